This design comes from an exercise in tuning for small area on the open sky130 flow, not from production work.
Where RTL was checked, it was by simulation tests only, not by an equivalence proof against the original.
Runs are listed by start time; runs that overlapped did not see each other's results, and the first one shown may already differ from the original design.
The series may have gaps, and a smaller design here may also do less where the tests do not look.
The RTL of runs 2 to 8, 17 and 19 to 21 was laid out without a check of its function.
The flow treats the clock pin as an ideal source, which a real chip does not have.
No activity file was given, so power comes from the tool's default toggle rates.

### design/flow/run.sh
#!/bin/bash
# synth_recipe.tcl (not shown) runs the flow's synth.tcl, then flattens the netlist and writes it again
# the make line also repeats each setting of config.mk as NAME=value (left out here)
make -C /OpenROAD-flow-scripts/flow DESIGN_CONFIG=/design/flow/config.mk WORK_HOME=/design/flow/orfs CLKGATE_MAP_FILE= SYNTH_SCRIPT=/design/flow/synth_recipe.tcl finish
### design/flow/design.v
module a362m (
    input  wire        clk,
    input  wire        rst_n,
    input  wire        cmd_valid,
    input  wire [39:0] cmd_word,
    output wire        cmd_ready,
    output reg         done_valid,
    output wire [2:0]  done_status,
    output reg  [15:0] rd,
    output reg  [15:0] fx,
    output reg  [15:0] fy,
    output reg  [15:0] fz,
    output reg  [15:0] ft,
    output reg  [63:0] burst_buf,
    output reg  [3:0]  bufn,
    output reg  [7:0]  want,
    output reg  [7:0]  echo,
    output reg  [2:0]  status,
    output reg  [3:0]  err,
    output wire        busy,
    output wire        cs_open,
    output wire        tx_valid,
    output wire [7:0]  tx_byte,
    input  wire        rx_valid,
    input  wire [7:0]  rx_byte,
    input  wire        bus_fail
);
    localparam [4:0] OP_RD1    = 5'h01, OP_WR1   = 5'h02, OP_RD2    = 5'h03,
                     OP_WR2    = 5'h04, OP_RDB   = 5'h05, OP_DEC    = 5'h08,
                     OP_RDS8   = 5'h09, OP_RDS12 = 5'h0A, OP_RDXYZT = 5'h0B,
                     OP_WRC    = 5'h10, OP_SETB  = 5'h11, OP_SETF   = 5'h12,
                     OP_RDF    = 5'h13, OP_MEASON= 5'h14, OP_SRESET = 5'h15,
                     OP_CFGACT = 5'h18, OP_CFGINACT = 5'h19;
    localparam [2:0] ST_OK = 3'd0, ST_TF = 3'd1, ST_VM = 3'd2, ST_IF = 3'd3,
                     ST_IC = 3'd4;
    localparam [1:0] S_IDLE = 2'd0, S_XFER = 2'd1, S_GAP = 2'd2, S_LOOP = 2'd3;
    reg [1:0]  state;
    reg [2:0]  step;
    reg [3:0]  bidx;         
    reg [4:0]  op;
    reg        flag;         
    reg        al, bad;      
    reg [7:0]  b [0:7];
    wire [39:0] c   = cmd_word;
    wire [4:0]  cop = c[39:35];
    wire z0  = (c[7:0]   == 8'd0);
    wire z1  = (c[15:8]  == 8'd0);
    wire z2  = (c[23:16] == 8'd0);
    wire z3  = (c[31:24] == 8'd0);
    wire z72 = (c[7:2]   == 6'd0);
    wire r3  = (c[34:32] == 3'd0);
    wire r2  = (c[33:32] == 2'd0);
    reg c_legal;
    always @(*) begin
        case (cop)
            OP_RD1, OP_RD2:     c_legal = r3 & z0 & z1 & z2;
            OP_WR1, OP_RDB,
            OP_WRC:             c_legal = r3 & z1 & z2;
            OP_WR2:             c_legal = r3 & z2;
            OP_DEC:             c_legal = r2 & z2 & z3;
            OP_RDS8:            c_legal = r3 & z72 & z1 & z2 & z3;
            OP_RDS12:           c_legal = r2 & z72 & z1 & z2 & z3;
            OP_RDXYZT:          c_legal = r2 & z0 & z1 & z2 & z3;
            OP_SETB, OP_RDF:    c_legal = r3 & z0 & z1;
            OP_SETF:            c_legal = r3 & z1;
            OP_MEASON,
            OP_SRESET:          c_legal = r3 & z0 & z1 & z2 & z3;
            OP_CFGACT,
            OP_CFGINACT:        c_legal = ~c[34] & ~c[32];
            default:            c_legal = 1'b0;
        endcase
    end
    wire c_ctrl_bad = !((c[31:28] == 4'h2) && (c[27:24] != 4'hF));
    reg c_inval;
    always @(*) begin
        case (cop)
            OP_RDB:      c_inval = z0 | (c[7:3] != 5'd0 && c[7:0] != 8'd8);
            OP_RDS8:     c_inval = (c[1:0] == 2'd3);
            OP_WRC, OP_SETB, OP_SETF, OP_RDF:
                         c_inval = c_ctrl_bad;
            OP_CFGACT:   c_inval = (c[31:27] != 5'd0) | ~z1;
            OP_CFGINACT: c_inval = (c[31:27] != 5'd0);
            default:     c_inval = 1'b0;
        endcase
    end
    wire c_dec  = (cop == OP_DEC);
    wire c_setb = (cop == OP_SETB);
    wire c_loop = (cop == OP_SETF) | (cop == OP_RDF);
    reg [2:0] c_step;
    always @(*) begin
        case (cop)
            OP_CFGACT, OP_CFGINACT:       c_step = 3'd0;
            OP_SETB, OP_SETF, OP_MEASON:  c_step = 3'd2;
            OP_WR1, OP_WR2, OP_WRC,
            OP_SRESET:                    c_step = 3'd3;
            default:                      c_step = 3'd5;
        endcase
    end
    wire [7:0] c_b0 = c[7:0] | (c_setb ? c[23:16] : 8'h00) |
                      ((cop == OP_MEASON) ? 8'h02 : 8'h00) |
                      ((cop == OP_SRESET) ? 8'h52 : 8'h00);
    wire [7:0] c_b1 = {c[15:12] & {4{c[34] | ~c_dec}}, c[11:8]};
    wire o_cfg   = (op[4:1] == 4'b1100);
    wire o_act   = o_cfg & ~op[0];
    wire o_setf  = (op == OP_SETF);
    wire o_rdf   = (op == OP_RDF);
    wire o_rdb   = (op == OP_RDB);
    wire o_xyzt  = (op == OP_RDXYZT);
    wire o_rds12 = (op == OP_RDS12);
    wire o_rds8  = (op == OP_RDS8);
    wire o_meas  = (op == OP_MEASON);
    wire o_srst  = (op == OP_SRESET);
    wire o_wr2   = (op == OP_WR2);
    wire o_rd2   = (op == OP_RD2);
    wire wr_frame = (step == 3'd0) | (step == 3'd1) | (step == 3'd3);
    wire off1     = (step == 3'd2) | (step == 3'd4);
    reg [7:0] f_addr;
    always @(*) begin
        case (step)
            3'd0: f_addr = o_act ? 8'h20 : 8'h23;
            3'd1: f_addr = o_act ? 8'h22 : 8'h25;
            3'd4: f_addr = 8'h27;
            default: begin
                if (o_cfg)            f_addr = 8'h27;
                else if (o_meas)      f_addr = 8'h2D;
                else if (o_srst)      f_addr = 8'h1F;
                else if (o_rds8)      f_addr = {6'b000010, b[0][1:0]};
                else if (o_rds12)     f_addr = {4'h0, 1'b1, b[0][1:0], 1'b0} + 8'h06;
                else if (o_xyzt)      f_addr = 8'h0E;
                else                  f_addr = b[3];
            end
        endcase
    end
    reg [2:0] f_lastj;
    always @(*) begin
        if (step == 3'd0 || (step == 3'd1 && !o_act) ||
            (step == 3'd3 && o_wr2) ||
            (step == 3'd5 && (o_rd2 || o_rds12)))
            f_lastj = 3'd1;
        else if (step == 3'd5 && o_xyzt) f_lastj = 3'd7;
        else if (step == 3'd5 && o_rdb)  f_lastj = b[7][2:0] - 3'd1;
        else f_lastj = 3'd0;
    end
    wire [7:0] p0 = (step == 3'd0) ? b[2] : b[0];
    wire [7:0] p1 = (step == 3'd0) ? b[3] : b[1];
    wire hdr = bidx[3];
    assign tx_byte = hdr ? (bidx[0] ? f_addr : {7'b0000101, ~wr_frame}) :
                     !wr_frame ? 8'h00 : (bidx[0] ? p1 : p0);
    assign tx_valid    = (state == S_XFER);
    assign cs_open     = tx_valid;
    assign cmd_ready   = (state == S_IDLE);
    assign busy        = !cmd_ready;
    assign done_status = status;
    wire last = !hdr && (bidx[2:0] == f_lastj);
    wire hmask = bidx[0] & ~flag & (o_rds12 | o_xyzt);
    wire [7:0] rx_eff = {rx_byte[7:4] & {4{~hmask}}, rx_byte[3:0]} &
                        (o_rdf ? b[2] : 8'hFF);
    wire [2:0] wj = bidx[2:0] + {2'b00, off1};
    wire aligning = !al & b[2][0];
    wire thermo_bad = |(b[2][7:1] & ~b[2][6:0]);
    wire val_bad = o_setf & |(b[0] & ~b[2]);
    wire rot0 = o_setf ? (al | b[2][0]) : (!al & !b[2][0]);
    wire need_vfy = o_cfg | ((op == OP_WRC || op == OP_SETB || o_setf) && b[3] == 8'h27);
    wire [7:0] cmp_b0 = (b[1] & ~(b[2] & {8{~o_cfg}})) | (b[0] & {8{~o_cfg}}) |
                        (o_cfg ? (op[0] ? (flag ? 8'h0C : 8'h04)
                                        : (flag ? 8'h03 : 8'h01)) : 8'h00);
    integer i;
    task finish(input [2:0] code);
        begin
            status     <= code;
            done_valid <= 1'b1;
            case (code)
                ST_TF:   err[0] <= 1'b1;
                ST_VM:   err[1] <= 1'b1;
                ST_IF:   err[2] <= 1'b1;
                ST_IC:   err[3] <= 1'b1;
                default: ;
            endcase
            state <= S_IDLE;
        end
    endtask
    task commit;
        begin
            if (o_xyzt) begin
                fx <= {b[1], b[0]};
                fy <= {b[3], b[2]};
                fz <= {b[5], b[4]};
                ft <= {b[7], b[6]};
            end else if (o_rdb) begin
                for (i = 0; i < 8; i = i + 1)
                    if (i < bidx) burst_buf[8*i +: 8] <= b[i];
                bufn <= bidx;
            end else begin
                rd <= {b[1] & {8{o_rd2 | o_rds12 | (op == OP_DEC)}}, b[0]};
            end
            finish(ST_OK);
        end
    endtask
    always @(posedge clk) begin
        if (!rst_n) begin
            state      <= S_IDLE;
            done_valid <= 1'b0;
            rd         <= 16'h0;
            fx         <= 16'h0;
            fy         <= 16'h0;
            fz         <= 16'h0;
            ft         <= 16'h0;
            burst_buf  <= 64'h0;
            bufn       <= 4'h0;
            want       <= 8'h00;
            echo       <= 8'h00;
            status     <= ST_OK;
            err        <= 4'h0;
        end else begin
            done_valid <= 1'b0;
            case (state)
                S_IDLE: if (cmd_valid) begin
                    op    <= cop;
                    flag  <= (cop[4:1] == 4'b1100) ? c[33] : c[34];
                    b[0]  <= c_b0;
                    b[1]  <= c_b1;
                    b[2]  <= c[23:16];
                    b[3]  <= c[31:24];
                    b[7][2:0] <= c[2:0];
                    step  <= c_step;
                    bidx  <= c_loop ? 4'd0 : 4'd14;
                    al    <= 1'b0;
                    bad   <= 1'b0;
                    if (!c_legal)     finish(ST_IC);
                    else if (c_inval) finish(ST_IF);
                    else state <= c_dec ? S_GAP : c_loop ? S_LOOP : S_XFER;
                end
                S_XFER: begin
                    if (bus_fail) begin
                        finish(ST_TF);
                    end else if (rx_valid) begin
                        if (!hdr && !wr_frame) b[wj] <= rx_eff;
                        bidx <= bidx + 4'd1;
                        if (last) state <= S_GAP;
                    end
                end
                S_LOOP: begin
                    if (!bidx[3]) begin
                        b[2] <= {b[2][0], b[2][7:1]};
                        if (rot0) b[0] <= {b[0][0], b[0][7:1]};
                        if (aligning) begin
                            al <= 1'b1;
                            bad <= thermo_bad | val_bad;
                        end
                        bidx <= bidx + 4'd1;
                    end else if (step == 3'd6) begin
                        commit();
                    end else if (!al || bad) begin
                        finish(ST_IF);
                    end else begin
                        bidx  <= 4'd14;
                        state <= S_XFER;
                    end
                end
                S_GAP: begin
                    bidx <= 4'd14;
                    state <= S_XFER;
                    case (step)
                        3'd0: step <= 3'd1;
                        3'd1: step <= 3'd2;
                        3'd2: begin
                            b[0] <= cmp_b0;
                            step <= 3'd3;
                        end
                        3'd3: begin
                            if (need_vfy) step <= 3'd4;
                            else finish(ST_OK);
                        end
                        3'd4: begin
                            want <= b[0];
                            echo <= b[1];
                            finish((b[0] == b[1]) ? ST_OK : ST_VM);
                        end
                        default: begin
                            if (o_rdf) begin
                                step  <= 3'd6;
                                bidx  <= 4'd0;
                                al    <= 1'b0;
                                bad   <= 1'b0;
                                state <= S_LOOP;
                            end else begin
                                commit();
                            end
                        end
                    endcase
                end
            endcase
        end
    end
endmodule
### design/flow/constraint.sdc
create_clock -name core_clock -period 7.0 [get_ports {clk}]
set_input_delay 1.4000 -clock core_clock [delete_from_list [all_inputs] [get_ports {clk}]]
set_output_delay 1.4000 -clock core_clock [all_outputs]
set_load 0.01 [all_outputs]
### design/flow/config.mk
export PLATFORM = sky130hd
export DESIGN_NAME = a362m
export DESIGN_NICKNAME = a362m
export VERILOG_FILES = /design/flow/design.v
export SDC_FILE = /design/flow/constraint.sdc
export NUM_CORES = 4
export LEC_CHECK = 0
export CAP_MARGIN = 20
export CORE_MARGIN = 2
export CORE_UTILIZATION = 40
export PLACE_DENSITY = 0.6
export SLEW_MARGIN = 20
==> summary.md, run 1 <==
| Metric | Value |
|---|---|
| Outcome | timing/DRC/antenna clean |
| R2R Path End | b[3][4] |
| P&R area growth vs syn | 29.7% |
| Simple-gate portion of the synthesized area | 20.2% |
| Fillers | 2798 |
| Min-delay worst type | reg2reg |
| Post-Syn Area | 11900 sq um |
| Synth Area per Inst | 9.15 sq um |
| I/O pins | 240 |
| Initial core utilization | 40.5% |
| Compound-gate portion of the synthesized area | 15.2% |
| Hold path depth | 2 |
| Worst Path Required | 5.60 ns |
| Crit share post-route | 69.7% |
| Crit-path slowest cell | or3b_1 |
| Most common cell in the netlist | nand2_1 |
| Detailed Routing Iterations Pass 1 | 5 |
| Nature of the critical path endpoint | output pin |
| ANT nets after route | 0 |
| Main combinational cell family by area after synthesis | simple AND/OR/NAND/NOR gates |
| Clock Skew | 0.0140 ns |
| CP most frequent cell | a211oi_1 |
| GPL Wtd Cong | 0.957 |
| Vias in the first global route | 9976 |
| Die Y | 177 um |
| Post-synthesis sequential area ratio | 49.1% |
| VDD IR max | 0.183 mV |
| Netlist cell types | 88 |
| Vias/cell | 5.47 |
| # H-tree levels | 1 |
| Slowest cell delay on critical path | 0.65 ns |
| RSZ-0062 raised after global routing | no |
| Layout Nets | 1569 |
| Worst setup SP type | flop |
| # diodes | 0 |
| Post-route DRC | 0 |
| Crit path kind | reg2out |
| CTS tree | built |
| Adder-Cell Fraction of Synth Area | 1.26% |
| Worst slack at placement | 1.82 ns |
| P_leak | 5.89 nW |
| Final worst slack | 2.12 ns |
| Cells taking the most area after synthesis | dfxtp_1 29%, edfxtp_1 20%, a21oi_1 6.2%, mux2i_1 6.0%, nand2_1 5.9% |
| DPL Wire Length | 29.9 mm |
| Most frequent cells after synthesis | 189 x nand2_1, 180 x nor2_1, 174 x dfxtp_1 |
| Number of synthesized flops with an enable pin | 79 |
| Xor and xnor area share after synthesis | 1.03% |
| Total track usage | 25.6% |
| Wirelength per Cell | 21.3 um |
| Yosys Warn Count | 1 |
| IO Port Bufs | 239 |
| Maxcap violations | 0 |
| First-pass GRT wire length | 61.1 mm |
| Die Width | 177 um |
| Via count | 10500 |
| # rows | 63 |
| Synth area leader | dfxtp_1 |
| Final hold violations | 0 |
| Clock latency at the later pin of the worst-skew pair | 0.57 ns |
| Mux cell area share after synthesis | 8.49% |
| Worst-margin pin slew | 0.966 ns |
| CP Cell Sequence | or3b_1, a221oi_1, a211oi_1, a211oi_1, nor4_1, nor3_1, clkdlybuf4s50_1 |
| Hold wc startpoint | fx[3] |
| R2R Setup Slk | 3.15 ns |
| Syn nets | 1369 |
| GRT overflow | 0 |
| Synth top area share | 29.2% |
| Power Density | 222 nW/um^2 |
| Worst-path fanout max | 13 |
| Utilization after layout | 52.5% |
| Final slew viol count | 0 |
| F_max | 205 MHz |
| Hold-fix buffer count after cts | 0 |
| Crit path DAT | 3.48 ns |
| Root Driver | clkbuf_16 |
| Post-Syn Instances | 1304 |
| DRT iter0 DRCs | 884 |
| Largest net degree at the start of global routing | 95 |
| Die footprint | 31200 sq um |
| Total core area | 29500 sq um |
| CTS clk-pin slew, worst paths | 0.06 ns |
| R2r startpoint | step[0] |
| Initial antenna violation count | 0 |
| Top_reg_cell synth | dfxtp_1 |
| Final min period | 4.88 ns |
| Cts bufs inserted | 29 |
| Worst hold endpoint | fx[3] |
| Sink Count | 253 |
| Final setup fails | 0 |
| Post-CTS Setup Bufs | 0 |
| Register bit total from synthesis | 253 |
| Slew HR | 35.6% |
| Fraction of layout cells with a size suffix above 1 | 7.94% |
| DRT Wirelength | 40.8 mm |
| Post-CTS Resized | 0 |
| Setup TNS | 0 ns |
| Clk buf depth | 3 |
| Worst reg2reg path depth | 10 |
| Synth async-reset ratio | 0% |
[state kept, by name (all words and copies together) (netlist names)]
| signal | count |
|---|---|
| err | 4 |
| rd | 16 |
| step | 3 |
| fx | 16 |
| bufn | 4 |
| burst_buf | 64 |
| bad | 1 |
| b | 64 |
| state | 2 |
| want | 8 |
| fy | 16 |
| al | 1 |
| ft | 16 |
| op | 5 |
| flag | 1 |
| bidx | 4 |
| echo | 8 |
| status | 3 |
| fz | 16 |
| done_valid | 1 |
[worst max-delay path, delay by kind of cell, from the launching register on]
kind / cells / cell delay, ns
buffers and inverters: 1 / 0.59
AOI/OAI and AO/OA: 3 / 0.78
DFF: 1 / 0.58
and+or+nand+nor: 3 / 0.97
[layout make-up]
type                    count  area (sq um)  area share [%]
clock buffers              42           856            5.53
well taps                 390           488            3.15
repair buffers            259          2540            16.4
inverters                  40           153           0.986
flip-flops and latches    253          5860            37.8
multi-input cells         921          5530            35.7
clock inverters             8          58.8           0.380
[kinds of logic (layout without fill, tap and decap cells)]
| logic type | Yosys count | in the layout |
|---|---|---|
| AND/OR/NAND/NOR | 510 | 510 |
| adder cells (fa/ha/maj) | 12 | 12 |
| flip-flops | 253 | 253 |
| XOR/XNOR | 14 | 14 |
| buffers and inverters | 130 | 349 |
| multiplexers | 90 | 90 |
| AO/OA/AOI/OAI | 295 | 295 |
[worst max-delay path by stage]
stage | depth (start not counted) | from | slack (ns) | endpoint
finish | 7 | op[4] | 2.12 | tx_byte[1]
global placement | 6 | rst_n | 1.90 | b[0][5]
CTS | 7 | op[4] | 2.12 | tx_byte[1]
global route | 7 | op[4] | 1.95 | tx_byte[1]
floorplan | 8 | op[2] | 3.51 | tx_byte[1]
detailed placement | 6 | rst_n | 1.82 | b[0][1]
[cells in the final DEF (no fill, tap or decap), types with 7 or more instances in the layout]
master,instances
clkdlybuf4s50_1,239
o211ai_1,14
a21oi_1,148
edfxtp_1,79
mux2_2,10
clkbuf_16,30
nor4_1,10
inv_1,39
a211oi_1,13
nor3_1,20
mux4_2,8
nor2b_1,15
dfxtp_1,174
o21ai_0,43
nand3_1,15
nor2_1,180
nor3b_1,7
mux2i_1,72
xor2_1,12
nand2b_1,14
o22ai_1,9
ha_1,12
buf_4,20
nand2_1,189
[where the power goes]
group	internal (W)	switching (W)
Sequential	0.00155	0.0000710
Combinational	0.000153	0.000209
Clock	0.000845	0.000611
Total	0.00255	0.000891
[per-layer routing]
layer	track usage (%)	up-vias	routed length (um)
li1	-	4970	-
met1	35.3	5003	18000
met2	41.4	434	18900
met3	4.34	65	2950
met4	7.23	0	999
met5	0	-	0
[stage by stage]
step | total power (W) | hold WS, ns | area (sq um) | cells
after floorplan | 0.00183 | 0.479 | 11900 | 1304
after CTS | 0.00346 | 0.454 | 15500 | 1913
final | 0.00344 | 0.453 | 15500 | 1913
after global routing | 0.00355 | 0.470 | 15500 | 1913
after detailed placement | 0.00201 | 0.444 | 14600 | 1863
after global placement | 0.00201 | 0.443 | 14500 | 1862
==> run 2: changes to the inputs <==
--- a/design/flow/design.v
+++ b/design/flow/design.v
@@ -165,53 +165,65 @@
                         (o_cfg ? (op[0] ? (flag ? 8'h0C : 8'h04)
                                         : (flag ? 8'h03 : 8'h01)) : 8'h00);
-    integer i;
-    task finish(input [2:0] code);
-        begin
-            status     <= code;
-            done_valid <= 1'b1;
-            case (code)
-                ST_TF:   err[0] <= 1'b1;
-                ST_VM:   err[1] <= 1'b1;
-                ST_IF:   err[2] <= 1'b1;
-                ST_IC:   err[3] <= 1'b1;
-                default: ;
-            endcase
-            state <= S_IDLE;
+    wire accept   = (state == S_IDLE) & cmd_valid;
+    wire in_gap   = (state == S_GAP);
+    wire in_loop  = (state == S_LOOP);
+    wire loop_end = in_loop & bidx[3];
+    wire commit   = (in_gap & (step == 3'd5) & ~o_rdf) | (loop_end & (step == 3'd6));
+    wire vfy_end  = in_gap & (step == 3'd4);
+    wire wr_end   = in_gap & (step == 3'd3) & ~need_vfy;
+    wire chk_fail = loop_end & (step != 3'd6) & (~al | bad);
+    wire tf       = tx_valid & bus_fail;
+    wire vm       = vfy_end & (b[0] != b[1]);
+    wire fin_ic = accept & ~c_legal;
+    wire fin_if = (accept & c_legal & c_inval) | chk_fail;
+    wire fin    = fin_ic | fin_if | tf | commit | vfy_end | wr_end;
+    wire [2:0] code = fin_ic ? ST_IC : fin_if ? ST_IF : tf ? ST_TF :
+                      vm ? ST_VM : ST_OK;
+    wire en_rd   = commit & ~o_xyzt & ~o_rdb;
+    wire rd_hi   = o_rd2 | o_rds12 | (op == OP_DEC);
+    wire en_xyzt = commit & o_xyzt;
+    wire en_rdb  = commit & o_rdb;
+    wire k_rd    = rst_n & en_rd;
+    wire k_rdh   = rst_n & en_rd & rd_hi;
+    wire h_rd    = rst_n & ~en_rd;
+    wire k_xyzt  = rst_n & en_xyzt;
+    wire h_xyzt  = rst_n & ~en_xyzt;
+    wire k_vfy   = rst_n & vfy_end;
+    wire h_vfy   = rst_n & ~vfy_end;
+    wire k_fin   = rst_n & fin;
+    wire h_fin   = rst_n & ~fin;
+    wire k_bn    = rst_n & en_rdb;
+    wire h_bn    = rst_n & ~en_rdb;
+    always @(posedge clk) begin
+        rd[7:0]  <= ({8{k_rd}}  & b[0]) | ({8{h_rd}} & rd[7:0]);
+        rd[15:8] <= ({8{k_rdh}} & b[1]) | ({8{h_rd}} & rd[15:8]);
+        fx <= ({16{k_xyzt}} & {b[1], b[0]}) | ({16{h_xyzt}} & fx);
+        fy <= ({16{k_xyzt}} & {b[3], b[2]}) | ({16{h_xyzt}} & fy);
+        fz <= ({16{k_xyzt}} & {b[5], b[4]}) | ({16{h_xyzt}} & fz);
+        ft <= ({16{k_xyzt}} & {b[7], b[6]}) | ({16{h_xyzt}} & ft);
+        want <= ({8{k_vfy}} & b[0]) | ({8{h_vfy}} & want);
+        echo <= ({8{k_vfy}} & b[1]) | ({8{h_vfy}} & echo);
+        bufn <= ({4{k_bn}} & bidx) | ({4{h_bn}} & bufn);
+        status <= ({3{k_fin}} & code) | ({3{h_fin}} & status);
+        err[0] <= rst_n & (err[0] | (fin & (code == ST_TF)));
+        err[1] <= rst_n & (err[1] | (fin & (code == ST_VM)));
+        err[2] <= rst_n & (err[2] | (fin & (code == ST_IF)));
+        err[3] <= rst_n & (err[3] | (fin & (code == ST_IC)));
+        done_valid <= rst_n & fin;
+    end
+    genvar gi;
+    generate
+        for (gi = 0; gi < 8; gi = gi + 1) begin : g_burst
+            wire en_i = en_rdb & (gi < bidx);
+            wire k_i  = rst_n & en_i;
+            wire h_i  = rst_n & ~en_i;
+            always @(posedge clk)
+                burst_buf[8*gi +: 8] <= ({8{k_i}} & b[gi]) | ({8{h_i}} & burst_buf[8*gi +: 8]);
         end
-    endtask
-    task commit;
-        begin
-            if (o_xyzt) begin
-                fx <= {b[1], b[0]};
-                fy <= {b[3], b[2]};
-                fz <= {b[5], b[4]};
-                ft <= {b[7], b[6]};
-            end else if (o_rdb) begin
-                for (i = 0; i < 8; i = i + 1)
-                    if (i < bidx) burst_buf[8*i +: 8] <= b[i];
-                bufn <= bidx;
-            end else begin
-                rd <= {b[1] & {8{o_rd2 | o_rds12 | (op == OP_DEC)}}, b[0]};
-            end
-            finish(ST_OK);
-        end
-    endtask
+    endgenerate
     always @(posedge clk) begin
         if (!rst_n) begin
-            state      <= S_IDLE;
-            done_valid <= 1'b0;
-            rd         <= 16'h0;
-            fx         <= 16'h0;
-            fy         <= 16'h0;
-            fz         <= 16'h0;
-            ft         <= 16'h0;
-            burst_buf  <= 64'h0;
-            bufn       <= 4'h0;
-            want       <= 8'h00;
-            echo       <= 8'h00;
-            status     <= ST_OK;
-            err        <= 4'h0;
+            state <= S_IDLE;
         end else begin
-            done_valid <= 1'b0;
             case (state)
                 S_IDLE: if (cmd_valid) begin
@@ -227,11 +239,10 @@
                     al    <= 1'b0;
                     bad   <= 1'b0;
-                    if (!c_legal)     finish(ST_IC);
-                    else if (c_inval) finish(ST_IF);
-                    else state <= c_dec ? S_GAP : c_loop ? S_LOOP : S_XFER;
+                    if (c_legal && !c_inval)
+                        state <= c_dec ? S_GAP : c_loop ? S_LOOP : S_XFER;
                 end
                 S_XFER: begin
                     if (bus_fail) begin
-                        finish(ST_TF);
+                        state <= S_IDLE;
                     end else if (rx_valid) begin
                         if (!hdr && !wr_frame) b[wj] <= rx_eff;
@@ -249,8 +260,6 @@
                         end
                         bidx <= bidx + 4'd1;
-                    end else if (step == 3'd6) begin
-                        commit();
-                    end else if (!al || bad) begin
-                        finish(ST_IF);
+                    end else if (step == 3'd6 || !al || bad) begin
+                        state <= S_IDLE;
                     end else begin
                         bidx  <= 4'd14;
@@ -270,11 +279,7 @@
                         3'd3: begin
                             if (need_vfy) step <= 3'd4;
-                            else finish(ST_OK);
+                            else state <= S_IDLE;
                         end
-                        3'd4: begin
-                            want <= b[0];
-                            echo <= b[1];
-                            finish((b[0] == b[1]) ? ST_OK : ST_VM);
-                        end
+                        3'd4: state <= S_IDLE;
                         default: begin
                             if (o_rdf) begin
@@ -285,5 +290,5 @@
                                 state <= S_LOOP;
                             end else begin
-                                commit();
+                                state <= S_IDLE;
                             end
                         end
--- a/design/flow/config.mk
+++ b/design/flow/config.mk
@@ -9,4 +9,5 @@
 export CORE_MARGIN = 2
 export CORE_UTILIZATION = 40
+export CTS_BUF_LIST = sky130_fd_sc_hd__clkbuf_4
 export PLACE_DENSITY = 0.6
 export SLEW_MARGIN = 20
==> summary.md, run 2 <==
| Metric | Value |
|---|---|
| Outcome | timing/DRC/antenna clean |
| Power Density | 207 nW/um^2 (-6.8%) |
| Register bit total from synthesis | 253 (unchanged) |
| Wirelength per Cell | 22.0 um (+2.9%) |
| Worst Path Required | 5.60 ns (about the same) |
| Hold-fix buffer count after cts | 0 (unchanged) |
| Post-Syn Instances | 1172 (-10%) |
| Post-CTS Resized | 0 (unchanged) |
| Crit path DAT | 3.48 ns (about the same) |
| Initial core utilization | 40.9% (+0.46 points) |
| Maxcap violations | 0 (unchanged) |
| GPL Wtd Cong | 0.948 (-0.94%) |
| Die Width | 173 um (-1.9%) |
| Final non-filler cell total | 1829 (-4.4%) |
| Synth Area per Inst | 9.79 sq um (+6.9%) |
| ANT nets after route | 0 (unchanged) |
| Clock latency at the later pin of the worst-skew pair | 0.70 ns (+0.13 ns) |
| Total track usage | 25.9% (+0.32 points) |
| Nature of the critical path endpoint | output pin |
| Cts bufs inserted | 67 (+130%) |
| Yosys Warn Count | 1 (unchanged) |
| Most frequent cells in the layout | 239 x clkdlybuf4s50_1, 174 x dfxtp_1, 148 x nor2_1, 107 x nand2_1, 101 x clkbuf_4 |
| # rows | 61 (-3.2%) |
| Post-CTS Setup Bufs | 0 (unchanged) |
| Crit path kind | reg2out |
| Slew HR | 20.2% (-15 points) |
| Worst-margin pin slew | 1.19 ns (+0.223 ns) |
| P_leak | 5.65 nW (-4.1%) |
| Number of synthesized flops with an enable pin | 79 (unchanged) |
| Post-synthesis sequential area ratio | 51.1% (+2.0 points) |
| Post-Syn Area | 11500 sq um (-3.9%) |
| Most frequent cells after synthesis | 174 x dfxtp_1, 148 x nor2_1, 107 x nand2_1 |
| GRT overflow | 0 (unchanged) |
| Clk buf depth | 3 (unchanged) |
| Initial antenna violation count | 1 (+1) |
| Root Driver | clkbuf_4 |
| Via count | 10400 (-1.1%) |
| P&R area growth vs syn | 30.3% |
| Die footprint | 30000 sq um (-3.8%) |
| DRT iter0 DRCs | 978 (+11%) |
| Syn nets | 1237 (-9.6%) |
| Setup TNS | 0 ns (unchanged) |
| Final slew viol count | 0 (unchanged) |
| Die Y | 173 um (-1.9%) |
| Synth top area share | 30.4% (+1.2 points) |
| Sink Count | 253 (unchanged) |
| Final hold violations | 0 (unchanged) |
| Crit share post-route | 69.8% (about the same) |
| VDD IR max | 0.107 mV (-42%) |
| Most common cell in the netlist | dfxtp_1 |
| Worst setup SP type | flop |
| Worst-path fanout max | 21 (+8) |
| First-pass GRT wire length | 60.0 mm (-1.8%) |
| DRT Wirelength | 40.2 mm (-1.6%) |
| Total core area | 28000 sq um (-5.0%) |
| Biggest registers after layout | b: 64 flops, burst_buf: 64 flops |
| Vias/cell | 5.66 (+3.5%) |
| Cells taking the most area after synthesis | dfxtp_1 30%, edfxtp_1 21%, a22o_1 5.8%, mux2i_1 5.3%, nor2_1 4.8% |
| Vias in the first global route | 9680 (-3.0%) |
| # H-tree levels | 3 (+2) |
| DPL Wire Length | 28.8 mm (-3.6%) |
| Commonest non-fill, non-tap cell in the layout | clkdlybuf4s50_1 |
| IO Port Bufs | 239 (unchanged) |
| Final setup fails | 0 (unchanged) |
| Post-route DRC | 0 (unchanged) |
| Largest net degree at the start of global routing | 77 (-19%) |
| Synth async-reset ratio | 0% (unchanged) |
| F_max | 205 MHz (about the same) |
| Detailed Routing Iterations Pass 1 | 8 (+3) |
| Top_reg_cell synth | dfxtp_1 |
| Netlist cell types | 82 (-6.8%) |
| Final min period | 4.88 ns (+0.00473 ns) |
| Synth area leader | dfxtp_1 |
| Min-delay worst type | reg2reg |
| Clock Skew | 0.0518 ns (+0.0378 ns) |
| DP Cell Count | 1711 (-8.2%) |
| CTS clk-pin slew, worst paths | 0.06 ns (about the same) |
| Layout Nets | 1467 (-6.5%) |
| CTS tree | built |
| Fraction of layout cells with a size suffix above 1 | 11.3% (+3.4 points) |
| RSZ-0062 raised after global routing | no |
| I/O pins | 240 (unchanged) |
## run 2: worst max-delay path, stage by stage, from the launching register on
cell             delay, ns
edfxtp_1              0.65
nand4bb_1             0.62
o21ai_0               0.38
a21boi_0              0.12
o21ai_0               0.28
a22o_1                0.22
clkdlybuf4s50_1       0.55
## run 2: through the flow
stage          util [%]  hold WS [ns]  setup slack [ns]  area [sq um]  power [W]
6_report           53.4         0.454              2.12         14900    0.00309
5_1_grt            53.3         0.448              1.91         14900    0.00322
4_1_cts            53.3         0.438              2.14         14900    0.00312
3_5_place_dp       50.2         0.449              2.41         14100    0.00180
3_3_place_gp       50.2         0.444              2.49         14100    0.00180
2_1_floorplan         -         0.460              3.64         11500    0.00169
## run 2: worst paths after layout
kind | start | end | slack (ns) | cells after the start
max | op[1] | tx_byte[1] | 2.12 | 6
min | want[1] | want[1] | 0.45 | 2
max reg2reg | step[2] | b[0][1] | 3.30 | 11
min reg2reg | want[1] | want[1] | 0.45 | 2
## run 2: cell families after synthesis
logic type      after synthesis  share of synthesized area [%]
compound gates              307                           18.5
mux                          78                           7.78
buf+inv                     129                           4.79
xor+xnor                     16                           1.22
fa+ha+maj                    12                           1.31
simple gates                377                           15.3
flops                       253                           51.1
## run 2: final cells by class
class | instances | area [sq um]
Sequential cell | 253 | 5860
Clock inverter | 15 | 106
Inverter | 38 | 144
Tap cell | 378 | 473
Timing Repair Buffer | 252 | 2490
Antenna cell | 2 | 5.00
Multi-Input combinational cell | 790 | 5110
Clock buffer | 101 | 758
Fill cell | 2569 | 13100
## run 2: routing by layer
layer	vias to the layer above	GRT usage [%]	share of wire, %
met5	-	0	0
met2	518	39.7	44
met4	0	7.84	2.3
li1	4767	-	-
met3	75	6.23	9.5
met1	4998	36.3	44
## run 2: where the power goes
part	internal [W]	switching [W]
Sequential	0.00153	0.0000408
Clock	0.000699	0.000623
Combinational	0.0000830	0.000120
Total	0.00231	0.000784
==> run 3: changes to the inputs <==
--- a/design/flow/config.mk
+++ b/design/flow/config.mk
@@ -9,5 +9,6 @@
 export CORE_MARGIN = 2
 export CORE_UTILIZATION = 40
-export CTS_BUF_LIST = sky130_fd_sc_hd__clkbuf_4
+export CTS_BUF_LIST = sky130_fd_sc_hd__clkbuf_2 sky130_fd_sc_hd__clkbuf_4 sky130_fd_sc_hd__clkbuf_8
+export CTS_CLUSTER_SIZE = 20
 export PLACE_DENSITY = 0.6
 export SLEW_MARGIN = 20
==> summary.md, run 3 <==
| Metric | Value |
|---|---|
| DRT Wirelength | 39.8 mm (-0.82%) |
| Register bit total from synthesis | 253 (unchanged) |
| Final min period | 4.81 ns (-0.0719 ns) |
| Clk buf depth | 3 (unchanged) |
| Root Driver | clkbuf_8 |
| Die footprint | 30000 sq um (unchanged) |
| Simple-gate portion of the synthesized area | 15.3% (unchanged) |
| Cts bufs inserted | 42 (-37%) |
| GRT overflow | 0 (unchanged) |
| Grt peak-use layer | met2 |
| Worst reg2reg path depth | 11 (unchanged) |
| Met3 GRT Util | 4.80% (-1.4 points) |
| R2R Setup Slk | 3.24 ns (-0.06 ns) |
| Fraction of layout cells with a size suffix above 1 | 9.10% (-2.2 points) |
| Layout Nets | 1442 (-1.7%) |
| CTS tree | built |
| Final slew viol count | 0 (unchanged) |
| Main combinational cell family by area after synthesis | compound AO/OA/AOI/OAI gates |
| P_leak | 5.58 nW (-1.1%) |
| # rows | 61 (unchanged) |
| Yosys Warn Count | 1 (unchanged) |
| Largest net degree at the start of global routing | 77 (unchanged) |
| Wirelength per Cell | 22.3 um (+1.6%) |
| RSZ-0062 raised after global routing | no |
| Maxcap violations | 0 (unchanged) |
| Synth async-reset ratio | 0% (unchanged) |
| Vias/cell | 5.72 (+1.1%) |
| R2r startpoint | step[2] |
| Biggest registers after layout | b: 64 flops, burst_buf: 64 flops |
| Total core area | 28000 sq um (unchanged) |
| Hold-fix buffer count after cts | 0 (unchanged) |
| Crit share post-route | 68.7% (-1.0 points) |
| Worst Path Required | 5.60 ns (about the same) |
| GPL Wtd Cong | 0.948 (unchanged) |
| CTS clk-pin slew, worst paths | 0.06 ns (about the same) |
| # H-tree levels | 2 (-1) |
| Crit path kind | reg2out |
| Initial core utilization | 40.9% (unchanged) |
| DP Cell Count | 1711 (unchanged) |
| Most frequent cells after synthesis | 174 x dfxtp_1, 148 x nor2_1, 107 x nand2_1 |
| Clock latency at the later pin of the worst-skew pair | 0.57 ns (-0.13 ns) |
| Synth area leader | dfxtp_1 |
| Post-Syn Area | 11500 sq um (unchanged) |
| Final hold violations | 0 (unchanged) |
| Post-Syn Instances | 1172 (unchanged) |
| VDD IR max | 0.106 mV (-1.3%) |
| Crit path DAT | 3.41 ns (-0.07 ns) |
| P&R area growth vs syn | 30.0% |
| Die Y | 173 um (unchanged) |
| I/O pins | 240 (unchanged) |
| Compound-gate portion of the synthesized area | 18.5% (unchanged) |
| Number of synthesized flops with an enable pin | 79 (unchanged) |
| Power Density | 207 nW/um^2 (-0.24%) |
| Grt met2 use | 38.8% (-0.88 points) |
| Total track usage | 25.6% (-0.37 points) |
| DRT iter0 DRCs | 1127 (+15%) |
| Detailed Routing Iterations Pass 1 | 5 (-3) |
| Worst-margin pin slew | 1.23 ns (+0.0431 ns) |
| Die Width | 173 um (unchanged) |
| Post-CTS Setup Bufs | 0 (unchanged) |
| Xor and xnor area share after synthesis | 1.22% (unchanged) |
| Final setup fails | 0 (unchanged) |
| Final non-filler cell total | 1785 (-2.4%) |
| Sink Count | 253 (unchanged) |
| Slew HR | 17.1% (-3.1 points) |
| Initial antenna violation count | 0 (-1) |
| Most frequent cells in the layout | 239 x clkdlybuf4s50_1, 174 x dfxtp_1, 148 x nor2_1, 107 x nand2_1, 99 x a21oi_1 |
| First-pass GRT wire length | 59.3 mm (-1.1%) |
| R2R Path End | b[0][3] |
| Nature of the critical path endpoint | output pin |
| Vias in the first global route | 9361 (-3.3%) |
| Clock Skew | 0.0366 ns (-0.0152 ns) |
| Top_reg_cell synth | dfxtp_1 |
| Worst setup SP type | flop |
| Crit path to | tx_byte[1] |
| DPL Wire Length | 28.8 mm (unchanged) |
| Mux cell area share after synthesis | 7.78% (unchanged) |
| Via count | 10200 (-1.3%) |
| Outcome | timing/DRC/antenna clean |
| Synth Area per Inst | 9.79 sq um (unchanged) |
| Post-synthesis sequential area ratio | 51.1% (unchanged) |
| F_max | 208 MHz (+1.5%) |
| Synth top area share | 30.4% (unchanged) |
| Commonest non-fill, non-tap cell in the layout | clkdlybuf4s50_1 |
| Adder-Cell Fraction of Synth Area | 1.31% (unchanged) |
| Worst-path fanout max | 21 (unchanged) |
| Post-route DRC | 0 (unchanged) |
| Met1 usage | 37.2% (+0.89 points) |
| Cells taking the most area after synthesis | dfxtp_1 30%, edfxtp_1 21%, a22o_1 5.8%, mux2i_1 5.3%, nor2_1 4.8% |
| Setup TNS | 0 ns (unchanged) |
| Worst Setup SP | op[1] |
| IO Port Bufs | 239 (unchanged) |
| Post-CTS Resized | 0 (unchanged) |
| Syn nets | 1237 (unchanged) |
| Most common cell in the netlist | dfxtp_1 |
| Netlist cell types | 82 (unchanged) |
| ANT nets after route | 0 (unchanged) |
| Min-delay worst type | reg2reg |
-- run 3: cell counts after synthesis --
No cell type changed its count.
-- run 3: cell type report --
class	instances	area [sq um]
antenna	1	2.50
clock buffer	60	732
clock inverter	13	105
fill	2542	13100
inverter	38	144
multi-input combinational	790	5110
sequential	253	5860
tap	378	473
timing repair buffer	252	2490
-- run 3: worst min-delay path by stage --
stage / slack [ns] / depth (start not counted) / end / start
final: 0.45 / 2 / want[1] / want[1]
after global routing: 0.48 / 2 / want[1] / want[1]
after CTS: 0.46 / 2 / err[2] / err[2]
after detailed placement: 0.45 / 2 / want[1] / want[1]
after global placement: 0.44 / 2 / err[2] / err[2]
after floorplan: 0.46 / 1 / ft[0] / b[6][0]
-- run 3: cells by family after synthesis --
group,count (synthesis)
buffers and inverters,129
AOI/OAI and AO/OA,307
xor gates and xnor gates,16
muxes,78
and+or+nand+nor,377
DFF,253
adders and majority gates,12
-- run 3: power breakdown --
| group | internal, W | leakage (nW) | switching, W |
|---|---|---|---|
| clock network | 0.000714 | 0.447 | 0.000593 |
| logic | 0.0000829 | 3.01 | 0.000120 |
| registers | 0.00153 | 2.12 | 0.0000412 |
| total | 0.00233 | 5.58 | 0.000754 |
-- run 3: worst max-delay path, cell delays in order (launching register included) --
cell and delay (ns):
edfxtp_1 0.66, nand4bb_1 0.63, o21ai_0 0.38, a21boi_0 0.13, o21ai_0 0.28, a22o_1 0.23, clkdlybuf4s50_1 0.56
-- run 3: routing by layer --
metal,wire length [um],vias to the layer above
li1,-,4686
met1,18200,4994
met2,17600,480
met3,3260,59
met4,782,0
met5,0,-
-- run 3: per-stage QoR --
stage / setup slack, ns / cell area, sq um / hold WS (ns) / total power, W / util (%)
6_report: 2.19 / 14900 / 0.453 / 0.00308 / 53.2
5_1_grt: 2.03 / 14900 / 0.477 / 0.00319 / 53.2
4_1_cts: 2.27 / 14900 / 0.457 / 0.00310 / 53.2
3_5_place_dp: 2.41 / 14100 / 0.449 / 0.00180 / 50.2
3_3_place_gp: 2.49 / 14100 / 0.444 / 0.00180 / 50.2
2_1_floorplan: 3.64 / 11500 / 0.460 / 0.00169 / -
==> run 4: changes to the inputs <==
==> design/flow/flow/run.sh (new file) <==
#!/bin/bash
# Standard ORFS flow (standard.sh), with the port buffers and the
# clock tree built from smaller cells.
export BUFFER_PORTS_ARGS="-buffer_cell sky130_fd_sc_hd__buf_1"
export CTS_ARGS="-sink_clustering_enable -repair_clock_nets -dont_use_dummy_load -buf_list sky130_fd_sc_hd__clkbuf_8 -sink_clustering_size 15 -sink_clustering_max_diameter 50"
bash standard.sh > standard.log 2>&1
==> design/flow/standard.sh (new file) <==
#!/bin/bash
# synth_recipe.tcl (not shown) runs the flow's synth.tcl, then flattens the netlist and writes it again
# the make line also repeats each setting of config.mk as NAME=value (left out here)
make -C /OpenROAD-flow-scripts/flow DESIGN_CONFIG=/design/flow/config.mk WORK_HOME=/design/flow/orfs CLKGATE_MAP_FILE= SYNTH_SCRIPT=/design/flow/synth_recipe.tcl "${@:-finish}"
--- a/design/flow/config.mk
+++ b/design/flow/config.mk
@@ -9,6 +9,4 @@
 export CORE_MARGIN = 2
 export CORE_UTILIZATION = 40
-export CTS_BUF_LIST = sky130_fd_sc_hd__clkbuf_2 sky130_fd_sc_hd__clkbuf_4 sky130_fd_sc_hd__clkbuf_8
-export CTS_CLUSTER_SIZE = 20
 export PLACE_DENSITY = 0.6
 export SLEW_MARGIN = 20
removed: design/flow/run.sh
==> summary.md, run 4 <==
| Metric | Value |
|---|---|
| Initial antenna violation count | 1 (+1) |
| Sink Count | 253 (unchanged) |
| Fraction of layout cells with a size suffix above 1 | 6.04% (-3.1 points) |
| Grt met2 use | 37.6% (-1.2 points) |
| Crit path DAT | 3.03 ns (-0.38 ns) |
| Final setup fails | 0 (unchanged) |
| Vias/cell | 5.72 (-0.16%) |
| DRT Wirelength | 38.2 mm (-4.2%) |
| Netlist cell types | 82 (unchanged) |
| Main combinational cell family by area after synthesis | compound AO/OA/AOI/OAI gates |
| Setup TNS | 0 ns (unchanged) |
| Top_reg_cell synth | dfxtp_1 |
| Min-delay worst type | reg2reg |
| ANT nets after route | 0 (unchanged) |
| Xor and xnor area share after synthesis | 1.22% (unchanged) |
| Biggest registers after layout | b: 64 flops, burst_buf: 64 flops |
| Cells taking the most area after synthesis | dfxtp_1 30%, edfxtp_1 21%, a22o_1 5.8%, mux2i_1 5.3%, nor2_1 4.8% |
| Final min period | 4.43 ns (-0.381 ns) |
| Final hold violations | 0 (unchanged) |
| Post-CTS Resized | 0 (unchanged) |
| Crit path kind | reg2out |
| Crit share post-route | 63.3% (-5.4 points) |
| CTS tree | built |
| P&R area growth vs syn | 12.6% |
| Worst Path Required | 5.60 ns (about the same) |
| Post-Syn Instances | 1172 (unchanged) |
| Synth Area per Inst | 9.79 sq um (unchanged) |
| VDD IR max | 0.137 mV (+29%) |
| I/O pins | 240 (unchanged) |
| Synth async-reset ratio | 0% (unchanged) |
| GPL Wtd Cong | 0.973 (+2.7%) |
| R2r startpoint | step[2] |
| DPL Wire Length | 27.7 mm (-3.8%) |
| Nature of the critical path endpoint | output pin |
| RSZ-0062 raised after global routing | no |
| Die footprint | 30000 sq um (unchanged) |
| Yosys Warn Count | 1 (unchanged) |
| Syn nets | 1237 (unchanged) |
| Detailed Routing Iterations Pass 1 | 5 (unchanged) |
| Post-synthesis sequential area ratio | 51.1% (unchanged) |
| Synth area leader | dfxtp_1 |
| Clock Skew | 0.0958 ns (+0.0592 ns) |
| Post-Syn Area | 11500 sq um (unchanged) |
| IO Port Bufs | 239 (unchanged) |
| Cts bufs inserted | 25 (-40%) |
| Most frequent cells in the layout | 239 x buf_1, 174 x dfxtp_1, 148 x nor2_1, 107 x nand2_1, 99 x a21oi_1 |
| Total core area | 28000 sq um (unchanged) |
| CTS clk-pin slew, worst paths | 0.08 ns (+0.02 ns) |
| Total track usage | 24.3% (-1.2 points) |
| R2R Path End | b[0][7] |
| Register bit total from synthesis | 253 (unchanged) |
| GRT overflow | 0 (unchanged) |
| Post-route DRC | 0 (unchanged) |
| Tot Pwr | 0.00254 W (-18%) |
| Vias in the first global route | 9099 (-2.8%) |
| Root Driver | clkbuf_8 |
| Synth top area share | 30.4% (unchanged) |
| R2R Setup Slk | 3.12 ns (-0.12 ns) |
| Worst setup SP type | flop |
| Commonest non-fill, non-tap cell in the layout | buf_1 |
| Adder-Cell Fraction of Synth Area | 1.31% (unchanged) |
| Clock latency at the later pin of the worst-skew pair | 0.59 ns (+0.02 ns) |
| Worst-margin pin slew | 1.33 ns (+0.0958 ns) |
| P_leak | 4.76 nW (-15%) |
| Met1 usage | 35.2% (-2.1 points) |
| Hold-fix buffer count after cts | 0 (unchanged) |
| Power Density | 196 nW/um^2 (-5.0%) |
| Worst hold endpoint | err[2] |
| Most common cell in the netlist | dfxtp_1 |
| Via count | 9928 (-2.8%) |
| Outcome | timing/DRC/antenna clean |
| Wirelength per Cell | 22.0 um (-1.5%) |
| Clk buf depth | 3 (unchanged) |
| Layout Nets | 1425 (-1.2%) |
| Simple-gate portion of the synthesized area | 15.3% (unchanged) |
| F_max | 226 MHz (+8.6%) |
| Most frequent cells after synthesis | 174 x dfxtp_1, 148 x nor2_1, 107 x nand2_1 |
| First-pass GRT wire length | 56.8 mm (-4.2%) |
| Grt peak-use layer | met2 |
| # H-tree levels | 1 (-1) |
| Die Y | 173 um (unchanged) |
| Slew HR | 10.7% (-6.4 points) |
| Post-CTS Setup Bufs | 0 (unchanged) |
| Die Width | 173 um (unchanged) |
| Initial core utilization | 40.9% (unchanged) |
| DRT iter0 DRCs | 948 (-16%) |
| Met3 GRT Util | 4.61% (-0.20 points) |
| Worst-path fanout max | 21 (unchanged) |
| Hold path depth | 2 (unchanged) |
| Number of synthesized flops with an enable pin | 79 (unchanged) |
| Largest net degree at the start of global routing | 55 (-29%) |
| WHS | 0.455 ns (+0.00143 ns) |
| Final slew viol count | 0 (unchanged) |
| Maxcap violations | 0 (unchanged) |
| # rows | 61 (unchanged) |
| Worst reg2reg path depth | 10 (-1) |
| Compound-gate portion of the synthesized area | 18.5% (unchanged) |
| Hold wc startpoint | err[2] |
| Mux cell area share after synthesis | 7.78% (unchanged) |
run 4: final cells by class:
type / count / area, sq um
multi-input combinational: 790 / 5100
clock buffer: 25 / 344
antenna: 1 / 2.50
timing repair buffer: 252 / 995
sequential: 253 / 5860
inverter: 38 / 144
tap: 378 / 473
fill: 2810 / 15100
run 4: per-stage QoR:
step | setup WS [ns] | util (%) | cell area [sq um] | instances
finish | 2.57 | 46.1 | 12900 | 1737
global route | 2.32 | 46.1 | 12900 | 1737
CTS | 2.61 | 46.1 | 12900 | 1735
detailed placement | 2.58 | 44.8 | 12600 | 1710
global placement | 2.63 | 44.8 | 12600 | 1710
floorplan | 3.64 | - | 11500 | 1172
run 4: logic make-up (layout without fill, tap and decap cells):
| kind of cell | Yosys count | after routing |
|---|---|---|
| buf+inv | 129 | 315 |
| xor+xnor | 16 | 16 |
| other cells | 0 | 1 |
| mux | 78 | 78 |
| simple gates | 377 | 377 |
| flops | 253 | 253 |
| compound gates | 307 | 307 |
| fa+ha+maj | 12 | 12 |
run 4: worst max path at each step:
stage | start | end | slack, ns | depth (start not counted)
after floorplan | rst_n | b[5][0] | 3.64 | 4
after global placement | rst_n | fz[3] | 2.63 | 5
after detailed placement | rst_n | ft[8] | 2.58 | 5
after CTS | op[1] | tx_byte[1] | 2.61 | 6
after global routing | op[1] | tx_byte[1] | 2.32 | 6
final | op[1] | tx_byte[1] | 2.57 | 6
run 4: metal layers:
metal	wire, um	vias up
met3	3300	51
met4	723	0
met1	17100	4795
li1	-	4602
met2	17100	480
met5	0	-
run 4: critical path, cell delays in order (launching register included):
cell and delay [ns]:
edfxtp_1 0.66, nand4bb_1 0.64, o21ai_0 0.40, a21boi_0 0.13
o21ai_0 0.28, a22o_1 0.23, buf_1 0.17
run 4: where the power goes:
part	total, W	internal [W]	switching [W]
Clock	0.000792	0.000317	0.000475
Sequential	0.00157	0.00153	0.0000389
Combinational	0.000179	0.0000578	0.000121
==> run 5: changes to the inputs <==
--- a/design/flow/design.v
+++ b/design/flow/design.v
@@ -40,5 +40,5 @@
     reg [4:0]  op;
     reg        flag;         
-    reg        al, bad;      
+    reg        al;           
     reg [7:0]  b [0:7];
     wire [39:0] c   = cmd_word;
@@ -77,6 +77,8 @@
             OP_RDB:      c_inval = z0 | (c[7:3] != 5'd0 && c[7:0] != 8'd8);
             OP_RDS8:     c_inval = (c[1:0] == 2'd3);
-            OP_WRC, OP_SETB, OP_SETF, OP_RDF:
+            OP_WRC, OP_SETB:
                          c_inval = c_ctrl_bad;
+            OP_SETF, OP_RDF:
+                         c_inval = c_ctrl_bad | z2;
             OP_CFGACT:   c_inval = (c[31:27] != 5'd0) | ~z1;
             OP_CFGINACT: c_inval = (c[31:27] != 5'd0);
@@ -100,4 +102,15 @@
                       ((cop == OP_MEASON) ? 8'h02 : 8'h00) |
                       ((cop == OP_SRESET) ? 8'h52 : 8'h00);
+    reg [7:0] c_addr;
+    always @(*) begin
+        case (cop)
+            OP_RDS8:   c_addr = {6'b000010, c[1:0]};
+            OP_RDS12:  c_addr = 8'h0E + {5'd0, c[1:0], 1'b0};
+            OP_RDXYZT: c_addr = 8'h0E;
+            OP_MEASON: c_addr = 8'h2D;
+            OP_SRESET: c_addr = 8'h1F;
+            default:   c_addr = 8'h00;
+        endcase
+    end
     wire [7:0] c_b1 = {c[15:12] & {4{c[34] | ~c_dec}}, c[11:8]};
     wire o_cfg   = (op[4:1] == 4'b1100);
@@ -121,13 +134,5 @@
             3'd1: f_addr = o_act ? 8'h22 : 8'h25;
             3'd4: f_addr = 8'h27;
-            default: begin
-                if (o_cfg)            f_addr = 8'h27;
-                else if (o_meas)      f_addr = 8'h2D;
-                else if (o_srst)      f_addr = 8'h1F;
-                else if (o_rds8)      f_addr = {6'b000010, b[0][1:0]};
-                else if (o_rds12)     f_addr = {4'h0, 1'b1, b[0][1:0], 1'b0} + 8'h06;
-                else if (o_xyzt)      f_addr = 8'h0E;
-                else                  f_addr = b[3];
-            end
+            default: f_addr = o_cfg ? 8'h27 : b[3];
         endcase
     end
@@ -172,5 +177,5 @@
     wire vfy_end  = in_gap & (step == 3'd4);
     wire wr_end   = in_gap & (step == 3'd3) & ~need_vfy;
-    wire chk_fail = loop_end & (step != 3'd6) & (~al | bad);
+    wire chk_fail = in_loop & ~bidx[3] & aligning & (thermo_bad | val_bad);
     wire tf       = tx_valid & bus_fail;
     wire vm       = vfy_end & (b[0] != b[1]);
@@ -195,15 +200,27 @@
     wire k_bn    = rst_n & en_rdb;
     wire h_bn    = rst_n & ~en_rdb;
+    wire [15:0] n_rd, n_fx, n_fy, n_fz, n_ft;
+    wire [7:0]  n_want, n_echo;
+    wire [3:0]  n_bufn;
+    wire [2:0]  n_status;
+    a362m_hold #(8)  u_rdl (.s(b[0]), .q(rd[7:0]),  .k(k_rd),  .h(h_rd), .d(n_rd[7:0]));
+    a362m_hold #(8)  u_rdh (.s(b[1]), .q(rd[15:8]), .k(k_rdh), .h(h_rd), .d(n_rd[15:8]));
+    a362m_hold #(64) u_f   (.s({b[7], b[6], b[5], b[4], b[3], b[2], b[1], b[0]}),
+                            .q({ft, fz, fy, fx}), .k(k_xyzt), .h(h_xyzt),
+                            .d({n_ft, n_fz, n_fy, n_fx}));
+    a362m_hold #(16) u_we  (.s({b[1], b[0]}), .q({echo, want}), .k(k_vfy), .h(h_vfy),
+                            .d({n_echo, n_want}));
+    a362m_hold #(4)  u_bn  (.s(bidx), .q(bufn), .k(k_bn), .h(h_bn), .d(n_bufn));
+    a362m_hold #(3)  u_st  (.s(code), .q(status), .k(k_fin), .h(h_fin), .d(n_status));
     always @(posedge clk) begin
-        rd[7:0]  <= ({8{k_rd}}  & b[0]) | ({8{h_rd}} & rd[7:0]);
-        rd[15:8] <= ({8{k_rdh}} & b[1]) | ({8{h_rd}} & rd[15:8]);
-        fx <= ({16{k_xyzt}} & {b[1], b[0]}) | ({16{h_xyzt}} & fx);
-        fy <= ({16{k_xyzt}} & {b[3], b[2]}) | ({16{h_xyzt}} & fy);
-        fz <= ({16{k_xyzt}} & {b[5], b[4]}) | ({16{h_xyzt}} & fz);
-        ft <= ({16{k_xyzt}} & {b[7], b[6]}) | ({16{h_xyzt}} & ft);
-        want <= ({8{k_vfy}} & b[0]) | ({8{h_vfy}} & want);
-        echo <= ({8{k_vfy}} & b[1]) | ({8{h_vfy}} & echo);
-        bufn <= ({4{k_bn}} & bidx) | ({4{h_bn}} & bufn);
-        status <= ({3{k_fin}} & code) | ({3{h_fin}} & status);
+        rd   <= n_rd;
+        fx   <= n_fx;
+        fy   <= n_fy;
+        fz   <= n_fz;
+        ft   <= n_ft;
+        want <= n_want;
+        echo <= n_echo;
+        bufn <= n_bufn;
+        status <= n_status;
         err[0] <= rst_n & (err[0] | (fin & (code == ST_TF)));
         err[1] <= rst_n & (err[1] | (fin & (code == ST_VM)));
@@ -218,6 +235,7 @@
             wire k_i  = rst_n & en_i;
             wire h_i  = rst_n & ~en_i;
-            always @(posedge clk)
-                burst_buf[8*gi +: 8] <= ({8{k_i}} & b[gi]) | ({8{h_i}} & burst_buf[8*gi +: 8]);
+            wire [7:0] n_i;
+            a362m_hold #(8) u_bb (.s(b[gi]), .q(burst_buf[8*gi +: 8]), .k(k_i), .h(h_i), .d(n_i));
+            always @(posedge clk) burst_buf[8*gi +: 8] <= n_i;
         end
     endgenerate
@@ -233,10 +251,9 @@
                     b[1]  <= c_b1;
                     b[2]  <= c[23:16];
-                    b[3]  <= c[31:24];
+                    b[3]  <= c[31:24] | c_addr;
                     b[7][2:0] <= c[2:0];
                     step  <= c_step;
                     bidx  <= c_loop ? 4'd0 : 4'd14;
                     al    <= 1'b0;
-                    bad   <= 1'b0;
                     if (c_legal && !c_inval)
                         state <= c_dec ? S_GAP : c_loop ? S_LOOP : S_XFER;
@@ -255,10 +272,8 @@
                         b[2] <= {b[2][0], b[2][7:1]};
                         if (rot0) b[0] <= {b[0][0], b[0][7:1]};
-                        if (aligning) begin
-                            al <= 1'b1;
-                            bad <= thermo_bad | val_bad;
-                        end
+                        if (aligning) al <= 1'b1;
+                        if (aligning && (thermo_bad || val_bad)) state <= S_IDLE;
                         bidx <= bidx + 4'd1;
-                    end else if (step == 3'd6 || !al || bad) begin
+                    end else if (step == 3'd6) begin
                         state <= S_IDLE;
                     end else begin
@@ -287,5 +302,4 @@
                                 bidx  <= 4'd0;
                                 al    <= 1'b0;
-                                bad   <= 1'b0;
                                 state <= S_LOOP;
                             end else begin
@@ -299,2 +313,11 @@
     end
 endmodule
+module a362m_hold #(parameter W = 8) (
+    input  wire [W-1:0] s,
+    input  wire [W-1:0] q,
+    input  wire         k,
+    input  wire         h,
+    output wire [W-1:0] d
+);
+    assign d = (s & {W{k}}) | (q & {W{h}});
+endmodule
==> design/flow/flow/run.sh (replaced) <==
#!/bin/bash
# Standard ORFS flow (standard.sh), with the port buffers and the
# clock tree built from smaller cells, and non-critical cells downsized.
export BUFFER_PORTS_ARGS="-buffer_cell sky130_fd_sc_hd__buf_1"
export CTS_ARGS="-sink_clustering_enable -repair_clock_nets -dont_use_dummy_load -buf_list sky130_fd_sc_hd__clkbuf_4 -sink_clustering_size 10 -sink_clustering_max_diameter 50"
export RECOVER_POWER=100
bash standard.sh > standard.log 2>&1
--- a/design/flow/config.mk
+++ b/design/flow/config.mk
@@ -8,5 +8,6 @@
 export CAP_MARGIN = 20
 export CORE_MARGIN = 2
-export CORE_UTILIZATION = 40
-export PLACE_DENSITY = 0.6
+export CORE_UTILIZATION = 60
+export PLACE_DENSITY = 0.75
 export SLEW_MARGIN = 20
+export SYNTH_HIERARCHICAL = 1
==> summary.md, run 5 <==
| Metric | Value |
|---|---|
| Outcome | complete, but fails checks |
| Layout Check Fails | capacitance limit, slew limit |
| CP most frequent cell | nor2_1 |
| Syn nets | 1101 (-11%) |
| Post-synthesis sequential area ratio | 51.9% (+0.85 points) |
| DRT iter0 DRCs | 1051 (+11%) |
| Sink Count | 252 (-0.40%) |
| Total core area | 18500 sq um (-34%) |
| Tot Pwr | 0.00238 W (-6.1%) |
| Slowest cell delay on critical path | 1.95 ns (+1.29 ns) |
| Post-route DRC | 0 (unchanged) |
| CTS tree | built |
| GRT overflow | 0 (unchanged) |
| CTS clk-pin slew, worst paths | 0.10 ns (+0.02 ns) |
| Clk buf depth | 3 (unchanged) |
| Cells taking the most area after synthesis | dfxtp_1 31%, edfxtp_1 21%, a22o_1 13%, buf_6 3.7%, nor2_1 2.8% |
| VDD IR max | 0.129 mV (-5.5%) |
| Initial core utilization | 60.6% (+20 points) |
| Placed Instance Area | 11900 sq um (-5.4%) |
| Largest net degree at the start of global routing | 57 (+3.6%) |
| Crit path kind | reg2reg |
| P&R area growth vs syn | 7.41% |
| Die footprint | 19800 sq um (-34%) |
| Setup TNS | 0 ns (unchanged) |
| Post-Syn Instances | 1034 (-12%) |
| Clock Skew | 0.0795 ns (-0.0163 ns) |
| Fraction of layout cells with a size suffix above 1 | 5.53% (-0.51 points) |
| Final slew viol count | 57 (+57) |
| Wirelength per Cell | 23.3 um (+6.1%) |
| Nature of the critical path endpoint | flop |
| Yosys Warn Count | 7 (+6) |
| Post-Syn Area | 11200 sq um (-2.1%) |
| Most common cell in the netlist | dfxtp_1 |
| DRT Wirelength | 34.1 mm (-11%) |
| DPL Wire Length | 25.0 mm (-9.8%) |
| Vias in the first global route | 8745 (-3.9%) |
| Die Y | 141 um (-19%) |
| Detailed Routing Iterations Pass 1 | 6 (+1) |
| Total track usage | 33.3% (+9.0 points) |
| I/O pins | 240 (unchanged) |
| Netlist cell types | 77 (-6.1%) |
| Worst-margin pin slew | 2.66 ns (+1.34 ns) |
| # H-tree levels | 1 (unchanged) |
| Hold-fix buffer count after cts | 0 (unchanged) |
| Worst slack at placement | 2.29 ns (-0.291 ns) |
| Final hold violations | 0 (unchanged) |
| Most frequent cells in the layout | 234 x buf_1, 174 x dfxtp_1, 161 x a22o_1, 85 x nor2_1, 78 x edfxtp_1 |
| Final min period | 5.38 ns (+0.945 ns) |
| Slew HR | -77.6% (-88 points) |
| Final worst slack | 1.62 ns (-0.945 ns) |
| Post-CTS Resized | 0 (unchanged) |
| Post-CTS Setup Bufs | 0 (unchanged) |
| Die Width | 141 um (-19%) |
| CP Cell Sequence | clkinv_1, nor2_1, a32o_1, and3_1, nand2_1, nor2_1, clkbuf_1, a22o_1 |
| P_leak | 4.31 nW (-9.4%) |
| Crit-path slowest cell | clkbuf_1 |
| Most frequent cells after synthesis | 174 x dfxtp_1, 161 x a22o_1, 85 x nor2_1 |
| Top_reg_cell synth | dfxtp_1 |
| Layout Nets | 1298 (-8.9%) |
| Initial antenna violation count | 1 (unchanged) |
| Synth Area per Inst | 10.9 sq um (+11%) |
| ANT nets after route | 0 (unchanged) |
| Final Cell Area | 12100 sq um (-6.7%) |
| First-pass GRT wire length | 51.3 mm (-9.6%) |
| Worst Path Required | 7.63 ns (+2.03 ns) |
| Via count | 9644 (-2.9%) |
| GPL Wtd Cong | 1.04 (+7.2%) |
| Number of synthesized flops with an enable pin | 78 (-1.3%) |
| Commonest non-fill, non-tap cell in the layout | buf_1 |
| Synth area leader | dfxtp_1 |
| Maxcap violations | 1 (+1) |
| Root Driver | clkbuf_4 |
| Synth async-reset ratio | 0% (unchanged) |
| Final setup fails | 0 (unchanged) |
| # rows | 50 (-18%) |
| RSZ-0062 raised after global routing | no |
| Crit share post-route | 76.8% (+13 points) |
| Clock latency at the later pin of the worst-skew pair | 0.72 ns (+0.13 ns) |
| Biggest registers after layout | b: 64 flops, burst_buf: 64 flops |
| Power Density | 197 nW/um^2 (+0.59%) |
| Worst-path fanout max | 56 (+170%) |
| Worst setup SP type | flop |
| Crit path DAT | 6.01 ns (+2.98 ns) |
| Cts bufs inserted | 30 (+20%) |
| Register bit total from synthesis | 252 (-0.40%) |
| Min-delay worst type | reg2reg |
| Vias/cell | 6.59 (+15%) |
| F_max | 186 MHz (-18%) |
| Synth top area share | 31.0% (+0.66 points) |
| IO Port Bufs | 239 (unchanged) |
==> run 5: changes by cell type in the layout (fill, tap and decap cells not counted), sizes merged, moves of 9 or more <==
cell | previous run | this run
nand2 | 107 | 51
a22o | 76 | 171
a21oi | 100 | 63
buf | 252 | 238
nor2b | 6 | 17
clkbuf | 25 | 38
a211oi | 10 | 19
nor2 | 150 | 85
o21ai | 44 | 30
mux2i | 61 | 4
==> run 5: worst paths after layout <==
path | end | slack (ns) | start | cells after the start
max reg2reg | ft[5] | 1.62 | bidx[3] | 8
min | err[3] | 0.48 | err[3] | 1
max | ft[5] | 1.62 | bidx[3] | 8
min reg2reg | err[3] | 0.48 | err[3] | 1
==> run 5: kinds of logic after synthesis <==
family,Yosys count,synth area share (%)
flip-flops,252,51.9
XOR/XNOR,17,1.33
adder cells (fa/ha/maj),14,1.56
multiplexers,16,2.36
AND/OR/NAND/NOR,265,12.1
AO/OA/AOI/OAI,353,24.0
buffers and inverters,117,6.67
==> run 5: cell type report <==
cell class,instances,area (sq um)
Multi-Input combinational cell,665,4640
Fill cell,1610,6460
Clock buffer,30,225
Inverter,36,135
Tap cell,234,293
Sequential cell,252,5830
Antenna cell,1,2.50
Timing Repair Buffer,246,938
==> run 5: where the power goes <==
group	leakage, nW	switching (W)	internal (W)
clock network	0.138	0.000448	0.000195
logic	2.05	0.000119	0.0000592
registers	2.12	0.0000390	0.00152
total	4.31	0.000606	0.00178
==> run 5: metrics by stage <==
step,hold WS (ns),utilization [%],instances
CTS,0.477,65.4,1463
global route,0.491,65.1,1464
global placement,0.450,64.1,1433
floorplan,0.472,-,1034
detailed placement,0.454,64.2,1433
finish,0.476,65.1,1464
==> run 5: metal layers <==
metal / track usage (%) / vias up / wire length, um
li1: - / 4306 / -
met1: 47.4 / 4623 / 13900
met2: 50.0 / 614 / 15100
met3: 6.39 / 101 / 3640
met4: 14.5 / 0 / 1550
met5: 0 / - / 0
==> run 5: critical path: cells and delay by family, from the launching register on <==
kind | cells | cell delay, ns
buffers and inverters | 2 | 2.44
and+or+nand+nor | 4 | 1.44
DFF | 1 | 0.85
AOI/OAI and AO/OA | 2 | 0.53
==> run 6: changes to the inputs <==
==> design/flow/flow/run.sh (replaced) <==
#!/bin/bash
# Standard ORFS flow (standard.sh), with the port buffers and the
# clock tree built from smaller cells, and non-critical cells downsized.
export BUFFER_PORTS_ARGS="-buffer_cell sky130_fd_sc_hd__buf_1"
export CTS_ARGS="-sink_clustering_enable -repair_clock_nets -dont_use_dummy_load -buf_list sky130_fd_sc_hd__clkbuf_4 -sink_clustering_size 8 -sink_clustering_max_diameter 40"
export RECOVER_POWER=100
bash standard.sh > standard.log 2>&1
--- a/design/flow/config.mk
+++ b/design/flow/config.mk
@@ -8,6 +8,6 @@
 export CAP_MARGIN = 20
 export CORE_MARGIN = 2
-export CORE_UTILIZATION = 60
-export PLACE_DENSITY = 0.75
+export CORE_UTILIZATION = 40
+export PLACE_DENSITY = 0.6
 export SLEW_MARGIN = 20
 export SYNTH_HIERARCHICAL = 1
==> summary.md, run 6 <==
| Metric | Value |
|---|---|
| Layout Check Fails | capacitance limit, slew limit |
| Register bit total from synthesis | 252 (unchanged) |
| Initial core utilization | 40.5% (-20 points) |
| F_max | 189 MHz (+1.4%) |
| Yosys Warn Count | 7 (unchanged) |
| Post-Syn Area | 11200 sq um (unchanged) |
| Outcome | complete, but fails checks |
| Post-route DRC | 0 (unchanged) |
| Crit path DAT | 5.87 ns (-0.14 ns) |
| First-pass GRT wire length | 55.4 mm (+7.9%) |
| DRT Wirelength | 37.6 mm (+10%) |
| # H-tree levels | 2 (+1) |
| Hold wc startpoint | echo[1] |
| Most frequent cells after synthesis | 174 x dfxtp_1, 161 x a22o_1, 85 x nor2_1 |
| Die Y | 172 um (+22%) |
| Maxcap violations | 2 (+1) |
| Fraction of layout cells with a size suffix above 1 | 6.53% (+0.99 points) |
| Clock Skew | 0.0502 ns (-0.0293 ns) |
| Tot Pwr | 0.00249 W (+4.8%) |
| Total core area | 27700 sq um (+50%) |
| Fillers | 2776 (+72%) |
| Number of synthesized flops with an enable pin | 78 (unchanged) |
| ANT nets after route | 0 (unchanged) |
| Final setup fails | 0 (unchanged) |
| Worst-path fanout max | 64 (+14%) |
| Initial antenna violation count | 1 (unchanged) |
| Most frequent cells in the layout | 233 x buf_1, 174 x dfxtp_1, 161 x a22o_1, 84 x nor2_1, 78 x edfxtp_1 |
| WHS | 0.470 ns (-0.00622 ns) |
| P&R area growth vs syn | 9.90% |
| I/O pins | 240 (unchanged) |
| CTS tree | built |
| Worst slack at placement | 2.14 ns (-0.147 ns) |
| R2R Path End | ft[15] |
| Synth area leader | dfxtp_1 |
| Min-delay worst type | reg2reg |
| Final slew viol count | 83 (+46%) |
| R2r startpoint | bidx[3] |
| Crit path kind | reg2reg |
| Cells taking the most area after synthesis | dfxtp_1 31%, edfxtp_1 21%, a22o_1 13%, buf_6 3.7%, nor2_1 2.8% |
| Largest net degree at the start of global routing | 65 (+14%) |
| Post-CTS Setup Bufs | 0 (unchanged) |
| Crit share post-route | 75.7% (-1.1 points) |
| Post-Syn Instances | 1034 (unchanged) |
| Synth async-reset ratio | 0% (unchanged) |
| Biggest registers after layout | b: 64 flops, burst_buf: 64 flops |
| VDD IR max | 0.0938 mV (-27%) |
| Total track usage | 24.8% (-8.5 points) |
| Die footprint | 29400 sq um (+48%) |
| Clock latency at the later pin of the worst-skew pair | 0.63 ns (-0.09 ns) |
| Power Density | 202 nW/um^2 (+2.4%) |
| Placed Instance Area | 12100 sq um (+1.5%) |
| Commonest non-fill, non-tap cell in the layout | buf_1 |
| R2R Setup Slk | 1.70 ns (+0.08 ns) |
| Netlist cell types | 77 (unchanged) |
| Synth top area share | 31.0% (unchanged) |
| Final min period | 5.30 ns (-0.0757 ns) |
| Via count | 9584 (-0.62%) |
| Worst hold endpoint | echo[1] |
| CTS clk-pin slew, worst paths | 0.09 ns (about the same) |
| Vias/cell | 5.92 (-10%) |
| Hold-fix buffer count after cts | 0 (unchanged) |
| Detailed Routing Iterations Pass 1 | 6 (unchanged) |
| Die Width | 172 um (+22%) |
| Worst reg2reg path depth | 8 (unchanged) |
| Post-synthesis sequential area ratio | 51.9% (unchanged) |
| Worst setup SP type | flop |
| Setup TNS | 0 ns (unchanged) |
| Synth Area per Inst | 10.9 sq um (unchanged) |
| Layout Nets | 1310 (+0.92%) |
| GPL Wtd Cong | 0.938 (-10%) |
| Syn nets | 1101 (unchanged) |
| Hold path depth | 1 (unchanged) |
| # rows | 61 (+22%) |
| DPL Wire Length | 27.4 mm (+9.7%) |
| Worst Path Required | 7.57 ns (-0.06 ns) |
| Clk buf depth | 3 (unchanged) |
| Nature of the critical path endpoint | flop |
| Worst-margin pin slew | 3.17 ns (+0.503 ns) |
| P_leak | 4.36 nW (+1.2%) |
| Final worst slack | 1.70 ns (+0.0757 ns) |
| IO Port Bufs | 239 (unchanged) |
| DRT iter0 DRCs | 957 (-8.9%) |
| Wirelength per Cell | 23.2 um (-0.34%) |
| Sink Count | 252 (unchanged) |
| Root Driver | clkbuf_4 |
| Post-CTS Resized | 0 (unchanged) |
| Most common cell in the netlist | dfxtp_1 |
| Final Cell Area | 12300 sq um (+2.3%) |
| Top_reg_cell synth | dfxtp_1 |
| Slew HR | -111% (-34 points) |
| RSZ-0062 raised after global routing | no |
| Vias in the first global route | 8971 (+2.6%) |
| Final hold violations | 0 (unchanged) |
| GRT overflow | 0 (unchanged) |
| Cts bufs inserted | 41 (+37%) |
## run 6: cells by family after synthesis
family	Yosys count	share of synthesized area, %
adders and majority gates	14	1.56
muxes	16	2.36
buffers and inverters	117	6.67
xor gates and xnor gates	17	1.33
DFF	252	51.9
AOI/OAI and AO/OA	353	24.0
and+or+nand+nor	265	12.1
## run 6: worst max-delay path, stage by stage (launching register included)
cell and delay (ns):
edfxtp_1 0.85, clkinv_1 0.50, nor2_1 0.27, a32o_1 0.14
and3_1 0.35, nand2_1 0.21, nor2_4 0.16, clkbuf_1 2.21
a22o_2 0.45
## run 6: layer usage
layer / share of wire [%] / track usage (%) / up-vias
met5: 0 / 0 / -
met4: 4.2 / 11.1 / 0
met3: 9.3 / 4.81 / 89
met2: 43 / 36.5 / 534
met1: 43 / 35.4 / 4621
li1: - / - / 4340
## run 6: final cells by class
cell class,count,area (sq um),share of cell area [%]
diodes,1,2.50,0.0203
clock buffers,41,308,2.50
inverters,36,135,1.10
multi-input cells,665,4650,37.7
flip-flops and latches,252,5830,47.2
well taps,378,473,3.83
repair buffers,247,942,7.64
## run 6: how the worst max path moves through the flow
stage / from / endpoint / depth (start not counted)
2_1_floorplan: cmd_word[4] / status[0] / 8
3_5_place_dp: rst_n / b[0][6] / 5
4_1_cts: op[1] / tx_byte[0] / 6
6_report: bidx[3] / ft[15] / 8
3_3_place_gp: rst_n / b[0][2] / 5
5_1_grt: bidx[3] / ft[15] / 8
## run 6: report_power, final
part           switching [W]  internal, W  leakage [nW]
Clock               0.000483     0.000269         0.189
Combinational       0.000122    0.0000589          2.05
Sequential         0.0000410      0.00152          2.12
## run 6: stage by stage
stage	util, %	instances
6_report	44.5	1620
5_1_grt	44.5	1620
4_1_cts	44.7	1619
3_5_place_dp	43.5	1578
3_3_place_gp	43.5	1578
2_1_floorplan	-	1034
==> run 7: changes to the inputs <==
==> design/flow/flow/run.sh (replaced) <==
#!/bin/bash
# Standard ORFS flow (standard.sh), with the port buffers and the
# clock tree built from smaller cells, and non-critical cells downsized
# after CTS (flow/post_cts.tcl).
export BUFFER_PORTS_ARGS="-buffer_cell sky130_fd_sc_hd__buf_1"
export CTS_ARGS="-sink_clustering_enable -repair_clock_nets -dont_use_dummy_load -buf_list sky130_fd_sc_hd__clkbuf_4 -sink_clustering_size 10 -sink_clustering_max_diameter 50"
export POST_CTS_TCL="$PWD/flow/post_cts.tcl"
bash standard.sh > standard.log 2>&1
==> design/flow/flow/post_cts.tcl (new file) <==
# After CTS: downsize cells off the critical paths, then repair any slew or
# capacitance limits that broke, and legalize the placement again.
estimate_parasitics -placement
repair_timing -recover_power 100 -verbose
repair_design -slew_margin 20 -cap_margin 20 -verbose
detailed_placement
check_placement -verbose
--- a/design/flow/config.mk
+++ b/design/flow/config.mk
@@ -8,6 +8,6 @@
 export CAP_MARGIN = 20
 export CORE_MARGIN = 2
-export CORE_UTILIZATION = 40
-export PLACE_DENSITY = 0.6
+export CORE_UTILIZATION = 60
+export PLACE_DENSITY = 0.75
 export SLEW_MARGIN = 20
 export SYNTH_HIERARCHICAL = 1
==> summary.md, run 7 <==
| Metric | Value |
|---|---|
| Outcome | timing/DRC/antenna clean |
| RSZ-0062 raised after global routing | no |
| Most frequent cells in the layout | 234 x buf_1, 174 x dfxtp_1, 161 x a22o_1, 85 x nor2_1, 78 x edfxtp_1 |
| Die Y | 141 um (-18%) |
| Die Width | 141 um (-18%) |
| Most common cell in the netlist | dfxtp_1 |
| GRT overflow | 0 (unchanged) |
| Delay-heaviest family, CP | flip-flops |
| Cells taking the most area after synthesis | dfxtp_1 31%, edfxtp_1 21%, a22o_1 13%, buf_6 3.7%, nor2_1 2.8% |
| Syn nets | 1101 (unchanged) |
| DRT Wirelength | 34.1 mm (-9.4%) |
| P_leak | 4.33 nW (-0.67%) |
| Fraction of layout cells with a size suffix above 1 | 6.09% (-0.43 points) |
| Compound-gate portion of the synthesized area | 24.0% (unchanged) |
| VDD IR max | 0.128 mV (+36%) |
| CTS tree | built |
| # rows | 50 (-18%) |
| Sink Count | 252 (unchanged) |
| IO Port Bufs | 239 (unchanged) |
| Mux cell area share after synthesis | 2.36% (unchanged) |
| Worst-path fanout max | 23 (-64%) |
| Most frequent cells after synthesis | 174 x dfxtp_1, 161 x a22o_1, 85 x nor2_1 |
| GPL Wtd Cong | 1.04 (+11%) |
| Crit-path slowest cell | edfxtp_1 |
| Synth area leader | dfxtp_1 |
| Die footprint | 19800 sq um (-33%) |
| Crit share post-route | 62.2% (-13 points) |
| Final setup fails | 0 (unchanged) |
| Biggest registers after layout | b: 64 flops, burst_buf: 64 flops |
| Worst-margin pin slew | 1.09 ns (-2.08 ns) |
| Vias/cell | 6.59 (+11%) |
| Post-Syn Instances | 1034 (unchanged) |
| Worst setup SP type | flop |
| F_max | 230 MHz (+22%) |
| Min-delay worst type | reg2reg |
| Power Density | 197 nW/um^2 (-2.7%) |
| Adder-Cell Fraction of Synth Area | 1.56% (unchanged) |
| CTS clk-pin slew, worst paths | 0.09 ns (about the same) |
| ANT nets after route | 0 (unchanged) |
| Final hold violations | 0 (unchanged) |
| Slew HR | 27.1% (+140 points) |
| Main combinational cell family by area after synthesis | compound AO/OA/AOI/OAI gates |
| Setup TNS | 0 ns (unchanged) |
| Final slew viol count | 0 (-100%) |
| Number of synthesized flops with an enable pin | 78 (unchanged) |
| Yosys Warn Count | 7 (unchanged) |
| Wirelength per Cell | 23.3 um (+0.15%) |
| Worst Path Required | 5.60 ns (-1.97 ns) |
| Initial core utilization | 60.6% (+20 points) |
| DRT iter0 DRCs | 1169 (+22%) |
| Buffers and inverters on the worst path | 1 (-1) |
| Crit path DAT | 2.96 ns (-2.91 ns) |
| Total core area | 18500 sq um (-33%) |
| Maxcap violations | 0 (-2) |
| First-pass GRT wire length | 51.4 mm (-7.2%) |
| Synth async-reset ratio | 0% (unchanged) |
| Post-route DRC | 0 (unchanged) |
| Vias in the first global route | 8753 (-2.4%) |
| Clock latency at the later pin of the worst-skew pair | 0.72 ns (+0.09 ns) |
| P&R area growth vs syn | 7.81% |
| Clock Skew | 0.0902 ns (+0.0400 ns) |
| Synth Area per Inst | 10.9 sq um (unchanged) |
| Xor and xnor area share after synthesis | 1.33% (unchanged) |
| Crit path kind | reg2out |
| Netlist cell types | 77 (unchanged) |
| I/O pins | 240 (unchanged) |
| Tot Pwr | 0.00238 W (-4.6%) |
| Commonest non-fill, non-tap cell in the layout | buf_1 |
| Final min period | 4.36 ns (-0.944 ns) |
| Top_reg_cell synth | dfxtp_1 |
| Register bit total from synthesis | 252 (unchanged) |
| Layout Nets | 1300 (-0.76%) |
| Post-synthesis sequential area ratio | 51.9% (unchanged) |
| Largest net degree at the start of global routing | 57 (-12%) |
| Initial antenna violation count | 1 (unchanged) |
| DPL Wire Length | 25.0 mm (-8.9%) |
| Simple-gate portion of the synthesized area | 12.1% (unchanged) |
| Total track usage | 33.4% (+8.5 points) |
| Synth top area share | 31.0% (unchanged) |
| Detailed Routing Iterations Pass 1 | 6 (unchanged) |
| Slowest cell delay on critical path | 0.73 ns (-1.48 ns) |
| Via count | 9664 (+0.83%) |
| Post-Syn Area | 11200 sq um (unchanged) |
| CP Cell Sequence | nor3_2, mux4_2, a21oi_1, a31oi_1, buf_1 |
| Nature of the critical path endpoint | output pin |
-- run 7: area by class of cell --
class / count / area [sq um]
fillers: 1603 / 6420
multi-input cells: 665 / 4650
well taps: 234 / 293
diodes: 1 / 2.50
flip-flops and latches: 252 / 5830
repair buffers: 248 / 967
clock buffers: 30 / 225
inverters: 36 / 135
-- run 7: metrics by stage --
stage / utilization [%] / setup slack, ns / cell area, sq um / hold slack [ns] / instances
finish: 65.4 / 2.64 / 12100 / 0.476 / 1466
global route: 65.4 / 2.41 / 12100 / 0.491 / 1466
detailed placement: 64.2 / 2.29 / 11900 / 0.454 / 1433
global placement: 64.1 / 2.41 / 11900 / 0.450 / 1433
floorplan: - / 3.51 / 11200 / 0.472 / 1034
-- run 7: cells by family after synthesis --
| group | count (synthesis) |
|---|---|
| AND/OR/NAND/NOR | 265 |
| multiplexers | 16 |
| AO/OA/AOI/OAI | 353 |
| flip-flops | 252 |
| adder cells (fa/ha/maj) | 14 |
| XOR/XNOR | 17 |
| buffers and inverters | 117 |
-- run 7: metal layers --
layer  vias up  global-route usage [%]  wire, um
li1       4320                       -         -
met1      4615                    47.5     13900
met2       634                    50.3     15000
met3        95                    6.28      3640
met4         0                    14.0      1550
met5         -                       0         0
-- run 7: path summary, 6_finish.rpt --
path	start	to	slack (ns)	cells past startpoint
setup / recovery	step[2]	tx_byte[1]	2.64	5
setup reg to reg	bidx[3]	ft[5]	2.97	9
hold reg to reg	err[3]	err[3]	0.48	1
hold / removal	err[3]	err[3]	0.48	1
-- run 7: power by group --
| part | switching [W] | internal [W] | leakage (nW) |
|---|---|---|---|
| combinational | 0.000120 | 0.0000594 | 2.07 |
| sequential | 0.0000392 | 0.00152 | 2.12 |
| clock | 0.000446 | 0.000195 | 0.138 |
==> run 8: changes to the inputs <==
==> design/flow/flow/run.sh (replaced) <==
#!/bin/bash
# Standard ORFS flow (standard.sh), with the port buffers and the
# clock tree built from smaller cells, and non-critical cells downsized
# after CTS (flow/post_cts.tcl).
export BUFFER_PORTS_ARGS="-buffer_cell sky130_fd_sc_hd__buf_1"
export CTS_ARGS="-sink_clustering_enable -repair_clock_nets -dont_use_dummy_load -buf_list sky130_fd_sc_hd__clkbuf_4 -sink_clustering_size 8 -sink_clustering_max_diameter 40"
export POST_CTS_TCL="$PWD/flow/post_cts.tcl"
bash standard.sh > standard.log 2>&1
--- a/design/flow/config.mk
+++ b/design/flow/config.mk
@@ -8,6 +8,6 @@
 export CAP_MARGIN = 20
 export CORE_MARGIN = 2
-export CORE_UTILIZATION = 60
-export PLACE_DENSITY = 0.75
+export CORE_UTILIZATION = 40
+export PLACE_DENSITY = 0.6
 export SLEW_MARGIN = 20
 export SYNTH_HIERARCHICAL = 1
==> summary.md, run 8 <==
| Metric | Value |
|---|---|
| GRT overflow | 0 (unchanged) |
| Fraction of layout cells with a size suffix above 1 | 6.76% (+0.67 points) |
| Worst Path Required | 7.32 ns (+1.72 ns) |
| CTS tree | built |
| Via count | 9602 (-0.64%) |
| Netlist cell types | 77 (unchanged) |
| Final slew viol count | 0 (unchanged) |
| IO Port Bufs | 239 (unchanged) |
| Worst setup SP type | input port |
| CTS clk-pin slew, worst paths | 0.08 ns (about the same) |
| Outcome | timing/DRC/antenna clean |
| Cells taking the most area after synthesis | dfxtp_1 31%, edfxtp_1 21%, a22o_1 13%, buf_6 3.7%, nor2_1 2.8% |
| First-pass GRT wire length | 55.4 mm (+7.8%) |
| Most frequent cells in the layout | 234 x buf_1, 174 x dfxtp_1, 161 x a22o_1, 84 x nor2_1, 78 x edfxtp_1 |
| I/O pins | 240 (unchanged) |
| Biggest registers after layout | b: 64 flops, burst_buf: 64 flops |
| # rows | 61 (+22%) |
| Min-delay worst type | reg2reg |
| Setup TNS | 0 ns (unchanged) |
| Post-Syn Area | 11200 sq um (unchanged) |
| DPL Wire Length | 27.4 mm (+9.7%) |
| Synth async-reset ratio | 0% (unchanged) |
| Synth top area share | 31.0% (unchanged) |
| GPL Wtd Cong | 0.938 (-10%) |
| Crit path DAT | 4.86 ns (+1.90 ns) |
| Synth Area per Inst | 10.9 sq um (unchanged) |
| F_max | 220 MHz (-4.1%) |
| ANT nets after route | 0 (unchanged) |
| Final hold violations | 0 (unchanged) |
| Final setup fails | 0 (unchanged) |
| Nature of the critical path endpoint | flop |
| Total track usage | 24.8% (-8.5 points) |
| Crit-path slowest cell | nor3_1 |
| Worst-path fanout max | 17 (-26%) |
| Syn nets | 1101 (unchanged) |
| Register bit total from synthesis | 252 (unchanged) |
| Post-route DRC | 0 (unchanged) |
| Power Density | 202 nW/um^2 (+2.5%) |
| DRT iter0 DRCs | 914 (-22%) |
| Crit path kind | in2reg |
| Post-synthesis sequential area ratio | 51.9% (unchanged) |
| Clock Skew | 0.0521 ns (-0.0381 ns) |
| VDD IR max | 0.0936 mV (-27%) |
| Detailed Routing Iterations Pass 1 | 7 (+1) |
| Wirelength per Cell | 23.2 um (-0.18%) |
| Die footprint | 29400 sq um (+48%) |
| Crit share post-route | 64.9% (+2.7 points) |
| Vias/cell | 5.92 (-10%) |
| CP Cell Sequence | clkbuf_1, clkinv_1, nor3_1, a21oi_1, a32oi_1, a211oi_1, a21oi_1, a21oi_1 |
| Hold path depth | 1 (unchanged) |
| Vias in the first global route | 8997 (+2.8%) |
| Post-Syn Instances | 1034 (unchanged) |
| Total core area | 27700 sq um (+50%) |
| Initial antenna violation count | 1 (unchanged) |
| Commonest non-fill, non-tap cell in the layout | buf_1 |
| Layout Nets | 1312 (+0.92%) |
| Top_reg_cell synth | dfxtp_1 |
| Final min period | 4.54 ns (+0.187 ns) |
| Slew HR | 28.4% (+1.3 points) |
| Largest net degree at the start of global routing | 65 (+14%) |
| Synth area leader | dfxtp_1 |
| Clock latency at the later pin of the worst-skew pair | 0.63 ns (-0.09 ns) |
| Worst-margin pin slew | 1.07 ns (-0.0221 ns) |
| P_leak | 4.38 nW (+1.2%) |
| Slowest cell delay on critical path | 1.05 ns (+0.32 ns) |
| Maxcap violations | 0 (unchanged) |
| Initial core utilization | 40.5% (-20 points) |
| Die Y | 172 um (+22%) |
| CP most frequent cell | a21oi_1 |
| Most common cell in the netlist | dfxtp_1 |
| P&R area growth vs syn | 10.2% |
| Sink Count | 252 (unchanged) |
| RSZ-0062 raised after global routing | no |
| Yosys Warn Count | 7 (unchanged) |
| Utilization after layout | 44.7% (-21 points) |
| Worst reg2reg path depth | 8 (-1) |
| Most frequent cells after synthesis | 174 x dfxtp_1, 161 x a22o_1, 85 x nor2_1 |
| Number of synthesized flops with an enable pin | 78 (unchanged) |
| DRT Wirelength | 37.7 mm (+10%) |
| Die Width | 172 um (+22%) |
[run 8: report_power, final]
part	internal (W)	switching [W]
Combinational	0.0000590	0.000122
Clock	0.000269	0.000485
Sequential	0.00152	0.0000410
Total	0.00185	0.000648
[run 8: cells by family (layout without fill, tap and decap cells)]
logic type	after synthesis	in the layout	synth area share, %
AO/OA/AOI/OAI	353	353	24.0
XOR/XNOR	17	17	1.33
adder cells (fa/ha/maj)	14	14	1.56
buffers and inverters	117	326	6.67
flip-flops	252	252	51.9
multiplexers	16	16	2.36
other	0	1	0
AND/OR/NAND/NOR	265	265	12.1
[run 8: worst max-delay path: cells and delay by family]
kind / cells / cell delay [ns]
AOI/OAI and AO/OA: 5 / 1.19
and+or+nand+nor: 1 / 1.05
buffers and inverters: 2 / 1.21
[run 8: final timing paths]
path / slack, ns / start / endpoint
worst min-delay path: 0.47 / echo[1] / echo[1]
worst max register to register: 3.13 / bidx[3] / burst_buf[36]
worst max-delay path: 2.46 / rst_n / b[0][6]
worst min register to register: 0.47 / echo[1] / echo[1]
[run 8: area by class of cell]
| type | instances | area [sq um] |
|---|---|---|
| timing repair buffer | 249 | 981 |
| sequential | 252 | 5830 |
| tap | 378 | 473 |
| fill | 2772 | 15300 |
| inverter | 36 | 135 |
| multi-input combinational | 665 | 4650 |
| antenna | 1 | 2.50 |
| clock buffer | 41 | 308 |
[run 8: layer usage]
metal  vias to the layer above  wire, um  track usage (%)
met3                        90      3530             5.06
met1                      4643     16300             35.2
li1                       4346         -                -
met5                         -         0                0
met4                         0      1600             11.1
met2                       523     16200             36.5
[run 8: metrics by stage]
stage / power (W) / hold slack (ns) / worst slack, ns / cell area [sq um] / instances
global route: 0.00259 / 0.481 / 2.24 / 12400 / 1622
floorplan: 0.00170 / 0.472 / 3.51 / 11200 / 1034
finish: 0.00250 / 0.471 / 2.46 / 12400 / 1622
global placement: 0.00177 / 0.451 / 2.32 / 12100 / 1578
detailed placement: 0.00177 / 0.453 / 2.14 / 12100 / 1578
==> run 9: changes to the inputs <==
--- a/design/flow/design.v
+++ b/design/flow/design.v
@@ -39,5 +39,4 @@
     reg [3:0]  bidx;         
     reg [4:0]  op;
-    reg        flag;         
     reg        al;           
     reg [7:0]  b [0:7];
@@ -114,4 +113,5 @@
     end
     wire [7:0] c_b1 = {c[15:12] & {4{c[34] | ~c_dec}}, c[11:8]};
+    wire flag    = b[7][3];
     wire o_cfg   = (op[4:1] == 4'b1100);
     wire o_act   = o_cfg & ~op[0];
@@ -183,6 +183,5 @@
     wire fin_if = (accept & c_legal & c_inval) | chk_fail;
     wire fin    = fin_ic | fin_if | tf | commit | vfy_end | wr_end;
-    wire [2:0] code = fin_ic ? ST_IC : fin_if ? ST_IF : tf ? ST_TF :
-                      vm ? ST_VM : ST_OK;
+    wire [2:0] code = {fin_ic, fin_if | vm, fin_if | tf};
     wire en_rd   = commit & ~o_xyzt & ~o_rdb;
     wire rd_hi   = o_rd2 | o_rds12 | (op == OP_DEC);
@@ -223,8 +222,8 @@
         bufn <= n_bufn;
         status <= n_status;
-        err[0] <= rst_n & (err[0] | (fin & (code == ST_TF)));
-        err[1] <= rst_n & (err[1] | (fin & (code == ST_VM)));
-        err[2] <= rst_n & (err[2] | (fin & (code == ST_IF)));
-        err[3] <= rst_n & (err[3] | (fin & (code == ST_IC)));
+        err[0] <= rst_n & (err[0] | tf);
+        err[1] <= rst_n & (err[1] | vm);
+        err[2] <= rst_n & (err[2] | fin_if);
+        err[3] <= rst_n & (err[3] | fin_ic);
         done_valid <= rst_n & fin;
     end
@@ -247,10 +246,9 @@
                 S_IDLE: if (cmd_valid) begin
                     op    <= cop;
-                    flag  <= (cop[4:1] == 4'b1100) ? c[33] : c[34];
                     b[0]  <= c_b0;
                     b[1]  <= c_b1;
                     b[2]  <= c[23:16];
                     b[3]  <= c[31:24] | c_addr;
-                    b[7][2:0] <= c[2:0];
+                    b[7][3:0] <= {(cop[4:1] == 4'b1100) ? c[33] : c[34], c[2:0]};
                     step  <= c_step;
                     bidx  <= c_loop ? 4'd0 : 4'd14;
==> design/flow/flow/run.sh (replaced) <==
#!/bin/bash
# Standard ORFS flow (standard.sh), with the port buffers and the
# clock tree built from smaller cells, and non-critical cells downsized
# after CTS (flow/post_cts.tcl).
export BUFFER_PORTS_ARGS="-buffer_cell sky130_fd_sc_hd__buf_1"
export CTS_ARGS="-sink_clustering_enable -repair_clock_nets -dont_use_dummy_load -buf_list sky130_fd_sc_hd__clkbuf_4 -sink_clustering_size 10 -sink_clustering_max_diameter 50"
export POST_CTS_TCL="$PWD/flow/post_cts.tcl"
bash standard.sh > standard.log 2>&1
--- a/design/flow/config.mk
+++ b/design/flow/config.mk
@@ -8,6 +8,6 @@
 export CAP_MARGIN = 20
 export CORE_MARGIN = 2
-export CORE_UTILIZATION = 40
-export PLACE_DENSITY = 0.6
+export CORE_UTILIZATION = 60
+export PLACE_DENSITY = 0.75
 export SLEW_MARGIN = 20
 export SYNTH_HIERARCHICAL = 1
==> summary.md, run 9 <==
| Metric | Value |
|---|---|
| Worst setup SP type | flop |
| Sw Pwr | 0.000593 W (-8.5%) |
| M1 WL | 13.5 mm (-17%) |
| GPL Wtd Cong | 1.00 (+6.7%) |
| Register bit total from synthesis | 251 (-0.40%) |
| Via count | 9279 (-3.4%) |
| Die Y | 140 um (-18%) |
| Hold path depth | 1 (unchanged) |
| Worst hold endpoint | fz[13] |
| Combinational share of power | 7.4% (+0.2 points) |
| Initial antenna violation count | 2 (+1) |
| Biggest registers after layout | b: 64 flops, burst_buf: 64 flops |
| GRT overflow | 0 (unchanged) |
| Worst slack at placement | 2.84 ns (+0.697 ns) |
| Hold wc startpoint | fz[13] |
| Final min period | 4.67 ns (+0.128 ns) |
| Post-Syn Instances | 1011 (-2.2%) |
| Seq pwr share | 65.7% (+3.1 points) |
| Final Cell Area | 12000 sq um (-2.7%) |
| Top_reg_cell synth | dfxtp_1 |
| Crit share post-route | 66.7% (+1.8 points) |
| Netlist cell types | 77 (unchanged) |
| Synth top area share | 31.2% (+0.19 points) |
| # rows | 49 (-20%) |
| Worst Path Required | 5.60 ns (-1.72 ns) |
| Max layer used | met4 |
| Post-route DRC | 0 (unchanged) |
| Nature of the critical path endpoint | output pin |
| Layout Nets | 1288 (-1.8%) |
| Synth area leader | dfxtp_1 |
| R2R Setup Slk | 3.42 ns (+0.29 ns) |
| Post-Syn Area | 11200 sq um (-0.61%) |
| Clock latency at the later pin of the worst-skew pair | 0.67 ns (+0.04 ns) |
| Synth Area per Inst | 11.0 sq um (+1.6%) |
| Adder-Cell Fraction of Synth Area | 1.57% (+0.0096 points) |
| Post-synthesis sequential area ratio | 52.0% (about the same) |
| Power Density | 196 nW/um^2 (-2.6%) |
| Initial core utilization | 61.7% (+21 points) |
| Number of synthesized flops with an enable pin | 77 (-1.3%) |
| First-pass GRT wire length | 49.1 mm (-11%) |
| DRT iter0 DRCs | 947 (+3.6%) |
| IO Port Bufs | 239 (unchanged) |
| Worst reg2reg path depth | 8 (unchanged) |
| Crit path kind | reg2out |
| P&R area growth vs syn | 7.95% |
| Internal Power | 0.00177 W (-4.1%) |
| Clock Skew | 0.0582 ns (+0.00612 ns) |
| Crit path DAT | 3.27 ns (-1.59 ns) |
| Synth async-reset ratio | 0% (unchanged) |
| Setup TNS | 0 ns (unchanged) |
| DRT Wirelength | 32.3 mm (-14%) |
| Xor and xnor area share after synthesis | 1.33% (+0.0082 points) |
| Sink Count | 251 (-0.40%) |
| R2r startpoint | step[2] |
| Commonest non-fill, non-tap cell in the layout | buf_1 |
| RSZ-0062 raised after global routing | no |
| VDD IR max | 0.131 mV (+40%) |
| Clk pwr share | 26.8% (-3.4 points) |
| Die footprint | 19700 sq um (-33%) |
| R2R Path End | b[2][7] |
| ANT nets after route | 0 (unchanged) |
| Final worst slack | 2.33 ns (-0.128 ns) |
| Syn nets | 1078 (-2.1%) |
| Yosys Warn Count | 7 (unchanged) |
| Placed Instance Area | 11800 sq um (-2.1%) |
| F_max | 214 MHz (-2.7%) |
| Mux cell area share after synthesis | 2.75% (+0.38 points) |
| P_leak | 4.37 nW (-0.34%) |
| I/O pins | 240 (unchanged) |
| Detailed Routing Iterations Pass 1 | 6 (-1) |
| Worst-margin pin slew | 1.01 ns (-0.0585 ns) |
| Compound-gate portion of the synthesized area | 24.7% (+0.62 points) |
| Cells taking the most area after synthesis | dfxtp_1 31%, edfxtp_1 21%, a22o_1 13%, buf_6 3.9%, a21oi_1 2.2% |
| Met3 WL | 3.09 mm (-12%) |
| Final hold violations | 0 (unchanged) |
| Slew HR | 32.6% (+4.2 points) |
| DPL Wire Length | 23.4 mm (-14%) |
| Most common cell in the netlist | dfxtp_1 |
| Final slew viol count | 0 (unchanged) |
| CTS tree | built |
| CTS clk-pin slew, worst paths | 0.10 ns (+0.02 ns) |
| Outcome | timing/DRC/antenna clean |
| Largest net degree at the start of global routing | 62 (-4.6%) |
| Switch share | 25.1% (-0.90 points) |
| Total core area | 18100 sq um (-35%) |
| Worst Setup SP | op[1] |
| Total track usage | 31.7% (+6.9 points) |
| Vias/cell | 6.40 (+8.1%) |
| Die Width | 140 um (-18%) |
| Maxcap violations | 0 (unchanged) |
| Final setup fails | 0 (unchanged) |
| Worst-path fanout max | 21 (+4) |
| Fraction of layout cells with a size suffix above 1 | 6.07% (-0.69 points) |
| Wirelength per Cell | 22.3 um (-4.0%) |
| Min-delay worst type | reg2reg |
| Most frequent cells after synthesis | 174 x dfxtp_1, 163 x a22o_1, 77 x edfxtp_1 |
| Main combinational cell family by area after synthesis | compound AO/OA/AOI/OAI gates |
| Met2 wire length | 14.7 mm (-9.2%) |
| Simple-gate portion of the synthesized area | 10.7% (-1.5 points) |
| Most frequent cells in the layout | 235 x buf_1, 174 x dfxtp_1, 163 x a22o_1, 77 x edfxtp_1, 61 x nor2_1 |
| Vias in the first global route | 8592 (-4.5%) |
-- run 9: cell types whose count changed after synthesis, moves of 8 or more --
cell	delta
a21oi_1	-15
inv_1	+10
nor2_1	-24
nor2b_1	-11
o21a_1	+8
o21ai_0	+13
-- run 9: critical path, stage by stage (launching register included) --
cell and delay, ns:
edfxtp_1 0.50, nand4bb_1 0.83, nand2b_1 0.49, o32ai_1 0.24, a21oi_1 0.11, a22o_1 0.27, buf_1 0.16
-- run 9: cells by family after synthesis --
| group | count (synthesis) |
|---|---|
| flip-flops | 251 |
| buffers and inverters | 120 |
| multiplexers | 20 |
| adder cells (fa/ha/maj) | 14 |
| AO/OA/AOI/OAI | 362 |
| XOR/XNOR | 17 |
| AND/OR/NAND/NOR | 227 |
-- run 9: how the worst max path moves through the flow --
stage / to / slack, ns / depth (start not counted)
3_3_place_gp: status[2] / 2.93 / 9
5_1_grt: tx_byte[0] / 2.11 / 6
3_5_place_dp: status[0] / 2.84 / 11
6_report: tx_byte[0] / 2.33 / 6
2_1_floorplan: status[0] / 3.42 / 11
-- run 9: final cells by class --
cell class                 count  area [sq um]
multi-input combinational    640          4570
inverter                      44           165
clock buffer                  30           225
fill                        1511          6040
tap                          229           287
timing repair buffer         254           992
antenna                        2          5.00
sequential                   251          5800
-- run 9: metrics by stage --
step                      total power [W]  hold WS (ns)  instances  util (%)
after floorplan                   0.00169         0.472       1011         -
after global placement            0.00176         0.448       1413      65.3
after detailed placement          0.00176         0.451       1413      65.3
after global routing              0.00245         0.486       1450      66.6
final                             0.00237         0.476       1450      66.6
-- run 9: power by group through the flow --
stage | sequential (W) | combinational [W] | clock (W)
after floorplan | 0.00156 | 0.000126 | 0
after global placement | 0.00159 | 0.000169 | 0
after detailed placement | 0.00159 | 0.000171 | 0
after global routing | 0.00156 | 0.000191 | 0.000699
final | 0.00156 | 0.000176 | 0.000634
-- run 9: routing by layer --
metal  vias up  track usage (%)
li1       4259                -
met1      4417             44.7
met2       525             49.3
met3        78             5.61
met4         0             11.8
met5         -                0
==> run 10: changes to the inputs <==
==> design/flow/flow/run.sh (replaced) <==
#!/bin/bash
# Standard ORFS flow (standard.sh), with the port buffers and the
# clock tree built from smaller cells, and non-critical cells downsized
# after CTS (flow/post_cts.tcl).
export BUFFER_PORTS_ARGS="-buffer_cell sky130_fd_sc_hd__buf_1"
export CTS_ARGS="-sink_clustering_enable -repair_clock_nets -dont_use_dummy_load -buf_list sky130_fd_sc_hd__clkbuf_4 -sink_clustering_size 8 -sink_clustering_max_diameter 40"
export POST_CTS_TCL="$PWD/flow/post_cts.tcl"
bash standard.sh > standard.log 2>&1
--- a/design/flow/config.mk
+++ b/design/flow/config.mk
@@ -8,6 +8,6 @@
 export CAP_MARGIN = 20
 export CORE_MARGIN = 2
-export CORE_UTILIZATION = 60
-export PLACE_DENSITY = 0.75
+export CORE_UTILIZATION = 70
+export PLACE_DENSITY = 0.8
 export SLEW_MARGIN = 20
 export SYNTH_HIERARCHICAL = 1
==> summary.md, run 10 <==
| Metric | Value |
|---|---|
| Via count | 9675 (+4.3%) |
| Synth Area per Inst | 11.0 sq um (unchanged) |
| Slew HR | 29.1% (-3.6 points) |
| Sink Count | 251 (unchanged) |
| Worst slack at placement | 2.82 ns (-0.0226 ns) |
| Total core area | 15700 sq um (-13%) |
| DPL Wire Length | 23.7 mm (+1.3%) |
| Final worst slack | 2.48 ns (+0.151 ns) |
| Crit path kind | reg2out |
| Top_reg_cell synth | dfxtp_1 |
| Wirelength per Cell | 22.8 um (+2.0%) |
| P_leak | 4.40 nW (+0.78%) |
| I/O pins | 240 (unchanged) |
| Min-delay worst type | reg2reg |
| Die footprint | 17000 sq um (-14%) |
| Internal Power | 0.00183 W (+3.0%) |
| Post-Syn Instances | 1011 (unchanged) |
| RSZ-0062 raised after global routing | no |
| Most frequent cells after synthesis | 174 x dfxtp_1, 163 x a22o_1, 77 x edfxtp_1 |
| Final hold violations | 0 (unchanged) |
| First-pass GRT wire length | 48.4 mm (-1.5%) |
| Outcome | timing/DRC/antenna clean |
| Register bit total from synthesis | 251 (unchanged) |
| GPL Wtd Cong | 1.02 (+1.9%) |
| Crit share post-route | 64.6% (-2.2 points) |
| Utilization after layout | 77.0% (+10 points) |
| Netlist cell types | 77 (unchanged) |
| Layout Nets | 1295 (+0.54%) |
| ANT nets after route | 0 (unchanged) |
| Syn nets | 1078 (unchanged) |
| Initial antenna violation count | 1 (-1) |
| P&R area growth vs syn | 8.39% |
| Clock latency at the later pin of the worst-skew pair | 0.64 ns (-0.03 ns) |
| Final Cell Area | 12100 sq um (+0.41%) |
| Fillers | 1128 (-25%) |
| CTS tree | built |
| Die Width | 130 um (-7.2%) |
| Vias in the first global route | 8799 (+2.4%) |
| Biggest registers after layout | b: 64 flops, burst_buf: 64 flops |
| DRT Wirelength | 32.8 mm (+1.5%) |
| Number of synthesized flops with an enable pin | 77 (unchanged) |
| Initial core utilization | 71.0% (+9.3 points) |
| Most frequent cells in the layout | 235 x buf_1, 174 x dfxtp_1, 163 x a22o_1, 77 x edfxtp_1, 61 x nor2_1 |
| VDD IR max | 0.192 mV (+46%) |
| Crit path DAT | 3.12 ns (-0.15 ns) |
| GRT overflow | 0 (unchanged) |
| Final slew viol count | 0 (unchanged) |
| Combinational share of power | 7.3% (about the same) |
| Placed Instance Area | 11800 sq um (-0.12%) |
| Vias/cell | 6.70 (+4.8%) |
| Post-Syn Area | 11200 sq um (unchanged) |
| Largest net degree at the start of global routing | 43 (-31%) |
| Setup TNS | 0 ns (unchanged) |
| Cells taking the most area after synthesis | dfxtp_1 31%, edfxtp_1 21%, a22o_1 13%, buf_6 3.9%, a21oi_1 2.2% |
| Synth top area share | 31.2% (unchanged) |
| Detailed Routing Iterations Pass 1 | 5 (-1) |
| # rows | 46 (-6.1%) |
| Worst Path Required | 5.60 ns (about the same) |
| Worst setup SP type | flop |
| Synth area leader | dfxtp_1 |
| Nature of the critical path endpoint | output pin |
| CTS clk-pin slew, worst paths | 0.08 ns (-0.02 ns) |
| F_max | 221 MHz (+3.3%) |
| Post-route DRC | 0 (unchanged) |
| Seq pwr share | 64.0% (-1.7 points) |
| Sw Pwr | 0.000606 W (+2.3%) |
| IO Port Bufs | 239 (unchanged) |
| Final setup fails | 0 (unchanged) |
| Worst-margin pin slew | 1.04 ns (+0.0302 ns) |
| Clock Skew | 0.0887 ns (+0.0304 ns) |
| Maxcap violations | 0 (unchanged) |
| Most common cell in the netlist | dfxtp_1 |
| DRT iter0 DRCs | 1331 (+41%) |
| Fraction of layout cells with a size suffix above 1 | 6.61% (+0.54 points) |
| Commonest non-fill, non-tap cell in the layout | buf_1 |
| Total track usage | 37.4% (+5.7 points) |
| Power Density | 201 nW/um^2 (+2.4%) |
| Worst-path fanout max | 21 (unchanged) |
| Switch share | 24.9% (-0.13 points) |
| Post-synthesis sequential area ratio | 52.0% (unchanged) |
| Yosys Warn Count | 7 (unchanged) |
| Final min period | 4.52 ns (-0.151 ns) |
| Clk pwr share | 28.8% (+2.0 points) |
| Synth async-reset ratio | 0% (unchanged) |
| Die Y | 130 um (-7.2%) |
[run 10: path summary, 6_finish.rpt]
check | start | endpoint | slack (ns) | cells after the start
max | op[2] | tx_byte[0] | 2.48 | 6
min | err[2] | err[2] | 0.47 | 1
max reg2reg | step[2] | b[3][3] | 3.44 | 9
min reg2reg | err[2] | err[2] | 0.47 | 1
[run 10: logic make-up (layout without fill, tap and decap cells)]
kind of cell | Yosys count | count (layout) | synth area share (%)
other | 0 | 1 | 0
AOI/OAI and AO/OA | 362 | 362 | 24.7
muxes | 20 | 20 | 2.75
buffers and inverters | 120 | 335 | 7.04
DFF | 251 | 251 | 52.0
adders and majority gates | 14 | 14 | 1.57
and+or+nand+nor | 227 | 227 | 10.7
xor gates and xnor gates | 17 | 17 | 1.33
[run 10: worst max-delay path, cell delays in order (launching register included)]
cell and delay [ns]:
edfxtp_1 0.51, nand4bb_1 0.81, nand2b_1 0.47, o32ai_1 0.25
a21oi_1 0.11, a22o_1 0.26, buf_1 0.16
[run 10: area by class of cell]
class	count	area [sq um]	area share (%)
multi-input combinational	640	4580	37.9
tap	216	270	2.24
sequential	251	5800	47.9
clock buffer	38	285	2.36
antenna	1	2.50	0.0207
inverter	44	165	1.37
timing repair buffer	253	995	8.23
[run 10: layer usage]
layer | wire, um | vias to the layer above | global-route usage, %
met5 | 0 | - | 0
met4 | 1580 | 0 | 17.0
met3 | 4020 | 153 | 7.87
met2 | 14700 | 747 | 57.6
met1 | 12500 | 4496 | 51.3
li1 | - | 4279 | -
[run 10: power by group through the flow]
stage          clock (W)  sequential, W  combinational [W]
3_5_place_dp           0        0.00159           0.000171
5_1_grt         0.000761        0.00156           0.000191
6_report        0.000700        0.00156           0.000177
2_1_floorplan          0        0.00156           0.000126
3_3_place_gp           0        0.00159           0.000169
[run 10: metrics by stage]
| step | power, W | hold slack (ns) | cells |
|---|---|---|---|
| 2_1_floorplan | 0.00169 | 0.472 | 1011 |
| 3_3_place_gp | 0.00175 | 0.450 | 1401 |
| 3_5_place_dp | 0.00176 | 0.452 | 1401 |
| 5_1_grt | 0.00251 | 0.486 | 1443 |
| 6_report | 0.00243 | 0.470 | 1443 |
==> run 11: changes to the inputs <==
--- a/design/flow/config.mk
+++ b/design/flow/config.mk
@@ -8,6 +8,6 @@
 export CAP_MARGIN = 20
 export CORE_MARGIN = 2
-export CORE_UTILIZATION = 70
-export PLACE_DENSITY = 0.8
+export CORE_UTILIZATION = 60
+export PLACE_DENSITY = 0.75
 export SLEW_MARGIN = 20
 export SYNTH_HIERARCHICAL = 1
==> summary.md, run 11 <==
| Metric | Value |
|---|---|
| Outcome | timing/DRC/antenna clean |
| Setup TNS | 0 ns (unchanged) |
| Final setup fails | 0 (unchanged) |
| IO Port Bufs | 239 (unchanged) |
| Most frequent cells after synthesis | 174 x dfxtp_1, 163 x a22o_1, 77 x edfxtp_1 |
| Syn nets | 1078 (unchanged) |
| Die footprint | 19700 sq um (+16%) |
| Post-Syn Area | 11200 sq um (unchanged) |
| RSZ-0062 raised after global routing | no |
| Vias in the first global route | 8647 (-1.7%) |
| First-pass GRT wire length | 49.7 mm (+2.8%) |
| Hold wc startpoint | err[3] |
| GPL Wtd Cong | 1.00 (-1.8%) |
| DRT iter0 DRCs | 1002 (-25%) |
| Final hold violations | 0 (unchanged) |
| Synth top area share | 31.2% (unchanged) |
| Total core area | 18100 sq um (+15%) |
| DRT Wirelength | 32.6 mm (-0.59%) |
| Final min period | 4.63 ns (+0.115 ns) |
| Hold path depth | 1 (unchanged) |
| Power Density | 202 nW/um^2 (+0.47%) |
| Delay-heaviest family, CP | simple AND/OR/NAND/NOR gates |
| # rows | 49 (+6.5%) |
| WHS | 0.466 ns (-0.00350 ns) |
| Final slew viol count | 0 (unchanged) |
| Maxcap violations | 0 (unchanged) |
| Post-synthesis sequential area ratio | 52.0% (unchanged) |
| Synth Area per Inst | 11.0 sq um (unchanged) |
| Most frequent cells in the layout | 235 x buf_1, 174 x dfxtp_1, 163 x a22o_1, 77 x edfxtp_1, 61 x nor2_1 |
| Wirelength per Cell | 22.3 um (-1.8%) |
| Total track usage | 32.1% (-5.3 points) |
| Top_reg_cell synth | dfxtp_1 |
| Worst setup SP type | flop |
| P&R area growth vs syn | 8.93% |
| Fillers | 1489 (+32%) |
| Final Cell Area | 12200 sq um (+0.50%) |
| ANT nets after route | 0 (unchanged) |
| Min-delay worst type | reg2reg |
| Vias/cell | 6.43 (-4.1%) |
| VDD IR max | 0.123 mV (-36%) |
| Slowest cell delay on critical path | 0.85 ns (+0.04 ns) |
| Utilization after layout | 67.2% (-9.8 points) |
| Cells taking the most area after synthesis | dfxtp_1 31%, edfxtp_1 21%, a22o_1 13%, buf_6 3.9%, a21oi_1 2.2% |
| Die Y | 140 um (+7.8%) |
| R2r startpoint | step[2] |
| Buffers and inverters on the worst path | 1 (unchanged) |
| Worst slack at placement | 2.84 ns (+0.0226 ns) |
| Biggest registers after layout | b: 64 flops, burst_buf: 64 flops |
| CTS clk-pin slew, worst paths | 0.07 ns (about the same) |
| Largest net degree at the start of global routing | 44 (+2.3%) |
| Clock latency at the later pin of the worst-skew pair | 0.66 ns (+0.02 ns) |
| Slew HR | 33.3% (+4.2 points) |
| Number of synthesized flops with an enable pin | 77 (unchanged) |
| Clock Skew | 0.108 ns (+0.0190 ns) |
| Placed Instance Area | 11800 sq um (+0.12%) |
| GRT overflow | 0 (unchanged) |
| R2R Setup Slk | 3.50 ns (+0.06 ns) |
| Worst-path fanout max | 21 (unchanged) |
| Final worst slack | 2.37 ns (-0.115 ns) |
| Layout Nets | 1300 (+0.39%) |
| Synth area leader | dfxtp_1 |
| Fraction of layout cells with a size suffix above 1 | 7.07% (+0.46 points) |
| Synth async-reset ratio | 0% (unchanged) |
| I/O pins | 240 (unchanged) |
| Most common cell in the netlist | dfxtp_1 |
| Crit path kind | reg2out |
| Yosys Warn Count | 7 (unchanged) |
| P_leak | 4.43 nW (+0.70%) |
| R2R Path End | b[2][7] |
| Worst hold endpoint | err[3] |
| Netlist cell types | 77 (unchanged) |
| Commonest non-fill, non-tap cell in the layout | buf_1 |
| Worst reg2reg path depth | 8 (-1) |
| Crit share post-route | 66.2% (+1.6 points) |
| CTS tree | built |
| Crit-path slowest cell | nand4bb_1 |
| Detailed Routing Iterations Pass 1 | 5 (unchanged) |
| Via count | 9398 (-2.9%) |
| Nature of the critical path endpoint | output pin |
| Initial core utilization | 61.7% (-9.3 points) |
| Crit path DAT | 3.23 ns (+0.11 ns) |
| F_max | 216 MHz (-2.5%) |
| Post-Syn Instances | 1011 (unchanged) |
| Worst-margin pin slew | 0.997 ns (-0.0396 ns) |
| CP Cell Sequence | nand4bb_1, nand2b_1, o32ai_1, a21oi_1, a22o_1, buf_1 |
| Initial antenna violation count | 2 (+1) |
| Die Width | 140 um (+7.8%) |
| Post-route DRC | 0 (unchanged) |
| DPL Wire Length | 23.4 mm (-1.2%) |
| Worst Path Required | 5.60 ns (about the same) |
| Register bit total from synthesis | 251 (unchanged) |
| Sink Count | 251 (unchanged) |
[run 11: cell counts after synthesis]
Identical to the previous run, type by type.
[run 11: logic make-up after synthesis]
| group | count (synthesis) | share of synthesized area (%) |
|---|---|---|
| AOI/OAI and AO/OA | 362 | 24.7 |
| and+or+nand+nor | 227 | 10.7 |
| xor gates and xnor gates | 17 | 1.33 |
| muxes | 20 | 2.75 |
| buffers and inverters | 120 | 7.04 |
| adders and majority gates | 14 | 1.57 |
| DFF | 251 | 52.0 |
[run 11: report_power, final]
part | leakage [nW] | switching, W | internal (W)
clock network | 0.189 | 0.000455 | 0.000269
registers | 2.11 | 0.0000402 | 0.00152
logic | 2.14 | 0.000115 | 0.0000621
[run 11: how the worst max path moves through the flow]
stage / startpoint / endpoint / slack (ns) / cells past startpoint
final: op[2] / tx_byte[0] / 2.37 / 6
after global routing: op[2] / tx_byte[0] / 2.18 / 6
after detailed placement: cmd_word[36] / status[0] / 2.84 / 11
after global placement: cmd_word[37] / status[2] / 2.93 / 9
after floorplan: cmd_word[36] / status[0] / 3.42 / 11
[run 11: area by class of cell]
type / count / area (sq um) / area share [%]
flip-flops and latches: 251 / 5800 / 47.7
multi-input cells: 640 / 4580 / 37.7
repair buffers: 255 / 1010 / 8.31
clock buffers: 41 / 308 / 2.53
well taps: 229 / 287 / 2.36
inverters: 44 / 165 / 1.36
diodes: 1 / 2.50 / 0.0206
[run 11: layer usage]
| metal | wire length [um] | global-route usage [%] | share of wire (%) |
|---|---|---|---|
| met3 | 3080 | 5.54 | 9.4 |
| met1 | 13500 | 45.3 | 41 |
| met4 | 949 | 10.3 | 2.9 |
| met5 | 0 | 0 | 0 |
| met2 | 15100 | 50.9 | 46 |
[run 11: through the flow]
| step | total power, W | cells |
|---|---|---|
| after floorplan | 0.00169 | 1011 |
| after global placement | 0.00176 | 1413 |
| after detailed placement | 0.00176 | 1413 |
| after global routing | 0.00254 | 1461 |
| final | 0.00246 | 1461 |
==> run 12: changes to the inputs <==
==> design/flow/flow/run.sh (replaced) <==
#!/bin/bash
# Standard ORFS flow (standard.sh), with the port buffers and the
# clock tree built from smaller cells, and non-critical cells downsized
# after CTS (flow/post_cts.tcl).
export BUFFER_PORTS_ARGS="-buffer_cell sky130_fd_sc_hd__buf_1"
export CTS_ARGS="-sink_clustering_enable -repair_clock_nets -dont_use_dummy_load -buf_list sky130_fd_sc_hd__clkbuf_4 -sink_clustering_size 10 -sink_clustering_max_diameter 40"
export POST_CTS_TCL="$PWD/flow/post_cts.tcl"
bash standard.sh > standard.log 2>&1
--- a/design/flow/config.mk
+++ b/design/flow/config.mk
@@ -8,6 +8,6 @@
 export CAP_MARGIN = 20
 export CORE_MARGIN = 2
-export CORE_UTILIZATION = 60
-export PLACE_DENSITY = 0.75
+export CORE_UTILIZATION = 70
+export PLACE_DENSITY = 0.8
 export SLEW_MARGIN = 20
 export SYNTH_HIERARCHICAL = 1
==> summary.md, run 12 <==
| Metric | Value |
|---|---|
| IO Port Bufs | 239 (unchanged) |
| Nature of the critical path endpoint | output pin |
| Most frequent cells in the layout | 235 x buf_1, 174 x dfxtp_1, 163 x a22o_1, 77 x edfxtp_1, 61 x nor2_1 |
| Die footprint | 17000 sq um (-14%) |
| I/O pins | 240 (unchanged) |
| Detailed Routing Iterations Pass 1 | 8 (+3) |
| GPL Wtd Cong | 1.02 (+1.9%) |
| Min-delay worst type | reg2reg |
| RSZ-0062 raised after global routing | no |
| Post-Syn Area | 11200 sq um (unchanged) |
| Clock latency at the later pin of the worst-skew pair | 0.70 ns (+0.04 ns) |
| Worst slack at placement | 2.82 ns (-0.0226 ns) |
| Final slew viol count | 0 (unchanged) |
| Seq pwr share | 65.7% (+2.4 points) |
| Netlist cell types | 77 (unchanged) |
| P_leak | 4.38 nW (-1.2%) |
| Worst-margin pin slew | 1.08 ns (+0.0800 ns) |
| Vias in the first global route | 8683 (+0.42%) |
| Number of synthesized flops with an enable pin | 77 (unchanged) |
| Combinational share of power | 7.5% (+0.3 points) |
| DRT Wirelength | 32.5 mm (-0.32%) |
| Wirelength per Cell | 22.6 um (+1.3%) |
| Biggest registers after layout | b: 64 flops, burst_buf: 64 flops |
| P&R area growth vs syn | 8.14% |
| Synth top area share | 31.2% (unchanged) |
| # rows | 46 (-6.1%) |
| Total core area | 15700 sq um (-13%) |
| CP Cell Sequence | nor3_2, mux4_2, a21oi_1, a31oi_1, buf_1 |
| Post-Syn Instances | 1011 (unchanged) |
| Most frequent cells after synthesis | 174 x dfxtp_1, 163 x a22o_1, 77 x edfxtp_1 |
| First-pass GRT wire length | 47.9 mm (-3.8%) |
| Post-synthesis sequential area ratio | 52.0% (unchanged) |
| Clock Skew | 0.0731 ns (-0.0346 ns) |
| Most common cell in the netlist | dfxtp_1 |
| Power Density | 196 nW/um^2 (-2.8%) |
| Internal Power | 0.00178 W (-3.6%) |
| Final min period | 4.59 ns (-0.0483 ns) |
| Synth Area per Inst | 11.0 sq um (unchanged) |
| Initial antenna violation count | 1 (-1) |
| Worst-path fanout max | 22 (+4.8%) |
| Buffers and inverters on the worst path | 1 (unchanged) |
| Final hold violations | 0 (unchanged) |
| Yosys Warn Count | 7 (unchanged) |
| Clk pwr share | 26.8% (-2.7 points) |
| Cells taking the most area after synthesis | dfxtp_1 31%, edfxtp_1 21%, a22o_1 13%, buf_6 3.9%, a21oi_1 2.2% |
| Layout Nets | 1289 (-0.85%) |
| Slew HR | 27.5% (-5.7 points) |
| Post-route DRC | 0 (unchanged) |
| Top_reg_cell synth | dfxtp_1 |
| Crit path kind | reg2out |
| Crit-path slowest cell | nor3_2 |
| GRT overflow | 0 (unchanged) |
| Register bit total from synthesis | 251 (unchanged) |
| Slowest cell delay on critical path | 0.73 ns (-0.12 ns) |
| Commonest non-fill, non-tap cell in the layout | buf_1 |
| ANT nets after route | 0 (unchanged) |
| Final worst slack | 2.41 ns (+0.0483 ns) |
| Syn nets | 1078 (unchanged) |
| Die Y | 130 um (-7.2%) |
| Delay-heaviest family, CP | simple AND/OR/NAND/NOR gates |
| Via count | 9537 (+1.5%) |
| Total track usage | 36.8% (+4.7 points) |
| Fraction of layout cells with a size suffix above 1 | 6.15% (-0.92 points) |
| VDD IR max | 0.180 mV (+47%) |
| Worst setup SP type | flop |
| Initial core utilization | 71.0% (+9.3 points) |
| Die Width | 130 um (-7.2%) |
| DRT iter0 DRCs | 1223 (+22%) |
| F_max | 218 MHz (+1.1%) |
| Synth area leader | dfxtp_1 |
| Vias/cell | 6.64 (+3.2%) |
| Synth async-reset ratio | 0% (unchanged) |
| Crit path DAT | 3.19 ns (-0.04 ns) |
| Largest net degree at the start of global routing | 30 (-32%) |
| Crit share post-route | 65.5% (-0.69 points) |
| Setup TNS | 0 ns (unchanged) |
| Sw Pwr | 0.000590 W (-3.3%) |
| CTS tree | built |
| CTS clk-pin slew, worst paths | 0.10 ns (+0.03 ns) |
| Sink Count | 251 (unchanged) |
| Worst Path Required | 5.60 ns (about the same) |
| Maxcap violations | 0 (unchanged) |
| Final setup fails | 0 (unchanged) |
| Switch share | 24.9% (+0.053 points) |
| DPL Wire Length | 23.7 mm (+1.3%) |
| Outcome | timing/DRC/antenna clean |
-- run 12: cell types whose count changed in the layout (fill, tap and decap cells not counted), sizes merged --
| cell | change |
|---|---|
| clkbuf | -7 |
| buf | -4 |
-- run 12: worst register-to-register path, stage by stage, from the launching register on --
cell and delay (ns):
edfxtp_1 0.83, inv_1 0.24, nor2_1 0.18, a32o_1 0.13
and3_1 0.38, and3_1 0.88, clkbuf_2 0.48, buf_16 0.22
a22o_1 0.18
-- run 12: routing by layer --
layer | global-route usage (%) | up-vias | share of wire (%)
li1 | - | 4261 | -
met1 | 50.9 | 4487 | 39
met2 | 57.5 | 658 | 45
met3 | 7.09 | 131 | 11
met4 | 15.1 | 0 | 4.6
met5 | 0 | - | 0
-- run 12: through the flow --
| stage | hold WS [ns] | area (sq um) | utilization, % | total power (W) | instances |
|---|---|---|---|---|---|
| final | 0.474 | 12100 | 76.8 | 0.00237 | 1437 |
| after global routing | 0.491 | 12100 | 76.8 | 0.00244 | 1437 |
| after detailed placement | 0.452 | 11800 | 75.1 | 0.00176 | 1401 |
| after global placement | 0.450 | 11800 | 75.1 | 0.00175 | 1401 |
| after floorplan | 0.472 | 11200 | - | 0.00169 | 1011 |
-- run 12: layout make-up --
cell class | instances | area, sq um
Antenna cell | 1 | 2.50
Sequential cell | 251 | 5800
Tap cell | 216 | 270
Timing Repair Buffer | 254 | 1020
Fill cell | 1126 | 3650
Clock buffer | 31 | 233
Multi-Input combinational cell | 640 | 4580
Inverter | 44 | 165
-- run 12: cell families after synthesis --
group / synth area share, %
AO/OA/AOI/OAI: 24.7
multiplexers: 2.75
buffers and inverters: 7.04
AND/OR/NAND/NOR: 10.7
flip-flops: 52.0
XOR/XNOR: 1.33
adder cells (fa/ha/maj): 1.57
-- run 12: worst paths after layout --
kind	from	to	slack [ns]	cells past startpoint
hold reg to reg	err[2]	err[2]	0.47	1
setup / recovery	step[2]	tx_byte[1]	2.41	5
setup reg to reg	bidx[3]	fz[13]	3.41	8
hold / removal	err[2]	err[2]	0.47	1
-- run 12: power groups by stage --
stage | clock [W] | combinational (W) | sequential, W
3_3_place_gp | 0 | 0.000169 | 0.00159
2_1_floorplan | 0 | 0.000126 | 0.00156
6_report | 0.000636 | 0.000178 | 0.00156
5_1_grt | 0.000690 | 0.000192 | 0.00156
3_5_place_dp | 0 | 0.000171 | 0.00159
==> run 13: changes to the inputs <==
==> design/flow/flow/run.sh (replaced) <==
#!/bin/bash
# Standard ORFS flow (standard.sh), with the port buffers and the
# clock tree built from smaller cells, and non-critical cells downsized
# after CTS (flow/post_cts.tcl).
export BUFFER_PORTS_ARGS="-buffer_cell sky130_fd_sc_hd__buf_1"
export CTS_ARGS="-sink_clustering_enable -repair_clock_nets -dont_use_dummy_load -buf_list sky130_fd_sc_hd__clkbuf_4 -sink_clustering_size 12 -sink_clustering_max_diameter 35"
export POST_CTS_TCL="$PWD/flow/post_cts.tcl"
bash standard.sh > standard.log 2>&1
==> summary.md, run 13 <==
| Metric | Value |
|---|---|
| First-pass GRT wire length | 48.2 mm (+0.74%) |
| Detailed Routing Iterations Pass 1 | 6 (-2) |
| Power Density | 199 nW/um^2 (+1.4%) |
| DRT Wirelength | 32.8 mm (+0.77%) |
| P&R area growth vs syn | 8.12% (about the same) |
| Initial antenna violation count | 1 (unchanged) |
| Min-delay worst type | reg2reg |
| Crit path DAT | 3.11 ns (-0.08 ns) |
| Syn nets | 1078 (unchanged) |
| Die footprint | 17000 sq um (unchanged) |
| Worst-path fanout max | 21 (-4.5%) |
| Via count | 9547 (+0.10%) |
| Sink Count | 251 (unchanged) |
| # rows | 46 (unchanged) |
| Synth Area per Inst | 11.0 sq um (unchanged) |
| Most frequent cells after synthesis | 174 x dfxtp_1, 163 x a22o_1, 77 x edfxtp_1 |
| Outcome | timing/DRC/antenna clean |
| Top_reg_cell synth | dfxtp_1 |
| Yosys Warn Count | 7 (unchanged) |
| GRT overflow | 0 (unchanged) |
| Nature of the critical path endpoint | output pin |
| ANT nets after route | 0 (unchanged) |
| Max layer used | met4 |
| F_max | 222 MHz (+1.7%) |
| Commonest non-fill, non-tap cell in the layout | buf_1 |
| Most frequent cells in the layout | 235 x buf_1, 174 x dfxtp_1, 163 x a22o_1, 77 x edfxtp_1, 61 x nor2_1 |
| M1 WL | 12.6 mm (-0.76%) |
| Layout Nets | 1292 (+0.23%) |
| IO Port Bufs | 239 (unchanged) |
| Met2 wire length | 14.9 mm (+1.6%) |
| Total track usage | 37.5% (+0.65 points) |
| Netlist cell types | 77 (unchanged) |
| Vias/cell | 6.63 (-0.10%) |
| GPL Wtd Cong | 1.02 (unchanged) |
| Maxcap violations | 0 (unchanged) |
| Register bit total from synthesis | 251 (unchanged) |
| Total core area | 15700 sq um (unchanged) |
| DRT iter0 DRCs | 1084 (-11%) |
| Most common cell in the netlist | dfxtp_1 |
| Worst Path Required | 5.60 ns (about the same) |
| Final setup fails | 0 (unchanged) |
| Synth area leader | dfxtp_1 |
| Final worst slack | 2.49 ns (+0.0759 ns) |
| Vias in the first global route | 8664 (-0.22%) |
| Met3 WL | 4.03 mm (+9.3%) |
| Setup TNS | 0 ns (unchanged) |
| Post-Syn Instances | 1011 (unchanged) |
| Clock Skew | 0.0825 ns (+0.00940 ns) |
| Synth top area share | 31.2% (unchanged) |
| Die Y | 130 um (unchanged) |
| Final min period | 4.51 ns (-0.0759 ns) |
| Crit path kind | reg2out |
| Number of synthesized flops with an enable pin | 77 (unchanged) |
| VDD IR max | 0.171 mV (-5.5%) |
| Post-Syn Area | 11200 sq um (unchanged) |
| Final hold violations | 0 (unchanged) |
| Crit share post-route | 64.4% (-1.1 points) |
| Fraction of layout cells with a size suffix above 1 | 6.30% (+0.15 points) |
| Final slew viol count | 0 (unchanged) |
| Wirelength per Cell | 22.8 um (+0.56%) |
| Worst slack at placement | 2.82 ns (unchanged) |
| Die Width | 130 um (unchanged) |
| Cells taking the most area after synthesis | dfxtp_1 31%, edfxtp_1 21%, a22o_1 13%, buf_6 3.9%, a21oi_1 2.2% |
| RSZ-0062 raised after global routing | no |
| DPL Wire Length | 23.7 mm (unchanged) |
| CTS clk-pin slew, worst paths | 0.08 ns (-0.02 ns) |
| Post-route DRC | 0 (unchanged) |
| Clock latency at the later pin of the worst-skew pair | 0.64 ns (-0.06 ns) |
| Worst-margin pin slew | 1.04 ns (-0.0412 ns) |
| I/O pins | 240 (unchanged) |
| P_leak | 4.39 nW (+0.16%) |
| Synth async-reset ratio | 0% (unchanged) |
| Biggest registers after layout | b: 64 flops, burst_buf: 64 flops |
| CTS tree | built |
| Post-synthesis sequential area ratio | 52.0% (unchanged) |
| Initial core utilization | 71.0% (unchanged) |
| Worst setup SP type | flop |
| Slew HR | 29.1% (+1.6 points) |
| Largest net degree at the start of global routing | 43 (+43%) |
## run 13: cell counts after synthesis
Identical to the previous run, type by type.
## run 13: area by class of cell
type / instances / area [sq um]
Inverter: 44 / 165
Multi-Input combinational cell: 640 / 4570
Timing Repair Buffer: 254 / 1000
Fill cell: 1129 / 3650
Tap cell: 216 / 270
Clock buffer: 34 / 255
Antenna cell: 1 / 2.50
Sequential cell: 251 / 5800
## run 13: through the flow
stage | total power (W) | hold slack, ns | area [sq um] | util [%] | cells
6_report | 0.00240 | 0.473 | 12100 | 76.8 | 1440
5_1_grt | 0.00247 | 0.485 | 12100 | 76.8 | 1440
3_5_place_dp | 0.00176 | 0.452 | 11800 | 75.1 | 1401
3_3_place_gp | 0.00175 | 0.450 | 11800 | 75.1 | 1401
2_1_floorplan | 0.00169 | 0.472 | 11200 | - | 1011
## run 13: path summary, 6_finish.rpt
kind         startpoint  cells past startpoint         end  slack, ns
min              ft[12]                      1      ft[12]       0.47
max reg2reg     step[1]                      7      fz[13]       3.47
max               op[2]                      6  tx_byte[0]       2.49
min reg2reg      ft[12]                      1      ft[12]       0.47
## run 13: report_power, final
part           leakage (nW)  total (W)  switching [W]  internal [W]
Combinational          2.13   0.000176       0.000115     0.0000606
Clock                 0.156   0.000669       0.000445      0.000225
Sequential             2.11    0.00156      0.0000406       0.00152
Total                  4.39    0.00240       0.000601       0.00180
## run 13: metal layers
metal / GRT usage (%) / up-vias
li1: - / 4267
met1: 51.6 / 4431
met2: 58.2 / 729
met3: 8.12 / 120
met4: 15.1 / 0
met5: 0 / -
## run 13: kinds of logic after synthesis
family	synth area share (%)
XOR/XNOR	1.33
buffers and inverters	7.04
AO/OA/AOI/OAI	24.7
flip-flops	52.0
AND/OR/NAND/NOR	10.7
multiplexers	2.75
adder cells (fa/ha/maj)	1.57
## run 13: critical path, stage by stage (launching register included)
cell and delay [ns]:
edfxtp_1 0.50, nand4bb_1 0.80, nand2b_1 0.46, o32ai_1 0.24, a21oi_1 0.11, a22o_1 0.26, buf_1 0.16
==> run 14: changes to the inputs <==
--- a/design/flow/design.v
+++ b/design/flow/design.v
@@ -105,5 +105,6 @@
         case (cop)
             OP_RDS8:   c_addr = {6'b000010, c[1:0]};
-            OP_RDS12:  c_addr = 8'h0E + {5'd0, c[1:0], 1'b0};
+            OP_RDS12:  c_addr = {3'b000, c[1:0] != 2'd0, c[1:0] == 2'd0,    
+                                  c[1] ~^ c[0], ~c[0], 1'b0};
             OP_RDXYZT: c_addr = 8'h0E;
             OP_MEASON: c_addr = 8'h2D;
@@ -127,5 +128,6 @@
     wire o_rd2   = (op == OP_RD2);
     wire wr_frame = (step == 3'd0) | (step == 3'd1) | (step == 3'd3);
-    wire off1     = (step == 3'd2) | (step == 3'd4);
+    wire off1     = (step == 3'd4);
+    wire s2       = (step == 3'd2);
     reg [7:0] f_addr;
     always @(*) begin
@@ -144,5 +146,4 @@
             f_lastj = 3'd1;
         else if (step == 3'd5 && o_xyzt) f_lastj = 3'd7;
-        else if (step == 3'd5 && o_rdb)  f_lastj = b[7][2:0] - 3'd1;
         else f_lastj = 3'd0;
     end
@@ -157,9 +158,11 @@
     assign busy        = !cmd_ready;
     assign done_status = status;
-    wire last = !hdr && (bidx[2:0] == f_lastj);
+    wire [3:0] bidx_inc = bidx + 4'd1;
+    wire last = !hdr && ((step == 3'd5 && o_rdb) ? (bidx_inc[2:0] == b[7][2:0])
+                                                 : (bidx[2:0] == f_lastj));
     wire hmask = bidx[0] & ~flag & (o_rds12 | o_xyzt);
     wire [7:0] rx_eff = {rx_byte[7:4] & {4{~hmask}}, rx_byte[3:0]} &
                         (o_rdf ? b[2] : 8'hFF);
-    wire [2:0] wj = bidx[2:0] + {2'b00, off1};
+    wire [2:0] wj = {bidx[2:1], bidx[0] | off1};   
     wire aligning = !al & b[2][0];
     wire thermo_bad = |(b[2][7:1] & ~b[2][6:0]);
@@ -167,7 +170,8 @@
     wire rot0 = o_setf ? (al | b[2][0]) : (!al & !b[2][0]);
     wire need_vfy = o_cfg | ((op == OP_WRC || op == OP_SETB || o_setf) && b[3] == 8'h27);
-    wire [7:0] cmp_b0 = (b[1] & ~(b[2] & {8{~o_cfg}})) | (b[0] & {8{~o_cfg}}) |
-                        (o_cfg ? (op[0] ? (flag ? 8'h0C : 8'h04)
-                                        : (flag ? 8'h03 : 8'h01)) : 8'h00);
+    wire [7:0] rx_b0 = (rx_eff & ~(b[2] & {8{s2 & ~o_cfg}})) |
+                       (b[0] & {8{s2 & ~o_cfg}}) |
+                       ((s2 & o_cfg) ? (op[0] ? (flag ? 8'h0C : 8'h04)
+                                               : (flag ? 8'h03 : 8'h01)) : 8'h00);
     wire accept   = (state == S_IDLE) & cmd_valid;
     wire in_gap   = (state == S_GAP);
@@ -244,70 +248,78 @@
         end else begin
             case (state)
-                S_IDLE: if (cmd_valid) begin
-                    op    <= cop;
-                    b[0]  <= c_b0;
-                    b[1]  <= c_b1;
-                    b[2]  <= c[23:16];
-                    b[3]  <= c[31:24] | c_addr;
-                    b[7][3:0] <= {(cop[4:1] == 4'b1100) ? c[33] : c[34], c[2:0]};
-                    step  <= c_step;
-                    bidx  <= c_loop ? 4'd0 : 4'd14;
-                    al    <= 1'b0;
-                    if (c_legal && !c_inval)
+                S_IDLE:
+                    if (cmd_valid && c_legal && !c_inval)
                         state <= c_dec ? S_GAP : c_loop ? S_LOOP : S_XFER;
-                end
-                S_XFER: begin
-                    if (bus_fail) begin
-                        state <= S_IDLE;
-                    end else if (rx_valid) begin
-                        if (!hdr && !wr_frame) b[wj] <= rx_eff;
-                        bidx <= bidx + 4'd1;
-                        if (last) state <= S_GAP;
-                    end
-                end
-                S_LOOP: begin
+                S_XFER:
+                    if (bus_fail) state <= S_IDLE;
+                    else if (rx_valid && last) state <= S_GAP;
+                S_LOOP:
                     if (!bidx[3]) begin
-                        b[2] <= {b[2][0], b[2][7:1]};
-                        if (rot0) b[0] <= {b[0][0], b[0][7:1]};
-                        if (aligning) al <= 1'b1;
                         if (aligning && (thermo_bad || val_bad)) state <= S_IDLE;
-                        bidx <= bidx + 4'd1;
                     end else if (step == 3'd6) begin
                         state <= S_IDLE;
                     end else begin
-                        bidx  <= 4'd14;
                         state <= S_XFER;
                     end
-                end
-                S_GAP: begin
-                    bidx <= 4'd14;
-                    state <= S_XFER;
+                S_GAP:
                     case (step)
-                        3'd0: step <= 3'd1;
-                        3'd1: step <= 3'd2;
-                        3'd2: begin
-                            b[0] <= cmp_b0;
-                            step <= 3'd3;
-                        end
-                        3'd3: begin
-                            if (need_vfy) step <= 3'd4;
-                            else state <= S_IDLE;
-                        end
-                        3'd4: state <= S_IDLE;
-                        default: begin
-                            if (o_rdf) begin
-                                step  <= 3'd6;
-                                bidx  <= 4'd0;
-                                al    <= 1'b0;
-                                state <= S_LOOP;
-                            end else begin
-                                state <= S_IDLE;
-                            end
-                        end
+                        3'd3:    state <= need_vfy ? S_XFER : S_IDLE;
+                        3'd4:    state <= S_IDLE;
+                        3'd5, 3'd6, 3'd7:
+                                 state <= o_rdf ? S_LOOP : S_IDLE;
+                        default: state <= S_XFER;
                     endcase
-                end
             endcase
         end
     end
+    always @(posedge clk) begin
+        case (state)
+            S_IDLE: if (cmd_valid) begin
+                op    <= cop;
+                b[0]  <= c_b0;
+                b[1]  <= c_b1;
+                b[2]  <= c[23:16];
+                b[3]  <= c[31:24] | c_addr;
+                b[7][3:0] <= {(cop[4:1] == 4'b1100) ? c[33] : c[34], c[2:0]};
+                step  <= c_step;
+                bidx  <= c_loop ? 4'd0 : 4'd14;
+                al    <= 1'b0;
+            end
+            S_XFER: begin
+                if (!bus_fail && rx_valid) begin
+                    if (!hdr && !wr_frame) begin
+                        if (wj == 3'd0) b[0] <= rx_b0;
+                        else b[wj] <= rx_eff;
+                    end
+                    bidx <= bidx_inc;
+                end
+            end
+            S_LOOP: begin
+                if (!bidx[3]) begin
+                    b[2] <= {b[2][0], b[2][7:1]};
+                    if (rot0) b[0] <= {b[0][0], b[0][7:1]};
+                    if (aligning) al <= 1'b1;
+                    bidx <= bidx_inc;
+                end else begin
+                    bidx <= 4'd14;
+                end
+            end
+            S_GAP: begin
+                bidx <= 4'd14;
+                case (step)
+                    3'd0: step <= 3'd1;
+                    3'd1: step <= 3'd2;
+                    3'd2: step <= 3'd3;
+                    3'd3: step <= 3'd4;
+                    3'd4: ;
+                    default: begin
+                        step <= 3'd6;
+                        bidx <= 4'd0;
+                        al   <= 1'b0;
+                    end
+                endcase
+            end
+        endcase
+    end
 endmodule
 module a362m_hold #(parameter W = 8) (
==> design/flow/flow/run.sh (replaced) <==
#!/bin/bash
# Standard ORFS flow (standard.sh), with the port buffers and the
# clock tree built from smaller cells, and non-critical cells downsized
# after CTS (flow/post_cts.tcl).
export BUFFER_PORTS_ARGS="-buffer_cell sky130_fd_sc_hd__buf_1"
export CTS_ARGS="-sink_clustering_enable -repair_clock_nets -dont_use_dummy_load -buf_list sky130_fd_sc_hd__clkbuf_4 -sink_clustering_size 10 -sink_clustering_max_diameter 50"
export POST_CTS_TCL="$PWD/flow/post_cts.tcl"
bash standard.sh > standard.log 2>&1
--- a/design/flow/config.mk
+++ b/design/flow/config.mk
@@ -8,6 +8,6 @@
 export CAP_MARGIN = 20
 export CORE_MARGIN = 2
-export CORE_UTILIZATION = 70
-export PLACE_DENSITY = 0.8
+export CORE_UTILIZATION = 60
+export PLACE_DENSITY = 0.75
 export SLEW_MARGIN = 20
 export SYNTH_HIERARCHICAL = 1
==> summary.md, run 14 <==
| Metric | Value |
|---|---|
| I/O pins | 240 (unchanged) |
| Met1 usage | 48.3% (-3.3 points) |
| Total track usage | 34.1% (-3.3 points) |
| R2R Path End | fx[8] |
| Crit path kind | reg2out |
| Top_reg_cell synth | dfxtp_1 |
| Worst setup SP type | flop |
| Min-delay worst type | reg2reg |
| Power Density | 200 nW/um^2 (+0.47%) |
| Largest net degree at the start of global routing | 55 (+28%) |
| Initial antenna violation count | 2 (+1) |
| Met3 GRT Util | 6.74% (-1.4 points) |
| Most frequent cells after synthesis | 174 x dfxtp_1, 164 x a22o_1, 80 x nor2_1 |
| DRT Wirelength | 34.6 mm (+5.5%) |
| Post-route DRC | 0 (unchanged) |
| Die footprint | 19600 sq um (+15%) |
| Worst hold endpoint | ft[12] |
| Die Width | 140 um (+7.4%) |
| IO Port Bufs | 239 (unchanged) |
| Final hold violations | 0 (unchanged) |
| Worst Path Required | 5.60 ns (about the same) |
| Post-synthesis sequential area ratio | 52.3% (+0.35 points) |
| Fraction of layout cells with a size suffix above 1 | 6.26% (-0.041 points) |
| Slew HR | 25.7% (-3.4 points) |
| R2R Setup Slk | 2.95 ns (-0.52 ns) |
| Worst-margin pin slew | 1.10 ns (+0.0663 ns) |
| Total core area | 18000 sq um (+15%) |
| Hold path depth | 1 (unchanged) |
| GPL Wtd Cong | 1.02 (+0.35%) |
| Commonest non-fill, non-tap cell in the layout | buf_1 |
| Clock Skew | 0.129 ns (+0.0467 ns) |
| Crit path DAT | 3.16 ns (+0.05 ns) |
| Via count | 9575 (+0.29%) |
| Yosys Warn Count | 7 (unchanged) |
| Vias in the first global route | 8866 (+2.3%) |
| Biggest registers after layout | b: 64 flops, burst_buf: 64 flops |
| First-pass GRT wire length | 52.3 mm (+8.5%) |
| Synth area leader | dfxtp_1 |
| Vias/cell | 6.62 (-0.12%) |
| Nature of the critical path endpoint | output pin |
| F_max | 219 MHz (-1.0%) |
| Worst reg2reg path depth | 8 (+1) |
| Wirelength per Cell | 23.9 um (+5.0%) |
| P_leak | 4.36 nW (-0.52%) |
| Number of synthesized flops with an enable pin | 77 (unchanged) |
| RSZ-0062 raised after global routing | no |
| DP Cell Count | 1411 (+0.71%) |
| P&R area growth vs syn | 8.29% |
| CP Cell Sequence | nor4bb_1, nand2b_1, o221ai_1, o21ai_0, a22o_1, buf_1 |
| CTS clk-pin slew, worst paths | 0.11 ns (+0.03 ns) |
| Post-Syn Area | 11100 sq um (-0.66%) |
| Final setup fails | 0 (unchanged) |
| VDD IR max | 0.162 mV (-5.0%) |
| Hold wc startpoint | ft[12] |
| Cells taking the most area after synthesis | dfxtp_1 31%, edfxtp_1 21%, a22o_1 13%, buf_6 3.8%, nor2_1 2.7% |
| CTS tree | built |
| Detailed Routing Iterations Pass 1 | 6 (unchanged) |
| ANT nets after route | 0 (unchanged) |
| Netlist cell types | 76 (-1.3%) |
| Post-Syn Instances | 1017 (+0.59%) |
| DRT iter0 DRCs | 1083 (-0.092%) |
| Maxcap violations | 0 (unchanged) |
| R2r startpoint | step[0] |
| Final slew viol count | 0 (unchanged) |
| Worst-path fanout max | 9 (-57%) |
| Initial core utilization | 61.5% (-9.5 points) |
| Synth Area per Inst | 10.9 sq um (-1.2%) |
| Most common cell in the netlist | dfxtp_1 |
| # rows | 49 (+6.5%) |
| Clock latency at the later pin of the worst-skew pair | 0.72 ns (+0.08 ns) |
| Synth top area share | 31.4% (+0.21 points) |
| Synth async-reset ratio | 0% (unchanged) |
| DPL Wire Length | 25.8 mm (+8.6%) |
| Crit share post-route | 65.1% (+0.68 points) |
| Outcome | timing/DRC/antenna clean |
| Most frequent cells in the layout | 234 x buf_1, 174 x dfxtp_1, 164 x a22o_1, 80 x nor2_1, 77 x edfxtp_1 |
| Setup TNS | 0 ns (unchanged) |
| Grt peak-use layer | met2 |
| Final non-filler cell total | 1446 (+0.42%) |
| Register bit total from synthesis | 251 (unchanged) |
| Sink Count | 251 (unchanged) |
| Slowest cell delay on critical path | 0.93 ns (+0.13 ns) |
| Crit-path slowest cell | nor4bb_1 |
| Final min period | 4.56 ns (+0.0474 ns) |
| GRT overflow | 0 (unchanged) |
| Die Y | 140 um (+7.4%) |
| Syn nets | 1080 (+0.19%) |
| Grt met2 use | 51.7% (-6.4 points) |
| Layout Nets | 1280 (-0.93%) |
==> run 14: cell type report <==
type / instances / area (sq um)
Tap cell: 229 / 287
Antenna cell: 2 / 5.00
Fill cell: 1455 / 6020
Sequential cell: 251 / 5800
Multi-Input combinational cell: 654 / 4590
Timing Repair Buffer: 248 / 982
Clock buffer: 30 / 225
Inverter: 32 / 120
==> run 14: where the power goes <==
group / switching [W] / total (W) / internal (W) / leakage, nW
clock: 0.000448 / 0.000644 / 0.000196 / 0.138
sequential: 0.0000513 / 0.00157 / 0.00152 / 2.13
combinational: 0.000124 / 0.000186 / 0.0000617 / 2.10
==> run 14: through the flow <==
step           power, W  worst slack [ns]  area, sq um  hold WS, ns  util (%)
2_1_floorplan   0.00170              3.38        11100        0.468         -
3_3_place_gp    0.00178              2.77        11700        0.450      65.0
3_5_place_dp    0.00178              2.74        11700        0.451      65.0
5_1_grt         0.00247              2.31        12000        0.487      66.6
6_report        0.00240              2.44        12000        0.472      66.6
==> run 14: cells by family (layout without fill, tap and decap cells) <==
logic type / after synthesis / after routing / synth area share (%)
compound gates: 360 / 360 / 25.1
flops: 251 / 251 / 52.3
simple gates: 251 / 251 / 11.1
buf+inv: 112 / 310 / 6.59
mux: 18 / 18 / 2.55
xor+xnor: 15 / 15 / 1.19
fa+ha+maj: 10 / 10 / 1.13
other cells: 0 / 2 / 0
==> run 14: layer usage <==
metal	routed length, um	vias to the layer above
met5	0	-
met4	1520	0
met3	3780	105
met2	15200	719
met1	14100	4481
li1	-	4270
==> run 14: worst max-delay path: cells and delay by family (launching register included) <==
family	cells	cell delay (ns)
flops	1	0.55
simple gates	2	1.14
buf+inv	1	0.15
compound gates	3	0.61
==> run 14: worst max path at each step <==
stage                  from         end  slack, ns
6_report              op[3]  tx_byte[0]       2.44
5_1_grt               op[3]  tx_byte[0]       2.31
3_5_place_dp   cmd_word[36]   status[0]       2.74
3_3_place_gp       bus_fail     b[4][5]       2.77
2_1_floorplan  cmd_word[35]   status[0]       3.38
==> run 15: changes to the inputs <==
==> design/flow/flow/run.sh (replaced) <==
#!/bin/bash
# Standard ORFS flow (standard.sh), with the port buffers and the
# clock tree built from smaller cells, and non-critical cells downsized
# after CTS (flow/post_cts.tcl).
export BUFFER_PORTS_ARGS="-buffer_cell sky130_fd_sc_hd__buf_1"
export CTS_ARGS="-sink_clustering_enable -repair_clock_nets -dont_use_dummy_load -buf_list sky130_fd_sc_hd__clkbuf_4 -sink_clustering_size 9 -sink_clustering_max_diameter 45"
export POST_CTS_TCL="$PWD/flow/post_cts.tcl"
bash standard.sh > standard.log 2>&1
==> summary.md, run 15 <==
| Metric | Value |
|---|---|
| Most frequent cells in the layout | 234 x buf_1, 174 x dfxtp_1, 164 x a22o_1, 80 x nor2_1, 77 x edfxtp_1 |
| Buffers and inverters on the worst path | 1 (unchanged) |
| CTS clk-pin slew, worst paths | 0.09 ns (-0.02 ns) |
| # rows | 49 (unchanged) |
| First-pass GRT wire length | 52.3 mm (about the same) |
| Met3 GRT Util | 6.97% (+0.24 points) |
| Initial antenna violation count | 2 (unchanged) |
| Min-delay worst type | reg2reg |
| Maxcap violations | 0 (unchanged) |
| Synth Area per Inst | 10.9 sq um (unchanged) |
| Synth async-reset ratio | 0% (unchanged) |
| Worst-path fanout max | 9 (unchanged) |
| GRT overflow | 0 (unchanged) |
| GPL Wtd Cong | 1.02 (unchanged) |
| Tot Pwr | 0.00245 W (+2.1%) |
| Final setup fails | 0 (unchanged) |
| I/O pins | 240 (unchanged) |
| Netlist cell types | 76 (unchanged) |
| Final slew viol count | 0 (unchanged) |
| Combinational share of power | 7.6% (about the same) |
| Multi-input gate area | 4580 sq um (-0.11%) |
| Seq. cell area | 5800 sq um (unchanged) |
| Crit share post-route | 63.1% (-2.0 points) |
| Die Y | 140 um (unchanged) |
| Grt peak-use layer | met2 |
| Detailed Routing Iterations Pass 1 | 6 (unchanged) |
| CP Cell Sequence | nor4bb_1, nand2b_1, o221ai_1, o21ai_0, a22o_1, buf_1 |
| ANT nets after route | 0 (unchanged) |
| Post-Syn Area | 11100 sq um (unchanged) |
| CTS tree | built |
| Post-Syn Instances | 1017 (unchanged) |
| Die Width | 140 um (unchanged) |
| DRT Wirelength | 34.8 mm (+0.75%) |
| Power Density | 204 nW/um^2 (+1.8%) |
| Seq pwr share | 64.1% (-1.3 points) |
| Fillers | 1452 (-0.21%) |
| Vias in the first global route | 8819 (-0.53%) |
| Post-route DRC | 0 (unchanged) |
| Via count | 9642 (+0.70%) |
| IO Port Bufs | 239 (unchanged) |
| Yosys Warn Count | 7 (unchanged) |
| Largest net degree at the start of global routing | 55 (unchanged) |
| Crit-path slowest cell | nor4bb_1 |
| Met1 usage | 48.8% (+0.56 points) |
| DPL Wire Length | 25.8 mm (unchanged) |
| Fraction of layout cells with a size suffix above 1 | 6.56% (+0.30 points) |
| Most common cell in the netlist | dfxtp_1 |
| Die footprint | 19600 sq um (unchanged) |
| Grt met2 use | 51.5% (-0.28 points) |
| VDD IR max | 0.180 mV (+11%) |
| F_max | 226 MHz (+3.2%) |
| Delay-heaviest family, CP | simple AND/OR/NAND/NOR gates |
| Nature of the critical path endpoint | output pin |
| Internal Power | 0.00181 W (+2.0%) |
| Clk pwr share | 28.3% (+1.5 points) |
| Sw Pwr | 0.000639 W (+2.5%) |
| Worst-margin pin slew | 1.25 ns (+0.147 ns) |
| Slowest cell delay on critical path | 0.89 ns (-0.04 ns) |
| Initial core utilization | 61.5% (unchanged) |
| Post-synthesis sequential area ratio | 52.3% (unchanged) |
| Outcome | timing/DRC/antenna clean |
| Register bit total from synthesis | 251 (unchanged) |
| Synth top area share | 31.4% (unchanged) |
| RSZ-0062 raised after global routing | no |
| Sink Count | 251 (unchanged) |
| Number of synthesized flops with an enable pin | 77 (unchanged) |
| Commonest non-fill, non-tap cell in the layout | buf_1 |
| Most frequent cells after synthesis | 174 x dfxtp_1, 164 x a22o_1, 80 x nor2_1 |
| Setup TNS | 0 ns (unchanged) |
| DRT iter0 DRCs | 1185 (+9.4%) |
| Cells taking the most area after synthesis | dfxtp_1 31%, edfxtp_1 21%, a22o_1 13%, buf_6 3.8%, nor2_1 2.7% |
| Top_reg_cell synth | dfxtp_1 |
| Worst Path Required | 5.60 ns (about the same) |
| P_leak | 4.39 nW (+0.50%) |
| Synth area leader | dfxtp_1 |
| Final hold violations | 0 (unchanged) |
| Switch share | 26.1% (+0.094 points) |
| Slew HR | 16.0% (-9.7 points) |
| Final min period | 4.42 ns (-0.140 ns) |
| Crit path DAT | 3.02 ns (-0.14 ns) |
| Syn nets | 1080 (unchanged) |
| Layout Nets | 1285 (+0.39%) |
| Clock Skew | 0.0778 ns (-0.0515 ns) |
| Worst setup SP type | flop |
| Clock latency at the later pin of the worst-skew pair | 0.62 ns (-0.10 ns) |
| Wirelength per Cell | 24.0 um (+0.41%) |
| Vias/cell | 6.65 (+0.35%) |
| Total track usage | 34.4% (+0.26 points) |
| P&R area growth vs syn | 8.58% |
| Biggest registers after layout | b: 64 flops, burst_buf: 64 flops |
| Crit path kind | reg2out |
| Total core area | 18000 sq um (unchanged) |
run 15: cell counts after synthesis:
Identical to the previous run, type by type.
run 15: layer usage:
metal | vias to the layer above | part of all wire (%)
met5 | - | 0
met4 | 0 | 4.8
met3 | 118 | 11
met2 | 736 | 44
met1 | 4506 | 40
li1 | 4282 | -
run 15: power groups by stage:
stage / sequential (W) / clock (W) / combinational (W)
after global placement: 0.00160 / 0 / 0.000178
after global routing: 0.00157 / 0.000744 / 0.000199
after floorplan: 0.00157 / 0 / 0.000133
final: 0.00157 / 0.000694 / 0.000186
after detailed placement: 0.00160 / 0 / 0.000178
run 15: path summary, 6_finish.rpt:
path / slack [ns] / cells past startpoint / from / to
hold reg to reg: 0.47 / 1 / burst_buf[17] / burst_buf[17]
setup / recovery: 2.58 / 6 / op[3] / tx_byte[0]
hold / removal: 0.47 / 1 / burst_buf[17] / burst_buf[17]
setup reg to reg: 2.94 / 8 / step[0] / fy[14]
run 15: worst reg2reg max path: stages (launching register included):
cell and delay (ns):
edfxtp_1 0.64, nor2b_1 0.59, nand3_1 0.15, a21oi_1 0.68, nand2_1 0.14, nor3_2 0.70, buf_2 0.67, buf_16 0.26
a22o_1 0.16
run 15: final cells by class:
cell class,count,area share [%]
multi-input cells,654,38.1
well taps,229,2.38
repair buffers,248,8.16
clock buffers,35,2.18
flip-flops and latches,251,48.2
diodes,2,0.0416
inverters,32,0.998
run 15: logic make-up (layout without fill, tap and decap cells):
kind of cell | after synthesis | after routing | share of synthesized area [%]
adders and majority gates | 10 | 10 | 1.13
xor gates and xnor gates | 15 | 15 | 1.19
buffers and inverters | 112 | 315 | 6.59
and+or+nand+nor | 251 | 251 | 11.1
DFF | 251 | 251 | 52.3
AOI/OAI and AO/OA | 360 | 360 | 25.1
muxes | 18 | 18 | 2.55
other | 0 | 2 | 0
run 15: through the flow:
step                      instance area (sq um)  std cells  utilization (%)  setup WS [ns]  hold WS [ns]
after floorplan                           11100       1017                -           3.38         0.468
after global placement                    11700       1411             65.0           2.77         0.450
after detailed placement                  11700       1411             65.0           2.74         0.451
after global routing                      12000       1450             66.7           2.42         0.486
final                                     12000       1451             66.8           2.58         0.471
==> run 16: changes to the inputs <==
==> design/flow/run.sh (new file) <==
#!/bin/bash
# synth_recipe.tcl (not shown) runs the flow's synth.tcl, then flattens the netlist and writes it again
# the make line also repeats each setting of config.mk as NAME=value (left out here)
make -C /OpenROAD-flow-scripts/flow DESIGN_CONFIG=/design/flow/config.mk WORK_HOME=/design/flow/orfs CLKGATE_MAP_FILE= SYNTH_SCRIPT=/design/flow/synth_recipe.tcl finish
removed: design/flow/flow/run.sh
removed: design/flow/flow/post_cts.tcl
removed: design/flow/standard.sh
==> summary.md, run 16 <==
| Metric | Value |
|---|---|
| Seq pwr share | 48.5% (-16 points) |
| Post-route DRC | 0 (unchanged) |
| GPL Wtd Cong | 1.03 (+0.62%) |
| Largest net degree at the start of global routing | 65 (+18%) |
| Grt met2 use | 62.1% (+11 points) |
| Most common cell in the netlist | dfxtp_1 |
| Slew HR | 26.8% (+11 points) |
| Grt peak-use layer | met2 |
| Worst setup SP type | flop |
| RSZ-0062 raised after global routing | no |
| Initial antenna violation count | 0 (-2) |
| Post-synthesis sequential area ratio | 52.3% (unchanged) |
| WHS | 0.468 ns (-0.00302 ns) |
| CTS tree | built |
| Register bit total from synthesis | 251 (unchanged) |
| Hold-fix buffer count after cts | 0 |
| Syn nets | 1080 (unchanged) |
| Die footprint | 19600 sq um (unchanged) |
| Worst reg2reg path depth | 7 (-1) |
| Clock latency at the later pin of the worst-skew pair | 0.54 ns (-0.08 ns) |
| Internal Power | 0.00247 W (+36%) |
| Power Density | 229 nW/um^2 (+12%) |
| Top_reg_cell synth | dfxtp_1 |
| Most frequent cells in the layout | 239 x clkdlybuf4s50_1, 174 x dfxtp_1, 164 x a22o_1, 80 x nor2_1, 77 x edfxtp_1 |
| R2r startpoint | step[0] |
| F_max | 205 MHz (-9.6%) |
| Synth top area share | 31.4% (unchanged) |
| Crit path kind | reg2out |
| Final min period | 4.89 ns (+0.470 ns) |
| Outcome | timing/DRC/antenna clean |
| Worst-margin pin slew | 1.10 ns (-0.151 ns) |
| # diodes | 0 (-2) |
| Total track usage | 37.9% (+3.5 points) |
| Sw Pwr | 0.000770 W (+21%) |
| Synth area leader | dfxtp_1 |
| First-pass GRT wire length | 58.1 mm (+11%) |
| Setup TNS | 0 ns (unchanged) |
| Die Y | 140 um (unchanged) |
| Met3 GRT Util | 7.04% (+0.068 points) |
| Crit path to | tx_byte[1] |
| Number of synthesized flops with an enable pin | 77 (unchanged) |
| Synth async-reset ratio | 0% (unchanged) |
| Final slew viol count | 0 (unchanged) |
| Clock Skew | 0.0184 ns (-0.0593 ns) |
| DRT Wirelength | 38.6 mm (+11%) |
| Worst Setup SP | step[2] |
| Cells taking the most area after synthesis | dfxtp_1 31%, edfxtp_1 21%, a22o_1 13%, buf_6 3.8%, nor2_1 2.7% |
| Wirelength per Cell | 26.4 um (+9.8%) |
| Root Driver | clkbuf_16 |
| Worst-path fanout max | 22 (+13) |
| Synth Area per Inst | 10.9 sq um (unchanged) |
| ANT nets after route | 0 (unchanged) |
| Clk buf depth | 3 |
| Post-CTS Resized | 0 |
| Final hold violations | 0 (unchanged) |
| Switch share | 23.7% (-2.3 points) |
| Layout Nets | 1277 (-0.62%) |
| Most frequent cells after synthesis | 174 x dfxtp_1, 164 x a22o_1, 80 x nor2_1 |
| Post-CTS Setup Bufs | 0 |
| Yosys Warn Count | 7 (unchanged) |
| Maxcap violations | 0 (unchanged) |
| Final setup fails | 0 (unchanged) |
| Combinational share of power | 6.6% (-1.0 points) |
| Vias/cell | 6.88 (+3.5%) |
| Netlist cell types | 76 (unchanged) |
| Via count | 10100 (+4.3%) |
| Met1 usage | 50.5% (+1.7 points) |
| Biggest registers after layout | b: 64 flops, burst_buf: 64 flops |
| Worst Path Required | 5.60 ns (about the same) |
| P_leak | 5.24 nW (+19%) |
| Vias in the first global route | 9677 (+9.7%) |
| IO Port Bufs | 239 (unchanged) |
| P&R area growth vs syn | 27.8% |
| Clk pwr share | 44.9% (+17 points) |
| Nature of the critical path endpoint | output pin |
| R2R Path End | burst_buf[5] |
| Commonest non-fill, non-tap cell in the layout | clkdlybuf4s50_1 |
| R2R Setup Slk | 3.04 ns (+0.10 ns) |
| Post-Syn Area | 11100 sq um (unchanged) |
| VDD IR max | 0.282 mV (+57%) |
| Sink Count | 251 (unchanged) |
| Min-delay worst type | reg2reg |
| # rows | 49 (unchanged) |
| DPL Wire Length | 26.9 mm (+4.3%) |
| Crit share post-route | 69.8% (+6.7 points) |
| CTS clk-pin slew, worst paths | 0.06 ns (-0.03 ns) |
| Detailed Routing Iterations Pass 1 | 8 (+2) |
| DRT iter0 DRCs | 1318 (+11%) |
| Initial core utilization | 61.5% (unchanged) |
| Post-Syn Instances | 1017 (unchanged) |
| Die Width | 140 um (unchanged) |
| I/O pins | 240 (unchanged) |
| Cts bufs inserted | 26 |
| Fraction of layout cells with a size suffix above 1 | 7.06% (+0.50 points) |
| GRT overflow | 0 (unchanged) |
| Crit path DAT | 3.49 ns (+0.47 ns) |
| Total core area | 18000 sq um (unchanged) |
| # H-tree levels | 1 |
run 16: cell counts after synthesis:
No cell type changed its count.
run 16: cell type report:
class	count	area, sq um
well taps	229	287
repair buffers	249	2460
flip-flops and latches	251	5800
clock inverters	10	116
multi-input cells	654	4580
inverters	32	120
fillers	1168	3870
clock buffers	37	791
run 16: worst min-delay path by stage:
stage | from | endpoint | slack, ns | depth (start not counted)
global route | ft[2] | ft[2] | 0.48 | 1
global placement | fz[4] | fz[4] | 0.45 | 1
finish | fz[11] | fz[11] | 0.47 | 1
CTS | ft[2] | ft[2] | 0.47 | 1
detailed placement | echo[0] | echo[0] | 0.45 | 1
floorplan | bidx[3] | bufn[3] | 0.47 | 1
run 16: routing by layer:
metal,part of all wire (%),vias up,wire length [um]
li1,-,4272,-
met5,0,-,0
met2,47,821,18000
met3,12,139,4450
met4,4.1,0,1590
met1,38,4820,14500
run 16: stage by stage:
step | instances | cell area [sq um] | setup WS, ns | util, % | total power (W)
after floorplan | 1017 | 11100 | 3.38 | - | 0.00170
after global placement | 1414 | 13200 | 2.42 | 73.4 | 0.00180
after detailed placement | 1415 | 13200 | 2.31 | 73.5 | 0.00180
after CTS | 1462 | 14100 | 2.11 | 78.5 | 0.00322
after global routing | 1462 | 14200 | 1.89 | 78.6 | 0.00330
final | 1462 | 14200 | 2.11 | 78.6 | 0.00324
run 16: kinds of logic after synthesis:
kind of cell / Yosys count / share of synthesized area [%]
xor+xnor: 15 / 1.19
compound gates: 360 / 25.1
mux: 18 / 2.55
flops: 251 / 52.3
fa+ha+maj: 10 / 1.13
buf+inv: 112 / 6.59
simple gates: 251 / 11.1
run 16: power groups by stage:
stage | clock, W | sequential [W] | combinational, W
global placement | 0 | 0.00160 | 0.000201
global route | 0.00150 | 0.00157 | 0.000224
detailed placement | 0 | 0.00160 | 0.000204
finish | 0.00146 | 0.00157 | 0.000213
floorplan | 0 | 0.00157 | 0.000133
CTS | 0.00145 | 0.00157 | 0.000206
run 16: worst max-delay path, stage by stage (launching register included):
cell and delay [ns]:
edfxtp_1 0.68, nor3_2 0.87, mux4_2 0.60, a21oi_1 0.16, a31oi_1 0.06, clkdlybuf4s50_1 0.57
==> run 17: changes to the inputs <==
--- a/design/flow/design.v
+++ b/design/flow/design.v
@@ -34,9 +34,19 @@
     localparam [2:0] ST_OK = 3'd0, ST_TF = 3'd1, ST_VM = 3'd2, ST_IF = 3'd3,
                      ST_IC = 3'd4;
+    localparam [3:0] K_PLAIN = 4'd0,    
+                     K_WR2   = 4'd1,
+                     K_VFY   = 4'd2,    
+                     K_RD2   = 4'd3,    
+                     K_RDB   = 4'd4,
+                     K_XYZT  = 4'd5,
+                     K_SETF  = 4'd6,
+                     K_RDF   = 4'd7,
+                     K_ACT   = 4'd8,
+                     K_INACT = 4'd9;
     localparam [1:0] S_IDLE = 2'd0, S_XFER = 2'd1, S_GAP = 2'd2, S_LOOP = 2'd3;
     reg [1:0]  state;
     reg [2:0]  step;
     reg [3:0]  bidx;         
-    reg [4:0]  op;
+    reg [3:0]  op;           
     reg        al;           
     reg [7:0]  b [0:7];
@@ -85,4 +95,19 @@
         endcase
     end
+    reg [3:0] c_cls;
+    always @(*) begin
+        case (cop)
+            OP_WR2:                     c_cls = K_WR2;
+            OP_WRC, OP_SETB:            c_cls = K_VFY;
+            OP_RD2, OP_RDS12, OP_DEC:   c_cls = K_RD2;
+            OP_RDB:                     c_cls = K_RDB;
+            OP_RDXYZT:                  c_cls = K_XYZT;
+            OP_SETF:                    c_cls = K_SETF;
+            OP_RDF:                     c_cls = K_RDF;
+            OP_CFGACT:                  c_cls = K_ACT;
+            OP_CFGINACT:                c_cls = K_INACT;
+            default:                    c_cls = K_PLAIN;
+        endcase
+    end
     wire c_dec  = (cop == OP_DEC);
     wire c_setb = (cop == OP_SETB);
@@ -115,16 +140,12 @@
     wire [7:0] c_b1 = {c[15:12] & {4{c[34] | ~c_dec}}, c[11:8]};
     wire flag    = b[7][3];
-    wire o_cfg   = (op[4:1] == 4'b1100);
+    wire o_cfg   = op[3];
     wire o_act   = o_cfg & ~op[0];
-    wire o_setf  = (op == OP_SETF);
-    wire o_rdf   = (op == OP_RDF);
-    wire o_rdb   = (op == OP_RDB);
-    wire o_xyzt  = (op == OP_RDXYZT);
-    wire o_rds12 = (op == OP_RDS12);
-    wire o_rds8  = (op == OP_RDS8);
-    wire o_meas  = (op == OP_MEASON);
-    wire o_srst  = (op == OP_SRESET);
-    wire o_wr2   = (op == OP_WR2);
-    wire o_rd2   = (op == OP_RD2);
+    wire o_setf  = (op == K_SETF);
+    wire o_rdf   = (op == K_RDF);
+    wire o_rdb   = (op == K_RDB);
+    wire o_xyzt  = (op == K_XYZT);
+    wire o_wr2   = (op == K_WR2);
+    wire o_rd2   = (op == K_RD2);
     wire wr_frame = (step == 3'd0) | (step == 3'd1) | (step == 3'd3);
     wire off1     = (step == 3'd4);
@@ -143,5 +164,5 @@
         if (step == 3'd0 || (step == 3'd1 && !o_act) ||
             (step == 3'd3 && o_wr2) ||
-            (step == 3'd5 && (o_rd2 || o_rds12)))
+            (step == 3'd5 && o_rd2))
             f_lastj = 3'd1;
         else if (step == 3'd5 && o_xyzt) f_lastj = 3'd7;
@@ -161,5 +182,5 @@
     wire last = !hdr && ((step == 3'd5 && o_rdb) ? (bidx_inc[2:0] == b[7][2:0])
                                                  : (bidx[2:0] == f_lastj));
-    wire hmask = bidx[0] & ~flag & (o_rds12 | o_xyzt);
+    wire hmask = bidx[0] & ~flag & (o_rd2 | o_xyzt);
     wire [7:0] rx_eff = {rx_byte[7:4] & {4{~hmask}}, rx_byte[3:0]} &
                         (o_rdf ? b[2] : 8'hFF);
@@ -169,5 +190,5 @@
     wire val_bad = o_setf & |(b[0] & ~b[2]);
     wire rot0 = o_setf ? (al | b[2][0]) : (!al & !b[2][0]);
-    wire need_vfy = o_cfg | ((op == OP_WRC || op == OP_SETB || o_setf) && b[3] == 8'h27);
+    wire need_vfy = o_cfg | ((op == K_VFY || o_setf) && b[3] == 8'h27);
     wire [7:0] rx_b0 = (rx_eff & ~(b[2] & {8{s2 & ~o_cfg}})) |
                        (b[0] & {8{s2 & ~o_cfg}}) |
@@ -189,5 +210,5 @@
     wire [2:0] code = {fin_ic, fin_if | vm, fin_if | tf};
     wire en_rd   = commit & ~o_xyzt & ~o_rdb;
-    wire rd_hi   = o_rd2 | o_rds12 | (op == OP_DEC);
+    wire rd_hi   = o_rd2;
     wire en_xyzt = commit & o_xyzt;
     wire en_rdb  = commit & o_rdb;
@@ -276,10 +297,10 @@
         case (state)
             S_IDLE: if (cmd_valid) begin
-                op    <= cop;
+                op    <= c_cls;
                 b[0]  <= c_b0;
                 b[1]  <= c_b1;
                 b[2]  <= c[23:16];
                 b[3]  <= c[31:24] | c_addr;
-                b[7][3:0] <= {(cop[4:1] == 4'b1100) ? c[33] : c[34], c[2:0]};
+                b[7][3:0] <= {(cop[4:1] == 4'b1100) ? c[33] : (c[34] | (cop == OP_RD2)), c[2:0]};
                 step  <= c_step;
                 bidx  <= c_loop ? 4'd0 : 4'd14;
==> design/flow/flow/run.sh (new file) <==
#!/bin/bash
# The standard flow (standard.sh) with these changes:
#  - synthesis: the standard flow's own synthesis script (synth_recipe.tcl), except that
#    ABC maps the logic with an area-oriented script (flow/area.abc, hooked
#    in by flow/abc_override.tcl); the registers are not touched
#  - input and output port buffers: sky130_fd_sc_hd__buf_1
#  - clock tree: clkbuf_4 buffers, no dummy loads
#  - after CTS: non-critical cells downsized (flow/post_cts.tcl)
# Each tool's output is logged by ORFS under orfs/logs; make's is in
# standard.log.
set -euo pipefail
HERE=$PWD
{
  printf 'set ::env(MY_ABC_SCRIPT) {%s}\n' "$HERE/flow/area.abc"
  cat flow/abc_override.tcl
  cat synth_recipe.tcl
} > synth_area.tcl
sed "s#SYNTH_SCRIPT=[^ ]*#SYNTH_SCRIPT=$HERE/synth_area.tcl#" standard.sh > standard_area.sh
grep -q "SYNTH_SCRIPT=$HERE/synth_area.tcl" standard_area.sh
export BUFFER_PORTS_ARGS="-buffer_cell sky130_fd_sc_hd__buf_1"
export CTS_ARGS="-sink_clustering_enable -repair_clock_nets -dont_use_dummy_load -buf_list sky130_fd_sc_hd__clkbuf_4 -sink_clustering_size 9 -sink_clustering_max_diameter 45"
export POST_CTS_TCL="$HERE/flow/post_cts.tcl"
bash standard_area.sh > standard.log 2>&1
==> design/flow/flow/abc_override.tcl (new file) <==
# ABC maps the logic between the registers with flow/area.abc, an
# area-oriented script, in place of ORFS's speed script; every other
# argument of the call is kept.
proc abc {args} {
  set i [lsearch -exact $args -script]
  if {$i >= 0} {
    set args [lreplace $args [expr {$i + 1}] [expr {$i + 1}] $::env(MY_ABC_SCRIPT)]
  }
  yosys abc {*}$args
}
==> design/flow/flow/area.abc (new file) <==
strash
&get -n
&fraig -x
&put
scorr
dc2
strash
&get -n
&st
&syn2
&dch -f
&nf -a -R 1000
&put
==> design/flow/flow/post_cts.tcl (new file) <==
# After CTS: downsize cells off the critical paths, then repair any slew or
# capacitance limits that broke, and legalize the placement again.
estimate_parasitics -placement
repair_timing -recover_power 100 -verbose
repair_design -slew_margin 20 -cap_margin 20 -verbose
detailed_placement
check_placement -verbose
==> design/flow/standard.sh (new file) <==
#!/bin/bash
# synth_recipe.tcl (not shown) runs the flow's synth.tcl, then flattens the netlist and writes it again
# the make line also repeats each setting of config.mk as NAME=value (left out here)
make -C /OpenROAD-flow-scripts/flow DESIGN_CONFIG=/design/flow/config.mk WORK_HOME=/design/flow/orfs CLKGATE_MAP_FILE= SYNTH_SCRIPT=/design/flow/synth_recipe.tcl "${@:-finish}"
removed: design/flow/run.sh
==> summary.md, run 17 <==
| Metric | Value |
|---|---|
| Outcome | timing/DRC/antenna clean |
| CTS clk-pin slew, worst paths | 0.10 ns (+0.04 ns) |
| Biggest registers after layout | b: 64 flops, burst_buf: 64 flops |
| # rows | 47 (-4.1%) |
| Xor and xnor area share after synthesis | 1.29% (+0.10 points) |
| Initial core utilization | 61.4% (about the same) |
| Post-synthesis sequential area ratio | 56.4% (+4.1 points) |
| Synth top area share | 34.1% (+2.6 points) |
| Largest net degree at the start of global routing | 65 (unchanged) |
| Post-Syn Area | 10200 sq um (-7.8%) |
| DPL Wire Length | 23.0 mm (-14%) |
| Wirelength per Cell | 22.3 um (-15%) |
| Detailed Routing Iterations Pass 1 | 6 (-2) |
| Nature of the critical path endpoint | output pin |
| IO Port Bufs | 239 (unchanged) |
| Layout Nets | 1285 (+0.63%) |
| Vias/cell | 6.44 (-6.4%) |
| Synth area leader | dfxtp_1 |
| Top_reg_cell synth | dfxtp_1 |
| Min-delay worst type | reg2reg |
| Initial antenna violation count | 1 (+1) |
| Sink Count | 250 (-0.40%) |
| Yosys Warn Count | 7 (unchanged) |
| Die Width | 135 um (-3.8%) |
| Post-route DRC | 0 (unchanged) |
| Most frequent cells in the layout | 238 x buf_1, 174 x dfxtp_1, 171 x a22o_1, 99 x nor2_1, 76 x edfxtp_1 |
| Die footprint | 18100 sq um (-7.5%) |
| P_leak | 4.18 nW (-20%) |
| Crit share post-route | 63.5% (-6.4 points) |
| DRT Wirelength | 32.1 mm (-17%) |
| VDD IR max | 0.161 mV (-43%) |
| DRT iter0 DRCs | 1076 (-18%) |
| Most frequent cells after synthesis | 174 x dfxtp_1, 171 x a22o_1, 101 x nor2_1 |
| Crit path kind | reg2out |
| Via count | 9261 (-7.9%) |
| Vias in the first global route | 8537 (-12%) |
| Final hold violations | 0 (unchanged) |
| Crit path DAT | 3.04 ns (-0.45 ns) |
| Multi-input gate area | 4330 sq um (-5.5%) |
| Final min period | 4.44 ns (-0.446 ns) |
| R2r startpoint | bidx[3] |
| GPL Wtd Cong | 0.990 (-3.9%) |
| Total track usage | 34.4% (-3.5 points) |
| Post-Syn Instances | 936 (-8.0%) |
| P&R area growth vs syn | 14.9% |
| Adder-Cell Fraction of Synth Area | 1.47% (+0.34 points) |
| Hold wc startpoint | err[2] |
| Mux cell area share after synthesis | 2.69% (+0.14 points) |
| RSZ-0062 raised after global routing | no |
| Syn nets | 1001 (-7.3%) |
| Main combinational cell family by area after synthesis | compound AO/OA/AOI/OAI gates |
| Cells taking the most area after synthesis | dfxtp_1 34%, edfxtp_1 22%, a22o_1 15%, nor2_1 3.7%, a21oi_1 3.0% |
| F_max | 225 MHz (+10%) |
| Die Y | 135 um (-3.8%) |
| Register bit total from synthesis | 250 (-0.40%) |
| I/O pins | 240 (unchanged) |
| Worst Path Required | 5.60 ns (about the same) |
| Netlist cell types | 53 (-30%) |
| ANT nets after route | 0 (unchanged) |
| CTS tree | built |
| GRT overflow | 0 (unchanged) |
| Synth async-reset ratio | 0% (unchanged) |
| Seq. cell area | 5770 sq um (-0.52%) |
| Worst-margin pin slew | 1.11 ns (+0.00993 ns) |
| Fillers | 1323 (+13%) |
| Total core area | 16600 sq um (-7.7%) |
| Maxcap violations | 0 (unchanged) |
| WHS | 0.458 ns (-0.00996 ns) |
| Final slew viol count | 0 (unchanged) |
| First-pass GRT wire length | 47.9 mm (-17%) |
| Worst Setup SP | step[1] |
| Power Density | 208 nW/um^2 (-9.4%) |
| Simple-gate portion of the synthesized area | 12.0% (+0.87 points) |
| Clock latency at the later pin of the worst-skew pair | 0.65 ns (+0.11 ns) |
| Clock Skew | 0.0725 ns (+0.0541 ns) |
| Slew HR | 25.5% (-1.2 points) |
| Worst-path fanout max | 10 (-55%) |
| Setup TNS | 0 ns (unchanged) |
| Number of synthesized flops with an enable pin | 76 (-1.3%) |
| Synth Area per Inst | 10.9 sq um (+0.23%) |
| Compound-gate portion of the synthesized area | 24.6% (-0.54 points) |
| Most common cell in the netlist | dfxtp_1 |
| Commonest non-fill, non-tap cell in the layout | buf_1 |
| Tot Pwr | 0.00244 W (-25%) |
| Worst setup SP type | flop |
| Final setup fails | 0 (unchanged) |
| Fraction of layout cells with a size suffix above 1 | 4.68% (-2.4 points) |
[run 17: cell count changes in the layout (fill, tap and decap cells not counted), sizes merged, moves of 7 or more]
| cell | delta |
|---|---|
| a21oi | +9 |
| nand2b | +8 |
| nand3 | -8 |
| clkdlybuf4s50 | -239 |
| a221o | -7 |
| inv | -32 |
| a22oi | +11 |
| buf | +234 |
| clkinv | +27 |
| nor3 | +11 |
| o21ai | +10 |
| nor2 | +21 |
[run 17: worst max-delay path, stage by stage (launching register included)]
cell	delay [ns]
edfxtp_1	0.50
or2_0	0.34
nor2_2	0.55
mux4_2	0.58
nand2_1	0.08
o21ai_0	0.19
buf_1	0.19
[run 17: logic make-up after synthesis]
logic type      after synthesis
mux                          17
xor+xnor                     15
buf+inv                      39
fa+ha+maj                    12
flops                       250
compound gates              339
simple gates                264
[run 17: routing by layer]
metal,vias up,GRT usage (%),wire (um)
met5,-,0,0
met4,0,14.8,1150
met3,89,7.36,3560
met2,617,52.8,14500
met1,4369,47.4,12900
li1,4186,-,-
[run 17: metrics by stage]
| stage | std cells | setup slack, ns | instance area (sq um) | util [%] |
|---|---|---|---|---|
| floorplan | 936 | 1.47 | 10200 | - |
| global placement | 1401 | 2.73 | 11500 | 68.9 |
| detailed placement | 1401 | 2.59 | 11500 | 68.9 |
| global route | 1439 | 2.44 | 11700 | 70.6 |
| finish | 1439 | 2.56 | 11700 | 70.6 |
[run 17: area by class of cell]
class / count / share of cell area (%)
diodes: 1 / 0.0213
clock buffers: 35 / 2.24
inverters: 35 / 1.12
multi-input cells: 647 / 36.9
flip-flops and latches: 250 / 49.1
well taps: 220 / 2.34
repair buffers: 251 / 8.34
[run 17: final timing paths]
check	to	slack, ns	cells past startpoint
max reg2reg	b[1][4]	3.20	8
max	tx_byte[0]	2.56	6
min reg2reg	err[2]	0.46	2
min	err[2]	0.46	2
[run 17: report_power, final]
group	leakage, nW	switching (W)	internal (W)	total, W
clock network	0.161	0.000455	0.000231	0.000686
logic	1.90	0.000124	0.0000605	0.000185
registers	2.12	0.0000525	0.00151	0.00157
total	4.18	0.000632	0.00181	0.00244
==> run 18: changes to the inputs <==
==> design/flow/design.v: back to that of run 14 <==
==> summary.md, run 18 <==
| Metric | Value |
|---|---|
| Fillers | 1328 (+0.38%) |
| Netlist cell types | 54 (+1.9%) |
| Initial antenna violation count | 1 (unchanged) |
| Worst-margin pin slew | 1.09 ns (-0.0161 ns) |
| Final min period | 4.51 ns (+0.0712 ns) |
| Sink Count | 251 (+0.40%) |
| Grt met2 use | 54.4% (+1.6 points) |
| Final hold violations | 0 (unchanged) |
| Number of synthesized flops with an enable pin | 77 (+1.3%) |
| Register bit total from synthesis | 251 (+0.40%) |
| P_leak | 4.24 nW (+1.4%) |
| CTS clk-pin slew, worst paths | 0.09 ns (about the same) |
| Outcome | timing/DRC/antenna clean |
| First-pass GRT wire length | 49.3 mm (+2.7%) |
| Min-delay worst type | reg2reg |
| IO Port Bufs | 239 (unchanged) |
| Vias in the first global route | 8677 (+1.6%) |
| R2R Setup Slk | 2.83 ns (-0.37 ns) |
| Synth area leader | dfxtp_1 |
| Yosys Warn Count | 7 (unchanged) |
| Largest net degree at the start of global routing | 50 (-23%) |
| WHS | 0.475 ns (+0.0165 ns) |
| Wirelength per Cell | 22.7 um (+1.9%) |
| Detailed Routing Iterations Pass 1 | 5 (-1) |
| Maxcap violations | 0 (unchanged) |
| Die Width | 135 um (about the same) |
| Initial core utilization | 61.4% (about the same) |
| DRT Wirelength | 32.3 mm (+0.64%) |
| CP Cell Sequence | nor4bb_1, nand2_1, o21ai_0, nand2_1, o21bai_1, a22o_1, buf_1 |
| GRT overflow | 0 (unchanged) |
| Top_reg_cell synth | dfxtp_1 |
| Total core area | 16600 sq um (unchanged) |
| Syn nets | 978 (-2.3%) |
| Worst-path fanout max | 8 (-2) |
| Nature of the critical path endpoint | output pin |
| Total track usage | 35.1% (+0.75 points) |
| Clock latency at the later pin of the worst-skew pair | 0.69 ns (+0.04 ns) |
| I/O pins | 240 (unchanged) |
| Synth async-reset ratio | 0% (unchanged) |
| Most frequent cells after synthesis | 174 x dfxtp_1, 172 x a22o_1, 77 x edfxtp_1 |
| Commonest non-fill, non-tap cell in the layout | buf_1 |
| CP most frequent cell | nand2_1 |
| Most frequent cells in the layout | 235 x buf_1, 174 x dfxtp_1, 172 x a22o_1, 77 x edfxtp_1, 69 x nor2_1 |
| Buffers and inverters on the worst path | 1 (unchanged) |
| Via count | 9179 (-0.89%) |
| Met3 GRT Util | 6.31% (-1.1 points) |
| Setup TNS | 0 ns (unchanged) |
| Synth top area share | 34.1% (about the same) |
| Post-Syn Area | 10200 sq um (about the same) |
| Crit path kind | reg2out |
| Crit-path slowest cell | nor4bb_1 |
| Worst reg2reg path depth | 8 (unchanged) |
| Power Density | 210 nW/um^2 (+1.0%) |
| Vias/cell | 6.46 (+0.37%) |
| Synth Area per Inst | 11.2 sq um (+2.3%) |
| DRT iter0 DRCs | 1035 (-3.8%) |
| R2R Path End | b[2][3] |
| RSZ-0062 raised after global routing | no |
| Post-synthesis sequential area ratio | 56.7% (+0.27 points) |
| Final setup fails | 0 (unchanged) |
| Post-Syn Instances | 915 (-2.2%) |
| Final slew viol count | 0 (unchanged) |
| CP Depth | 7 (+1) |
| P&R area growth vs syn | 14.8% |
| Fraction of layout cells with a size suffix above 1 | 4.50% (-0.18 points) |
| Worst setup SP type | flop |
| VDD IR max | 0.124 mV (-23%) |
| Worst Setup SP | op[1] |
| Met1 usage | 49.4% (+1.9 points) |
| Slew HR | 26.2% (+0.65 points) |
| Worst Path Required | 5.60 ns (about the same) |
| Slowest cell delay on critical path | 0.96 ns (+0.38 ns) |
| GPL Wtd Cong | 0.959 (-3.1%) |
| Layout Nets | 1265 (-1.6%) |
| Die footprint | 18100 sq um (about the same) |
| Grt peak-use layer | met2 |
| Biggest registers after layout | b: 64 flops, burst_buf: 64 flops |
| Crit path to | tx_byte[1] |
| F_max | 222 MHz (-1.6%) |
| CTS tree | built |
| Clock Skew | 0.129 ns (+0.0565 ns) |
| ANT nets after route | 0 (unchanged) |
| # rows | 47 (unchanged) |
| Delay-heaviest family, CP | simple AND/OR/NAND/NOR gates |
| Crit share post-route | 64.5% (+1.0 points) |
| Die Y | 135 um (about the same) |
| Cells taking the most area after synthesis | dfxtp_1 34%, edfxtp_1 23%, a22o_1 15%, a21oi_1 3.3%, nor2_1 2.6% |
| R2r startpoint | state[0] |
| Tot Pwr | 0.00246 W (+0.96%) |
| Crit path DAT | 3.11 ns (+0.07 ns) |
| DPL Wire Length | 23.4 mm (+1.6%) |
| Post-route DRC | 0 (unchanged) |
| Most common cell in the netlist | dfxtp_1 |
==> run 18: cell types whose count changed in the layout (fill, tap and decap cells not counted), moves of 6 or more <==
cell	delta
nor2_1	-30
nor3_1	-15
and2_0	+9
a21oi_1	+7
and3_1	+7
nand2_1	-7
nor2b_1	+7
o21a_1	+7
xnor2_1	-6
==> run 18: logic make-up after synthesis <==
kind of cell | Yosys count | synth area share [%]
DFF | 251 | 56.7
muxes | 14 | 2.35
and+or+nand+nor | 225 | 10.7
AOI/OAI and AO/OA | 363 | 26.3
adders and majority gates | 10 | 1.22
xor gates and xnor gates | 14 | 1.20
buffers and inverters | 38 | 1.54
==> run 18: per-layer routing <==
metal / wire (um) / vias to the layer above / share of wire (%)
met4: 1090 / 0 / 3.4
met5: 0 / - / 0
met3: 3690 / 83 / 11
met2: 14600 / 601 / 45
met1: 12900 / 4351 / 40
li1: - / 4144 / -
==> run 18: worst min-delay path by stage <==
stage                              from            end  cells after the start
after floorplan                 b[4][0]  burst_buf[32]                      1
after global placement           err[1]         err[1]                      1
after detailed placement  burst_buf[11]  burst_buf[11]                      1
after global routing      burst_buf[56]  burst_buf[56]                      1
final                            fz[11]         fz[11]                      1
==> run 18: final cells by class <==
| cell class | count | area (sq um) | share of cell area, % |
|---|---|---|---|
| Sequential cell | 251 | 5800 | 49.4 |
| Multi-Input combinational cell | 626 | 4280 | 36.5 |
| Timing Repair Buffer | 252 | 982 | 8.37 |
| Clock buffer | 37 | 278 | 2.37 |
| Tap cell | 220 | 275 | 2.34 |
| Inverter | 34 | 128 | 1.09 |
| Antenna cell | 1 | 2.50 | 0.0213 |
==> run 18: power by group <==
part | switching, W | internal, W
logic | 0.000123 | 0.0000621
clock network | 0.000463 | 0.000243
registers | 0.0000487 | 0.00152
total | 0.000635 | 0.00183
==> run 18: stage by stage <==
step	utilization (%)	cells	worst slack, ns	area, sq um
finish	70.6	1421	2.49	11700
detailed placement	68.9	1381	2.30	11500
global placement	68.9	1380	2.44	11500
floorplan	-	915	1.69	10200
global route	70.6	1421	2.34	11700
==> run 19: changes to the inputs <==
--- a/design/flow/design.v
+++ b/design/flow/design.v
@@ -35,4 +35,11 @@
                      ST_IC = 3'd4;
     localparam [1:0] S_IDLE = 2'd0, S_XFER = 2'd1, S_GAP = 2'd2, S_LOOP = 2'd3;
+    localparam [2:0] T_RDT  = 3'b000,    
+                     T_THR  = 3'b001,    
+                     T_VFY  = 3'b010,    
+                     T_TIME = 3'b011,    
+                     T_DATA = 3'b100,    
+                     T_WR   = 3'b101,    
+                     T_RDFP = 3'b110;    
     reg [1:0]  state;
     reg [2:0]  step;
@@ -91,9 +98,9 @@
     always @(*) begin
         case (cop)
-            OP_CFGACT, OP_CFGINACT:       c_step = 3'd0;
-            OP_SETB, OP_SETF, OP_MEASON:  c_step = 3'd2;
+            OP_CFGACT, OP_CFGINACT:       c_step = T_THR;
+            OP_SETB, OP_SETF, OP_MEASON:  c_step = T_RDT;
             OP_WR1, OP_WR2, OP_WRC,
-            OP_SRESET:                    c_step = 3'd3;
-            default:                      c_step = 3'd5;
+            OP_SRESET:                    c_step = T_WR;
+            default:                      c_step = T_DATA;
         endcase
     end
@@ -127,13 +134,13 @@
     wire o_wr2   = (op == OP_WR2);
     wire o_rd2   = (op == OP_RD2);
-    wire wr_frame = (step == 3'd0) | (step == 3'd1) | (step == 3'd3);
-    wire off1     = (step == 3'd4);
-    wire s2       = (step == 3'd2);
+    wire wr_frame = step[0];
+    wire off1     = (step == T_VFY);
+    wire s2       = (step == T_RDT);
     reg [7:0] f_addr;
     always @(*) begin
         case (step)
-            3'd0: f_addr = o_act ? 8'h20 : 8'h23;
-            3'd1: f_addr = o_act ? 8'h22 : 8'h25;
-            3'd4: f_addr = 8'h27;
+            T_THR: f_addr = o_act ? 8'h20 : 8'h23;
+            T_TIME: f_addr = o_act ? 8'h22 : 8'h25;
+            T_VFY: f_addr = 8'h27;
             default: f_addr = o_cfg ? 8'h27 : b[3];
         endcase
@@ -141,13 +148,13 @@
     reg [2:0] f_lastj;
     always @(*) begin
-        if (step == 3'd0 || (step == 3'd1 && !o_act) ||
-            (step == 3'd3 && o_wr2) ||
-            (step == 3'd5 && (o_rd2 || o_rds12)))
+        if (step == T_THR || (step == T_TIME && !o_act) ||
+            (step == T_WR && o_wr2) ||
+            (step == T_DATA && (o_rd2 || o_rds12)))
             f_lastj = 3'd1;
-        else if (step == 3'd5 && o_xyzt) f_lastj = 3'd7;
+        else if (step == T_DATA && o_xyzt) f_lastj = 3'd7;
         else f_lastj = 3'd0;
     end
-    wire [7:0] p0 = (step == 3'd0) ? b[2] : b[0];
-    wire [7:0] p1 = (step == 3'd0) ? b[3] : b[1];
+    wire [7:0] p0 = (step == T_THR) ? b[2] : b[0];
+    wire [7:0] p1 = (step == T_THR) ? b[3] : b[1];
     wire hdr = bidx[3];
     assign tx_byte = hdr ? (bidx[0] ? f_addr : {7'b0000101, ~wr_frame}) :
@@ -159,5 +166,5 @@
     assign done_status = status;
     wire [3:0] bidx_inc = bidx + 4'd1;
-    wire last = !hdr && ((step == 3'd5 && o_rdb) ? (bidx_inc[2:0] == b[7][2:0])
+    wire last = !hdr && ((step == T_DATA && o_rdb) ? (bidx_inc[2:0] == b[7][2:0])
                                                  : (bidx[2:0] == f_lastj));
     wire hmask = bidx[0] & ~flag & (o_rds12 | o_xyzt);
@@ -178,7 +185,7 @@
     wire in_loop  = (state == S_LOOP);
     wire loop_end = in_loop & bidx[3];
-    wire commit   = (in_gap & (step == 3'd5) & ~o_rdf) | (loop_end & (step == 3'd6));
-    wire vfy_end  = in_gap & (step == 3'd4);
-    wire wr_end   = in_gap & (step == 3'd3) & ~need_vfy;
+    wire commit   = (in_gap & (step == T_DATA) & ~o_rdf) | (loop_end & (step == T_RDFP));
+    wire vfy_end  = in_gap & (step == T_VFY);
+    wire wr_end   = in_gap & (step == T_WR) & ~need_vfy;
     wire chk_fail = in_loop & ~bidx[3] & aligning & (thermo_bad | val_bad);
     wire tf       = tx_valid & bus_fail;
@@ -257,5 +264,5 @@
                     if (!bidx[3]) begin
                         if (aligning && (thermo_bad || val_bad)) state <= S_IDLE;
-                    end else if (step == 3'd6) begin
+                    end else if (step == T_RDFP) begin
                         state <= S_IDLE;
                     end else begin
@@ -264,7 +271,7 @@
                 S_GAP:
                     case (step)
-                        3'd3:    state <= need_vfy ? S_XFER : S_IDLE;
-                        3'd4:    state <= S_IDLE;
-                        3'd5, 3'd6, 3'd7:
+                        T_WR:    state <= need_vfy ? S_XFER : S_IDLE;
+                        T_VFY:   state <= S_IDLE;
+                        T_DATA, T_RDFP, 3'b111:
                                  state <= o_rdf ? S_LOOP : S_IDLE;
                         default: state <= S_XFER;
@@ -308,11 +315,11 @@
                 bidx <= 4'd14;
                 case (step)
-                    3'd0: step <= 3'd1;
-                    3'd1: step <= 3'd2;
-                    3'd2: step <= 3'd3;
-                    3'd3: step <= 3'd4;
-                    3'd4: ;
+                    T_THR:  step <= T_TIME;
+                    T_TIME: step <= T_RDT;
+                    T_RDT:  step <= T_WR;
+                    T_WR:   step <= T_VFY;
+                    T_VFY:  ;
                     default: begin
-                        step <= 3'd6;
+                        step <= T_RDFP;
                         bidx <= 4'd0;
                         al   <= 1'b0;
==> design/flow/flow/area.abc (replaced) <==
strash
&get -n
&fraig -x
&put
scorr
dc2
strash
dch -f
map -a
&get -n
&st
&syn2
&dch -f
&nf -a -R 1000
&put
==> summary.md, run 19 <==
| Metric | Value |
|---|---|
| Outcome | timing/DRC/antenna clean |
| Total track usage | 34.7% (-0.42 points) |
| Post-Syn Instances | 919 (+0.44%) |
| Biggest registers after layout | b: 64 flops, burst_buf: 64 flops |
| F_max | 224 MHz (+1.3%) |
| RSZ-0062 raised after global routing | no |
| Clock Skew | 0.0525 ns (-0.0765 ns) |
| Met3 WL | 3.79 mm (+2.6%) |
| Worst-margin pin slew | 1.12 ns (+0.0321 ns) |
| Fraction of layout cells with a size suffix above 1 | 4.50% (unchanged) |
| Post-route DRC | 0 (unchanged) |
| Clock latency at the later pin of the worst-skew pair | 0.62 ns (-0.07 ns) |
| Synth top area share | 34.3% (+0.22 points) |
| CTS tree | built |
| Syn nets | 982 (+0.41%) |
| DPL Wire Length | 23.3 mm (-0.16%) |
| Simple-gate portion of the synthesized area | 11.8% (+1.0 points) |
| Multi-input gate area | 4240 sq um (-0.96%) |
| Most frequent cells after synthesis | 174 x dfxtp_1, 173 x a22o_1, 81 x nor2_1 |
| Crit path DAT | 3.06 ns (-0.05 ns) |
| Final hold violations | 0 (unchanged) |
| Seq. cell area | 5800 sq um (unchanged) |
| Synth async-reset ratio | 0% (unchanged) |
| Main combinational cell family by area after synthesis | compound AO/OA/AOI/OAI gates |
| Xor and xnor area share after synthesis | 1.38% (+0.18 points) |
| Worst Path Required | 5.60 ns (about the same) |
| VDD IR max | 0.166 mV (+34%) |
| GPL Wtd Cong | 1.00 (+4.3%) |
| Yosys Warn Count | 7 (unchanged) |
| Maxcap violations | 0 (unchanged) |
| Final min period | 4.46 ns (-0.0558 ns) |
| Largest net degree at the start of global routing | 65 (+30%) |
| Max layer used | met4 |
| Worst-path fanout max | 15 (+7) |
| Slew HR | 24.5% (-1.7 points) |
| # diodes | 0 (-1) |
| DRT Wirelength | 32.5 mm (+0.81%) |
| Die Y | 134 um (-0.31%) |
| Initial antenna violation count | 0 (-1) |
| IO Port Bufs | 239 (unchanged) |
| Met2 wire length | 14.2 mm (-2.7%) |
| Min-delay worst type | reg2reg |
| Compound-gate portion of the synthesized area | 24.8% (-1.4 points) |
| Commonest non-fill, non-tap cell in the layout | buf_1 |
| Netlist cell types | 54 (unchanged) |
| Placed Instance Area | 11400 sq um (-0.80%) |
| Cells taking the most area after synthesis | dfxtp_1 34%, edfxtp_1 23%, a22o_1 15%, nor2_1 3.0%, nand2_1 2.9% |
| Worst setup SP type | flop |
| Wirelength per Cell | 22.9 um (+0.88%) |
| Vias in the first global route | 8436 (-2.8%) |
| Die Width | 134 um (-0.31%) |
| ANT nets after route | 0 (unchanged) |
| Most common cell in the netlist | dfxtp_1 |
| Nature of the critical path endpoint | output pin |
| Most frequent cells in the layout | 235 x buf_1, 174 x dfxtp_1, 173 x a22o_1, 79 x nand2_1, 79 x nor2_1 |
| P_leak | 4.25 nW (+0.35%) |
| Power Density | 209 nW/um^2 (about the same) |
| WHS | 0.474 ns (-0.000846 ns) |
| Detailed Routing Iterations Pass 1 | 6 (+1) |
| Final Cell Area | 11700 sq um (-0.61%) |
| Total core area | 16600 sq um (-0.35%) |
| Final slew viol count | 0 (unchanged) |
| Final setup fails | 0 (unchanged) |
| Post-Syn Area | 10200 sq um (-0.64%) |
| Layout Nets | 1265 (unchanged) |
| Register bit total from synthesis | 251 (unchanged) |
| Fillers | 1310 (-1.4%) |
| I/O pins | 240 (unchanged) |
| Top_reg_cell synth | dfxtp_1 |
| First-pass GRT wire length | 48.3 mm (-1.9%) |
| Mux cell area share after synthesis | 2.29% (-0.059 points) |
| Vias/cell | 6.63 (+2.7%) |
| Die footprint | 18000 sq um (-0.62%) |
| Crit path kind | reg2out |
| GRT overflow | 0 (unchanged) |
| Post-synthesis sequential area ratio | 57.0% (+0.36 points) |
| # rows | 47 (unchanged) |
| P&R area growth vs syn | 14.8% (about the same) |
| Initial core utilization | 61.3% (-0.17 points) |
| CTS clk-pin slew, worst paths | 0.09 ns (about the same) |
| Via count | 9418 (+2.6%) |
| Crit share post-route | 63.7% (-0.80 points) |
| Synth Area per Inst | 11.1 sq um (-1.1%) |
| M1 WL | 13.5 mm (+4.5%) |
| DRT iter0 DRCs | 997 (-3.7%) |
| Number of synthesized flops with an enable pin | 77 (unchanged) |
| Setup TNS | 0 ns (unchanged) |
| Sink Count | 251 (unchanged) |
| Adder-Cell Fraction of Synth Area | 1.23% (+0.0078 points) |
| Synth area leader | dfxtp_1 |
run 19: cell count changes after synthesis, sizes merged, moves of 5 or more:
cell,previous run,this run
nand2,52,79
nor2b,13,8
nor2,70,81
and2,12,5
nand3,8,13
o211ai,6,13
a21oi,68,55
run 19: routing by layer:
layer | track usage (%) | vias to the layer above
met5 | 0 | -
met4 | 9.94 | 0
met3 | 7.18 | 86
met2 | 53.0 | 668
met1 | 50.6 | 4531
li1 | - | 4133
run 19: kinds of logic (layout without fill, tap and decap cells):
kind of cell,after synthesis,in the layout
multiplexers,13,13
XOR/XNOR,16,16
AO/OA/AOI/OAI,337,337
AND/OR/NAND/NOR,257,257
flip-flops,251,251
buffers and inverters,35,316
adder cells (fa/ha/maj),10,10
run 19: cell type report:
type                            count  share of cell area, %
Sequential cell                   251                   49.7
Multi-Input combinational cell    633                   36.3
Timing Repair Buffer              250                   8.41
Tap cell                          220                   2.36
Clock buffer                       35                   2.25
Inverter                           31                  0.997
run 19: worst max-delay path, stage by stage, from the launching register on:
cell	delay, ns
edfxtp_1	0.75
clkinv_1	0.62
mux4_2	0.65
a22o_1	0.27
buf_1	0.14
run 19: worst paths after layout:
path | start | to | slack [ns] | cells after the start
max | bidx[0] | tx_byte[0] | 2.54 | 4
min | fx[0] | fx[0] | 0.47 | 1
max reg2reg | op[3] | burst_buf[2] | 2.88 | 8
min reg2reg | fx[0] | fx[0] | 0.47 | 1
run 19: report_power, final:
| part | switching (W) | internal, W | total, W |
|---|---|---|---|
| clock network | 0.000451 | 0.000232 | 0.000683 |
| logic | 0.000130 | 0.0000614 | 0.000191 |
| registers | 0.0000485 | 0.00152 | 0.00157 |
run 19: per-stage QoR:
step / cells / utilization [%] / total power [W] / worst slack (ns)
2_1_floorplan: 919 / - / 0.00169 / 1.50
3_3_place_gp: 1382 / 68.6 / 0.00178 / 2.91
3_5_place_dp: 1382 / 68.6 / 0.00178 / 2.81
5_1_grt: 1420 / 70.4 / 0.00252 / 2.45
6_report: 1420 / 70.4 / 0.00244 / 2.54
==> run 20: changes to the inputs <==
--- a/design/flow/flow/run.sh
+++ b/design/flow/flow/run.sh
@@ -19,5 +19,5 @@
 grep -q "SYNTH_SCRIPT=$HERE/synth_area.tcl" standard_area.sh
 export BUFFER_PORTS_ARGS="-buffer_cell sky130_fd_sc_hd__buf_1"
-export CTS_ARGS="-sink_clustering_enable -repair_clock_nets -dont_use_dummy_load -buf_list sky130_fd_sc_hd__clkbuf_4 -sink_clustering_size 9 -sink_clustering_max_diameter 45"
+export CTS_ARGS="-sink_clustering_enable -repair_clock_nets -dont_use_dummy_load -buf_list sky130_fd_sc_hd__clkbuf_4 -sink_clustering_size 10 -sink_clustering_max_diameter 45"
 export POST_CTS_TCL="$HERE/flow/post_cts.tcl"
 bash standard_area.sh > standard.log 2>&1
==> summary.md, run 20 <==
| Metric | Value |
|---|---|
| Outcome | timing/DRC/antenna clean |
| Final Cell Area | 11600 sq um (-0.21%) |
| Post-synthesis sequential area ratio | 57.0% (unchanged) |
| Top_reg_cell synth | dfxtp_1 |
| Synth top area share | 34.3% (unchanged) |
| Placed Instance Area | 11400 sq um (unchanged) |
| Wirelength per Cell | 22.9 um (about the same) |
| IO Port Bufs | 239 (unchanged) |
| Post-Syn Instances | 919 (unchanged) |
| Commonest non-fill, non-tap cell in the layout | buf_1 |
| DP Cell Count | 1382 (unchanged) |
| P_leak | 4.23 nW (-0.43%) |
| Die Y | 134 um (unchanged) |
| Final slew viol count | 0 (unchanged) |
| Fillers | 1315 (+0.38%) |
| Nature of the critical path endpoint | output pin |
| Worst Setup SP | bidx[0] |
| GRT overflow | 0 (unchanged) |
| R2R Path End | burst_buf[1] |
| GPL Wtd Cong | 1.00 (unchanged) |
| Clock latency at the later pin of the worst-skew pair | 0.71 ns (+0.09 ns) |
| Most frequent cells after synthesis | 174 x dfxtp_1, 173 x a22o_1, 81 x nor2_1 |
| Clock Skew | 0.0848 ns (+0.0323 ns) |
| Final min period | 4.56 ns (+0.101 ns) |
| Synth area leader | dfxtp_1 |
| Crit-path slowest cell | edfxtp_1 |
| DPL Wire Length | 23.3 mm (unchanged) |
| Die footprint | 18000 sq um (unchanged) |
| # rows | 47 (unchanged) |
| Vias in the first global route | 8463 (+0.32%) |
| Slew HR | 26.3% (+1.8 points) |
| Worst hold endpoint | burst_buf[62] |
| Largest net degree at the start of global routing | 65 (unchanged) |
| Synth async-reset ratio | 0% (unchanged) |
| RSZ-0062 raised after global routing | no |
| Hold wc startpoint | burst_buf[62] |
| Hold path depth | 1 (unchanged) |
| Post-Syn Area | 10200 sq um (unchanged) |
| Vias/cell | 6.54 (-1.3%) |
| Min-delay worst type | reg2reg |
| I/O pins | 240 (unchanged) |
| Register bit total from synthesis | 251 (unchanged) |
| Buffers and inverters on the worst path | 2 (unchanged) |
| VDD IR max | 0.165 mV (-0.66%) |
| Worst-margin pin slew | 1.10 ns (-0.0273 ns) |
| Crit path kind | reg2out |
| First-pass GRT wire length | 48.1 mm (-0.50%) |
| P&R area growth vs syn | 14.6% |
| DRT iter0 DRCs | 1108 (+11%) |
| Maxcap violations | 0 (unchanged) |
| Worst reg2reg path depth | 8 (unchanged) |
| Slowest cell delay on critical path | 0.77 ns (+0.02 ns) |
| Final setup fails | 0 (unchanged) |
| Layout Nets | 1261 (-0.32%) |
| Total core area | 16600 sq um (unchanged) |
| Detailed Routing Iterations Pass 1 | 9 (+3) |
| R2r startpoint | op[3] |
| Worst-path fanout max | 15 (unchanged) |
| CTS clk-pin slew, worst paths | 0.10 ns (about the same) |
| Most frequent cells in the layout | 235 x buf_1, 174 x dfxtp_1, 173 x a22o_1, 79 x nand2_1, 79 x nor2_1 |
| Cells taking the most area after synthesis | dfxtp_1 34%, edfxtp_1 23%, a22o_1 15%, nor2_1 3.0%, nand2_1 2.9% |
| Power Density | 207 nW/um^2 (-1.2%) |
| Utilization after layout | 70.2% (-0.15 points) |
| CP Cell Sequence | clkinv_1, mux4_2, a22o_1, buf_1 |
| Worst Path Required | 5.60 ns (about the same) |
| Setup TNS | 0 ns (unchanged) |
| Die Width | 134 um (unchanged) |
| F_max | 219 MHz (-2.2%) |
| ANT nets after route | 0 (unchanged) |
| Worst setup SP type | flop |
| Yosys Warn Count | 7 (unchanged) |
| Crit path DAT | 3.16 ns (+0.10 ns) |
| R2R Setup Slk | 2.74 ns (-0.14 ns) |
| CTS tree | built |
| Number of synthesized flops with an enable pin | 77 (unchanged) |
| Total track usage | 34.4% (-0.29 points) |
| Post-route DRC | 0 (unchanged) |
| Syn nets | 982 (unchanged) |
| DRT Wirelength | 32.5 mm (about the same) |
| Synth Area per Inst | 11.1 sq um (unchanged) |
| Most common cell in the netlist | dfxtp_1 |
| Delay-heaviest family, CP | flip-flops |
| Netlist cell types | 54 (unchanged) |
| Via count | 9278 (-1.5%) |
| Sink Count | 251 (unchanged) |
| Crit share post-route | 65.1% (+1.4 points) |
| Final hold violations | 0 (unchanged) |
| Biggest registers after layout | b: 64 flops, burst_buf: 64 flops |
| Final non-filler cell total | 1418 (-0.14%) |
| Initial antenna violation count | 1 (+1) |
| Fraction of layout cells with a size suffix above 1 | 4.18% (-0.32 points) |
| Initial core utilization | 61.3% (unchanged) |
-- run 20: final cells by class --
class | count | area, sq um | share of cell area (%)
clock buffers | 31 | 233 | 2.00
diodes | 2 | 5.00 | 0.0430
well taps | 220 | 275 | 2.36
repair buffers | 250 | 981 | 8.42
flip-flops and latches | 251 | 5800 | 49.8
inverters | 31 | 116 | 0.999
multi-input cells | 633 | 4240 | 36.4
-- run 20: kinds of logic (layout without fill, tap and decap cells) --
| kind of cell | Yosys count | in the layout | share of synthesized area (%) |
|---|---|---|---|
| and+or+nand+nor | 257 | 257 | 11.8 |
| other | 0 | 2 | 0 |
| xor gates and xnor gates | 16 | 16 | 1.38 |
| buffers and inverters | 35 | 312 | 1.44 |
| AOI/OAI and AO/OA | 337 | 337 | 24.8 |
| muxes | 13 | 13 | 2.29 |
| DFF | 251 | 251 | 57.0 |
| adders and majority gates | 10 | 10 | 1.23 |
-- run 20: metal layers --
| layer | vias to the layer above | share of wire, % | GRT usage, % |
|---|---|---|---|
| met1 | 4418 | 41 | 50.6 |
| met3 | 98 | 12 | 5.90 |
| met2 | 643 | 44 | 52.5 |
| met4 | 0 | 3.2 | 10.9 |
| met5 | - | 0 | 0 |
| li1 | 4119 | - | - |
-- run 20: power breakdown --
| part | switching [W] | total (W) | internal (W) |
|---|---|---|---|
| combinational | 0.000131 | 0.000192 | 0.0000614 |
| sequential | 0.0000486 | 0.00157 | 0.00152 |
| clock | 0.000445 | 0.000647 | 0.000202 |
-- run 20: metrics by stage --
| step | hold slack, ns | power (W) | setup slack (ns) |
|---|---|---|---|
| floorplan | 0.476 | 0.00169 | 1.50 |
| global placement | 0.450 | 0.00178 | 2.91 |
| detailed placement | 0.451 | 0.00178 | 2.81 |
| global route | 0.487 | 0.00247 | 2.35 |
| finish | 0.470 | 0.00241 | 2.44 |
-- run 20: how the worst max path moves through the flow --
| stage | end | slack (ns) | cells after the start |
|---|---|---|---|
| after global placement | status[2] | 2.91 | 15 |
| after floorplan | ft[0] | 1.50 | 3 |
| after global routing | tx_byte[0] | 2.35 | 4 |
| final | tx_byte[0] | 2.44 | 4 |
| after detailed placement | status[1] | 2.81 | 15 |
==> run 21: changes to the inputs <==
--- a/design/flow/flow/run.sh
+++ b/design/flow/flow/run.sh
@@ -19,5 +19,5 @@
 grep -q "SYNTH_SCRIPT=$HERE/synth_area.tcl" standard_area.sh
 export BUFFER_PORTS_ARGS="-buffer_cell sky130_fd_sc_hd__buf_1"
-export CTS_ARGS="-sink_clustering_enable -repair_clock_nets -dont_use_dummy_load -buf_list sky130_fd_sc_hd__clkbuf_4 -sink_clustering_size 10 -sink_clustering_max_diameter 45"
+export CTS_ARGS="-sink_clustering_enable -repair_clock_nets -dont_use_dummy_load -buf_list sky130_fd_sc_hd__clkbuf_4 -sink_clustering_buffer sky130_fd_sc_hd__clkbuf_8 -sink_clustering_size 18 -sink_clustering_max_diameter 50"
 export POST_CTS_TCL="$HERE/flow/post_cts.tcl"
 bash standard_area.sh > standard.log 2>&1
==> summary.md, run 21 <==
| Metric | Value |
|---|---|
| R2R Setup Slk | 2.87 ns (+0.13 ns) |
| P&R area growth vs syn | 14.9% |
| Slowest cell delay on critical path | 0.74 ns (-0.03 ns) |
| Worst reg2reg path depth | 8 (unchanged) |
| Outcome | timing/DRC/antenna clean |
| CTS clk-pin slew, worst paths | 0.07 ns (-0.03 ns) |
| CTS tree | built |
| Worst setup SP type | flop |
| Detailed Routing Iterations Pass 1 | 6 (-3) |
| Post-route DRC | 0 (unchanged) |
| Crit path DAT | 3.03 ns (-0.13 ns) |
| Yosys Warn Count | 7 (unchanged) |
| Netlist cell types | 54 (unchanged) |
| Most common cell in the netlist | dfxtp_1 |
| Buffers and inverters on the worst path | 2 (unchanged) |
| First-pass GRT wire length | 48.3 mm (+0.32%) |
| IO Port Bufs | 239 (unchanged) |
| Final slew viol count | 0 (unchanged) |
| Grt met2 use | 52.8% (+0.31 points) |
| Synth Area per Inst | 11.1 sq um (unchanged) |
| R2R Path End | burst_buf[1] |
| Number of synthesized flops with an enable pin | 77 (unchanged) |
| ANT nets after route | 0 (unchanged) |
| Met3 GRT Util | 5.93% (+0.038 points) |
| Initial core utilization | 61.3% (unchanged) |
| Via count | 9287 (+0.097%) |
| Tot Pwr | 0.00244 W (+1.4%) |
| Nature of the critical path endpoint | output pin |
| Min-delay worst type | reg2reg |
| Clock Skew | 0.0949 ns (+0.0102 ns) |
| DRT iter0 DRCs | 1058 (-4.5%) |
| Synth area leader | dfxtp_1 |
| Hold wc startpoint | fy[0] |
| Cells taking the most area after synthesis | dfxtp_1 34%, edfxtp_1 23%, a22o_1 15%, nor2_1 3.0%, nand2_1 2.9% |
| Crit share post-route | 63.3% (-1.8 points) |
| Clock latency at the later pin of the worst-skew pair | 0.68 ns (-0.03 ns) |
| Worst Path Required | 5.60 ns (about the same) |
| Layout Nets | 1251 (-0.79%) |
| Final setup fails | 0 (unchanged) |
| Crit-path slowest cell | edfxtp_1 |
| Die Y | 134 um (unchanged) |
| Worst-path fanout max | 15 (unchanged) |
| GPL Wtd Cong | 1.00 (unchanged) |
| Largest net degree at the start of global routing | 65 (unchanged) |
| Biggest registers after layout | b: 64 flops, burst_buf: 64 flops |
| Final worst slack | 2.57 ns (+0.125 ns) |
| P_leak | 4.23 nW (about the same) |
| Worst-margin pin slew | 1.10 ns (+0.00235 ns) |
| Final min period | 4.43 ns (-0.125 ns) |
| Fraction of layout cells with a size suffix above 1 | 3.37% (-0.81 points) |
| Vias in the first global route | 8390 (-0.86%) |
| Most frequent cells in the layout | 235 x buf_1, 174 x dfxtp_1, 173 x a22o_1, 79 x nand2_1, 79 x nor2_1 |
| WHS | 0.472 ns (+0.00166 ns) |
| Total core area | 16600 sq um (unchanged) |
| Syn nets | 982 (unchanged) |
| Met1 usage | 50.9% (+0.34 points) |
| Wirelength per Cell | 23.0 um (+0.42%) |
| Die Width | 134 um (unchanged) |
| Worst Setup SP | bidx[0] |
| Register bit total from synthesis | 251 (unchanged) |
| Setup TNS | 0 ns (unchanged) |
| Die footprint | 18000 sq um (unchanged) |
| Crit path to | tx_byte[0] |
| Commonest non-fill, non-tap cell in the layout | buf_1 |
| # rows | 47 (unchanged) |
| CP Depth | 4 (unchanged) |
| RSZ-0062 raised after global routing | no |
| Grt peak-use layer | met2 |
| Delay-heaviest family, CP | buffers and inverters |
| Utilization after layout | 70.4% (+0.20 points) |
| Maxcap violations | 0 (unchanged) |
| GRT overflow | 0 (unchanged) |
| Power Density | 209 nW/um^2 (+1.1%) |
| # diodes | 0 (-2) |
| Total track usage | 34.4% (about the same) |
| F_max | 226 MHz (+2.8%) |
| Sink Count | 251 (unchanged) |
| VDD IR max | 0.192 mV (+16%) |
| Post-Syn Instances | 919 (unchanged) |
| Synth top area share | 34.3% (unchanged) |
| I/O pins | 240 (unchanged) |
| R2r startpoint | op[3] |
| Synth async-reset ratio | 0% (unchanged) |
| DPL Wire Length | 23.3 mm (unchanged) |
| Final hold violations | 0 (unchanged) |
| Hold path depth | 1 (unchanged) |
| Crit path kind | reg2out |
| Worst slack at placement | 2.81 ns (unchanged) |
| Slew HR | 26.1% (-0.16 points) |
| Most frequent cells after synthesis | 174 x dfxtp_1, 173 x a22o_1, 81 x nor2_1 |
| DRT Wirelength | 32.4 mm (-0.43%) |
| Top_reg_cell synth | dfxtp_1 |
| CP Cell Sequence | clkinv_1, mux4_2, a22o_1, buf_1 |
| Initial antenna violation count | 0 (-1) |
| Vias/cell | 6.61 (+0.95%) |
| Post-synthesis sequential area ratio | 57.0% (unchanged) |
| Post-Syn Area | 10200 sq um (unchanged) |
## run 21: cell types whose count changed in the layout (fill, tap and decap cells not counted), sizes merged
cell    before  now
clkbuf      40   30
diode        2    0
## run 21: area by class of cell
cell class,instances,area [sq um]
flip-flops and latches,251,5800
inverters,31,116
clock buffers,21,270
fillers,1306,4910
repair buffers,250,981
multi-input cells,633,4240
well taps,220,275
## run 21: cell families (layout without fill, tap and decap cells)
kind of cell / after synthesis / in the layout / synth area share, %
multiplexers: 13 / 13 / 2.29
adder cells (fa/ha/maj): 10 / 10 / 1.23
AO/OA/AOI/OAI: 337 / 337 / 24.8
XOR/XNOR: 16 / 16 / 1.38
buffers and inverters: 35 / 302 / 1.44
AND/OR/NAND/NOR: 257 / 257 / 11.8
flip-flops: 251 / 251 / 57.0
## run 21: routing by layer
metal,vias up,part of all wire [%]
li1,4094,-
met1,4475,42
met2,615,43
met3,103,11
met4,0,3.8
met5,-,0
## run 21: report_power, final
part | leakage, nW | total, W | switching (W) | internal, W
combinational | 1.97 | 0.000192 | 0.000130 | 0.0000614
clock | 0.143 | 0.000681 | 0.000433 | 0.000247
sequential | 2.13 | 0.00157 | 0.0000484 | 0.00152
## run 21: worst min path at each step
stage	to
5_1_grt	burst_buf[55]
6_report	fy[0]
3_5_place_dp	fz[3]
2_1_floorplan	burst_buf[32]
3_3_place_gp	ft[3]
## run 21: stage by stage
| step | cell area (sq um) | instances |
|---|---|---|
| floorplan | 10200 | 919 |
| detailed placement | 11400 | 1382 |
| global placement | 11400 | 1382 |
| global route | 11700 | 1406 |
| finish | 11700 | 1406 |
==> run 22: changes to the inputs <==
--- a/design/flow/design.v
+++ b/design/flow/design.v
@@ -46,5 +46,4 @@
     reg [3:0]  bidx;         
     reg [4:0]  op;
-    reg        al;           
     reg [7:0]  b [0:7];
     wire [39:0] c   = cmd_word;
@@ -172,4 +171,5 @@
                         (o_rdf ? b[2] : 8'hFF);
     wire [2:0] wj = {bidx[2:1], bidx[0] | off1};   
+    wire al = b[1][0];
     wire aligning = !al & b[2][0];
     wire thermo_bad = |(b[2][7:1] & ~b[2][6:0]);
@@ -291,5 +291,4 @@
                 step  <= c_step;
                 bidx  <= c_loop ? 4'd0 : 4'd14;
-                al    <= 1'b0;
             end
             S_XFER: begin
@@ -306,5 +305,5 @@
                     b[2] <= {b[2][0], b[2][7:1]};
                     if (rot0) b[0] <= {b[0][0], b[0][7:1]};
-                    if (aligning) al <= 1'b1;
+                    if (aligning) b[1][0] <= 1'b1;
                     bidx <= bidx_inc;
                 end else begin
@@ -323,5 +322,5 @@
                         step <= T_RDFP;
                         bidx <= 4'd0;
-                        al   <= 1'b0;
+                        b[1][0] <= 1'b0;
                     end
                 endcase
--- a/design/flow/flow/run.sh
+++ b/design/flow/flow/run.sh
@@ -19,5 +19,5 @@
 grep -q "SYNTH_SCRIPT=$HERE/synth_area.tcl" standard_area.sh
 export BUFFER_PORTS_ARGS="-buffer_cell sky130_fd_sc_hd__buf_1"
-export CTS_ARGS="-sink_clustering_enable -repair_clock_nets -dont_use_dummy_load -buf_list sky130_fd_sc_hd__clkbuf_4 -sink_clustering_buffer sky130_fd_sc_hd__clkbuf_8 -sink_clustering_size 18 -sink_clustering_max_diameter 50"
+export CTS_ARGS="-sink_clustering_enable -repair_clock_nets -dont_use_dummy_load -buf_list sky130_fd_sc_hd__clkbuf_4 -sink_clustering_size 10 -sink_clustering_max_diameter 45"
 export POST_CTS_TCL="$HERE/flow/post_cts.tcl"
 bash standard_area.sh > standard.log 2>&1
==> summary.md, run 22 <==
| Metric | Value |
|---|---|
| Outcome | timing/DRC/antenna clean |
| Final slew viol count | 0 (unchanged) |
| Min-delay worst type | reg2reg |
| Total core area | 16500 sq um (-0.71%) |
| Fillers | 1324 (+1.4%) |
| Slew HR | 29.8% (+3.7 points) |
| GRT overflow | 0 (unchanged) |
| Die footprint | 17800 sq um (-1.2%) |
| CTS tree | built |
| Crit path DAT | 2.99 ns (-0.04 ns) |
| Post-synthesis sequential area ratio | 57.5% (+0.43 points) |
| Synth top area share | 34.7% (+0.44 points) |
| Synth Area per Inst | 11.3 sq um (+1.8%) |
| Initial antenna violation count | 1 (+1) |
| Worst setup SP type | flop |
| Post-Syn Instances | 891 (-3.0%) |
| Power Density | 208 nW/um^2 (-0.34%) |
| Worst Path Required | 5.60 ns (about the same) |
| I/O pins | 240 (unchanged) |
| Commonest non-fill, non-tap cell in the layout | buf_1 |
| RSZ-0062 raised after global routing | no |
| F_max | 228 MHz (+0.87%) |
| Post-Syn Area | 10000 sq um (-1.3%) |
| P_leak | 4.18 nW (-1.3%) |
| Largest net degree at the start of global routing | 54 (-17%) |
| Syn nets | 954 (-2.9%) |
| Total track usage | 35.7% (+1.3 points) |
| Final min period | 4.39 ns (-0.0382 ns) |
| P&R area growth vs syn | 14.9% (about the same) |
| Final setup fails | 0 (unchanged) |
| Most frequent cells after synthesis | 174 x a22o_1, 174 x dfxtp_1, 76 x edfxtp_1 |
| Vias in the first global route | 8525 (+1.6%) |
| Layout Nets | 1235 (-1.3%) |
| Final hold violations | 0 (unchanged) |
| DPL Wire Length | 23.8 mm (+2.1%) |
| Die Width | 133 um (-0.62%) |
| Setup TNS | 0 ns (unchanged) |
| Slowest cell delay on critical path | 0.87 ns (+0.13 ns) |
| Maxcap violations | 0 (unchanged) |
| ANT nets after route | 0 (unchanged) |
| Sink Count | 250 (-0.40%) |
| Worst slack at placement | 2.49 ns (-0.316 ns) |
| Clock Skew | 0.0963 ns (+0.00133 ns) |
| Cells taking the most area after synthesis | dfxtp_1 35%, edfxtp_1 23%, a22o_1 15%, nor2_1 2.5%, o21ai_0 2.5% |
| Clock latency at the later pin of the worst-skew pair | 0.65 ns (-0.03 ns) |
| Wirelength per Cell | 23.4 um (+1.8%) |
| Synth area leader | dfxtp_1 |
| Buffers and inverters on the worst path | 1 (-1) |
| Worst-margin pin slew | 1.05 ns (-0.0488 ns) |
| Register bit total from synthesis | 250 (-0.40%) |
| Worst-path fanout max | 8 (-7) |
| Fraction of layout cells with a size suffix above 1 | 4.36% (+0.99 points) |
| First-pass GRT wire length | 49.1 mm (+1.7%) |
| CP Cell Sequence | nor4bb_1, and2_0, nand2b_1, nand4b_1, a22o_1, buf_1 |
| Top_reg_cell synth | dfxtp_1 |
| VDD IR max | 0.167 mV (-13%) |
| Detailed Routing Iterations Pass 1 | 7 (+1) |
| Vias/cell | 6.57 (-0.53%) |
| Initial core utilization | 60.9% (-0.35 points) |
| Post-route DRC | 0 (unchanged) |
| Utilization after layout | 70.0% (-0.39 points) |
| Synth async-reset ratio | 0% (unchanged) |
| Crit share post-route | 62.8% (-0.55 points) |
| GPL Wtd Cong | 0.962 (-3.9%) |
| Number of synthesized flops with an enable pin | 76 (-1.3%) |
| Yosys Warn Count | 7 (unchanged) |
| Biggest registers after layout | b: 64 flops, burst_buf: 64 flops |
| DRT Wirelength | 32.6 mm (+0.70%) |
| Crit path kind | reg2out |
| Nature of the critical path endpoint | output pin |
| Via count | 9139 (-1.6%) |
| DRT iter0 DRCs | 987 (-6.7%) |
| Die Y | 133 um (-0.62%) |
| CTS clk-pin slew, worst paths | 0.08 ns (about the same) |
| Crit-path slowest cell | nor4bb_1 |
| Delay-heaviest family, CP | simple AND/OR/NAND/NOR gates |
| # rows | 47 (unchanged) |
| IO Port Bufs | 239 (unchanged) |
| Netlist cell types | 54 (unchanged) |
| Final worst slack | 2.61 ns (+0.0382 ns) |
| Most frequent cells in the layout | 238 x buf_1, 174 x a22o_1, 174 x dfxtp_1, 76 x edfxtp_1, 65 x nor2_1 |
-- run 22: changes by cell type after synthesis, moves of 5 or more --
cell / previous run / this run
nor2b_1: 8 / 14
nor3_1: 16 / 11
clkinv_1: 31 / 37
a21oi_1: 55 / 49
nand2_1: 79 / 59
a221oi_1: 3 / 8
xor2_1: 15 / 7
o211ai_1: 13 / 5
o21ai_0: 42 / 50
nor2_1: 81 / 67
-- run 22: cells by family (layout without fill, tap and decap cells) --
kind of cell | Yosys count | after routing | share of synthesized area [%]
compound gates | 348 | 348 | 26.0
flops | 250 | 250 | 57.5
simple gates | 218 | 218 | 10.3
buf+inv | 41 | 320 | 1.68
mux | 13 | 13 | 2.31
xor+xnor | 11 | 11 | 0.960
fa+ha+maj | 10 | 10 | 1.25
other cells | 0 | 1 | 0
-- run 22: stage by stage --
stage / std cells / hold WS [ns] / cell area [sq um] / total power [W]
after global placement: 1355 / 0.450 / 11300 / 0.00176
final: 1391 / 0.469 / 11500 / 0.00240
after detailed placement: 1355 / 0.451 / 11300 / 0.00176
after floorplan: 891 / 0.476 / 10000 / 0.00167
after global routing: 1391 / 0.477 / 11500 / 0.00248
-- run 22: worst paths after layout --
| path | from | to | slack [ns] | depth (start not counted) |
|---|---|---|---|---|
| max reg2reg | op[3] | fy[4] | 3.49 | 8 |
| min | fy[1] | fy[1] | 0.47 | 1 |
| max | op[1] | tx_byte[0] | 2.61 | 6 |
| min reg2reg | fy[1] | fy[1] | 0.47 | 1 |
-- run 22: power breakdown --
group / leakage, nW / switching [W] / total, W / internal [W]
logic: 1.91 / 0.000121 / 0.000178 / 0.0000568
registers: 2.11 / 0.0000443 / 0.00156 / 0.00151
clock network: 0.156 / 0.000444 / 0.000668 / 0.000224
total: 4.18 / 0.000609 / 0.00240 / 0.00179
-- run 22: layout make-up --
type	instances	area, sq um	share of cell area [%]
antenna	1	2.50	0.0217
clock buffer	34	255	2.21
inverter	37	139	1.20
multi-input combinational	600	4120	35.7
sequential	250	5770	50.0
tap	220	275	2.39
timing repair buffer	249	973	8.44
-- run 22: metal layers --
layer  wire length, um  vias up  GRT usage, %
li1                  -     4054             -
met1             13100     4357          50.1
met2             14800      611          55.6
met3              3530      117          7.31
met4              1250        0          12.9
met5                 0        -             0
==> run 23: changes to the inputs <==
--- a/design/flow/config.mk
+++ b/design/flow/config.mk
@@ -8,6 +8,6 @@
 export CAP_MARGIN = 20
 export CORE_MARGIN = 2
-export CORE_UTILIZATION = 60
-export PLACE_DENSITY = 0.75
+export CORE_UTILIZATION = 70
+export PLACE_DENSITY = 0.8
 export SLEW_MARGIN = 20
 export SYNTH_HIERARCHICAL = 1
==> summary.md, run 23 <==
| Metric | Value |
|---|---|
| Power Density | 209 nW/um^2 (+0.11%) |
| Initial core utilization | 72.0% (+11 points) |
| Slew HR | 29.3% (-0.54 points) |
| Final slew viol count | 0 (unchanged) |
| CTS clk-pin slew, worst paths | 0.10 ns (+0.02 ns) |
| Register bit total from synthesis | 250 (unchanged) |
| Placed Instance Area | 11200 sq um (-0.69%) |
| Clock latency at the later pin of the worst-skew pair | 0.71 ns (+0.06 ns) |
| R2R Path End | burst_buf[2] |
| Hold path depth | 1 (unchanged) |
| Die Width | 124 um (-7.2%) |
| Sw Pwr | 0.000621 W (+2.0%) |
| Worst Path Required | 5.60 ns (about the same) |
| Crit path DAT | 3.09 ns (+0.10 ns) |
| Post-synthesis sequential area ratio | 57.5% (unchanged) |
| Worst setup SP type | flop |
| IO Port Bufs | 239 (unchanged) |
| Worst-path fanout max | 20 (+12) |
| Utilization after layout | 82.1% (+12 points) |
| Total track usage | 43.6% (+7.9 points) |
| Synth Area per Inst | 11.3 sq um (unchanged) |
| P_leak | 4.15 nW (-0.63%) |
| Maxcap violations | 0 (unchanged) |
| Worst hold endpoint | fz[14] |
| Synth top area share | 34.7% (unchanged) |
| Yosys Warn Count | 7 (unchanged) |
| DRT iter0 DRCs | 1651 (+67%) |
| Switch share | 26.0% (+0.68 points) |
| Most frequent cells after synthesis | 174 x a22o_1, 174 x dfxtp_1, 76 x edfxtp_1 |
| I/O pins | 240 (unchanged) |
| CTS tree | built |
| Syn nets | 954 (unchanged) |
| Nature of the critical path endpoint | output pin |
| Netlist cell types | 54 (unchanged) |
| Hold wc startpoint | fz[14] |
| F_max | 223 MHz (-2.1%) |
| Synth area leader | dfxtp_1 |
| Vias in the first global route | 8964 (+5.1%) |
| Via count | 9765 (+6.8%) |
| Most frequent cells in the layout | 238 x buf_1, 174 x a22o_1, 174 x dfxtp_1, 76 x edfxtp_1, 64 x nor2_1 |
| Clk pwr share | 27.1% (-0.7 points) |
| Final min period | 4.49 ns (+0.0942 ns) |
| Top_reg_cell synth | dfxtp_1 |
| Final hold violations | 0 (unchanged) |
| Sink Count | 250 (unchanged) |
| Min-delay worst type | reg2reg |
| DPL Wire Length | 24.2 mm (+1.5%) |
| Initial antenna violation count | 1 (unchanged) |
| Seq pwr share | 65.5% (+0.7 points) |
| # rows | 43 (-8.5%) |
| Tot Pwr | 0.00239 W (-0.67%) |
| Number of synthesized flops with an enable pin | 76 (unchanged) |
| Vias/cell | 7.27 (+11%) |
| Cells taking the most area after synthesis | dfxtp_1 35%, edfxtp_1 23%, a22o_1 15%, nor2_1 2.5%, o21ai_0 2.5% |
| P&R area growth vs syn | 14.0% |
| Largest net degree at the start of global routing | 65 (+20%) |
| Final setup fails | 0 (unchanged) |
| Fillers | 796 (-40%) |
| Layout Nets | 1228 (-0.57%) |
| Post-Syn Area | 10000 sq um (unchanged) |
| Crit share post-route | 64.1% (+1.3 points) |
| Commonest non-fill, non-tap cell in the layout | buf_1 |
| Die Y | 124 um (-7.2%) |
| ANT nets after route | 0 (unchanged) |
| GPL Wtd Cong | 0.997 (+3.7%) |
| Total core area | 13900 sq um (-15%) |
| Die footprint | 15300 sq um (-14%) |
| R2r startpoint | bidx[3] |
| Wirelength per Cell | 25.4 um (+8.4%) |
| Final Cell Area | 11400 sq um (-0.78%) |
| DRT Wirelength | 34.2 mm (+4.8%) |
| Clock Skew | 0.0936 ns (-0.00263 ns) |
| Fraction of layout cells with a size suffix above 1 | 4.30% (-0.060 points) |
| Post-Syn Instances | 891 (unchanged) |
| R2R Setup Slk | 3.24 ns (-0.25 ns) |
| Worst reg2reg path depth | 7 (-1) |
| Detailed Routing Iterations Pass 1 | 11 (+4) |
| Crit path kind | reg2out |
| RSZ-0062 raised after global routing | no |
| First-pass GRT wire length | 50.4 mm (+2.8%) |
| VDD IR max | 0.156 mV (-7.0%) |
| Outcome | timing/DRC/antenna clean |
| WHS | 0.476 ns (+0.00793 ns) |
| Biggest registers after layout | b: 64 flops, burst_buf: 64 flops |
| Internal Power | 0.00177 W (-1.6%) |
| Synth async-reset ratio | 0% (unchanged) |
| Combinational share of power | 7.4% (about the same) |
| Worst-margin pin slew | 1.06 ns (+0.0102 ns) |
| Post-route DRC | 0 (unchanged) |
| Setup TNS | 0 ns (unchanged) |
| GRT overflow | 0 (unchanged) |
run 23: cell counts after synthesis:
No cell type changed its count.
run 23: worst max path at each step:
stage / end / start / depth (start not counted) / slack, ns
after floorplan: ft[14] / rst_n / 3 / 2.68
after global placement: status[1] / cmd_word[11] / 14 / 2.64
after detailed placement: status[2] / cmd_word[36] / 14 / 2.56
after global routing: tx_byte[1] / bidx[0] / 5 / 2.34
final: tx_byte[1] / bidx[0] / 5 / 2.51
run 23: logic make-up (layout without fill, tap and decap cells):
family	count (synthesis)	in the layout	share of synthesized area [%]
AND/OR/NAND/NOR	218	218	10.3
other	0	1	0
AO/OA/AOI/OAI	348	348	26.0
buffers and inverters	41	313	1.68
flip-flops	250	250	57.5
adder cells (fa/ha/maj)	10	10	1.25
XOR/XNOR	11	11	0.960
multiplexers	13	13	2.31
run 23: cell type report:
type | count | area, sq um | area share (%)
flip-flops and latches | 250 | 5770 | 50.4
clock buffers | 30 | 225 | 1.97
repair buffers | 246 | 952 | 8.32
inverters | 37 | 139 | 1.21
well taps | 180 | 225 | 1.97
multi-input cells | 600 | 4130 | 36.1
diodes | 1 | 2.50 | 0.0219
run 23: power groups by stage:
stage	logic (W)	registers, W	clock network [W]
2_1_floorplan	0.000101	0.00157	0
3_3_place_gp	0.000163	0.00159	0
3_5_place_dp	0.000167	0.00159	0
5_1_grt	0.000188	0.00156	0.000687
6_report	0.000176	0.00156	0.000647
run 23: routing by layer:
layer | global-route usage, % | vias to the layer above | wire length, um
li1 | - | 4020 | -
met1 | 56.1 | 4516 | 11800
met2 | 68.6 | 1015 | 15200
met3 | 11.7 | 214 | 5120
met4 | 21.2 | 0 | 2050
met5 | 0 | - | 0
run 23: critical path: stages (launching register included):
cell and delay, ns:
edfxtp_1 1.06, clkinv_1 0.34, a2111oi_0 0.43, o21ai_0 0.19, a22o_1 0.21, buf_1 0.15
run 23: through the flow:
step	std cells	worst slack (ns)
global placement	1311	2.64
finish	1344	2.51
global route	1344	2.34
detailed placement	1311	2.56
floorplan	891	2.68
==> run 24: changes to the inputs <==
--- a/design/flow/config.mk
+++ b/design/flow/config.mk
@@ -8,6 +8,6 @@
 export CAP_MARGIN = 20
 export CORE_MARGIN = 2
-export CORE_UTILIZATION = 70
-export PLACE_DENSITY = 0.8
+export CORE_UTILIZATION = 50
+export PLACE_DENSITY = 0.7
 export SLEW_MARGIN = 20
 export SYNTH_HIERARCHICAL = 1
==> summary.md, run 24 <==
| Metric | Value |
|---|---|
| Synth top area share | 34.7% (unchanged) |
| IO Port Bufs | 239 (unchanged) |
| Cells taking the most area after synthesis | dfxtp_1 35%, edfxtp_1 23%, a22o_1 15%, nor2_1 2.5%, o21ai_0 2.5% |
| Final min period | 4.59 ns (+0.103 ns) |
| Biggest registers after layout | b: 64 flops, burst_buf: 64 flops |
| Register bit total from synthesis | 250 (unchanged) |
| Via count | 8913 (-8.7%) |
| Slew HR | 27.5% (-1.8 points) |
| Nature of the critical path endpoint | output pin |
| Grt met2 use | 44.8% (-24 points) |
| Most frequent cells in the layout | 238 x buf_1, 174 x a22o_1, 174 x dfxtp_1, 76 x edfxtp_1, 66 x nor2_1 |
| Top_reg_cell synth | dfxtp_1 |
| Commonest non-fill, non-tap cell in the layout | buf_1 |
| Worst Path Required | 5.60 ns (about the same) |
| I/O pins | 240 (unchanged) |
| Die Width | 146 um (+18%) |
| GRT overflow | 0 (unchanged) |
| Crit path kind | reg2out |
| Min-delay worst type | reg2reg |
| Most frequent cells after synthesis | 174 x a22o_1, 174 x dfxtp_1, 76 x edfxtp_1 |
| Die Y | 146 um (+18%) |
| Crit-path slowest cell | nor4bb_1 |
| Initial antenna violation count | 1 (unchanged) |
| Initial core utilization | 51.2% (-21 points) |
| Fraction of layout cells with a size suffix above 1 | 4.11% (-0.19 points) |
| Outcome | timing/DRC/antenna clean |
| P&R area growth vs syn | 15.1% |
| RSZ-0062 raised after global routing | no |
| # rows | 51 (+19%) |
| Crit share post-route | 65.6% (+1.5 points) |
| Post-Syn Instances | 891 (unchanged) |
| CTS tree | built |
| Post-synthesis sequential area ratio | 57.5% (unchanged) |
| R2R Setup Slk | 3.44 ns (+0.20 ns) |
| Met3 GRT Util | 5.05% (-6.6 points) |
| Synth area leader | dfxtp_1 |
| Vias in the first global route | 8207 (-8.4%) |
| Grt peak-use layer | met2 |
| Total track usage | 29.7% (-14 points) |
| Post-Syn Area | 10000 sq um (unchanged) |
| Number of synthesized flops with an enable pin | 76 (unchanged) |
| Crit path DAT | 3.19 ns (+0.10 ns) |
| Final hold violations | 0 (unchanged) |
| Clock latency at the later pin of the worst-skew pair | 0.69 ns (-0.02 ns) |
| Clock Skew | 0.0674 ns (-0.0262 ns) |
| CTS clk-pin slew, worst paths | 0.11 ns (about the same) |
| Power Density | 206 nW/um^2 (-1.5%) |
| Netlist cell types | 54 (unchanged) |
| Largest net degree at the start of global routing | 50 (-23%) |
| GPL Wtd Cong | 0.962 (-3.5%) |
| Total core area | 19600 sq um (+41%) |
| DPL Wire Length | 24.0 mm (-0.76%) |
| Yosys Warn Count | 7 (unchanged) |
| P_leak | 4.17 nW (+0.29%) |
| Post-route DRC | 0 (unchanged) |
| Die footprint | 21200 sq um (+39%) |
| Final Cell Area | 11600 sq um (+0.96%) |
| DRT iter0 DRCs | 873 (-47%) |
| Layout Nets | 1232 (+0.33%) |
| ANT nets after route | 0 (unchanged) |
| Fillers | 1754 (+120%) |
| Worst setup SP type | flop |
| Wirelength per Cell | 22.9 um (-10%) |
| Placed Instance Area | 11300 sq um (+1.3%) |
| Synth async-reset ratio | 0% (unchanged) |
| Sink Count | 250 (unchanged) |
| Detailed Routing Iterations Pass 1 | 5 (-6) |
| Final slew viol count | 0 (unchanged) |
| VDD IR max | 0.0825 mV (-47%) |
| Synth Area per Inst | 11.3 sq um (unchanged) |
| F_max | 218 MHz (-2.2%) |
| Syn nets | 954 (unchanged) |
| CP Cell Sequence | nor4bb_1, and2_0, nand2b_1, nand4b_1, a22o_1, buf_1 |
| Met1 usage | 43.7% (-12 points) |
| Slowest cell delay on critical path | 0.94 ns (-0.12 ns) |
| DRT Wirelength | 32.8 mm (-4.0%) |
| Utilization after layout | 59.0% (-23 points) |
| Worst-path fanout max | 8 (-60%) |
| Vias/cell | 6.22 (-14%) |
| Maxcap violations | 0 (unchanged) |
| Setup TNS | 0 ns (unchanged) |
| Final setup fails | 0 (unchanged) |
| Worst-margin pin slew | 1.09 ns (+0.0249 ns) |
| First-pass GRT wire length | 49.6 mm (-1.7%) |
-- run 24: final cells by class --
| class | count | area (sq um) | share of cell area (%) |
|---|---|---|---|
| timing repair buffer | 250 | 972 | 8.42 |
| sequential | 250 | 5770 | 49.9 |
| multi-input combinational | 600 | 4110 | 35.6 |
| inverter | 37 | 139 | 1.20 |
| antenna | 2 | 5.00 | 0.0433 |
| clock buffer | 30 | 225 | 1.95 |
| tap | 265 | 332 | 2.87 |
-- run 24: cells by family after synthesis --
family                   count (synthesis)  share of synthesized area, %
buffers and inverters                   41                          1.68
adder cells (fa/ha/maj)                 10                          1.25
AO/OA/AOI/OAI                          348                          26.0
AND/OR/NAND/NOR                        218                          10.3
XOR/XNOR                                11                         0.960
multiplexers                            13                          2.31
flip-flops                             250                          57.5
-- run 24: path summary, 6_finish.rpt --
kind	from	to	depth (start not counted)
worst max-delay path	op[1]	tx_byte[0]	6
worst min-delay path	ft[2]	ft[2]	1
worst max register to register	op[2]	fz[10]	9
worst min register to register	ft[2]	ft[2]	1
-- run 24: metal layers --
| layer | routed length [um] | up-vias |
|---|---|---|
| met5 | 0 | - |
| met4 | 1070 | 0 |
| met3 | 3020 | 82 |
| met2 | 14300 | 515 |
| met1 | 14400 | 4280 |
| li1 | - | 4036 |
-- run 24: power by group --
| group | switching (W) | internal, W |
|---|---|---|
| sequential | 0.0000492 | 0.00151 |
| combinational | 0.000116 | 0.0000580 |
| clock | 0.000442 | 0.000196 |
| total | 0.000607 | 0.00177 |
-- run 24: worst max-delay path, delay by kind of cell, from the launching register on --
kind / cells / cell delay [ns]
and+or+nand+nor: 4 / 1.57
buffers and inverters: 1 / 0.17
DFF: 1 / 0.53
AOI/OAI and AO/OA: 1 / 0.26
-- run 24: metrics by stage --
stage                     total power, W  hold slack, ns  setup slack, ns  std cells
after floorplan                  0.00167           0.476             2.68        891
after global placement           0.00176           0.451             2.67       1401
after detailed placement         0.00176           0.451             2.54       1401
after global routing             0.00246           0.485             2.31       1433
final                            0.00237           0.475             2.41       1434
==> run 25: changes to the inputs <==
--- a/design/flow/design.v
+++ b/design/flow/design.v
@@ -128,7 +128,4 @@
     wire o_xyzt  = (op == OP_RDXYZT);
     wire o_rds12 = (op == OP_RDS12);
-    wire o_rds8  = (op == OP_RDS8);
-    wire o_meas  = (op == OP_MEASON);
-    wire o_srst  = (op == OP_SRESET);
     wire o_wr2   = (op == OP_WR2);
     wire o_rd2   = (op == OP_RD2);
@@ -139,7 +136,7 @@
     always @(*) begin
         case (step)
-            T_THR: f_addr = o_act ? 8'h20 : 8'h23;
-            T_TIME: f_addr = o_act ? 8'h22 : 8'h25;
-            T_VFY: f_addr = 8'h27;
+            T_THR:   f_addr = o_act ? 8'h20 : 8'h23;
+            T_TIME:  f_addr = o_act ? 8'h22 : 8'h25;
+            T_VFY:   f_addr = 8'h27;
             default: f_addr = o_cfg ? 8'h27 : b[3];
         endcase
--- a/design/flow/config.mk
+++ b/design/flow/config.mk
@@ -8,6 +8,6 @@
 export CAP_MARGIN = 20
 export CORE_MARGIN = 2
-export CORE_UTILIZATION = 50
-export PLACE_DENSITY = 0.7
+export CORE_UTILIZATION = 60
+export PLACE_DENSITY = 0.75
 export SLEW_MARGIN = 20
 export SYNTH_HIERARCHICAL = 1
==> summary.md, run 25 <==
| Metric | Value |
|---|---|
| P&R area growth vs syn | 14.9% |
| Worst-margin pin slew | 1.05 ns (-0.0351 ns) |
| Total core area | 16500 sq um (-16%) |
| Worst Path Required | 5.60 ns (about the same) |
| GRT overflow | 0 (unchanged) |
| WHS | 0.469 ns (-0.00646 ns) |
| Seq. cell area | 5770 sq um (unchanged) |
| Min-delay worst type | reg2reg |
| Power Density | 208 nW/um^2 (+1.4%) |
| CP Cell Sequence | nor4bb_1, and2_0, nand2b_1, nand4b_1, a22o_1, buf_1 |
| VDD IR max | 0.167 mV (+100%) |
| Slowest cell delay on critical path | 0.87 ns (-0.07 ns) |
| DRT Wirelength | 32.6 mm (-0.61%) |
| Multi-input gate area | 4120 sq um (+0.18%) |
| Hold wc startpoint | fy[1] |
| P_leak | 4.18 nW (+0.35%) |
| Number of synthesized flops with an enable pin | 76 (unchanged) |
| Synth async-reset ratio | 0% (unchanged) |
| Biggest registers after layout | b: 64 flops, burst_buf: 64 flops |
| # rows | 47 (-7.8%) |
| CTS clk-pin slew, worst paths | 0.08 ns (-0.03 ns) |
| Most frequent cells after synthesis | 174 x a22o_1, 174 x dfxtp_1, 76 x edfxtp_1 |
| CTS tree | built |
| DPL Wire Length | 23.8 mm (-0.74%) |
| Final hold violations | 0 (unchanged) |
| Synth top area share | 34.7% (unchanged) |
| Final worst slack | 2.61 ns (+0.197 ns) |
| Synth Area per Inst | 11.3 sq um (unchanged) |
| ANT nets after route | 0 (unchanged) |
| Crit path DAT | 2.99 ns (-0.20 ns) |
| Largest net degree at the start of global routing | 54 (+8.0%) |
| First-pass GRT wire length | 49.1 mm (-1.0%) |
| RSZ-0062 raised after global routing | no |
| Worst Setup SP | op[1] |
| Setup TNS | 0 ns (unchanged) |
| Worst setup SP type | flop |
| Crit path kind | reg2out |
| Worst-path fanout max | 8 (unchanged) |
| Cells taking the most area after synthesis | dfxtp_1 35%, edfxtp_1 23%, a22o_1 15%, nor2_1 2.5%, o21ai_0 2.5% |
| Netlist cell types | 54 (unchanged) |
| R2r startpoint | op[3] |
| I/O pins | 240 (unchanged) |
| Final slew viol count | 0 (unchanged) |
| Vias in the first global route | 8525 (+3.9%) |
| Die footprint | 17800 sq um (-16%) |
| Total track usage | 35.7% (+6.1 points) |
| Top_reg_cell synth | dfxtp_1 |
| Die Width | 133 um (-8.5%) |
| Yosys Warn Count | 7 (unchanged) |
| Crit-path slowest cell | nor4bb_1 |
| Slew HR | 29.8% (+2.3 points) |
| Nature of the critical path endpoint | output pin |
| Clock Skew | 0.0963 ns (+0.0289 ns) |
| Worst slack at placement | 2.49 ns (-0.0495 ns) |
| Sink Count | 250 (unchanged) |
| Post-route DRC | 0 (unchanged) |
| Wirelength per Cell | 23.4 um (+2.5%) |
| Crit share post-route | 62.8% (-2.8 points) |
| F_max | 228 MHz (+4.5%) |
| IO Port Bufs | 239 (unchanged) |
| Initial core utilization | 60.9% (+9.7 points) |
| Syn nets | 954 (unchanged) |
| Die Y | 133 um (-8.5%) |
| Final setup fails | 0 (unchanged) |
| Post-Syn Instances | 891 (unchanged) |
| Initial antenna violation count | 1 (unchanged) |
| Clock latency at the later pin of the worst-skew pair | 0.65 ns (-0.04 ns) |
| GPL Wtd Cong | 0.962 (about the same) |
| Post-synthesis sequential area ratio | 57.5% (unchanged) |
| Most frequent cells in the layout | 238 x buf_1, 174 x a22o_1, 174 x dfxtp_1, 76 x edfxtp_1, 65 x nor2_1 |
| Maxcap violations | 0 (unchanged) |
| Post-Syn Area | 10000 sq um (unchanged) |
| Register bit total from synthesis | 250 (unchanged) |
| Commonest non-fill, non-tap cell in the layout | buf_1 |
| DRT iter0 DRCs | 987 (+13%) |
| Synth area leader | dfxtp_1 |
| Via count | 9139 (+2.5%) |
| Fraction of layout cells with a size suffix above 1 | 4.36% (+0.25 points) |
| Detailed Routing Iterations Pass 1 | 7 (+2) |
| Outcome | timing/DRC/antenna clean |
| Fillers | 1324 (-25%) |
| Layout Nets | 1235 (+0.24%) |
| Final min period | 4.39 ns (-0.197 ns) |
| Vias/cell | 6.57 (+5.7%) |
[run 25: cell counts after synthesis]
No cell type changed its count.
[run 25: kinds of logic after synthesis]
logic type | after synthesis | share of synthesized area (%)
buffers and inverters | 41 | 1.68
adder cells (fa/ha/maj) | 10 | 1.25
AO/OA/AOI/OAI | 348 | 26.0
XOR/XNOR | 11 | 0.960
AND/OR/NAND/NOR | 218 | 10.3
multiplexers | 13 | 2.31
flip-flops | 250 | 57.5
[run 25: critical path, delay by kind of cell, from the launching register on]
family	cells	cell delay, ns
AOI/OAI and AO/OA	1	0.23
buffers and inverters	1	0.15
DFF	1	0.52
and+or+nand+nor	4	1.46
[run 25: per-layer routing]
| metal | vias up | share of wire, % | global-route usage (%) |
|---|---|---|---|
| met5 | - | 0 | 0 |
| li1 | 4054 | - | - |
| met4 | 0 | 3.8 | 12.9 |
| met2 | 611 | 45 | 55.6 |
| met3 | 117 | 11 | 7.31 |
| met1 | 4357 | 40 | 50.1 |
[run 25: final cells by class]
cell class	count	share of cell area, %
antenna	1	0.0217
clock buffer	34	2.21
inverter	37	1.20
multi-input combinational	600	35.7
sequential	250	50.0
tap	220	2.39
timing repair buffer	249	8.44
[run 25: where the power goes]
group	leakage [nW]	switching [W]	internal [W]	total (W)
sequential	2.11	0.0000443	0.00151	0.00156
combinational	1.91	0.000121	0.0000568	0.000178
clock	0.156	0.000444	0.000224	0.000668
[run 25: worst paths after layout]
path | end | slack, ns | cells after the start
worst min-delay path | fy[1] | 0.47 | 1
worst max register to register | fy[4] | 3.49 | 8
worst max-delay path | tx_byte[0] | 2.61 | 6
worst min register to register | fy[1] | 0.47 | 1
[run 25: through the flow]
step | power (W) | cell area, sq um | utilization [%] | instances
6_report | 0.00240 | 11500 | 70.0 | 1391
3_5_place_dp | 0.00176 | 11300 | 68.4 | 1355
3_3_place_gp | 0.00176 | 11300 | 68.4 | 1355
5_1_grt | 0.00248 | 11500 | 70.0 | 1391
2_1_floorplan | 0.00167 | 10000 | - | 891
==> run 26: changes to the inputs <==
--- a/design/flow/flow/run.sh
+++ b/design/flow/flow/run.sh
@@ -19,5 +19,5 @@
 grep -q "SYNTH_SCRIPT=$HERE/synth_area.tcl" standard_area.sh
 export BUFFER_PORTS_ARGS="-buffer_cell sky130_fd_sc_hd__buf_1"
-export CTS_ARGS="-sink_clustering_enable -repair_clock_nets -dont_use_dummy_load -buf_list sky130_fd_sc_hd__clkbuf_4 -sink_clustering_size 10 -sink_clustering_max_diameter 45"
+export CTS_ARGS="-sink_clustering_enable -repair_clock_nets -dont_use_dummy_load -buf_list sky130_fd_sc_hd__clkbuf_4 -sink_clustering_size 12 -sink_clustering_max_diameter 40"
 export POST_CTS_TCL="$HERE/flow/post_cts.tcl"
 bash standard_area.sh > standard.log 2>&1
==> summary.md, run 26 <==
| Metric | Value |
|---|---|
| Cells taking the most area after synthesis | dfxtp_1 35%, edfxtp_1 23%, a22o_1 15%, nor2_1 2.5%, o21ai_0 2.5% |
| F_max | 228 MHz (+0.21%) |
| Commonest non-fill, non-tap cell in the layout | buf_1 |
| Worst-path fanout max | 8 (unchanged) |
| Final min period | 4.39 ns (-0.00901 ns) |
| RSZ-0062 raised after global routing | no |
| Synth async-reset ratio | 0% (unchanged) |
| Clk pwr share | 27.8% (about the same) |
| Maxcap violations | 0 (unchanged) |
| Combinational share of power | 7.4% (about the same) |
| Slew HR | 34.2% (+4.4 points) |
| Sink Count | 250 (unchanged) |
| Via count | 9214 (+0.82%) |
| Worst setup SP type | flop |
| Internal Power | 0.00180 W (about the same) |
| Syn nets | 954 (unchanged) |
| Synth Area per Inst | 11.3 sq um (unchanged) |
| # rows | 47 (unchanged) |
| First-pass GRT wire length | 48.9 mm (-0.38%) |
| Post-Syn Area | 10000 sq um (unchanged) |
| Sw Pwr | 0.000608 W (-0.14%) |
| Number of synthesized flops with an enable pin | 76 (unchanged) |
| Netlist cell types | 54 (unchanged) |
| DRT iter0 DRCs | 1065 (+7.9%) |
| Post-Syn Instances | 891 (unchanged) |
| Post-synthesis sequential area ratio | 57.5% (unchanged) |
| Synth area leader | dfxtp_1 |
| Final setup fails | 0 (unchanged) |
| IO Port Bufs | 239 (unchanged) |
| Die Width | 133 um (unchanged) |
| Crit path kind | reg2out |
| P&R area growth vs syn | 15.0% (about the same) |
| Tot Pwr | 0.00240 W (about the same) |
| ANT nets after route | 0 (unchanged) |
| GRT overflow | 0 (unchanged) |
| Vias/cell | 6.62 (+0.75%) |
| Most frequent cells after synthesis | 174 x a22o_1, 174 x dfxtp_1, 76 x edfxtp_1 |
| Outcome | timing/DRC/antenna clean |
| Initial core utilization | 60.9% (unchanged) |
| Worst-margin pin slew | 0.974 ns (-0.0765 ns) |
| Total core area | 16500 sq um (unchanged) |
| Setup TNS | 0 ns (unchanged) |
| Crit path DAT | 2.99 ns (about the same) |
| Most frequent cells in the layout | 238 x buf_1, 174 x a22o_1, 174 x dfxtp_1, 76 x edfxtp_1, 65 x nor2_1 |
| Min-delay worst type | reg2reg |
| VDD IR max | 0.199 mV (+19%) |
| Switch share | 25.3% (-0.033 points) |
| Layout Nets | 1235 (unchanged) |
| Register bit total from synthesis | 250 (unchanged) |
| P_leak | 4.18 nW (about the same) |
| CTS clk-pin slew, worst paths | 0.07 ns (about the same) |
| Biggest registers after layout | b: 64 flops, burst_buf: 64 flops |
| Nature of the critical path endpoint | output pin |
| Crit share post-route | 62.7% (-0.13 points) |
| Power Density | 208 nW/um^2 (about the same) |
| Detailed Routing Iterations Pass 1 | 5 (-2) |
| Top_reg_cell synth | dfxtp_1 |
| Seq pwr share | 64.8% (about the same) |
| Clock Skew | 0.0833 ns (-0.0129 ns) |
| CTS tree | built |
| Vias in the first global route | 8465 (-0.70%) |
| Final slew viol count | 0 (unchanged) |
| Largest net degree at the start of global routing | 54 (unchanged) |
| DRT Wirelength | 32.5 mm (-0.23%) |
| Total track usage | 35.6% (-0.15 points) |
| DPL Wire Length | 23.8 mm (unchanged) |
| GPL Wtd Cong | 0.962 (unchanged) |
| Initial antenna violation count | 1 (unchanged) |
| Die footprint | 17800 sq um (unchanged) |
| Wirelength per Cell | 23.4 um (-0.30%) |
| Final hold violations | 0 (unchanged) |
| Worst Path Required | 5.60 ns (about the same) |
| Post-route DRC | 0 (unchanged) |
| I/O pins | 240 (unchanged) |
| Yosys Warn Count | 7 (unchanged) |
| Die Y | 133 um (unchanged) |
| Synth top area share | 34.7% (unchanged) |
| Fraction of layout cells with a size suffix above 1 | 4.36% (unchanged) |
| Clock latency at the later pin of the worst-skew pair | 0.65 ns (about the same) |
[run 26: through the flow]
| step | instances | instance area (sq um) | hold slack, ns | worst slack [ns] | utilization [%] |
|---|---|---|---|---|---|
| floorplan | 891 | 10000 | 0.476 | 2.68 | - |
| global placement | 1355 | 11300 | 0.450 | 2.65 | 68.4 |
| detailed placement | 1355 | 11300 | 0.451 | 2.49 | 68.4 |
| global route | 1391 | 11500 | 0.479 | 2.46 | 70.0 |
| finish | 1392 | 11500 | 0.470 | 2.61 | 70.0 |
[run 26: layer usage]
| metal | part of all wire [%] | vias to the layer above | track usage, % |
|---|---|---|---|
| li1 | - | 4046 | - |
| met1 | 40 | 4436 | 50.2 |
| met2 | 46 | 645 | 55.4 |
| met3 | 11 | 87 | 7.53 |
| met4 | 2.9 | 0 | 11.4 |
| met5 | 0 | - | 0 |
[run 26: final timing paths]
path	from	to	cells past startpoint	slack [ns]
setup / recovery	op[1]	tx_byte[0]	6	2.61
hold / removal	fy[1]	fy[1]	1	0.47
setup reg to reg	bidx[3]	burst_buf[5]	7	3.53
hold reg to reg	fy[1]	fy[1]	1	0.47
[run 26: worst max-delay path, cell delays in order, from the launching register on]
cell,delay (ns)
edfxtp_1,0.53
nor4bb_1,0.88
and2_0,0.30
nand2b_1,0.18
nand4b_1,0.11
a22o_1,0.23
buf_1,0.15
[run 26: power groups by stage]
stage                     Combinational, W  Sequential, W  Clock [W]
final                             0.000178        0.00156   0.000667
after global routing              0.000190        0.00156   0.000731
after detailed placement          0.000173        0.00159          0
after global placement            0.000172        0.00159          0
after floorplan                   0.000101        0.00157          0
[run 26: area by class of cell]
| type | instances | area [sq um] |
|---|---|---|
| multi-input combinational | 600 | 4120 |
| clock buffer | 34 | 255 |
| sequential | 250 | 5770 |
| antenna | 2 | 5.00 |
| tap | 220 | 275 |
| fill | 1311 | 4930 |
| inverter | 37 | 139 |
| timing repair buffer | 249 | 973 |
[run 26: logic make-up after synthesis]
logic type / count (synthesis) / synth area share, %
adder cells (fa/ha/maj): 10 / 1.25
buffers and inverters: 41 / 1.68
AO/OA/AOI/OAI: 348 / 26.0
flip-flops: 250 / 57.5
AND/OR/NAND/NOR: 218 / 10.3
multiplexers: 13 / 2.31
XOR/XNOR: 11 / 0.960
==> run 27: changes to the inputs <==
--- a/design/flow/flow/run.sh
+++ b/design/flow/flow/run.sh
@@ -19,5 +19,5 @@
 grep -q "SYNTH_SCRIPT=$HERE/synth_area.tcl" standard_area.sh
 export BUFFER_PORTS_ARGS="-buffer_cell sky130_fd_sc_hd__buf_1"
-export CTS_ARGS="-sink_clustering_enable -repair_clock_nets -dont_use_dummy_load -buf_list sky130_fd_sc_hd__clkbuf_4 -sink_clustering_size 12 -sink_clustering_max_diameter 40"
+export CTS_ARGS="-sink_clustering_enable -repair_clock_nets -dont_use_dummy_load -buf_list {sky130_fd_sc_hd__clkbuf_2 sky130_fd_sc_hd__clkbuf_4} -sink_clustering_size 10 -sink_clustering_max_diameter 45"
 export POST_CTS_TCL="$HERE/flow/post_cts.tcl"
 bash standard_area.sh > standard.log 2>&1
==> summary.md, run 27 <==
| Metric | Value |
|---|---|
| Layout Nets | 1235 (unchanged) |
| Biggest registers after layout | b: 64 flops, burst_buf: 64 flops |
| Fillers | 1324 (+0.99%) |
| Initial core utilization | 60.9% (unchanged) |
| R2r startpoint | op[3] |
| DRT Wirelength | 32.6 mm (+0.23%) |
| R2R Setup Slk | 3.49 ns (-0.04 ns) |
| Min-delay worst type | reg2reg |
| Final min period | 4.39 ns (+0.00901 ns) |
| Detailed Routing Iterations Pass 1 | 7 (+2) |
| Syn nets | 954 (unchanged) |
| Die Width | 133 um (unchanged) |
| Yosys Warn Count | 7 (unchanged) |
| Netlist cell types | 54 (unchanged) |
| GPL Wtd Cong | 0.962 (unchanged) |
| Register bit total from synthesis | 250 (unchanged) |
| First-pass GRT wire length | 49.1 mm (+0.38%) |
| Hold wc startpoint | fy[1] |
| DPL Wire Length | 23.8 mm (unchanged) |
| VDD IR max | 0.167 mV (-16%) |
| RSZ-0062 raised after global routing | no |
| Nature of the critical path endpoint | output pin |
| Worst-margin pin slew | 1.05 ns (+0.0765 ns) |
| Maxcap violations | 0 (unchanged) |
| F_max | 228 MHz (-0.20%) |
| Synth Area per Inst | 11.3 sq um (unchanged) |
| Most frequent cells after synthesis | 174 x a22o_1, 174 x dfxtp_1, 76 x edfxtp_1 |
| CTS tree | built |
| Crit-path slowest cell | nor4bb_1 |
| Synth area leader | dfxtp_1 |
| Initial antenna violation count | 1 (unchanged) |
| Crit path DAT | 2.99 ns (about the same) |
| IO Port Bufs | 239 (unchanged) |
| GRT overflow | 0 (unchanged) |
| Clock Skew | 0.0963 ns (+0.0129 ns) |
| Post-route DRC | 0 (unchanged) |
| Worst Path Required | 5.60 ns (about the same) |
| Worst setup SP type | flop |
| Slew HR | 29.8% (-4.4 points) |
| Worst-path fanout max | 8 (unchanged) |
| Via count | 9139 (-0.81%) |
| Most frequent cells in the layout | 238 x buf_1, 174 x a22o_1, 174 x dfxtp_1, 76 x edfxtp_1, 65 x nor2_1 |
| Power Density | 208 nW/um^2 (about the same) |
| Largest net degree at the start of global routing | 54 (unchanged) |
| Worst reg2reg path depth | 8 (+1) |
| Post-Syn Instances | 891 (unchanged) |
| Final hold violations | 0 (unchanged) |
| I/O pins | 240 (unchanged) |
| Total track usage | 35.7% (+0.15 points) |
| Fraction of layout cells with a size suffix above 1 | 4.36% (unchanged) |
| Slowest cell delay on critical path | 0.87 ns (about the same) |
| P&R area growth vs syn | 14.9% (about the same) |
| Number of synthesized flops with an enable pin | 76 (unchanged) |
| P_leak | 4.18 nW (about the same) |
| Crit share post-route | 62.8% (+0.13 points) |
| Vias in the first global route | 8525 (+0.71%) |
| Commonest non-fill, non-tap cell in the layout | buf_1 |
| Die footprint | 17800 sq um (unchanged) |
| Worst slack at placement | 2.49 ns (unchanged) |
| Utilization after layout | 70.0% (about the same) |
| Post-Syn Area | 10000 sq um (unchanged) |
| Setup TNS | 0 ns (unchanged) |
| Clock latency at the later pin of the worst-skew pair | 0.65 ns (about the same) |
| Total core area | 16500 sq um (unchanged) |
| CP Cell Sequence | nor4bb_1, and2_0, nand2b_1, nand4b_1, a22o_1, buf_1 |
| Tot Pwr | 0.00240 W (about the same) |
| Final slew viol count | 0 (unchanged) |
| Die Y | 133 um (unchanged) |
| Wirelength per Cell | 23.4 um (+0.30%) |
| Final non-filler cell total | 1391 (-0.072%) |
| Synth top area share | 34.7% (unchanged) |
| Final worst slack | 2.61 ns (-0.00901 ns) |
| Top_reg_cell synth | dfxtp_1 |
| Sink Count | 250 (unchanged) |
| Vias/cell | 6.57 (-0.74%) |
| Worst hold endpoint | fy[1] |
| Outcome | timing/DRC/antenna clean |
| Synth async-reset ratio | 0% (unchanged) |
| R2R Path End | fy[4] |
| Post-synthesis sequential area ratio | 57.5% (unchanged) |
| ANT nets after route | 0 (unchanged) |
| DP Cell Count | 1355 (unchanged) |
| CTS clk-pin slew, worst paths | 0.08 ns (about the same) |
| Final setup fails | 0 (unchanged) |
| Hold path depth | 1 (unchanged) |
| Cells taking the most area after synthesis | dfxtp_1 35%, edfxtp_1 23%, a22o_1 15%, nor2_1 2.5%, o21ai_0 2.5% |
| Crit path kind | reg2out |
| DRT iter0 DRCs | 987 (-7.3%) |
| # rows | 47 (unchanged) |
run 27: power breakdown:
part	total (W)	switching, W	internal (W)
clock	0.000668	0.000444	0.000224
combinational	0.000178	0.000121	0.0000568
sequential	0.00156	0.0000443	0.00151
run 27: critical path, delay by kind of cell, from the launching register on:
family	cells	cell delay (ns)
flip-flops	1	0.52
AND/OR/NAND/NOR	4	1.46
buffers and inverters	1	0.15
AO/OA/AOI/OAI	1	0.23
run 27: worst max-delay path by stage:
| stage | cells after the start | to | slack, ns | startpoint |
|---|---|---|---|---|
| 6_report | 6 | tx_byte[0] | 2.61 | op[1] |
| 3_3_place_gp | 14 | status[1] | 2.65 | cmd_word[36] |
| 2_1_floorplan | 3 | ft[14] | 2.68 | rst_n |
| 3_5_place_dp | 14 | status[1] | 2.49 | cmd_word[36] |
| 5_1_grt | 5 | tx_byte[2] | 2.44 | op[1] |
run 27: area by class of cell:
class	instances	area (sq um)	area share, %
repair buffers	249	973	8.44
well taps	220	275	2.39
clock buffers	34	255	2.21
inverters	37	139	1.20
flip-flops and latches	250	5770	50.0
multi-input cells	600	4120	35.7
diodes	1	2.50	0.0217
run 27: logic make-up (layout without fill, tap and decap cells):
logic type	after synthesis	in the layout	share of synthesized area (%)
buf+inv	41	320	1.68
compound gates	348	348	26.0
xor+xnor	11	11	0.960
simple gates	218	218	10.3
other cells	0	1	0
fa+ha+maj	10	10	1.25
flops	250	250	57.5
mux	13	13	2.31
run 27: layer usage:
metal | share of wire [%] | vias to the layer above | routed length, um | global-route usage (%)
met1 | 40 | 4357 | 13100 | 50.1
met3 | 11 | 117 | 3530 | 7.31
met2 | 45 | 611 | 14800 | 55.6
li1 | - | 4054 | - | -
met5 | 0 | - | 0 | 0
met4 | 3.8 | 0 | 1250 | 12.9
run 27: through the flow:
step / hold WS, ns / instance area, sq um
finish: 0.469 / 11500
global route: 0.477 / 11500
detailed placement: 0.451 / 11300
global placement: 0.450 / 11300
floorplan: 0.476 / 10000
==> run 28: changes to the inputs <==
--- a/design/flow/flow/run.sh
+++ b/design/flow/flow/run.sh
@@ -19,5 +19,6 @@
 grep -q "SYNTH_SCRIPT=$HERE/synth_area.tcl" standard_area.sh
 export BUFFER_PORTS_ARGS="-buffer_cell sky130_fd_sc_hd__buf_1"
-export CTS_ARGS="-sink_clustering_enable -repair_clock_nets -dont_use_dummy_load -buf_list {sky130_fd_sc_hd__clkbuf_2 sky130_fd_sc_hd__clkbuf_4} -sink_clustering_size 10 -sink_clustering_max_diameter 45"
+export CTS_ARGS="-sink_clustering_enable -repair_clock_nets -dont_use_dummy_load -buf_list sky130_fd_sc_hd__clkbuf_4 -sink_clustering_size 10 -sink_clustering_max_diameter 45"
 export POST_CTS_TCL="$HERE/flow/post_cts.tcl"
+export POST_GLOBAL_ROUTE_TCL="$HERE/flow/post_grt.tcl"
 bash standard_area.sh > standard.log 2>&1
==> design/flow/flow/post_grt.tcl (new file) <==
# After global routing: downsize cells off the critical paths once more, now
# with global-route parasitics, repair any slew or capacitance limit that
# broke, legalize, and reroute the nets that changed.
estimate_parasitics -global_routing
global_route -start_incremental
repair_timing -recover_power 100 -verbose
repair_design -slew_margin 20 -cap_margin 20 -verbose
detailed_placement
check_placement -verbose
global_route -end_incremental
estimate_parasitics -global_routing
==> summary.md, run 28 <==
| Metric | Value |
|---|---|
| Outcome | timing/DRC/antenna clean |
| Worst reg2reg path depth | 8 (unchanged) |
| DRT Wirelength | 32.7 mm (+0.12%) |
| P_leak | 4.17 nW (-0.26%) |
| Final hold violations | 0 (unchanged) |
| DRT iter0 DRCs | 1062 (+7.6%) |
| Die Y | 133 um (unchanged) |
| Clock Skew | 0.0959 ns (-0.000325 ns) |
| R2R Path End | fy[4] |
| Cells taking the most area after synthesis | dfxtp_1 35%, edfxtp_1 23%, a22o_1 15%, nor2_1 2.5%, o21ai_0 2.5% |
| Sink Count | 250 (unchanged) |
| Fillers | 1327 (+0.23%) |
| Power Density | 209 nW/um^2 (+0.18%) |
| R2r startpoint | op[3] |
| DPL Wire Length | 23.8 mm (unchanged) |
| Wirelength per Cell | 23.4 um (about the same) |
| Crit path kind | reg2out |
| Initial core utilization | 60.9% (unchanged) |
| Min-delay worst type | reg2reg |
| Synth async-reset ratio | 0% (unchanged) |
| Worst-path fanout max | 8 (unchanged) |
| Multi-input gate area | 4120 sq um (unchanged) |
| DP Cell Count | 1355 (unchanged) |
| Final worst slack | 2.61 ns (+0.00127 ns) |
| Crit share post-route | 62.8% (about the same) |
| Die Width | 133 um (unchanged) |
| Most frequent cells after synthesis | 174 x a22o_1, 174 x dfxtp_1, 76 x edfxtp_1 |
| Fraction of layout cells with a size suffix above 1 | 4.27% (-0.085 points) |
| Worst Setup SP | op[1] |
| Final min period | 4.39 ns (-0.00127 ns) |
| GRT overflow | 0 (unchanged) |
| P&R area growth vs syn | 14.7% |
| Seq. cell area | 5770 sq um (unchanged) |
| Total core area | 16500 sq um (unchanged) |
| Synth area leader | dfxtp_1 |
| Layout Nets | 1235 (unchanged) |
| Netlist cell types | 54 (unchanged) |
| Initial antenna violation count | 1 (unchanged) |
| Final non-filler cell total | 1393 (+0.14%) |
| Maxcap violations | 0 (unchanged) |
| Synth Area per Inst | 11.3 sq um (unchanged) |
| # rows | 47 (unchanged) |
| F_max | 228 MHz (about the same) |
| Most frequent cells in the layout | 237 x buf_1, 174 x a22o_1, 174 x dfxtp_1, 76 x edfxtp_1, 65 x nor2_1 |
| Top_reg_cell synth | dfxtp_1 |
| Final slew viol count | 0 (unchanged) |
| Hold wc startpoint | fy[1] |
| Post-Syn Area | 10000 sq um (unchanged) |
| CTS tree | built |
| Post-Syn Instances | 891 (unchanged) |
| Synth top area share | 34.7% (unchanged) |
| Detailed Routing Iterations Pass 1 | 6 (-1) |
| Vias in the first global route | 8525 (unchanged) |
| Syn nets | 954 (unchanged) |
| Worst slack at placement | 2.49 ns (unchanged) |
| R2R Setup Slk | 3.23 ns (-0.26 ns) |
| ANT nets after route | 0 (unchanged) |
| Final setup fails | 0 (unchanged) |
| Yosys Warn Count | 7 (unchanged) |
| CTS clk-pin slew, worst paths | 0.08 ns (about the same) |
| Biggest registers after layout | b: 64 flops, burst_buf: 64 flops |
| Crit path to | tx_byte[0] |
| Utilization after layout | 69.9% (-0.13 points) |
| Post-synthesis sequential area ratio | 57.5% (unchanged) |
| Post-route DRC | 0 (unchanged) |
| Via count | 9180 (+0.45%) |
| Crit path DAT | 2.99 ns (about the same) |
| Worst-margin pin slew | 1.01 ns (-0.0408 ns) |
| Number of synthesized flops with an enable pin | 76 (unchanged) |
| GPL Wtd Cong | 0.962 (unchanged) |
| I/O pins | 240 (unchanged) |
| Worst setup SP type | flop |
| Largest net degree at the start of global routing | 54 (unchanged) |
| VDD IR max | 0.168 mV (about the same) |
| IO Port Bufs | 239 (unchanged) |
| Worst Path Required | 5.60 ns (about the same) |
| Clock latency at the later pin of the worst-skew pair | 0.64 ns (about the same) |
| Die footprint | 17800 sq um (unchanged) |
| Hold path depth | 1 (unchanged) |
| Vias/cell | 6.59 (+0.30%) |
| Commonest non-fill, non-tap cell in the layout | buf_1 |
| Register bit total from synthesis | 250 (unchanged) |
| First-pass GRT wire length | 49.1 mm (unchanged) |
| Setup TNS | 0 ns (unchanged) |
| Slew HR | 32.6% (+2.7 points) |
| Total track usage | 35.7% (unchanged) |
| Nature of the critical path endpoint | output pin |
run 28: cell types whose count changed in the layout (fill, tap and decap cells not counted), sizes merged:
cell,before,now
buf,242,239
clkbuf,41,44
diode,1,3
run 28: where the power goes:
group | switching (W) | internal, W | total [W]
combinational | 0.000121 | 0.0000566 | 0.000178
sequential | 0.0000444 | 0.00151 | 0.00156
clock | 0.000444 | 0.000224 | 0.000668
run 28: how the worst min path moves through the flow:
stage	end	slack, ns
after floorplan	burst_buf[32]	0.48
after global placement	fx[9]	0.45
final	fy[1]	0.47
after detailed placement	fz[13]	0.45
run 28: area by class of cell:
cell class,count,area share (%)
Antenna cell,3,0.0652
Clock buffer,34,2.22
Multi-Input combinational cell,600,35.8
Sequential cell,250,50.1
Inverter,37,1.21
Tap cell,220,2.39
Timing Repair Buffer,249,8.23
run 28: critical path, cell delays in order, from the launching register on:
cell	delay [ns]
edfxtp_1	0.53
nor4bb_1	0.87
and2_0	0.30
nand2b_1	0.18
nand4b_1	0.11
a22o_1	0.23
buf_1	0.15
run 28: kinds of logic (layout without fill, tap and decap cells):
family | after synthesis | after routing | share of synthesized area [%]
AOI/OAI and AO/OA | 348 | 348 | 26.0
and+or+nand+nor | 218 | 218 | 10.3
xor gates and xnor gates | 11 | 11 | 0.960
buffers and inverters | 41 | 320 | 1.68
adders and majority gates | 10 | 10 | 1.25
DFF | 250 | 250 | 57.5
other | 0 | 3 | 0
muxes | 13 | 13 | 2.31
run 28: routing by layer:
metal,global-route usage (%),wire length (um),up-vias
met1,50.1,13200,4384
li1,-,-,4059
met2,55.6,14700,625
met3,7.31,3500,112
met5,0,0,-
met4,12.9,1310,0
run 28: per-stage QoR:
| stage | total power (W) | area [sq um] | hold slack [ns] |
|---|---|---|---|
| 6_report | 0.00240 | 11500 | 0.469 |
| 3_5_place_dp | 0.00176 | 11300 | 0.451 |
| 3_3_place_gp | 0.00176 | 11300 | 0.450 |
| 2_1_floorplan | 0.00167 | 10000 | 0.476 |
==> run 29: changes to the inputs <==
--- a/design/flow/flow/run.sh
+++ b/design/flow/flow/run.sh
@@ -6,5 +6,6 @@
 #  - input and output port buffers: sky130_fd_sc_hd__buf_1
 #  - clock tree: clkbuf_4 buffers, no dummy loads
-#  - after CTS: non-critical cells downsized (flow/post_cts.tcl)
+#  - after CTS and again after global routing: non-critical cells downsized,
+#    then slew/capacitance repair (flow/post_cts.tcl, flow/post_grt.tcl)
 # Each tool's output is logged by ORFS under orfs/logs; make's is in
 # standard.log.
==> summary.md, run 29 <==
| Metric | Value |
|---|---|
| Crit share post-route | 62.8% (unchanged) |
| Slowest cell delay on critical path | 0.87 ns (about the same) |
| Post-route DRC | 0 (unchanged) |
| Final hold violations | 0 (unchanged) |
| Most frequent cells in the layout | 237 x buf_1, 174 x a22o_1, 174 x dfxtp_1, 76 x edfxtp_1, 65 x nor2_1 |
| Synth async-reset ratio | 0% (unchanged) |
| IO Port Bufs | 239 (unchanged) |
| Delay-heaviest family, CP | simple AND/OR/NAND/NOR gates |
| Die Y | 133 um (unchanged) |
| CP Cell Sequence | nor4bb_1, and2_0, nand2b_1, nand4b_1, a22o_1, buf_1 |
| VDD IR max | 0.168 mV (unchanged) |
| Seq. cell area | 5770 sq um (unchanged) |
| Via count | 9180 (unchanged) |
| DRT iter0 DRCs | 1062 (unchanged) |
| Slew HR | 32.6% (unchanged) |
| Maxcap violations | 0 (unchanged) |
| Outcome | timing/DRC/antenna clean |
| Yosys Warn Count | 7 (unchanged) |
| Final non-filler cell total | 1393 (unchanged) |
| ANT nets after route | 0 (unchanged) |
| # rows | 47 (unchanged) |
| Initial antenna violation count | 1 (unchanged) |
| I/O pins | 240 (unchanged) |
| Placed Instance Area | 11300 sq um (unchanged) |
| CTS tree | built |
| Fillers | 1327 (unchanged) |
| Sink Count | 250 (unchanged) |
| Syn nets | 954 (unchanged) |
| Largest net degree at the start of global routing | 54 (unchanged) |
| Layout Nets | 1235 (unchanged) |
| Synth top area share | 34.7% (unchanged) |
| Die Width | 133 um (unchanged) |
| Vias/cell | 6.59 (unchanged) |
| Register bit total from synthesis | 250 (unchanged) |
| Min-delay worst type | reg2reg |
| Top_reg_cell synth | dfxtp_1 |
| Netlist cell types | 54 (unchanged) |
| DRT Wirelength | 32.7 mm (unchanged) |
| Setup TNS | 0 ns (unchanged) |
| Fraction of layout cells with a size suffix above 1 | 4.27% (unchanged) |
| Post-synthesis sequential area ratio | 57.5% (unchanged) |
| Nature of the critical path endpoint | output pin |
| Post-Syn Area | 10000 sq um (unchanged) |
| CTS clk-pin slew, worst paths | 0.08 ns (about the same) |
| DPL Wire Length | 23.8 mm (unchanged) |
| F_max | 228 MHz (unchanged) |
| GRT overflow | 0 (unchanged) |
| Synth area leader | dfxtp_1 |
| Biggest registers after layout | b: 64 flops, burst_buf: 64 flops |
| Wirelength per Cell | 23.4 um (unchanged) |
| Die footprint | 17800 sq um (unchanged) |
| Multi-input gate area | 4120 sq um (unchanged) |
| Worst setup SP type | flop |
| Number of synthesized flops with an enable pin | 76 (unchanged) |
| Post-Syn Instances | 891 (unchanged) |
| P&R area growth vs syn | 14.7% (unchanged) |
| Vias in the first global route | 8525 (unchanged) |
| Total track usage | 35.7% (unchanged) |
| Final Cell Area | 11500 sq um (unchanged) |
| Detailed Routing Iterations Pass 1 | 6 (unchanged) |
| Cells taking the most area after synthesis | dfxtp_1 35%, edfxtp_1 23%, a22o_1 15%, nor2_1 2.5%, o21ai_0 2.5% |
| First-pass GRT wire length | 49.1 mm (unchanged) |
| Final setup fails | 0 (unchanged) |
| Buffers and inverters on the worst path | 1 (unchanged) |
| Final slew viol count | 0 (unchanged) |
| GPL Wtd Cong | 0.962 (unchanged) |
| Crit path kind | reg2out |
| Commonest non-fill, non-tap cell in the layout | buf_1 |
| Worst-path fanout max | 8 (unchanged) |
| Crit-path slowest cell | nor4bb_1 |
| Power Density | 209 nW/um^2 (unchanged) |
| Synth Area per Inst | 11.3 sq um (unchanged) |
| Initial core utilization | 60.9% (unchanged) |
| DP Cell Count | 1355 (unchanged) |
| P_leak | 4.17 nW (unchanged) |
| Crit path DAT | 2.99 ns (about the same) |
| Most frequent cells after synthesis | 174 x a22o_1, 174 x dfxtp_1, 76 x edfxtp_1 |
| Total core area | 16500 sq um (unchanged) |
| Clock latency at the later pin of the worst-skew pair | 0.64 ns (about the same) |
| Worst-margin pin slew | 1.01 ns (unchanged) |
| Worst Path Required | 5.60 ns (about the same) |
| Clock Skew | 0.0959 ns (unchanged) |
| Final min period | 4.39 ns (unchanged) |
run 29: cell counts after synthesis:
Identical to the previous run, type by type.
run 29: per-layer routing:
layer	track usage [%]	part of all wire, %	up-vias
met5	0	0	-
met4	12.9	4.0	0
met3	7.31	11	112
met2	55.6	45	625
met1	50.1	40	4384
li1	-	-	4059
run 29: worst paths after layout:
check,cells past startpoint,to,startpoint,slack [ns]
max,6,tx_byte[0],op[1],2.61
min,1,fy[1],fy[1],0.47
max reg2reg,8,fy[4],op[3],3.23
min reg2reg,1,fy[1],fy[1],0.47
run 29: kinds of logic after synthesis:
kind of cell	count (synthesis)	share of synthesized area (%)
AOI/OAI and AO/OA	348	26.0
DFF	250	57.5
and+or+nand+nor	218	10.3
buffers and inverters	41	1.68
muxes	13	2.31
xor gates and xnor gates	11	0.960
adders and majority gates	10	1.25
run 29: power breakdown:
group	switching, W	internal, W
Sequential	0.0000444	0.00151
Combinational	0.000121	0.0000566
Clock	0.000444	0.000224
Total	0.000609	0.00179
run 29: final cells by class:
class	instances	area share, %
repair buffers	249	8.23
clock buffers	34	2.22
inverters	37	1.21
diodes	3	0.0652
multi-input cells	600	35.8
flip-flops and latches	250	50.1
well taps	220	2.39
run 29: metrics by stage:
stage          hold slack [ns]  utilization [%]  power [W]  setup slack, ns
3_3_place_gp             0.450             68.4    0.00176             2.65
2_1_floorplan            0.476                -    0.00167             2.68
6_report                 0.469             69.9    0.00240             2.61
3_5_place_dp             0.451             68.4    0.00176             2.49
run 29: worst register-to-register path, cell delays in order, from the launching register on:
cell	delay (ns)
edfxtp_1	0.46
nor3b_1	0.42
nand3_1	0.41
nand4_1	0.19
o21ai_0	0.24
nor2b_1	0.25
nor2_4	0.61
clkbuf_2	0.78
a22o_1	0.26

separate check: timing with driven ports:
How much do the figures lean on ideal ports? The routed layouts below were timed once more, with nothing changed but the port constraints.
Step 1 sets driving cells, clkbuf_16 on the clock port and buf_2 on the other inputs (assumed; they add their load-dependent delay and slew).
Step 2 moves the port delays by t, midway between the first and last clock arrival at a register: inputs arrive t later, outputs are due t later. That takes back most of the time a late clock gives input paths.
a / b / c = no drivers / after step 1 / after step 2; a / b = the first two.
run	t, ns	slack for setup (ns)	worst hold slack (ns)	clock arrival spread, ns	pins driven straight from the clock port
run 1	0.618	2.121 / 2.069 / 2.186	0.453 / 0.453 / 0.453	0.014 / 0.014	1
run 2	0.713	2.117 / 2.074 / 2.413	0.454 / 0.454 / 0.454	0.052 / 0.051	1
run 3	0.595	2.188 / 2.142 / 2.213	0.453 / 0.453 / 0.453	0.037 / 0.037	1
run 4	0.581	2.569 / 2.527 / 2.509	0.455 / 0.455 / 0.455	0.096 / 0.095	1
run 5	0.723	1.625 / 1.624 / 1.624	0.476 / 0.476 / 0.476	0.080 / 0.079	1
run 6	0.662	1.700 / 1.700 / 1.700	0.470 / 0.470 / 0.470	0.070 / 0.070	1
run 7	0.712	2.644 / 2.605 / 1.972	0.476 / 0.476 / 0.476	0.090 / 0.091	1
run 8	0.660	2.457 / 2.464 / 1.804	0.471 / 0.471 / 0.471	0.065 / 0.065	1
run 9	0.680	2.329 / 2.287 / 2.660	0.476 / 0.476 / 0.476	0.058 / 0.058	1
run 10	0.626	2.480 / 2.439 / 2.556	0.470 / 0.470 / 0.470	0.102 / 0.102	1
run 11	0.653	2.365 / 2.323 / 2.614	0.466 / 0.466 / 0.466	0.108 / 0.108	1
run 12	0.709	2.413 / 2.373 / 2.580	0.474 / 0.474 / 0.474	0.077 / 0.076	1
run 13	0.638	2.489 / 2.448 / 2.562	0.473 / 0.473 / 0.473	0.083 / 0.082	1
run 14	0.699	2.442 / 2.398 / 2.617	0.472 / 0.472 / 0.472	0.129 / 0.129	1
run 15	0.639	2.582 / 2.537 / 2.629	0.471 / 0.471 / 0.471	0.095 / 0.095	1
run 16	0.575	2.112 / 2.064 / 2.261	0.468 / 0.468 / 0.468	0.020 / 0.021	1
run 17	0.654	2.558 / 2.517 / 2.502	0.458 / 0.458 / 0.458	0.072 / 0.072	1
run 18	0.663	2.487 / 2.447 / 2.240	0.475 / 0.475 / 0.475	0.129 / 0.129	1
run 19	0.632	2.543 / 2.505 / 2.682	0.474 / 0.474 / 0.474	0.052 / 0.052	1
run 20	0.710	2.442 / 2.401 / 2.582	0.470 / 0.470 / 0.470	0.085 / 0.085	1
run 21	0.668	2.567 / 2.528 / 2.600	0.472 / 0.472 / 0.472	0.095 / 0.095	1
run 22	0.641	2.605 / 2.565 / 2.439	0.469 / 0.469 / 0.469	0.097 / 0.097	1
run 23	0.705	2.511 / 2.471 / 2.470	0.476 / 0.476 / 0.476	0.093 / 0.094	1
run 24	0.705	2.408 / 2.367 / 2.429	0.475 / 0.475 / 0.475	0.083 / 0.083	1
run 25	0.641	2.605 / 2.565 / 2.439	0.469 / 0.469 / 0.469	0.097 / 0.097	1
run 26	0.643	2.614 / 2.575 / 2.412	0.470 / 0.470 / 0.470	0.083 / 0.084	1
run 27	0.641	2.605 / 2.565 / 2.439	0.469 / 0.469 / 0.469	0.097 / 0.097	1
run 28	0.638	2.606 / 2.565 / 2.437	0.469 / 0.469 / 0.469	0.096 / 0.096	1
run 29	0.638	2.606 / 2.565 / 2.437	0.469 / 0.469 / 0.469	0.096 / 0.096	1
For run 7, which loses most, drivers alone change the setup slack by -0.039 ns; drivers and shift together by -0.672 ns.
